This is an optimization exercise on Yosys and OpenROAD, whose aim is small area, a short achievable clock period and few clock cycles, not a production implementation. Where RTL was checked, it was by simulation tests only, not by an equivalence proof against the original. Runs are listed by start time; runs that overlapped did not see each other's results, and the first one shown may already differ from the original design. Not every run is shown, and edits may drop behaviour that the tests do not exercise. No functional check of the RTL was part of runs 3 and 4. Power is estimated from default activity; no workload was simulated.

`flow/constraint.sdc`:
```
create_clock -name core_clock -period 12.0 [get_ports {clk}]
set_input_delay 2.4000 -clock core_clock [delete_from_list [all_inputs] [get_ports {clk}]]
set_output_delay 2.4000 -clock core_clock [all_outputs]
set_load 0.01 [all_outputs]
```
`flow/run.sh`:
```
#!/bin/bash
# synth_recipe.tcl (not shown) runs the flow's synth.tcl, then flattens the netlist and writes it again
# the make line also repeats each setting of config.mk as NAME=value (left out here)
make -C /OpenROAD-flow-scripts/flow DESIGN_CONFIG=/design/flow/config.mk WORK_HOME=/design/flow/orfs CLKGATE_MAP_FILE= SYNTH_SCRIPT=/design/flow/synth_recipe.tcl finish
```
`flow/design.v`:
```
module musicbytes_synth (
    input  wire        clk,
    input  wire        rst,
    input  wire        note_valid,
    output wire        note_ready,
    input  wire [7:0]  note_tempo,
    input  wire [3:0]  note_dur,
    input  wire [7:0]  note_vol,
    input  wire [21:0] note_freq,
    output wire        out_valid,
    input  wire        out_ready,
    output wire [15:0] out_sample
);
    localparam [2:0] S_IDLE = 3'd0,    
                     S_NDIV = 3'd1,    
                     S_FMOD = 3'd2,    
                     S_PDIV = 3'd3,    
                     S_CALC = 3'd4,    
                     S_OUT  = 3'd5;    
    reg [2:0]  state;
    reg [4:0]  cnt;
    reg [21:0] freq;
    reg [7:0]  vol;
    reg [8:0]  two_bpm;
    reg [25:0] ndiv_q;       
    reg [9:0]  ndiv_r;
    reg [17:0] n_samp;
    reg [17:0] idx;
    reg [25:0] rem;          
    reg [25:0] step;         
    reg [25:0] phase_r;      
    reg [11:0] ph;
    reg [15:0] sample_q;
    wire [25:0] m_mod = {n_samp, 8'd0};
    wire [7:0] tempo_mod = (note_tempo >= 8'd240) ? note_tempo - 8'd240 :
                           (note_tempo >= 8'd120) ? note_tempo - 8'd120 :
                                                    note_tempo;
    wire [7:0] bpm_in    = tempo_mod + 8'd120;
    wire [3:0] cat_in    = (note_dur >= 4'd9) ? note_dur - 4'd9 : note_dur;
    wire [25:0] x_in     = (26'd165375 << (4'd8 - cat_in)) + {18'd0, bpm_in};
    wire [9:0]  ndiv_t   = {ndiv_r[8:0], ndiv_q[25]};
    wire        ndiv_ge  = ndiv_t >= {1'b0, two_bpm};
    wire [26:0] fmod_t   = {rem, freq[5'd21 - cnt]};
    wire        fmod_ge  = fmod_t >= {1'b0, m_mod};
    wire [26:0] pdiv_t   = {rem, 1'b0};
    wire        pdiv_ge  = pdiv_t >= {1'b0, m_mod};
    wire [26:0] phase_sum  = {1'b0, phase_r} + {1'b0, step};
    wire [25:0] phase_next = (phase_sum >= {1'b0, m_mod}) ? phase_sum[25:0] - m_mod
                                                          : phase_sum[25:0];
    reg [14:0] sine_rom [0:1024];
    initial $readmemh("sine_quarter.hex", sine_rom);
    wire [10:0] rom_addr = ph[10] ? (11'd1024 - {1'b0, ph[9:0]}) : {1'b0, ph[9:0]};
    wire [14:0] sine_mag = sine_rom[rom_addr];
    wire        sine_neg = ph[11];
    wire [22:0] prod     = sine_mag * vol;
    wire [14:0] out_mag  = (prod + 23'd128) >> 8;
    wire [15:0] out_val  = sine_neg ? -{1'b0, out_mag} : {1'b0, out_mag};
    assign note_ready = (state == S_IDLE);
    assign out_valid  = (state == S_OUT);
    assign out_sample = sample_q;
    always @(posedge clk) begin
        if (rst) begin
            state    <= S_IDLE;
            cnt      <= 5'd0;
            freq     <= 22'd0;
            vol      <= 8'd0;
            two_bpm  <= 9'd0;
            ndiv_q   <= 26'd0;
            ndiv_r   <= 10'd0;
            n_samp   <= 18'd0;
            idx      <= 18'd0;
            rem      <= 26'd0;
            step     <= 26'd0;
            phase_r  <= 26'd0;
            ph       <= 12'd0;
            sample_q <= 16'd0;
        end else begin
            case (state)
                S_IDLE: begin
                    if (note_valid) begin
                        freq    <= note_freq;
                        vol     <= note_vol;
                        two_bpm <= {bpm_in, 1'b0};
                        ndiv_q  <= x_in;
                        ndiv_r  <= 10'd0;
                        cnt     <= 5'd0;
                        state   <= S_NDIV;
                    end
                end
                S_NDIV: begin
                    ndiv_r <= ndiv_ge ? ndiv_t - {1'b0, two_bpm} : ndiv_t;
                    ndiv_q <= {ndiv_q[24:0], ndiv_ge};
                    cnt    <= cnt + 5'd1;
                    if (cnt == 5'd25) begin
                        n_samp <= {ndiv_q[16:0], ndiv_ge};
                        rem    <= 26'd0;
                        cnt    <= 5'd0;
                        state  <= S_FMOD;
                    end
                end
                S_FMOD: begin
                    rem <= fmod_ge ? fmod_t[25:0] - m_mod : fmod_t[25:0];
                    cnt <= cnt + 5'd1;
                    if (cnt == 5'd21) begin
                        step    <= fmod_ge ? fmod_t[25:0] - m_mod : fmod_t[25:0];
                        phase_r <= 26'd0;
                        idx     <= 18'd0;
                        rem     <= 26'd0;
                        cnt     <= 5'd0;
                        state   <= S_PDIV;
                    end
                end
                S_PDIV: begin
                    rem <= pdiv_ge ? pdiv_t[25:0] - m_mod : pdiv_t[25:0];
                    ph  <= {ph[10:0], pdiv_ge};
                    cnt <= cnt + 5'd1;
                    if (cnt == 5'd11) begin
                        cnt   <= 5'd0;
                        state <= S_CALC;
                    end
                end
                S_CALC: begin
                    sample_q <= out_val;
                    state    <= S_OUT;
                end
                S_OUT: begin
                    if (out_ready) begin
                        if (idx == n_samp - 18'd1) begin
                            state <= S_IDLE;
                        end else begin
                            idx     <= idx + 18'd1;
                            phase_r <= phase_next;
                            rem     <= phase_next;
                            state   <= S_PDIV;
                        end
                    end
                end
                default: state <= S_IDLE;
            endcase
        end
    end
endmodule
```
`flow/config.mk`:
```
export PLATFORM = sky130hd
export DESIGN_NAME = musicbytes_synth
export DESIGN_NICKNAME = musicbytes_synth
export VERILOG_FILES = /design/flow/design.v
export SDC_FILE = /design/flow/constraint.sdc
export NUM_CORES = 4
export LEC_CHECK = 0
export CAP_MARGIN = 20
export CORE_MARGIN = 2
export CORE_UTILIZATION = 30
export SLEW_MARGIN = 20
export SYNTH_MEMORY_MAX_BITS = 16384
```
`flow/sine_quarter.hex`:
```
0000
0032
0065
0097
00c9
00fb
012e
0160
0192
01c4
01f7
0229
025b
028d
02c0
02f2
0324
0356
0389
03bb
03ed
041f
0452
0484
04b6
04e8
051b
054d
057f
05b1
05e3
0616
0648
067a
06ac
06de
0711
0743
0775
07a7
07d9
080b
083e
0870
08a2
08d4
0906
0938
096a
099d
09cf
0a01
0a33
0a65
0a97
0ac9
0afb
0b2d
0b5f
0b92
0bc4
0bf6
0c28
0c5a
0c8c
0cbe
0cf0
0d22
0d54
0d86
0db8
0dea
0e1c
0e4e
0e80
0eb1
0ee3
0f15
0f47
0f79
0fab
0fdd
100f
1041
1072
10a4
10d6
1108
113a
116c
119d
11cf
1201
1233
1264
1296
12c8
12fa
132b
135d
138f
13c0
13f2
1424
1455
1487
14b9
14ea
151c
154d
157f
15b0
15e2
1613
1645
1676
16a8
16d9
170b
173c
176e
179f
17d0
1802
1833
1865
1896
18c7
18f9
192a
195b
198c
19be
19ef
1a20
1a51
1a82
1ab4
1ae5
1b16
1b47
1b78
1ba9
1bda
1c0b
1c3c
1c6d
1c9e
1ccf
1d00
1d31
1d62
1d93
1dc4
1df5
1e26
1e57
1e87
1eb8
1ee9
1f1a
1f4a
1f7b
1fac
1fdd
200d
203e
206f
209f
20d0
2100
2131
2161
2192
21c2
21f3
2223
2254
2284
22b5
22e5
2315
2346
2376
23a6
23d7
2407
2437
2467
2497
24c8
24f8
2528
2558
2588
25b8
25e8
2618
2648
2678
26a8
26d8
2708
2737
2767
2797
27c7
27f7
2826
2856
2886
28b5
28e5
2915
2944
2974
29a3
29d3
2a02
2a32
2a61
2a91
2ac0
2af0
2b1f
2b4e
2b7d
2bad
2bdc
2c0b
2c3a
2c6a
2c99
2cc8
2cf7
2d26
2d55
2d84
2db3
2de2
2e11
2e40
2e6e
2e9d
2ecc
2efb
2f2a
2f58
2f87
2fb6
2fe4
3013
3041
3070
309e
30cd
30fb
312a
3158
3187
31b5
31e3
3211
3240
326e
329c
32ca
32f8
3326
3355
3383
33b1
33df
340c
343a
3468
3496
34c4
34f2
351f
354d
357b
35a8
35d6
3604
3631
365f
368c
36ba
36e7
3715
3742
376f
379c
37ca
37f7
3824
3851
387e
38ab
38d9
3906
3933
3960
398c
39b9
39e6
3a13
3a40
3a6c
3a99
3ac6
3af2
3b1f
3b4c
3b78
3ba5
3bd1
3bfe
3c2a
3c56
3c83
3caf
3cdb
3d07
3d33
3d60
3d8c
3db8
3de4
3e10
3e3c
3e68
3e93
3ebf
3eeb
3f17
3f43
3f6e
3f9a
3fc5
3ff1
401d
4048
4073
409f
40ca
40f6
4121
414c
4177
41a2
41ce
41f9
4224
424f
427a
42a5
42d0
42fa
4325
4350
437b
43a5
43d0
43fb
4425
4450
447a
44a5
44cf
44f9
4524
454e
4578
45a3
45cd
45f7
4621
464b
4675
469f
46c9
46f3
471c
4746
4770
479a
47c3
47ed
4816
4840
4869
4893
48bc
48e5
490f
4938
4961
498a
49b4
49dd
4a06
4a2f
4a58
4a80
4aa9
4ad2
4afb
4b24
4b4c
4b75
4b9d
4bc6
4bee
4c17
4c3f
4c68
4c90
4cb8
4ce0
4d09
4d31
4d59
4d81
4da9
4dd1
4df9
4e20
4e48
4e70
4e98
4ebf
4ee7
4f0e
4f36
4f5d
4f85
4fac
4fd4
4ffb
5022
5049
5070
5097
50be
50e5
510c
5133
515a
5181
51a8
51ce
51f5
521b
5242
5268
528f
52b5
52dc
5302
5328
534e
5374
539b
53c1
53e7
540c
5432
5458
547e
54a4
54c9
54ef
5515
553a
5560
5585
55aa
55d0
55f5
561a
563f
5664
568a
56af
56d3
56f8
571d
5742
5767
578b
57b0
57d5
57f9
581e
5842
5867
588b
58af
58d3
58f8
591c
5940
5964
5988
59ac
59cf
59f3
5a17
5a3b
5a5e
5a82
5aa5
5ac9
5aec
5b0f
5b33
5b56
5b79
5b9c
5bbf
5be2
5c05
5c28
5c4b
5c6e
5c91
5cb3
5cd6
5cf9
5d1b
5d3e
5d60
5d82
5da5
5dc7
5de9
5e0b
5e2d
5e4f
5e71
5e93
5eb5
5ed7
5ef8
5f1a
5f3c
5f5d
5f7f
5fa0
5fc2
5fe3
6004
6025
6047
6068
6089
60aa
60cb
60eb
610c
612d
614e
616e
618f
61af
61d0
61f0
6211
6231
6251
6271
6291
62b1
62d1
62f1
6311
6331
6351
6370
6390
63af
63cf
63ee
640e
642d
644c
646c
648b
64aa
64c9
64e8
6507
6525
6544
6563
6582
65a0
65bf
65dd
65fc
661a
6638
6656
6675
6693
66b1
66cf
66ed
670a
6728
6746
6764
6781
679f
67bc
67da
67f7
6814
6832
684f
686c
6889
68a6
68c3
68e0
68fc
6919
6936
6952
696f
698b
69a8
69c4
69e0
69fd
6a19
6a35
6a51
6a6d
6a89
6aa4
6ac0
6adc
6af8
6b13
6b2f
6b4a
6b65
6b81
6b9c
6bb7
6bd2
6bed
6c08
6c23
6c3e
6c59
6c74
6c8e
6ca9
6cc3
6cde
6cf8
6d13
6d2d
6d47
6d61
6d7b
6d95
6daf
6dc9
6de3
6dfd
6e16
6e30
6e4a
6e63
6e7c
6e96
6eaf
6ec8
6ee1
6efb
6f14
6f2c
6f45
6f5e
6f77
6f90
6fa8
6fc1
6fd9
6ff2
700a
7022
703a
7053
706b
7083
709b
70b2
70ca
70e2
70fa
7111
7129
7140
7158
716f
7186
719d
71b4
71cb
71e2
71f9
7210
7227
723e
7254
726b
7281
7298
72ae
72c4
72db
72f1
7307
731d
7333
7349
735e
7374
738a
739f
73b5
73ca
73e0
73f5
740a
7420
7435
744a
745f
7474
7488
749d
74b2
74c6
74db
74f0
7504
7518
752d
7541
7555
7569
757d
7591
75a5
75b8
75cc
75e0
75f3
7607
761a
762d
7641
7654
7667
767a
768d
76a0
76b3
76c6
76d8
76eb
76fe
7710
7722
7735
7747
7759
776b
777d
778f
77a1
77b3
77c5
77d7
77e8
77fa
780b
781d
782e
783f
7850
7862
7873
7884
7894
78a5
78b6
78c7
78d7
78e8
78f8
7909
7919
7929
7939
794a
795a
796a
7979
7989
7999
79a9
79b8
79c8
79d7
79e6
79f6
7a05
7a14
7a23
7a32
7a41
7a50
7a5f
7a6d
7a7c
7a8b
7a99
7aa8
7ab6
7ac4
7ad2
7ae0
7aee
7afc
7b0a
7b18
7b26
7b33
7b41
7b4f
7b5c
7b69
7b77
7b84
7b91
7b9e
7bab
7bb8
7bc5
7bd2
7bde
7beb
7bf8
7c04
7c10
7c1d
7c29
7c35
7c41
7c4d
7c59
7c65
7c71
7c7d
7c88
7c94
7c9f
7cab
7cb6
7cc1
7ccd
7cd8
7ce3
7cee
7cf9
7d04
7d0e
7d19
7d24
7d2e
7d39
7d43
7d4d
7d57
7d62
7d6c
7d76
7d80
7d89
7d93
7d9d
7da6
7db0
7db9
7dc3
7dcc
7dd5
7ddf
7de8
7df1
7dfa
7e02
7e0b
7e14
7e1d
7e25
7e2e
7e36
7e3e
7e47
7e4f
7e57
7e5f
7e67
7e6f
7e77
7e7e
7e86
7e8d
7e95
7e9c
7ea4
7eab
7eb2
7eb9
7ec0
7ec7
7ece
7ed5
7edc
7ee2
7ee9
7eef
7ef6
7efc
7f02
7f09
7f0f
7f15
7f1b
7f21
7f26
7f2c
7f32
7f37
7f3d
7f42
7f48
7f4d
7f52
7f57
7f5c
7f61
7f66
7f6b
7f70
7f74
7f79
7f7d
7f82
7f86
7f8a
7f8f
7f93
7f97
7f9b
7f9f
7fa2
7fa6
7faa
7fad
7fb1
7fb4
7fb8
7fbb
7fbe
7fc1
7fc4
7fc7
7fca
7fcd
7fd0
7fd2
7fd5
7fd8
7fda
7fdc
7fdf
7fe1
7fe3
7fe5
7fe7
7fe9
7feb
7fec
7fee
7ff0
7ff1
7ff3
7ff4
7ff5
7ff6
7ff7
7ff8
7ff9
7ffa
7ffb
7ffc
7ffd
7ffd
7ffe
7ffe
7ffe
7fff
7fff
7fff
7fff
```
==> summary.txt, run 1 <==
Post-Syn Area: 31,300 sq um
Post-route ant nets: 0
Outcome: complete, no violations
Finished Layout Cells: 5,744
Gpl congestion: 1.11
Logic gate share of total power: 41.1%
Hold_buf cts: 0
Clk buf depth: 3
Initial Utilization: 30.2%
Drt drc: 0
Root buffer cell: clkbuf_16
Compound-gate portion of the synthesized area: 34.0%
Mapped Nets: 4,757
Area Growth Syn to Fin: 10.3%
Most common cell after layout, fill and taps aside: nand2_1
Postcts setup bufs: 0
Number of synthesized flops with an enable pin: 0
DR WL/cell: 31.0 microns
Starting DRC count in detailed routing: 5,498
Final Critical Period: 11,270 ps
Max Clock Freq: 0.0887 GHz
Fin. max-slew vios: 0
Clock-pin slew on the worst setup and hold paths: 70 ps
Max FO, Critical Path: 29
Sequential fraction of the synthesis area: 14.3%
Synthesized instance count: 4,455
Sw Pwr: 1.27 mW
RSZ-0062 raised after global routing: false
HPWL after detailed placement: 130,000 microns
PortBufs: 63
Avg Cell Area, Syn: 7.02 sq um
Slew @ Worst Pin: 1240 ps
Total track usage: 32.1%
Count of final setup violators: 0
Worst-skew pair later-pin latency: 600 ps
DR vias/cell: 6.55
Initial antenna violation count: 11
Worst EP required: 12,430 ps
Top FF cell, synth: dfxtp_1
Clock Skew: 48.5 ps
Switching share of power: 41.8%
Crit path max-delay cell type: nor4_1
CP Capture Type: flip-flop
Power density over the cells: 87.7 nW/um^2
Share of post-route cells with drive strength above 1: 8.05%
CTS sink cnt: 223
Synth area leader: dfxtp_1
Post-synth ARST share: 0%
Filler Cell Count: 11,292
Core Area: 103,000 sq um
Cell-internal power: 1.76 mW
Most frequent cells in the layout: nand2_1 (568), a21oi_1 (410), nor2_1 (350)
Final WL: 178,000 microns
Cell Rows: 118
Critical Path Start Type: flip-flop
Max VDD drop: 120 uV
CP Class: flip-flop to flip-flop
Clock network power share: 28.6%
Final #Nets: 4,643
Maximum level of the CTS H-tree: 1
Setup_tns: 0 ps
Resize count post-CTS: 0
Largest family of logic cells by synthesized area: compound AO/OA/AOI/OAI gates
Hold Path Class: flip-flop to flip-flop
Mux cell area share after synthesis: 3.91%
Fin crit share: 93.9%
First-pass GRT wire length: 255,000 microns
Share of the synthesized area in the top cell type: 14.3%
Post-synthesis adder-cell area fraction: 12.2%
Number of buffers created by CTS: 24
Synth top area cells: dfxtp_1 (14%), ha_1 (7.0%), nand2_1 (6.8%), a21oi_1 (6.6%), fa_1 (5.2%)
CTS tree: built
Post-synthesis simple-gate area fraction: 23.5%
Worst path max stage delay: 1050 ps
Sequential power share: 30.3%
Routed via count: 37,632
Leakage power: 13.2 nW
XOR/XNOR Fraction of Synth Area: 4.30%
Die Width: 327 microns
Yosys warning total: 1
Largest net degree at the start of global routing: 94
Die Footprint: 107,000 sq um
Seq cells post-synth: 223
Die H: 327 microns
Number of global-route vias before repair: 35,311
I/O pins: 64
Placed cells: 5,694
Router iterations before antenna repair: 7
Max_slew headroom: 16.7%
Max_cap viols: 0
Overflow after GRT: 0
Final hold violation count: 0
Data arrival, critical path: 11,700 ps
Cell variety after synth: 106
## Yosys cell counts (66+ instances only)
library cell  number
nand2_1          570
a21oi_1          410
nor2_1           356
o21ai_0          275
dfxtp_1          223
clkbuf_1         181
inv_1            180
ha_1             174
buf_2            140
nor3_1           139
nand3_1          137
a211oi_1         113
xnor2_1          102
fa_1              82
mux2i_1           78
o211ai_1          77
a31oi_1           69
a21o_1            67
and2_1            66
## state kept, by name, indices dropped and copies added, names as in the netlist
signal	flops
step	26
state	3
n_samp	18
phase_r	26
ph	12
sample_q	16
vol	8
cnt	5
ndiv_r	9
two_bpm	8
ndiv_q	26
freq	22
idx	18
rem	26
## metal layers
| metal | vias up | global-route usage, % | routed length (microns) |
|---|---|---|---|
| li1 | 16274 | - | - |
| met1 | 18060 | 39.9 | 69200 |
| met5 | - | 0.887 | 212 |
| met3 | 718 | 10.0 | 20900 |
| met2 | 2566 | 47.6 | 74300 |
| met4 | 14 | 20.4 | 13500 |
## per-stage QoR
step / hold slack (ps) / worst slack (ps) / power, mW / util, % / area [sq um]
after floorplan: 430 / 2200 / 1.72 / - / 31300
after detailed placement: 447 / 1450 / 2.14 / 32.4 / 33600
after CTS: 456 / 1360 / 3.02 / 33.3 / 34500
final: 451 / 732 / 3.03 / 33.3 / 34500
after global routing: 474 / 367 / 3.19 / 33.3 / 34500
after global placement: 437 / 1010 / 2.14 / 32.4 / 33600
## worst max-delay path: cells and delay by family (launching register included)
kind,cells,cell delay [ps]
DFF,1,330
xor gates and xnor gates,1,200
adders and majority gates,7,3040
and+or+nand+nor,9,2850
buffers and inverters,6,1520
AOI/OAI and AO/OA,11,3150
## logic make-up after synthesis
group | after synthesis
compound gates | 1582
simple gates | 1567
buf+inv | 574
fa+ha+maj | 256
flops | 223
xor+xnor | 150
mux | 103
## power groups by stage
stage	Clock, mW	Combinational (mW)	Sequential [mW]
floorplan	0	0.845	0.877
global placement	0	1.21	0.933
detailed placement	0	1.21	0.933
CTS	0.886	1.21	0.917
global route	0.910	1.35	0.931
finish	0.865	1.24	0.918
## final cells by class
| cell class | instances | area [sq um] | share of cell area (%) |
|---|---|---|---|
| Antenna cell | 6 | 15.0 | 0.0435 |
| Clock buffer | 31 | 657 | 1.90 |
| Clock inverter | 12 | 244 | 0.707 |
| Inverter | 190 | 724 | 2.10 |
| Multi-Input combinational cell | 3658 | 24500 | 71.1 |
| Sequential cell | 223 | 4470 | 13.0 |
| Tap cell | 1380 | 1730 | 5.01 |
| Timing Repair Buffer | 244 | 2130 | 6.17 |
## path summary, 6_finish.rpt
check | start | end | slack (ps) | cells past startpoint
worst min-delay path | freq[15]$_SDFFE_PP0P_ | freq[15]$_SDFFE_PP0P_ | 450 | 2
worst max-delay path | ph[0]$_SDFFE_PP0P_ | sample_q[15]$_SDFFE_PP0P_ | 730 | 34
worst max register to register | ph[0]$_SDFFE_PP0P_ | sample_q[15]$_SDFFE_PP0P_ | 730 | 34
worst min register to register | freq[15]$_SDFFE_PP0P_ | freq[15]$_SDFFE_PP0P_ | 450 | 2
Testbench counts, summed over its fixed seeds: cycles 25,293,506.
==> run 2, diff against run 1 <==
==> flow/design.v (replaced) <==
module musicbytes_synth (
    input  wire        clk,
    input  wire        rst,
    input  wire        note_valid,
    output wire        note_ready,
    input  wire [7:0]  note_tempo,
    input  wire [3:0]  note_dur,
    input  wire [7:0]  note_vol,
    input  wire [21:0] note_freq,
    output wire        out_valid,
    input  wire        out_ready,
    output wire [15:0] out_sample
);
    localparam [2:0] S_IDLE = 3'd0,    
                     S_PREP = 3'd1,    
                     S_DIV1 = 3'd2,    
                     S_DIV2 = 3'd3,    
                     S_LAST = 3'd4,    
                     S_RUN  = 3'd5;    
    reg [2:0]  state;
    reg [4:0]  k;
    reg [17:0] e;            
    reg [18:0] q;            
    reg [17:0] dreg;         
    reg [3:0]  ext;          
    reg [11:0] dph;
    reg [11:0] ph;
    reg        c;
    reg [17:0] cnt;          
    reg [7:0]  vol;
    reg [14:0] mag;
    reg        sg1, v1;
    reg [15:0] outq;
    reg        ov;
    wire run   = (state == S_RUN);
    wire div1  = (state == S_DIV1);
    wire div2  = (state == S_DIV2);
    wire stall   = ov & ~out_ready;
    wire drained = ~v1 & ~ov;
    wire [3:0]  cp_in = (note_dur >= 4'd9) ? 4'd17 - note_dur : 4'd8 - note_dur;
    wire [7:0]  tm    = dreg[7:0];
    wire [7:0]  bpm   = (tm < 8'd120) ? tm + 8'd120 :
                        (tm < 8'd240) ? tm : tm - 8'd120;
    wire [25:0] xconst = 26'd165375 << cnt[3:0];
    wire        bit_in = div1 ? xconst[k] : dreg[17];
    wire [17:0] op_a   = run ? dreg : e;
    wire        cin    = run ? 1'b0 : bit_in;
    wire [17:0] op_b   = div1 ? {10'd0, dreg[7:0]} : q[18:1];
    wire        bin    = div1 ? 1'b0 : q[0];
    wire [18:0] t      = {1'b0, e} + {1'b0, op_a} + {18'd0, cin};
    wire [19:0] u      = {1'b0, t} - {2'b0, op_b} - {19'd0, bin};
    wire        ge     = ~u[19];
    wire [17:0] e_nx   = ge ? u[17:0] : t[17:0];
    wire        last   = (cnt == {17'd0, ~q[0]});
    reg [14:0] sine_rom [0:1024];
    initial $readmemh("sine_quarter.hex", sine_rom);
    wire [10:0] rom_addr = ph[10] ? (11'd1024 - {1'b0, ph[9:0]}) : {1'b0, ph[9:0]};
    wire [14:0] sine_mag = sine_rom[rom_addr];
    wire [22:0] prod     = mag * vol;
    wire [14:0] out_mag  = (prod + 23'd128) >> 8;
    wire [15:0] out_val  = sg1 ? -{1'b0, out_mag} : {1'b0, out_mag};
    assign note_ready = (state == S_LAST) & drained;
    assign out_valid  = ov;
    assign out_sample = outq;
    always @(posedge clk) begin
        if (rst) begin
            state <= S_IDLE;
            v1    <= 1'b0;
            ov    <= 1'b0;
        end else begin
            if (!stall) begin
                v1 <= run;
                ov <= v1;
            end
            case (state)
                S_IDLE: if (note_valid) state <= S_PREP;
                S_PREP: state <= S_DIV1;
                S_DIV1: if (k == 5'd0) state <= S_DIV2;
                S_DIV2: if (k == 5'd0) state <= S_LAST;
                S_LAST: if (drained && note_valid) state <= S_RUN;
                S_RUN:  if (!stall && last) state <= S_IDLE;
                default: state <= S_IDLE;
            endcase
        end
    end
    always @(posedge clk) begin
        case (state)
            S_IDLE: begin
                dreg[7:0] <= note_tempo;
                cnt[3:0]  <= cp_in;
            end
            S_PREP: begin
                dreg[7:0] <= bpm;
                e         <= 18'd0;
                k         <= 5'd25;
            end
            S_DIV1: begin
                e <= e_nx;
                q <= {q[17:0], ge};
                k <= k - 5'd1;
                if (k == 5'd0) begin
                    e           <= 18'd0;
                    {dreg, ext} <= note_freq;
                    k           <= 5'd25;
                end
            end
            S_DIV2: begin
                e           <= e_nx;
                dph         <= {dph[10:0], ge};
                {dreg, ext} <= {dreg[16:0], ext, 1'b0};
                k           <= k - 5'd1;
                if (k == 5'd0) dreg <= e_nx;
            end
            S_LAST: begin
                cnt <= q[18:1];
                ph  <= 12'd0;
                c   <= 1'b0;
                if (drained) vol <= note_vol;
            end
            S_RUN: begin
                if (!stall) begin
                    ph  <= ph + dph + {11'd0, c};
                    e   <= e_nx;
                    c   <= ge;
                    cnt <= cnt - 18'd1;
                end
            end
            default: ;
        endcase
        if (!stall) begin
            mag  <= sine_mag;
            sg1  <= ph[11];
            outq <= out_val;
        end
    end
endmodule
==> run 2 against run 1 <==
  * Highest routed layer unchanged
  * Largest power group unchanged
  * Largest cell class unchanged
  * Area after synthesis decreased by 20%
  * Critical endpoint is now dreg[0]$_DFFE_PP_
  * Hold slack improved by 1.8 ps
  * First-iteration DRC count decreased by 8.5%
  * Critical path depth decreased by 4
  * Non-clock buffer count decreased by 72
  * Routed wire length decreased by 27%
  * Flip-flop and latch count decreased by 71
  * Sequential power decreased by about 20%
  * Worst setup slack improved by 3300 ps
  * Critical path type unchanged
  * Via count decreased by 24%
==> summary.txt, run 2 <==
Worst r2r src: cnt[0]$_DFFE_PP_
CTS sink cnt: 152
Worst-skew pair later-pin latency: 470 ps
Synth area leader: edfxtp_1
Worst r2r path cells: 30
Count of final setup violators: 0
Avg Cell Area, Syn: 7.41 sq um
Initial antenna violation count: 7
Post-route ant nets: 0
Cell Rows: 105
Cell variety after synth: 110
Final #Nets: 3,548
Logic gate share of total power: 65.0%
Initial Utilization: 30.3%
Clock network power share: 15.5%
Sequential fraction of the synthesis area: 18.1%
Top Metal Used: met5
Cell-internal power: 2.02 mW
Gpl congestion: 1.09
Max_slew headroom: 15.9%
Share of the synthesized area in the top cell type: 17.7%
Slew @ Worst Pin: 1230 ps
Die Footprint: 85,200 sq um
First-pass GRT wire length: 188,000 microns
Resize count post-CTS: 0
Most common cell in the synthesized netlist: nand2_1
Max Clock Freq: 0.126 GHz
Data arrival, critical path: 8110 ps
Clock-pin slew on the worst setup and hold paths: 70 ps
PortBufs: 63
Outcome: complete, no violations
Number of global-route vias before repair: 26,726
Yosys warning total: 2
Crit path max-delay cell type: o31a_1
Power density over the cells: 138 nW/um^2
WL met2: 53,500 microns
Sw Pwr: 1.74 mW
Clk buf depth: 2
Seq cells post-synth: 152
Top FF cell, synth: edfxtp_1
Routed via count: 28,786
Biggest register: q
Number of synthesized flops with an enable pin: 147
Drt drc: 0
Postcts setup bufs: 0
Synthesized instance count: 3,356
Worst Hold Endpoint: dph[1]$_DFFE_PP_
CP Class: flip-flop to flip-flop
Hold_buf cts: 0
Sequential power share: 19.5%
Mapped Nets: 3,635
Max reg flops: 19
Hold path cells: 0
HPWL after detailed placement: 92,500 microns
Setup_tns: 0 ps
Synth top area cells: edfxtp_1 (18%), ha_1 (7.5%), a21oi_1 (6.8%), fa_1 (6.7%), nand2_1 (5.6%)
RR Endpoint: dreg[0]$_DFFE_PP_
Worst path max stage delay: 590 ps
Fin crit share: 66.2%
Most frequent cells in the layout: nand2_1 (371), a21oi_1 (333), o21ai_0 (259)
Starting DRC count in detailed routing: 5,030
Max FO, Critical Path: 21
Final core utilization: 33.2%
Switching share of power: 46.3%
Overflow after GRT: 0
Die H: 292 microns
DR WL/cell: 30.0 microns
Root buffer cell: clkbuf_16
Final Critical Period: 7940 ps
Most used cell, CP: a21oi_1
I/O pins: 64
DR vias/cell: 6.61
Die Width: 292 microns
Maximum level of the CTS H-tree: 4
Hold Path Class: flip-flop to flip-flop
Post-synth ARST share: 0%
Leakage power: 10.3 nW
Final Instance Area: 27,300 sq um
Final WL: 131,000 microns
Share of post-route cells with drive strength above 1: 7.50%
Worst EP required: 12,170 ps
Placed standard-cell area: 26,600 sq um
Largest net degree at the start of global routing: 112
DR WL met3: 17,300 microns
Critical Path Start Type: flip-flop
Clock Skew: 20.5 ps
M1 wire length: 50,300 microns
Most common cell after layout, fill and taps aside: nand2_1
Area Growth Syn to Fin: 9.68%
Final hold violation count: 0
CTS tree: built
Max VDD drop: 333 uV
Hold path start: dph[0]$_DFFE_PP_
Post-Syn Area: 24,900 sq um
RSZ-0062 raised after global routing: false
Tot Pwr: 3.77 mW
R2R Setup Slk: 4060 ps
Core Area: 82,100 sq um
Total track usage: 29.5%
Fin. max-slew vios: 0
Top cells by count, synth: nand2_1 (373), a21oi_1 (336), o21ai_0 (262)
Router iterations before antenna repair: 7
Max_cap viols: 0
CP Capture Type: flip-flop
Number of buffers created by CTS: 17
## run 2: changes by cell type in the layout (fill, tap and decap cells not counted), sizes merged, moves of 76 or more
cell | previous run | this run
nor2 | 359 | 252
edfxtp | 0 | 147
nand2 | 571 | 374
dfxtp | 223 | 5
nand3 | 138 | 62
## run 2: worst max-delay path, delay by kind of cell (launching register included)
family,cells,cell delay [ps]
AOI/OAI and AO/OA,14,3490
adders and majority gates,5,1590
buffers and inverters,5,750
and+or+nand+nor,4,610
DFF,1,580
muxes,1,470
xor gates and xnor gates,1,180
## run 2: power by group through the flow
stage               clock network [mW]  logic, mW  registers [mW]
global placement                     0       2.43           0.744
finish                           0.584       2.45           0.734
CTS                              0.594       2.45           0.733
floorplan                            0       1.96           0.701
detailed placement                   0       2.44           0.745
global route                     0.616       2.77           0.742
## run 2: cell families after synthesis
| logic type | share of synthesized area (%) |
|---|---|
| simple gates | 21.3 |
| buf+inv | 7.96 |
| flops | 18.1 |
| xor+xnor | 3.67 |
| fa+ha+maj | 14.2 |
| compound gates | 32.3 |
| mux | 2.46 |
## run 2: final cells by class
| cell class | instances | area, sq um |
|---|---|---|
| Clock buffer | 17 | 425 |
| Antenna cell | 3 | 7.51 |
| Fill cell | 8796 | 54800 |
| Clock inverter | 15 | 188 |
| Timing Repair Buffer | 172 | 1470 |
| Sequential cell | 152 | 4510 |
| Multi-Input combinational cell | 2731 | 18600 |
| Inverter | 195 | 738 |
| Tap cell | 1070 | 1340 |
## run 2: worst max-delay path by stage
stage / cells past startpoint / endpoint / slack [ps] / startpoint
final: 30 / dreg[0]$_DFFE_PP_ / 4060 / cnt[0]$_DFFE_PP_
after global routing: 30 / dreg[8]$_DFFE_PP_ / 3260 / cnt[0]$_DFFE_PP_
after CTS: 30 / dreg[0]$_DFFE_PP_ / 4040 / cnt[0]$_DFFE_PP_
after detailed placement: 30 / dreg[0]$_DFFE_PP_ / 4050 / cnt[0]$_DFFE_PP_
after global placement: 30 / dreg[14]$_DFFE_PP_ / 4110 / cnt[0]$_DFFE_PP_
after floorplan: 32 / dreg[7]$_DFFE_PP_ / 5560 / cnt[0]$_DFFE_PP_
## run 2: routing by layer
metal,up-vias,global-route usage (%)
met5,-,0
met4,8,17.1
met3,609,10.9
met2,2128,42.8
met1,13807,37.4
li1,12234,-
## run 2: through the flow
| stage | instances | hold slack (ps) | worst slack [ps] |
|---|---|---|---|
| 2_1_floorplan | 3356 | 426 | 5560 |
| 3_3_place_gp | 4319 | 436 | 4110 |
| 3_5_place_dp | 4319 | 442 | 4050 |
| 4_1_cts | 4351 | 457 | 4040 |
| 5_1_grt | 4352 | 470 | 3260 |
| 6_report | 4355 | 453 | 4060 |
Testbench counts for the RTL of run 2, summed over its fixed seeds: cycles 1,809,167.
==> run 3, diff against run 2 <==
==> flow/design.v (replaced) <==
module musicbytes_synth (
    input  wire        clk,
    input  wire        rst,
    input  wire        note_valid,
    output wire        note_ready,
    input  wire [7:0]  note_tempo,
    input  wire [3:0]  note_dur,
    input  wire [7:0]  note_vol,
    input  wire [21:0] note_freq,
    output wire        out_valid,
    input  wire        out_ready,
    output wire [15:0] out_sample
);
    localparam [2:0] S_IDLE  = 3'd0,    
                     S_PREP  = 3'd1,    
                     S_DIV1A = 3'd2,    
                     S_DIV1B = 3'd3,    
                     S_DIV2  = 3'd4,    
                     S_LAST  = 3'd5,    
                     S_RUN   = 3'd6;    
    localparam [17:0] X_BASE = 18'd165375;
    reg [2:0]  state;
    reg [4:0]  k;
    reg [17:0] e;            
    reg [18:0] q;            
    reg [17:0] dreg;         
    reg [11:0] dph;
    reg [11:0] ph;
    reg        c;
    reg [17:0] cnt;          
    reg [7:0]  vol;
    reg [10:0] addr;
    reg        sa, va;
    reg [14:0] mag;
    reg        sr, vr;
    reg [15:0] outq;
    reg        ov;
    wire run   = (state == S_RUN);
    wire div1a = (state == S_DIV1A);
    wire div1  = div1a | (state == S_DIV1B);
    wire div2  = (state == S_DIV2);
    wire stall   = ov & ~out_ready;
    wire drained = ~va & ~vr & ~ov;
    wire [3:0]  cp_in = (note_dur >= 4'd9) ? 5'd17 - note_dur : 4'd8 - note_dur;
    wire [7:0]  tm    = dreg[7:0];
    wire [7:0]  bpm   = (tm < 8'd120) ? tm + 8'd120 :
                        (tm < 8'd240) ? tm : tm - 8'd120;
    wire        bit_in = div1a ? X_BASE[k] : div2 & dreg[17];
    wire [17:0] op_a   = run ? dreg : e;
    wire        cin    = ~run & bit_in;
    wire [17:0] op_b   = div1 ? {10'd0, dreg[7:0]} : q[18:1];
    wire        bin    = ~div1 & q[0];
    wire [18:0] t      = {1'b0, e} + {1'b0, op_a} + {18'd0, cin};
    wire [19:0] u      = {1'b0, t} - {2'b0, op_b} - {19'd0, bin};
    wire        ge     = ~u[19];
    wire [17:0] e_nx   = ge ? u[17:0] : t[17:0];
    wire        last   = (cnt == {17'd0, ~q[0]});
    wire        to_div2 = (div1a & (k == 5'd0) & (cnt[3:0] == 4'd0)) |
                          ((state == S_DIV1B) & (cnt[3:0] == 4'd1));
    reg [14:0] sine_rom [0:1024];
    initial $readmemh("sine_quarter.hex", sine_rom);
    wire [10:0] addr_nx = ph[10] ? (11'd1024 - {1'b0, ph[9:0]}) : {1'b0, ph[9:0]};
    wire [23:0] scaled  = mag * vol + (sr ? 24'hffff80 : 24'd128);
    wire [15:0] out_val = scaled[23:8] ^ {16{sr}};
    assign note_ready = (state == S_LAST) & drained;
    assign out_valid  = ov;
    assign out_sample = outq;
    always @(posedge clk) begin
        if (rst) begin
            state <= S_IDLE;
            va    <= 1'b0;
            vr    <= 1'b0;
            ov    <= 1'b0;
        end else begin
            if (!stall) begin
                va <= run;
                vr <= va;
                ov <= vr;
            end
            case (state)
                S_IDLE:  if (note_valid) state <= S_PREP;
                S_PREP:  state <= S_DIV1A;
                S_DIV1A: if (k == 5'd0) state <= to_div2 ? S_DIV2 : S_DIV1B;
                S_DIV1B: if (to_div2) state <= S_DIV2;
                S_DIV2:  if (k == 5'd0) state <= S_LAST;
                S_LAST:  if (drained && note_valid) state <= S_RUN;
                S_RUN:   if (!stall && last) state <= S_IDLE;
                default: state <= S_IDLE;
            endcase
        end
    end
    always @(posedge clk) begin
        case (state)
            S_IDLE: begin
                dreg[7:0] <= note_tempo;
                cnt[3:0]  <= cp_in;
            end
            S_PREP: begin
                dreg[7:0] <= bpm;
                e         <= 18'd0;
                q         <= 19'd0;
                k         <= 5'd17;
            end
            S_DIV1A, S_DIV1B: begin
                e <= e_nx;
                q <= {q[17:0], ge};
                k <= k - 5'd1;
                if (!div1a) cnt[3:0] <= cnt[3:0] - 4'd1;
                if (to_div2) begin
                    e                <= 18'd0;
                    {dreg, cnt[3:0]} <= note_freq;
                    k                <= 5'd25;
                end
            end
            S_DIV2: begin
                e                <= e_nx;
                dph              <= {dph[10:0], ge};
                {dreg, cnt[3:0]} <= {dreg[16:0], cnt[3:0], 1'b0};
                k                <= k - 5'd1;
                if (k == 5'd0) dreg <= e_nx;
            end
            S_LAST: begin
                cnt <= q[18:1];
                ph  <= 12'd0;
                c   <= 1'b0;
                if (drained) vol <= note_vol;
            end
            S_RUN: begin
                if (!stall) begin
                    ph  <= ph + dph + {11'd0, c};
                    e   <= e_nx;
                    c   <= ge;
                    cnt <= cnt - 18'd1;
                end
            end
            default: ;
        endcase
        if (!stall) begin
            addr <= addr_nx;
            sa   <= ph[11];
            mag  <= sine_rom[addr];
            sr   <= sa;
            outq <= out_val;
        end
    end
endmodule
==> run 3 against run 2 <==
  * Still clean on timing, DRC and antenna
  * Clock power fell by 4.1%
  * Sequential power rose by 25%
  * Area after synthesis fell by 1.3%
  * Clock skew barely moved
  * Clock-buffer cell count did not move
  * Power rose by 37%
  * Final cell count fell by 3.4%
  * Maximum frequency rose by 12%
  * Non-clock buffer count fell by 35
  * Die area fell by 1.3%
  * Combinational power rose by 51%
==> summary.txt, run 3 <==
Count of final setup violators: 0
Placed standard-cell area: 25,800 sq um
Biggest register: q
Routed via count: 27,355
Gpl congestion: 1.09
Synthesized instance count: 3,261
Die Footprint: 84,100 sq um
Final Instance Area: 26,400 sq um
Top cells by count, synth: nand2_1 (395), nor2_1 (290), o21ai_0 (284)
Worst EP required: 12,290 ps
Router iterations before antenna repair: 9
Share of post-route cells with drive strength above 1: 6.04%
PortBufs: 63
Most frequent cells in the layout: nand2_1 (393), nor2_1 (289), o21ai_0 (284)
Overflow after GRT: 0
Initial antenna violation count: 5
Fin. max-slew vios: 0
Max_slew headroom: 11.2%
Max VDD drop: 537 uV
Drt drc: 0
Number of synthesized flops with an enable pin: 155
Die H: 290 microns
Slew @ Worst Pin: 1330 ps
Core Area: 80,800 sq um
Final worst slack: 4910 ps
Worst-skew pair later-pin latency: 460 ps
Synth area leader: edfxtp_1
Hold_buf cts: 0
Final Critical Period: 7090 ps
Setup_tns: 0 ps
DR vias/cell: 6.50
Outcome: complete, no violations
Mapped Nets: 3,545
Number of global-route vias before repair: 26,042
Max_cap viols: 0
CP Capture Type: flip-flop
Clk buf depth: 2
Area Growth Syn to Fin: 7.73%
Resize count post-CTS: 0
Max reg flops: 19
Top FF cell, synth: edfxtp_1
Place WS: 5090 ps
Most common cell after layout, fill and taps aside: nand2_1
Number of buffers created by CTS: 17
CTS tree: built
Post-route ant nets: 0
Largest net degree at the start of global routing: 133
Synth top area cells: edfxtp_1 (19%), fa_1 (7.8%), ha_1 (7.2%), nand2_1 (6.0%), o21ai_0 (5.8%)
Die Width: 290 microns
First-pass GRT wire length: 181,000 microns
Leakage power: 10.0 nW
Share of the synthesized area in the top cell type: 19.0%
Post-synth ARST share: 0%
Post-Syn Area: 24,500 sq um
Final WL: 124,000 microns
Most common cell in the synthesized netlist: nand2_1
Fin crit share: 59.1%
Maximum level of the CTS H-tree: 4
Sequential fraction of the synthesis area: 19.5%
Avg Cell Area, Syn: 7.53 sq um
Power density over the cells: 195 nW/um^2
HPWL after detailed placement: 86,500 microns
Hold Path Class: flip-flop to flip-flop
Postcts setup bufs: 0
Final #Nets: 3,417
Critical Path Start Type: flip-flop
Max FO, Critical Path: 29
Initial Utilization: 30.4%
Root buffer cell: clkbuf_16
CTS sink cnt: 161
Clock-pin slew on the worst setup and hold paths: 80 ps
CP Class: flip-flop to flip-flop
I/O pins: 64
Seq cells post-synth: 161
Final hold violation count: 0
Max Clock Freq: 0.141 GHz
Cell Rows: 104
Tot Pwr: 5.17 mW
Total track usage: 28.8%
Starting DRC count in detailed routing: 4,749
Yosys warning total: 1
Final core utilization: 32.7%
RSZ-0062 raised after global routing: false
Clock Skew: 20.8 ps
Data arrival, critical path: 7370 ps
DR WL/cell: 29.5 microns
Cell variety after synth: 103
[run 3: cell count changes after synthesis, sizes merged, moves of 19 or more]
cell   delta
nor4     -24
a21oi    -70
nand2    +22
and2     +19
mux2i    -19
nor2     +45
inv      -30
[run 3: path summary, 6_finish.rpt]
path                                             from            endpoint  slack (ps)  cells past startpoint
worst min-delay path                     sa$_DFFE_PN_        sr$_DFFE_PN_         420                      0
worst max-delay path            state[1]$_SDFFE_PP0P_  dreg[14]$_DFFE_PP_        4910                     24
worst max register to register  state[1]$_SDFFE_PP0P_  dreg[14]$_DFFE_PP_        4910                     24
worst min register to register           sa$_DFFE_PN_        sr$_DFFE_PN_         420                      0
[run 3: layout make-up]
cell class                      instances  area [sq um]
Fill cell                            8696         54400
Multi-Input combinational cell       2651         17900
Sequential cell                       161          4770
Tap cell                             1060          1330
Timing Repair Buffer                  137          1220
Inverter                              165           621
Clock buffer                           17           425
Clock inverter                         15           184
Antenna cell                            3          7.51
[run 3: layer usage]
metal | GRT usage, % | up-vias | share of wire [%]
met2 | 41.6 | 2141 | 41
met4 | 17.4 | 6 | 7.7
met3 | 9.40 | 559 | 13
met5 | 0 | - | 0.033
met1 | 37.2 | 12969 | 39
li1 | - | 11680 | -
[run 3: power breakdown]
part / switching, mW / total, mW / leakage (nW) / internal [mW]
registers: 0.121 / 0.916 / 1.54 / 0.794
clock network: 0.277 / 0.560 / 0.295 / 0.282
logic: 2.18 / 3.69 / 8.18 / 1.51
[run 3: per-stage QoR]
| step | hold slack, ps | cells |
|---|---|---|
| final | 421 | 4209 |
| after global routing | 446 | 4207 |
| after CTS | 424 | 4205 |
| after detailed placement | 407 | 4173 |
| after global placement | 402 | 4173 |
| after floorplan | 400 | 3261 |
[run 3: kinds of logic (layout without fill, tap and decap cells)]
kind of cell / Yosys count / after routing / synth area share (%)
AOI/OAI and AO/OA: 1124 / 1124 / 29.9
muxes: 39 / 39 / 2.29
adders and majority gates: 238 / 238 / 15.1
and+or+nand+nor: 1154 / 1154 / 22.0
DFF: 161 / 161 / 19.5
buffers and inverters: 449 / 334 / 7.82
other: 0 / 3 / 0
xor gates and xnor gates: 96 / 96 / 3.43
[run 3: worst max-delay path: stages, from the launching register on]
cell	delay, ps
dfxtp_1	930
clkinv_1	540
nor2_1	190
buf_4	300
a21oi_1	110
nor2_1	150
fa_1	250
inv_1	70
fa_1	430
nor2b_1	170
o31a_1	190
o21ai_1	150
a21oi_1	270
xor2_1	320
or2_2	190
nand2_1	50
ha_1	360
and3_1	230
and3_1	190
nand2_1	70
o211ai_1	350
a311o_1	400
buf_4	390
mux2_2	410
o21ai_1	150
==> run 4, diff against run 3 <==
--- a/flow/design.v
+++ b/flow/design.v
@@ -37,2 +37,3 @@
     reg        ov;
+    reg        nr;           
     wire run   = (state == S_RUN);
@@ -48,8 +49,7 @@
     wire        bit_in = div1a ? X_BASE[k] : div2 & dreg[17];
-    wire [17:0] op_a   = run ? dreg : e;
-    wire        cin    = ~run & bit_in;
+    wire [18:0] t_run  = {1'b0, e} + {1'b0, dreg};
+    wire [18:0] t      = run ? t_run : {e, bit_in};
     wire [17:0] op_b   = div1 ? {10'd0, dreg[7:0]} : q[18:1];
-    wire        bin    = ~div1 & q[0];
-    wire [18:0] t      = {1'b0, e} + {1'b0, op_a} + {18'd0, cin};
-    wire [19:0] u      = {1'b0, t} - {2'b0, op_b} - {19'd0, bin};
+    wire        cin_u  = div1 | ~q[0];
+    wire [19:0] u      = {1'b0, t} + {2'b11, ~op_b} + {19'd0, cin_u};
     wire        ge     = ~u[19];
@@ -62,5 +62,5 @@
     wire [10:0] addr_nx = ph[10] ? (11'd1024 - {1'b0, ph[9:0]}) : {1'b0, ph[9:0]};
-    wire [23:0] scaled  = mag * vol + (sr ? 24'hffff80 : 24'd128);
+    wire [23:0] scaled  = mag * vol + 24'hffff80 + {15'd0, ~sr, 8'd0};
     wire [15:0] out_val = scaled[23:8] ^ {16{sr}};
-    assign note_ready = (state == S_LAST) & drained;
+    assign note_ready = nr;
     assign out_valid  = ov;
@@ -73,3 +73,5 @@
             ov    <= 1'b0;
+            nr    <= 1'b0;
         end else begin
+            nr <= (state == S_LAST) & drained & ~(nr & note_valid);
             if (!stall) begin
@@ -85,3 +87,3 @@
                 S_DIV2:  if (k == 5'd0) state <= S_LAST;
-                S_LAST:  if (drained && note_valid) state <= S_RUN;
+                S_LAST:  if (nr && note_valid) state <= S_RUN;
                 S_RUN:   if (!stall && last) state <= S_IDLE;
@@ -125,3 +127,3 @@
                 c   <= 1'b0;
-                if (drained) vol <= note_vol;
+                if (nr) vol <= note_vol;
             end
--- a/flow/config.mk
+++ b/flow/config.mk
@@ -7,2 +7,3 @@
 export LEC_CHECK = 0
+export ABC_AREA = 1
 export CAP_MARGIN = 20
==> run 4 against run 3 <==
  * Largest power group unchanged
  * Critical path type unchanged
  * Register-to-register slack better by 1200 ps
  * Worst setup slack better by 1200 ps
  * First-iteration DRC count down 21%
  * Area after synthesis down 9.3%
  * Sequential power up about 20%
==> summary.txt, run 4 <==
Clock-pin slew on the worst setup and hold paths: 70 ps
Resize count post-CTS: 0
Postcts setup bufs: 0
Top FF cell, synth: edfxtp_1
Critical Path Start Type: flip-flop
Biggest register: q
Worst-skew pair later-pin latency: 460 ps
HPWL after detailed placement: 80,500 microns
I/O pins: 64
Number of buffers created by CTS: 17
Max FO, Critical Path: 15
Clock Skew: 24.5 ps
Slew @ Worst Pin: 1210 ps
Core Area: 73,200 sq um
Most common cell in the synthesized netlist: nand2_1
Synthesized instance count: 3,290
Outcome: complete, no violations
Die H: 276 microns
Number of global-route vias before repair: 24,493
Hold_buf cts: 0
Clk buf depth: 2
CP Class: flip-flop to flip-flop
Post-synth ARST share: 0%
Post-Syn Area: 22,300 sq um
Post-route ant nets: 0
RSZ-0062 raised after global routing: false
Cell Rows: 99
Mapped Nets: 3,572
Routed via count: 25,273
Cell variety after synth: 75
Seq cells post-synth: 162
Count of final setup violators: 0
Die Width: 276 microns
Number of synthesized flops with an enable pin: 155
Max_slew headroom: 19.1%
Placed cells: 4,203
Overflow after GRT: 0
Final WL: 111,000 microns
DR WL/cell: 26.2 microns
Hold Path Class: flip-flop to flip-flop
Sequential fraction of the synthesis area: 21.5%
Most common cell after layout, fill and taps aside: nand2_1
Data arrival, critical path: 6100 ps
RR Endpoint: outq[14]$_DFFE_PN_
Worst r2r src: vol[2]$_DFFE_PP_
Max Clock Freq: 0.170 GHz
Initial Utilization: 30.4%
First-pass GRT wire length: 163,000 microns
DR vias/cell: 5.97
PortBufs: 63
R2R Setup Slk: 6100 ps
Initial antenna violation count: 7
Worst r2r path cells: 23
Fin. max-slew vios: 0
Final hold violation count: 0
Top cells by count, synth: nand2_1 (771), inv_1 (441), nor2_1 (287)
Finished Layout Cells: 4,236
Leakage power: 11.1 nW
Max VDD drop: 305 uV
Maximum level of the CTS H-tree: 4
Yosys warning total: 1
Origin of the worst setup path: vol[2]$_DFFE_PP_
Setup_tns: 0 ps
Gpl congestion: 1.04
Fin crit share: 49.1%
Total track usage: 28.2%
Share of the synthesized area in the top cell type: 20.9%
Die Footprint: 76,400 sq um
Root buffer cell: clkbuf_16
Final Critical Period: 5900 ps
Synth area leader: edfxtp_1
Router iterations before antenna repair: 7
CTS sink cnt: 162
CTS tree: built
Power density over the cells: 238 nW/um^2
Max reg flops: 19
Tot Pwr: 5.84 mW
Synth top area cells: edfxtp_1 (21%), nand2_1 (13%), ha_1 (8.7%), inv_1 (7.4%), fa_1 (7.4%)
Most frequent cells in the layout: nand2_1 (770), inv_1 (439), a21oi_1 (281)
Final #Nets: 3,545
Worst EP required: 12,210 ps
Avg Cell Area, Syn: 6.77 sq um
Max_cap viols: 0
Share of post-route cells with drive strength above 1: 5.10%
Worst setup path end: outq[14]$_DFFE_PN_
Largest net degree at the start of global routing: 76
CP Capture Type: flip-flop
Starting DRC count in detailed routing: 3,741
Area Growth Syn to Fin: 10.1%
Drt drc: 0
-- run 4: changes by cell type in the layout (fill, tap and decap cells not counted), sizes merged, moves of 43 or more --
| cell | change |
|---|---|
| nand2 | +387 |
| inv | +289 |
| and2 | -104 |
| nand3 | +84 |
| nor3 | -61 |
| a211oi | -46 |
| nor2b | -43 |
-- run 4: final cells by class --
class	count	area, sq um
fillers	7947	48700
multi-input cells	2504	15100
flip-flops and latches	162	4790
inverters	459	1730
well taps	959	1200
repair buffers	119	1100
clock buffers	17	425
clock inverters	15	168
diodes	1	2.50
-- run 4: cells by family (layout without fill, tap and decap cells) --
family,after synthesis,in the layout,synth area share (%)
compound gates,847,847,23.2
buf+inv,624,610,10.8
simple gates,1336,1336,25.2
flops,162,162,21.5
xor+xnor,85,85,3.34
fa+ha+maj,236,236,16.0
other cells,0,1,0
-- run 4: how the worst min path moves through the flow --
stage                  from      endpoint  slack, ps  depth (start not counted)
6_report       sa$_DFFE_PN_  sr$_DFFE_PN_        420                          0
5_1_grt        sa$_DFFE_PN_  sr$_DFFE_PN_        430                          0
4_1_cts        sa$_DFFE_PN_  sr$_DFFE_PN_        420                          0
3_5_place_dp   sa$_DFFE_PN_  sr$_DFFE_PN_        410                          0
3_3_place_gp   sa$_DFFE_PN_  sr$_DFFE_PN_        400                          0
2_1_floorplan  sa$_DFFE_PN_  sr$_DFFE_PN_        400                          0
-- run 4: metal layers --
layer	wire, microns	share of wire [%]	GRT usage [%]
met5	60	0.054	0
met4	7170	6.5	15.1
met3	13400	12	8.46
met2	45900	41	42.0
met1	44500	40	36.6
-- run 4: power breakdown --
part | switching, mW | internal, mW | total (mW)
sequential | 0.131 | 0.973 | 1.10
clock | 0.263 | 0.312 | 0.575
combinational | 2.57 | 1.59 | 4.16
-- run 4: metrics by stage --
| stage | hold slack, ps | utilization, % | cell area (sq um) | setup WS (ps) |
|---|---|---|---|---|
| 6_report | 423 | 33.5 | 24500 | 6100 |
| 5_1_grt | 428 | 33.5 | 24500 | 5590 |
| 4_1_cts | 422 | 33.5 | 24500 | 6060 |
| 3_5_place_dp | 406 | 32.7 | 23900 | 6070 |
| 3_3_place_gp | 403 | 32.7 | 23900 | 6110 |
| 2_1_floorplan | 400 | - | 22300 | 6520 |
-- run 4: worst max-delay path, cell delays in order, from the launching register on --
cell	delay, ps
edfxtp_1	680
nand2_1	150
fa_1	550
inv_1	50
fa_1	530
fa_1	440
fa_1	540
inv_1	50
fa_1	490
inv_1	40
ha_1	320
nand2_1	100
nor2_1	50
a211oi_1	170
nand2_1	130
a21o_1	230
a21oi_1	200
o21ai_0	200
a31oi_1	340
inv_1	80
nand2_1	60
nand2_1	50
xor2_1	130
inv_1	50
--- run 5: outline of the changes from run 4 ---
flow/design.v: 148 -> 3275 lines; modules unchanged: 0
  musicbytes_synth: edited, 148 -> 346 lines
  sine_table: new, 2929 lines, shown in part
==> module musicbytes_synth as of run 5 <==
module musicbytes_synth (
    input  wire        clk,
    input  wire        rst,
    input  wire        note_valid,
    output wire        note_ready,
    input  wire [7:0]  note_tempo,
    input  wire [3:0]  note_dur,
    input  wire [7:0]  note_vol,
    input  wire [21:0] note_freq,
    output wire        out_valid,
    input  wire        out_ready,
    output wire [15:0] out_sample
);
    localparam [2:0] S_IDLE  = 3'd0,    
                     S_PREP  = 3'd1,    
                     S_DIV1A = 3'd2,    
                     S_DIV1B = 3'd3,    
                     S_DIV2  = 3'd4,    
                     S_LAST  = 3'd5,    
                     S_RUN   = 3'd6;    
    localparam [17:0] X_BASE = 18'd165375;
    reg [2:0]  state;
    reg [4:0]  k;
    reg [17:0] e;            
    reg [18:0] q;            
    reg [17:0] dreg;         
    reg [11:0] dph;
    reg [11:0] ph;
    reg        c;
    reg [17:0] cnt;          
    reg [7:0]  vol;
    reg [9:0]  addr;         
    reg        a10, sa, va;
    reg [14:0] mag;
    reg        sr, vr;
    reg [15:0] outq;
    reg        ov;
    reg        nr;           
    wire run   = (state == S_RUN);
    wire div1a = (state == S_DIV1A);
    wire div1  = div1a | (state == S_DIV1B);
    wire div2  = (state == S_DIV2);
    wire stall   = ov & ~out_ready;
    wire drained = ~va & ~vr & ~ov;
    wire [3:0]  cp_in = (note_dur >= 4'd9) ? 5'd17 - note_dur : 4'd8 - note_dur;
    wire [7:0]  tm    = dreg[7:0];
    wire [7:0]  bpm   = (tm < 8'd120) ? tm + 8'd120 :
                        (tm < 8'd240) ? tm : tm - 8'd120;
    wire        bit_in = div1a ? X_BASE[k] : div2 & dreg[17];
    wire [18:0] t_run  = {1'b0, e} + {1'b0, dreg};
    wire [18:0] t      = run ? t_run : {e, bit_in};
    wire [17:0] op_b   = div1 ? {10'd0, dreg[7:0]} : q[18:1];
    wire        cin_u  = div1 | ~q[0];
    wire [19:0] u      = {1'b0, t} + {2'b11, ~op_b} + {19'd0, cin_u};
    wire        ge     = ~u[19];
    wire [17:0] e_nx   = ge ? u[17:0] : t[17:0];
    wire        last   = (cnt == {17'd0, ~q[0]});
    wire        to_div2 = (div1a & (k == 5'd0) & (cnt[3:0] == 4'd0)) |
                          ((state == S_DIV1B) & (cnt[3:0] == 4'd1));
    wire [14:0] table_q;
    sine_table u_table (.a(addr), .q(table_q));
    wire [10:0] addr_nx = ph[10] ? (11'd1024 - {1'b0, ph[9:0]}) : {1'b0, ph[9:0]};
    wire ms1 = (mag[6] & vol[0]) ^ (mag[5] & vol[1]);
    wire mc2 = (mag[6] & vol[0]) & (mag[5] & vol[1]);
    wire ms3 = (mag[7] & vol[0]) ^ (mag[6] & vol[1]) ^ (mag[5] & vol[2]);
    wire mc4 = ((mag[7] & vol[0]) & (mag[6] & vol[1])) | ((mag[5] & vol[2]) & ((mag[7] & vol[0]) ^ (mag[6] & vol[1])));
    wire ms5 = (mag[4] & vol[3]) ^ (mag[3] & vol[4]) ^ (mag[2] & vol[5]);
    wire mc6 = ((mag[4] & vol[3]) & (mag[3] & vol[4])) | ((mag[2] & vol[5]) & ((mag[4] & vol[3]) ^ (mag[3] & vol[4])));
    wire ms7 = (mag[8] & vol[0]) ^ (mag[7] & vol[1]) ^ (mag[6] & vol[2]);
    wire mc8 = ((mag[8] & vol[0]) & (mag[7] & vol[1])) | ((mag[6] & vol[2]) & ((mag[8] & vol[0]) ^ (mag[7] & vol[1])));
    wire ms9 = (mag[5] & vol[3]) ^ (mag[4] & vol[4]) ^ (mag[3] & vol[5]);
    wire mc10 = ((mag[5] & vol[3]) & (mag[4] & vol[4])) | ((mag[3] & vol[5]) & ((mag[5] & vol[3]) ^ (mag[4] & vol[4])));
    wire ms11 = (mag[2] & vol[6]) ^ (mag[1] & vol[7]);
    wire mc12 = (mag[2] & vol[6]) & (mag[1] & vol[7]);
    wire ms13 = (mag[9] & vol[0]) ^ (mag[8] & vol[1]) ^ (mag[7] & vol[2]);
    wire mc14 = ((mag[9] & vol[0]) & (mag[8] & vol[1])) | ((mag[7] & vol[2]) & ((mag[9] & vol[0]) ^ (mag[8] & vol[1])));
    wire ms15 = (mag[6] & vol[3]) ^ (mag[5] & vol[4]) ^ (mag[4] & vol[5]);
    wire mc16 = ((mag[6] & vol[3]) & (mag[5] & vol[4])) | ((mag[4] & vol[5]) & ((mag[6] & vol[3]) ^ (mag[5] & vol[4])));
    wire ms17 = (mag[3] & vol[6]) ^ (mag[2] & vol[7]) ^ sr;
    wire mc18 = ((mag[3] & vol[6]) & (mag[2] & vol[7])) | (sr & ((mag[3] & vol[6]) ^ (mag[2] & vol[7])));
    wire ms19 = (mag[10] & vol[0]) ^ (mag[9] & vol[1]) ^ (mag[8] & vol[2]);
    wire mc20 = ((mag[10] & vol[0]) & (mag[9] & vol[1])) | ((mag[8] & vol[2]) & ((mag[10] & vol[0]) ^ (mag[9] & vol[1])));
    wire ms21 = (mag[7] & vol[3]) ^ (mag[6] & vol[4]) ^ (mag[5] & vol[5]);
    wire mc22 = ((mag[7] & vol[3]) & (mag[6] & vol[4])) | ((mag[5] & vol[5]) & ((mag[7] & vol[3]) ^ (mag[6] & vol[4])));
    wire ms23 = (mag[4] & vol[6]) ^ (mag[3] & vol[7]) ^ sr;
    wire mc24 = ((mag[4] & vol[6]) & (mag[3] & vol[7])) | (sr & ((mag[4] & vol[6]) ^ (mag[3] & vol[7])));
    wire ms25 = (mag[11] & vol[0]) ^ (mag[10] & vol[1]) ^ (mag[9] & vol[2]);
    wire mc26 = ((mag[11] & vol[0]) & (mag[10] & vol[1])) | ((mag[9] & vol[2]) & ((mag[11] & vol[0]) ^ (mag[10] & vol[1])));
    wire ms27 = (mag[8] & vol[3]) ^ (mag[7] & vol[4]) ^ (mag[6] & vol[5]);
    wire mc28 = ((mag[8] & vol[3]) & (mag[7] & vol[4])) | ((mag[6] & vol[5]) & ((mag[8] & vol[3]) ^ (mag[7] & vol[4])));
    wire ms29 = (mag[5] & vol[6]) ^ (mag[4] & vol[7]) ^ sr;
    wire mc30 = ((mag[5] & vol[6]) & (mag[4] & vol[7])) | (sr & ((mag[5] & vol[6]) ^ (mag[4] & vol[7])));
    wire ms31 = (mag[12] & vol[0]) ^ (mag[11] & vol[1]) ^ (mag[10] & vol[2]);
    wire mc32 = ((mag[12] & vol[0]) & (mag[11] & vol[1])) | ((mag[10] & vol[2]) & ((mag[12] & vol[0]) ^ (mag[11] & vol[1])));
    wire ms33 = (mag[9] & vol[3]) ^ (mag[8] & vol[4]) ^ (mag[7] & vol[5]);
    wire mc34 = ((mag[9] & vol[3]) & (mag[8] & vol[4])) | ((mag[7] & vol[5]) & ((mag[9] & vol[3]) ^ (mag[8] & vol[4])));
    wire ms35 = (mag[6] & vol[6]) ^ (mag[5] & vol[7]) ^ sr;
    wire mc36 = ((mag[6] & vol[6]) & (mag[5] & vol[7])) | (sr & ((mag[6] & vol[6]) ^ (mag[5] & vol[7])));
    wire ms37 = (mag[13] & vol[0]) ^ (mag[12] & vol[1]) ^ (mag[11] & vol[2]);
    wire mc38 = ((mag[13] & vol[0]) & (mag[12] & vol[1])) | ((mag[11] & vol[2]) & ((mag[13] & vol[0]) ^ (mag[12] & vol[1])));
    wire ms39 = (mag[10] & vol[3]) ^ (mag[9] & vol[4]) ^ (mag[8] & vol[5]);
    wire mc40 = ((mag[10] & vol[3]) & (mag[9] & vol[4])) | ((mag[8] & vol[5]) & ((mag[10] & vol[3]) ^ (mag[9] & vol[4])));
    wire ms41 = (mag[7] & vol[6]) ^ (mag[6] & vol[7]) ^ sr;
    wire mc42 = ((mag[7] & vol[6]) & (mag[6] & vol[7])) | (sr & ((mag[7] & vol[6]) ^ (mag[6] & vol[7])));
    wire ms43 = (mag[14] & vol[0]) ^ (mag[13] & vol[1]) ^ (mag[12] & vol[2]);
    wire mc44 = ((mag[14] & vol[0]) & (mag[13] & vol[1])) | ((mag[12] & vol[2]) & ((mag[14] & vol[0]) ^ (mag[13] & vol[1])));
    wire ms45 = (mag[11] & vol[3]) ^ (mag[10] & vol[4]) ^ (mag[9] & vol[5]);
    wire mc46 = ((mag[11] & vol[3]) & (mag[10] & vol[4])) | ((mag[9] & vol[5]) & ((mag[11] & vol[3]) ^ (mag[10] & vol[4])));
    wire ms47 = (mag[8] & vol[6]) ^ (mag[7] & vol[7]) ^ sr;
    wire mc48 = ((mag[8] & vol[6]) & (mag[7] & vol[7])) | (sr & ((mag[8] & vol[6]) ^ (mag[7] & vol[7])));
    wire ms49 = (mag[14] & vol[1]) ^ (mag[13] & vol[2]) ^ (mag[12] & vol[3]);
    wire mc50 = ((mag[14] & vol[1]) & (mag[13] & vol[2])) | ((mag[12] & vol[3]) & ((mag[14] & vol[1]) ^ (mag[13] & vol[2])));
    wire ms51 = (mag[11] & vol[4]) ^ (mag[10] & vol[5]) ^ (mag[9] & vol[6]);
    wire mc52 = ((mag[11] & vol[4]) & (mag[10] & vol[5])) | ((mag[9] & vol[6]) & ((mag[11] & vol[4]) ^ (mag[10] & vol[5])));
    wire ms53 = (mag[8] & vol[7]) ^ sr;
    wire mc54 = (mag[8] & vol[7]) & sr;
    wire ms55 = (mag[14] & vol[2]) ^ (mag[13] & vol[3]) ^ (mag[12] & vol[4]);
    wire mc56 = ((mag[14] & vol[2]) & (mag[13] & vol[3])) | ((mag[12] & vol[4]) & ((mag[14] & vol[2]) ^ (mag[13] & vol[3])));
    wire ms57 = (mag[11] & vol[5]) ^ (mag[10] & vol[6]) ^ (mag[9] & vol[7]);
    wire mc58 = ((mag[11] & vol[5]) & (mag[10] & vol[6])) | ((mag[9] & vol[7]) & ((mag[11] & vol[5]) ^ (mag[10] & vol[6])));
    wire ms59 = (mag[14] & vol[3]) ^ (mag[13] & vol[4]) ^ (mag[12] & vol[5]);
    wire mc60 = ((mag[14] & vol[3]) & (mag[13] & vol[4])) | ((mag[12] & vol[5]) & ((mag[14] & vol[3]) ^ (mag[13] & vol[4])));
    wire ms61 = (mag[4] & vol[0]) ^ (mag[3] & vol[1]);
    wire mc62 = (mag[4] & vol[0]) & (mag[3] & vol[1]);
    wire ms63 = (mag[5] & vol[0]) ^ (mag[4] & vol[1]) ^ (mag[3] & vol[2]);
    wire mc64 = ((mag[5] & vol[0]) & (mag[4] & vol[1])) | ((mag[3] & vol[2]) & ((mag[5] & vol[0]) ^ (mag[4] & vol[1])));
    wire ms65 = (mag[2] & vol[3]) ^ (mag[1] & vol[4]);
    wire mc66 = (mag[2] & vol[3]) & (mag[1] & vol[4]);
    wire ms67 = ms1 ^ (mag[4] & vol[2]) ^ (mag[3] & vol[3]);
    wire mc68 = (ms1 & (mag[4] & vol[2])) | ((mag[3] & vol[3]) & (ms1 ^ (mag[4] & vol[2])));
    wire ms69 = (mag[2] & vol[4]) ^ (mag[1] & vol[5]) ^ (mag[0] & vol[6]);
    wire mc70 = ((mag[2] & vol[4]) & (mag[1] & vol[5])) | ((mag[0] & vol[6]) & ((mag[2] & vol[4]) ^ (mag[1] & vol[5])));
    wire ms71 = ms3 ^ ms5 ^ (mag[1] & vol[6]);
    wire mc72 = (ms3 & ms5) | ((mag[1] & vol[6]) & (ms3 ^ ms5));
    wire ms73 = (mag[0] & vol[7]) ^ 1'b1 ^ mc2;
    wire mc74 = ((mag[0] & vol[7]) & 1'b1) | (mc2 & ((mag[0] & vol[7]) ^ 1'b1));
    wire ms75 = ms7 ^ ms9 ^ ms11;
    wire mc76 = (ms7 & ms9) | (ms11 & (ms7 ^ ms9));
    wire ms77 = sr ^ mc4 ^ mc6;
    wire mc78 = (sr & mc4) | (mc6 & (sr ^ mc4));
    wire ms79 = ms13 ^ ms15 ^ ms17;
    wire mc80 = (ms13 & ms15) | (ms17 & (ms13 ^ ms15));
    wire ms81 = mc8 ^ mc10 ^ mc12;
    wire mc82 = (mc8 & mc10) | (mc12 & (mc8 ^ mc10));
    wire ms83 = ms19 ^ ms21 ^ ms23;
    wire mc84 = (ms19 & ms21) | (ms23 & (ms19 ^ ms21));
    wire ms85 = mc14 ^ mc16 ^ mc18;
    wire mc86 = (mc14 & mc16) | (mc18 & (mc14 ^ mc16));
    wire ms87 = ms25 ^ ms27 ^ ms29;
    wire mc88 = (ms25 & ms27) | (ms29 & (ms25 ^ ms27));
    wire ms89 = mc20 ^ mc22 ^ mc24;
    wire mc90 = (mc20 & mc22) | (mc24 & (mc20 ^ mc22));
    wire ms91 = ms31 ^ ms33 ^ ms35;
    wire mc92 = (ms31 & ms33) | (ms35 & (ms31 ^ ms33));
    wire ms93 = mc26 ^ mc28 ^ mc30;
    wire mc94 = (mc26 & mc28) | (mc30 & (mc26 ^ mc28));
    wire ms95 = ms37 ^ ms39 ^ ms41;
    wire mc96 = (ms37 & ms39) | (ms41 & (ms37 ^ ms39));
    wire ms97 = mc32 ^ mc34 ^ mc36;
    wire mc98 = (mc32 & mc34) | (mc36 & (mc32 ^ mc34));
    wire ms99 = ms43 ^ ms45 ^ ms47;
    wire mc100 = (ms43 & ms45) | (ms47 & (ms43 ^ ms45));
    wire ms101 = mc38 ^ mc40 ^ mc42;
    wire mc102 = (mc38 & mc40) | (mc42 & (mc38 ^ mc40));
    wire ms103 = ms49 ^ ms51 ^ ms53;
    wire mc104 = (ms49 & ms51) | (ms53 & (ms49 ^ ms51));
    wire ms105 = mc44 ^ mc46 ^ mc48;
    wire mc106 = (mc44 & mc46) | (mc48 & (mc44 ^ mc46));
    wire ms107 = ms55 ^ ms57 ^ sr;
    wire mc108 = (ms55 & ms57) | (sr & (ms55 ^ ms57));
    wire ms109 = mc50 ^ mc52 ^ mc54;
    wire mc110 = (mc50 & mc52) | (mc54 & (mc50 ^ mc52));
    wire ms111 = ms59 ^ (mag[11] & vol[6]) ^ (mag[10] & vol[7]);
    wire mc112 = (ms59 & (mag[11] & vol[6])) | ((mag[10] & vol[7]) & (ms59 ^ (mag[11] & vol[6])));
    wire ms113 = sr ^ mc56 ^ mc58;
    wire mc114 = (sr & mc56) | (mc58 & (sr ^ mc56));
    wire ms115 = (mag[14] & vol[4]) ^ (mag[13] & vol[5]) ^ (mag[12] & vol[6]);
    wire mc116 = ((mag[14] & vol[4]) & (mag[13] & vol[5])) | ((mag[12] & vol[6]) & ((mag[14] & vol[4]) ^ (mag[13] & vol[5])));
    wire ms117 = (mag[11] & vol[7]) ^ sr ^ mc60;
    wire mc118 = ((mag[11] & vol[7]) & sr) | (mc60 & ((mag[11] & vol[7]) ^ sr));
    wire ms119 = (mag[14] & vol[5]) ^ (mag[13] & vol[6]) ^ (mag[12] & vol[7]);
    wire mc120 = ((mag[14] & vol[5]) & (mag[13] & vol[6])) | ((mag[12] & vol[7]) & ((mag[14] & vol[5]) ^ (mag[13] & vol[6])));
    wire ms121 = (mag[3] & vol[0]) ^ (mag[2] & vol[1]);
    wire mc122 = (mag[3] & vol[0]) & (mag[2] & vol[1]);
    wire ms123 = ms61 ^ (mag[2] & vol[2]) ^ (mag[1] & vol[3]);
    wire mc124 = (ms61 & (mag[2] & vol[2])) | ((mag[1] & vol[3]) & (ms61 ^ (mag[2] & vol[2])));
    wire ms125 = ms63 ^ ms65 ^ (mag[0] & vol[5]);
    wire mc126 = (ms63 & ms65) | ((mag[0] & vol[5]) & (ms63 ^ ms65));
    wire ms127 = ms67 ^ ms69 ^ mc64;
    wire mc128 = (ms67 & ms69) | (mc64 & (ms67 ^ ms69));
    wire ms129 = ms71 ^ ms73 ^ mc68;
    wire mc130 = (ms71 & ms73) | (mc68 & (ms71 ^ ms73));
    wire ms131 = ms75 ^ ms77 ^ mc72;
    wire mc132 = (ms75 & ms77) | (mc72 & (ms75 ^ ms77));
    wire ms133 = ms79 ^ ms81 ^ mc76;
    wire mc134 = (ms79 & ms81) | (mc76 & (ms79 ^ ms81));
    wire ms135 = ms83 ^ ms85 ^ mc80;
    wire mc136 = (ms83 & ms85) | (mc80 & (ms83 ^ ms85));
    wire ms137 = ms87 ^ ms89 ^ mc84;
    wire mc138 = (ms87 & ms89) | (mc84 & (ms87 ^ ms89));
    wire ms139 = ms91 ^ ms93 ^ mc88;
    wire mc140 = (ms91 & ms93) | (mc88 & (ms91 ^ ms93));
    wire ms141 = ms95 ^ ms97 ^ mc92;
    wire mc142 = (ms95 & ms97) | (mc92 & (ms95 ^ ms97));
    wire ms143 = ms99 ^ ms101 ^ mc96;
    wire mc144 = (ms99 & ms101) | (mc96 & (ms99 ^ ms101));
    wire ms145 = ms103 ^ ms105 ^ mc100;
    wire mc146 = (ms103 & ms105) | (mc100 & (ms103 ^ ms105));
    wire ms147 = ms107 ^ ms109 ^ mc104;
    wire mc148 = (ms107 & ms109) | (mc104 & (ms107 ^ ms109));
    wire ms149 = ms111 ^ ms113 ^ mc108;
    wire mc150 = (ms111 & ms113) | (mc108 & (ms111 ^ ms113));
    wire ms151 = ms115 ^ ms117 ^ mc112;
    wire mc152 = (ms115 & ms117) | (mc112 & (ms115 ^ ms117));
    wire ms153 = ms119 ^ sr ^ mc116;
    wire mc154 = (ms119 & sr) | (mc116 & (ms119 ^ sr));
    wire ms155 = (mag[14] & vol[6]) ^ (mag[13] & vol[7]) ^ sr;
    wire mc156 = ((mag[14] & vol[6]) & (mag[13] & vol[7])) | (sr & ((mag[14] & vol[6]) ^ (mag[13] & vol[7])));
    wire ms157 = (mag[2] & vol[0]) ^ (mag[1] & vol[1]);
    wire mc158 = (mag[2] & vol[0]) & (mag[1] & vol[1]);
    wire ms159 = ms121 ^ (mag[1] & vol[2]) ^ (mag[0] & vol[3]);
    wire mc160 = (ms121 & (mag[1] & vol[2])) | ((mag[0] & vol[3]) & (ms121 ^ (mag[1] & vol[2])));
    wire ms161 = ms123 ^ (mag[0] & vol[4]) ^ mc122;
    wire mc162 = (ms123 & (mag[0] & vol[4])) | (mc122 & (ms123 ^ (mag[0] & vol[4])));
    wire ms163 = ms125 ^ mc62 ^ mc124;
    wire mc164 = (ms125 & mc62) | (mc124 & (ms125 ^ mc62));
    wire ms165 = ms127 ^ mc66 ^ mc126;
    wire mc166 = (ms127 & mc66) | (mc126 & (ms127 ^ mc66));
    wire ms167 = ms129 ^ mc70 ^ mc128;
    wire mc168 = (ms129 & mc70) | (mc128 & (ms129 ^ mc70));
    wire ms169 = ms131 ^ mc74 ^ mc130;
    wire mc170 = (ms131 & mc74) | (mc130 & (ms131 ^ mc74));
    wire ms171 = ms133 ^ mc78 ^ mc132;
    wire mc172 = (ms133 & mc78) | (mc132 & (ms133 ^ mc78));
    wire ms173 = ms135 ^ mc82 ^ mc134;
    wire mc174 = (ms135 & mc82) | (mc134 & (ms135 ^ mc82));
    wire ms175 = ms137 ^ mc86 ^ mc136;
    wire mc176 = (ms137 & mc86) | (mc136 & (ms137 ^ mc86));
    wire ms177 = ms139 ^ mc90 ^ mc138;
    wire mc178 = (ms139 & mc90) | (mc138 & (ms139 ^ mc90));
    wire ms179 = ms141 ^ mc94 ^ mc140;
    wire mc180 = (ms141 & mc94) | (mc140 & (ms141 ^ mc94));
    wire ms181 = ms143 ^ mc98 ^ mc142;
    wire mc182 = (ms143 & mc98) | (mc142 & (ms143 ^ mc98));
    wire ms183 = ms145 ^ mc102 ^ mc144;
    wire mc184 = (ms145 & mc102) | (mc144 & (ms145 ^ mc102));
    wire ms185 = ms147 ^ mc106 ^ mc146;
    wire mc186 = (ms147 & mc106) | (mc146 & (ms147 ^ mc106));
    wire ms187 = ms149 ^ mc110 ^ mc148;
    wire mc188 = (ms149 & mc110) | (mc148 & (ms149 ^ mc110));
    wire ms189 = ms151 ^ mc114 ^ mc150;
    wire mc190 = (ms151 & mc114) | (mc150 & (ms151 ^ mc114));
    wire ms191 = ms153 ^ mc118 ^ mc152;
    wire mc192 = (ms153 & mc118) | (mc152 & (ms153 ^ mc118));
    wire ms193 = ms155 ^ mc120 ^ mc154;
    wire mc194 = (ms155 & mc120) | (mc154 & (ms155 ^ mc120));
    wire ms195 = (mag[14] & vol[7]) ^ sr ^ mc156;
    wire mc196 = ((mag[14] & vol[7]) & sr) | (mc156 & ((mag[14] & vol[7]) ^ sr));
    wire [23:0] mrow_a = {sr, sr, ms195, ms193, ms191, ms189, ms187, ms185, ms183, ms181, ms179, ms177, ms175, ms173, ms171, ms169, ms167, ms165, ms163, ms161, ms159, ms157, (mag[1] & vol[0]), (mag[0] & vol[0])};
    wire [23:0] mrow_b = {1'b0, mc196, mc194, mc192, mc190, mc188, mc186, mc184, mc182, mc180, mc178, mc176, mc174, mc172, mc170, mc168, mc166, mc164, mc162, mc160, mc158, (mag[0] & vol[2]), (mag[0] & vol[1]), 1'b0};
    wire [23:0] scaled = mrow_a + mrow_b;
    wire [15:0] out_val = scaled[23:8] ^ {16{sr}};
    assign note_ready = nr;
    assign out_valid  = ov;
    assign out_sample = outq;
    always @(posedge clk) begin
        if (rst) begin
            state <= S_IDLE;
            va    <= 1'b0;
            vr    <= 1'b0;
            ov    <= 1'b0;
            nr    <= 1'b0;
        end else begin
            nr <= (state == S_LAST) & drained & ~(nr & note_valid);
            if (!stall) begin
                va <= run;
                vr <= va;
                ov <= vr;
            end
            case (state)
                S_IDLE:  if (note_valid) state <= S_PREP;
                S_PREP:  state <= S_DIV1A;
                S_DIV1A: if (k == 5'd0) state <= to_div2 ? S_DIV2 : S_DIV1B;
                S_DIV1B: if (to_div2) state <= S_DIV2;
                S_DIV2:  if (k == 5'd0) state <= S_LAST;
                S_LAST:  if (nr && note_valid) state <= S_RUN;
                S_RUN:   if (!stall && last) state <= S_IDLE;
                default: state <= S_IDLE;
            endcase
        end
    end
    always @(posedge clk) begin
        case (state)
            S_IDLE: begin
                dreg[7:0] <= note_tempo;
                cnt[3:0]  <= cp_in;
            end
            S_PREP: begin
                dreg[7:0] <= bpm;
                e         <= 18'd0;
                q         <= 19'd0;
                k         <= 5'd17;
            end
            S_DIV1A, S_DIV1B: begin
                e <= e_nx;
                q <= {q[17:0], ge};
                k <= k - 5'd1;
                if (!div1a) cnt[3:0] <= cnt[3:0] - 4'd1;
                if (to_div2) begin
                    e                <= 18'd0;
                    {dreg, cnt[3:0]} <= note_freq;
                    k                <= 5'd25;
                end
            end
            S_DIV2: begin
                e                <= e_nx;
                dph              <= {dph[10:0], ge};
                {dreg, cnt[3:0]} <= {dreg[16:0], cnt[3:0], 1'b0};
                k                <= k - 5'd1;
                if (k == 5'd0) dreg <= e_nx;
            end
            S_LAST: begin
                cnt <= q[18:1];
                ph  <= 12'd0;
                c   <= 1'b0;
                if (nr) vol <= note_vol;
            end
            S_RUN: begin
                if (!stall) begin
                    ph  <= ph + dph + {11'd0, c};
                    e   <= e_nx;
                    c   <= ge;
                    cnt <= cnt - 18'd1;
                end
            end
            default: ;
        endcase
        if (!stall) begin
            {a10, addr} <= addr_nx;
            sa   <= ph[11];
            mag  <= table_q | {15{a10}};
            sr   <= sa;
            outq <= out_val;
        end
    end
endmodule
==> module sine_table as of run 5, first 118 of 2929 lines <==
module sine_table(a, q);
  input [9:0] a;
  wire [9:0] a;
  output [14:0] q;
  wire [14:0] q;
  wire _0000_;
  wire _0001_;
  wire _0002_;
  wire _0003_;
  wire _0004_;
  wire _0005_;
  wire _0006_;
  wire _0007_;
  wire _0008_;
  wire _0009_;
  wire _0010_;
  wire _0011_;
  wire _0012_;
  wire _0013_;
  wire _0014_;
  wire _0015_;
  wire _0016_;
  wire _0017_;
  wire _0018_;
  wire _0019_;
  wire _0020_;
  wire _0021_;
  wire _0022_;
  wire _0023_;
  wire _0024_;
  wire _0025_;
  wire _0026_;
  wire _0027_;
  wire _0028_;
  wire _0029_;
  wire _0030_;
  wire _0031_;
  wire _0032_;
  wire _0033_;
  wire _0034_;
  wire _0035_;
  wire _0036_;
  wire _0037_;
  wire _0038_;
  wire _0039_;
  wire _0040_;
  wire _0041_;
  wire _0042_;
  wire _0043_;
  wire _0044_;
  wire _0045_;
  wire _0046_;
  wire _0047_;
  wire _0048_;
  wire _0049_;
  wire _0050_;
  wire _0051_;
  wire _0052_;
  wire _0053_;
  wire _0054_;
  wire _0055_;
  wire _0056_;
  wire _0057_;
  wire _0058_;
  wire _0059_;
  wire _0060_;
  wire _0061_;
  wire _0062_;
  wire _0063_;
  wire _0064_;
  wire _0065_;
  wire _0066_;
  wire _0067_;
  wire _0068_;
  wire _0069_;
  wire _0070_;
  wire _0071_;
  wire _0072_;
  wire _0073_;
  wire _0074_;
  wire _0075_;
  wire _0076_;
  wire _0077_;
  wire _0078_;
  wire _0079_;
  wire _0080_;
  wire _0081_;
  wire _0082_;
  wire _0083_;
  wire _0084_;
  wire _0085_;
  wire _0086_;
  wire _0087_;
  wire _0088_;
  wire _0089_;
  wire _0090_;
  wire _0091_;
  wire _0092_;
  wire _0093_;
  wire _0094_;
  wire _0095_;
  wire _0096_;
  wire _0097_;
  wire _0098_;
  wire _0099_;
  wire _0100_;
  wire _0101_;
  wire _0102_;
  wire _0103_;
  wire _0104_;
  wire _0105_;
  wire _0106_;
  wire _0107_;
  wire _0108_;
  wire _0109_;
  wire _0110_;
  wire _0111_;
  wire _0112_;
removed: flow/sine_quarter.hex
==> run 5 against run 4 <==
  * Via count fell by 2.3%
  * Cell area fell by 3.8%
  * Register-to-register slack better by 300 ps
  * Clock power fell by 4.9%
  * Sequential power shrank 15%
  * Hold slack better by 7.0 ps
  * Critical path type unchanged
  * Largest cell class unchanged
==> summary.txt, run 5 <==
Resize count post-CTS: 0
First-pass GRT wire length: 176,000 microns
CP Class: flip-flop to flip-flop
Mapped Nets: 3,374
Worst-skew pair later-pin latency: 460 ps
Count of final setup violators: 0
Outcome: complete, no violations
Share of post-route cells with drive strength above 1: 4.70%
Post-synth ARST share: 0%
Avg Cell Area, Syn: 6.79 sq um
Root buffer cell: clkbuf_16
Fin crit share: 46.6%
Power density over the cells: 142 nW/um^2
Clock-pin slew on the worst setup and hold paths: 60 ps
Fin. max-slew vios: 0
Data arrival, critical path: 5800 ps
Post-route ant nets: 0
DR WL/cell: 30.5 microns
CTS tree: built
Hold Path Class: flip-flop to flip-flop
Setup_tns: 0 ps
Clk buf depth: 2
CP Capture Type: flip-flop
Cell Rows: 97
Cell-internal power: 1.81 mW
Placed cells: 4,054
Number of buffers created by CTS: 17
Max FO, Critical Path: 15
RSZ-0062 raised after global routing: false
Postcts setup bufs: 0
Starting DRC count in detailed routing: 3,452
Number of global-route vias before repair: 23,981
Final WL: 125,000 microns
Area Growth Syn to Fin: 11.3%
Yosys warning total: 1
Overflow after GRT: 0
Clock Skew: 15.0 ps
Seq cells post-synth: 162
Most common cell in the synthesized netlist: nand2_1
Initial antenna violation count: 14
Max_slew headroom: 19.0%
I/O pins: 64
Biggest register: q
Finished Layout Cells: 4,095
Logic gate share of total power: 55.8%
Die Footprint: 72,800 sq um
Sequential fraction of the synthesis area: 22.6%
Largest net degree at the start of global routing: 85
Max Clock Freq: 0.179 GHz
Max reg flops: 19
Total track usage: 33.5%
Core Area: 70,000 sq um
Hold path cells: 0
Number of synthesized flops with an enable pin: 155
Die Width: 270 microns
Max VDD drop: 136 uV
Share of the synthesized area in the top cell type: 22.0%
Place WS: 6460 ps
Critical Path Start Type: flip-flop
Sequential power share: 27.9%
Final hold violation count: 0
Worst EP required: 12,200 ps
Slew @ Worst Pin: 1210 ps
Synth area leader: edfxtp_1
Final #Nets: 3,388
Final worst slack: 6410 ps
Routed via count: 24,683
Worst r2r path cells: 22
Cell variety after synth: 62
Top FF cell, synth: edfxtp_1
Router iterations before antenna repair: 11
Top cells by count, synth: nand2_1 (659), inv_1 (473), nor2_1 (331)
Maximum level of the CTS H-tree: 4
Hold_buf cts: 0
PortBufs: 63
Synth top area cells: edfxtp_1 (22%), nand2_1 (12%), fa_1 (9.2%), inv_1 (8.4%), ha_1 (6.6%)
Clock network power share: 16.3%
Final Critical Period: 5590 ps
Max_cap viols: 0
Synthesized instance count: 3,120
Initial Utilization: 30.3%
Most frequent cells in the layout: nand2_1 (659), inv_1 (471), nor2_1 (326)
DR vias/cell: 6.03
HPWL after detailed placement: 93,300 microns
Gpl congestion: 1.07
Drt drc: 0
Leakage power: 10.4 nW
Sw Pwr: 1.54 mW
Most common cell after layout, fill and taps aside: nand2_1
Switching share of power: 45.9%
Post-Syn Area: 21,200 sq um
Tot Pwr: 3.36 mW
Die H: 270 microns
CTS sink cnt: 162
[run 5: changes by cell type after synthesis, moves of 21 or more]
cell,change
nand2_1,-112
a21oi_1,-79
nand3_1,+49
nor2_1,+44
ha_1,-43
inv_1,+32
o21ai_0,-21
[run 5: cell families after synthesis]
| group | synth area share [%] |
|---|---|
| adder cells (fa/ha/maj) | 15.7 |
| AND/OR/NAND/NOR | 25.7 |
| flip-flops | 22.6 |
| XOR/XNOR | 3.43 |
| AO/OA/AOI/OAI | 21.1 |
| buffers and inverters | 11.4 |
[run 5: area by class of cell]
class	count	area, sq um
clock inverter	15	141
clock buffer	17	425
inverter	492	1850
fill	7787	46400
tap	940	1180
antenna	8	20.0
timing repair buffer	133	1170
sequential	162	4790
multi-input combinational	2328	14000
[run 5: worst paths after layout]
check | from | end | slack [ps]
hold reg to reg | sa$_DFFE_PN_ | sr$_DFFE_PN_ | 430
setup reg to reg | vol[3]$_DFFE_PP_ | outq[13]$_DFFE_PN_ | 6410
hold / removal | sa$_DFFE_PN_ | sr$_DFFE_PN_ | 430
setup / recovery | vol[3]$_DFFE_PP_ | outq[13]$_DFFE_PN_ | 6410
[run 5: worst max-delay path: stages, from the launching register on]
cell and delay, ps:
edfxtp_1 770, nand2_1 190, fa_1 580, inv_1 50, fa_1 530, inv_1 60, fa_1 500, fa_1 540
inv_1 40, ha_1 330, a21oi_1 200, nor2_1 60, a211oi_1 160, o21ai_0 110, a21oi_1 250, o21ai_0 220
nand3_1 120, nand2_1 80, nand3_1 70, nand2_1 100, a21oi_1 170, xor2_1 170, inv_1 60
[run 5: metal layers]
metal / track usage (%) / up-vias / share of wire (%)
met5: 0 / - / 0.061
met4: 20.4 / 12 / 7.5
met3: 12.0 / 559 / 12
met2: 47.6 / 1791 / 40
met1: 43.3 / 11776 / 40
li1: - / 10545 / -
[run 5: power by group through the flow]
stage / Sequential, mW / Combinational (mW) / Clock [mW]
finish: 0.937 / 1.87 / 0.547
global route: 0.954 / 2.12 / 0.582
CTS: 0.937 / 1.86 / 0.557
detailed placement: 0.946 / 1.85 / 0
global placement: 0.945 / 1.85 / 0
floorplan: 0.915 / 1.41 / 0
[run 5: metrics by stage]
stage | hold slack, ps | util [%] | cell area [sq um]
after floorplan | 400 | - | 21200
after global placement | 403 | 32.8 | 23000
after detailed placement | 411 | 32.8 | 23000
after CTS | 426 | 33.6 | 23500
after global routing | 428 | 33.7 | 23600
final | 430 | 33.7 | 23600
Testbench counts for the RTL of run 5, summed over its fixed seeds: cycles 1,809,057.
==> run 6, diff against run 5 <==
--- a/flow/config.mk
+++ b/flow/config.mk
@@ -7,3 +7,2 @@
 export LEC_CHECK = 0
-export ABC_AREA = 1
 export CAP_MARGIN = 20
==> run 6 against run 5 <==
  * Still clean
  * Clock-buffer cell count increased by 2
  * Area after synthesis increased by 2.7%
  * Die area increased by 2.7%
  * Critical endpoint is now outq[14]$_DFFE_PN_
  * Highest routed layer unchanged
==> summary.txt, run 6 <==
Core Area: 71,600 sq um
Gpl congestion: 1.08
Max reg flops: 19
Data arrival, critical path: 6040 ps
CP Capture Type: flip-flop
Biggest register: q
Area Growth Syn to Fin: 9.85%
Post-route ant nets: 0
First-pass GRT wire length: 159,000 microns
XOR/XNOR Fraction of Synth Area: 3.86%
Share of post-route cells with drive strength above 1: 5.17%
Post-synth ARST share: 0%
Initial Utilization: 30.4%
Largest net degree at the start of global routing: 119
Routed via count: 24,395
Overflow after GRT: 0
Most common cell after layout, fill and taps aside: nand2_1
Seq cells post-synth: 162
DR vias/cell: 6.39
Largest family of logic cells by synthesized area: compound AO/OA/AOI/OAI gates
Count of final setup violators: 0
Clock Skew: 15.3 ps
Mux cell area share after synthesis: 1.51%
CTS tree: built
Max_cap viols: 0
Drt drc: 0
Clock-pin slew on the worst setup and hold paths: 70 ps
Total track usage: 28.6%
Resize count post-CTS: 0
Most used cell, CP: fa_1
Share of the synthesized area in the top cell type: 21.4%
Synth area leader: edfxtp_1
Switching share of power: 40.7%
Synthesized instance count: 2,919
Starting DRC count in detailed routing: 4,186
Synth top area cells: edfxtp_1 (21%), fa_1 (8.9%), nand2_1 (6.9%), o21ai_0 (6.8%), ha_1 (6.4%)
Maximum level of the CTS H-tree: 4
Worst-skew pair later-pin latency: 450 ps
Worst EP required: 12,190 ps
Avg Cell Area, Syn: 7.45 sq um
Cell Rows: 98
Number of global-route vias before repair: 23,388
Max_slew headroom: 15.7%
DR WL/cell: 28.5 microns
Die Width: 273 microns
Post-synthesis adder-cell area fraction: 15.4%
CP Buf/Inv Count: 3
Router iterations before antenna repair: 10
Die Footprint: 74,700 sq um
Final worst slack: 6150 ps
CP Class: flip-flop to flip-flop
Clk buf depth: 2
R2R Setup Slk: 6150 ps
Number of synthesized flops with an enable pin: 155
I/O pins: 64
PortBufs: 63
Crit path cell chain: nand2_1 -> fa_1 -> inv_1 -> fa_1 -> inv_1 -> fa_1 -> fa_1 -> inv_1 -> ha_1 -> a21o_1 -> a21oi_1 -> o31a_1 -> o21ai_1 -> a21o_1 -> a21oi_1 -> o21ai_0 -> a31o_1 -> a21o_1 -> a21oi_1 -> xnor2_1
Yosys warning total: 1
Max FO, Critical Path: 15
Final hold violation count: 0
Setup_tns: 0 ps
Compound-gate portion of the synthesized area: 29.0%
Die H: 273 microns
Max Clock Freq: 0.171 GHz
Hold_buf cts: 0
Mapped Nets: 3,173
Place WS: 6100 ps
Delay-heaviest family, CP: adder cells
Sw Pwr: 1.05 mW
Most frequent cells in the layout: nand2_1 (400), o21ai_0 (295), nor2_1 (272)
Sequential power share: 32.6%
Worst path max stage delay: 680 ps
Final #Nets: 3,105
Clock network power share: 21.3%
Hold Path Class: flip-flop to flip-flop
Max VDD drop: 83.0 uV
Fin crit share: 48.7%
Cell variety after synth: 88
Post-Syn Area: 21,800 sq um
Leakage power: 9.12 nW
Top FF cell, synth: edfxtp_1
Slew @ Worst Pin: 1260 ps
Post-synthesis simple-gate area fraction: 21.1%
Final WL: 109,000 microns
CTS sink cnt: 162
Logic gate share of total power: 46.0%
Crit path max-delay cell type: edfxtp_1
Sequential fraction of the synthesis area: 22.0%
Tot Pwr: 2.58 mW
RSZ-0062 raised after global routing: false
Cell-internal power: 1.53 mW
HPWL after detailed placement: 75,700 microns
Outcome: complete, no violations
Root buffer cell: clkbuf_16
Fin. max-slew vios: 0
Final Critical Period: 5850 ps
Most common cell in the synthesized netlist: nand2_1
Number of buffers created by CTS: 17
Postcts setup bufs: 0
Critical Path Start Type: flip-flop
Top cells by count, synth: nand2_1 (400), o21ai_0 (295), nor2_1 (273)
Initial antenna violation count: 5
Power density over the cells: 108 nW/um^2
==> run 6: kinds of logic (layout without fill, tap and decap cells) <==
kind of cell               after synthesis  count (layout)
AOI/OAI and AO/OA                     1002            1002
xor gates and xnor gates                96              96
adders and majority gates              210             210
buffers and inverters                  403             347
DFF                                    162             162
muxes                                   30              30
other                                    0               5
and+or+nand+nor                       1016            1016
==> run 6: power groups by stage <==
stage | registers, mW | logic, mW | clock network, mW
after floorplan | 0.803 | 0.920 | 0
after global placement | 0.850 | 1.16 | 0
after detailed placement | 0.853 | 1.17 | 0
after CTS | 0.841 | 1.18 | 0.560
after global routing | 0.856 | 1.33 | 0.582
final | 0.842 | 1.19 | 0.550
==> run 6: final timing paths <==
check,from,depth (start not counted),endpoint
worst min-delay path,sa$_DFFE_PN_,0,sr$_DFFE_PN_
worst max register to register,vol[3]$_DFFE_PP_,20,outq[14]$_DFFE_PN_
worst min register to register,sa$_DFFE_PN_,0,sr$_DFFE_PN_
worst max-delay path,vol[3]$_DFFE_PP_,20,outq[14]$_DFFE_PN_
==> run 6: cell type report <==
cell class              instances  area, sq um
multi-input cells            2354        15500
well taps                     950         1190
clock inverters                12          133
inverters                     174          654
flip-flops and latches        162         4790
fillers                      7719        47700
clock buffers                  19          433
diodes                          5         12.5
repair buffers                142         1240
==> run 6: stage by stage <==
step	utilization [%]	hold slack [ps]	std cells	cell area [sq um]
2_1_floorplan	-	400	2919	21800
3_3_place_gp	32.5	409	3780	23300
3_5_place_dp	32.5	422	3780	23300
4_1_cts	33.3	432	3811	23900
5_1_grt	33.4	452	3814	23900
6_report	33.4	438	3818	23900
==> run 6: per-layer routing <==
metal	global-route usage [%]	part of all wire, %	up-vias	wire (microns)
li1	-	-	10411	-
met1	37.0	39	11642	42600
met2	42.0	41	1810	44900
met3	8.74	12	530	13300
met4	16.6	7.4	2	8070
met5	0	0.012	-	13
==> run 7, diff against run 6 <==
==> flow/flow/run.sh (new file) <==
#!/bin/bash
set -euo pipefail
bash standard.sh SETUP_SLACK_MARGIN=7.5 finish > flow_make.log 2>&1
==> flow/standard.sh (new file) <==
#!/bin/bash
# synth_recipe.tcl (not shown) runs the flow's synth.tcl, then flattens the netlist and writes it again
# the make line also repeats each setting of config.mk as NAME=value (left out here)
make -C /OpenROAD-flow-scripts/flow DESIGN_CONFIG=/design/flow/config.mk WORK_HOME=/design/flow/orfs CLKGATE_MAP_FILE= SYNTH_SCRIPT=/design/flow/synth_recipe.tcl "${@:-finish}"
--- a/flow/config.mk
+++ b/flow/config.mk
@@ -7,2 +7,3 @@
 export LEC_CHECK = 0
+export ABC_AREA = 1
 export CAP_MARGIN = 20
removed: flow/run.sh
==> run 7 against run 6 <==
  * Still clean
  * Worst setup slack better by 890 ps
  * Combinational power rose by 69%
  * Flip-flop and latch count did not move
  * Area after synthesis decreased by 2.6%
  * Power increased by 35%
  * Register-to-register slack better by 890 ps
  * Sequential power increased by about 10%
  * Hold slack got worse by 8.5 ps
  * Routed wire length grew 8.9%
  * Sequential share of layout area decreased by 0.51 points
  * Via count increased by 1.2%
  * Critical endpoint is now mag[4]$_DFFE_PN_
==> summary.txt, run 7 <==
Core Area: 70,000 sq um
Share of the synthesized area in the top cell type: 22.0%
Share of post-route cells with drive strength above 1: 8.91%
Critical Path Start Type: flip-flop
Drt drc: 0
Die Width: 270 microns
Data arrival, critical path: 5240 ps
RR Endpoint: mag[4]$_DFFE_PN_
Area Growth Syn to Fin: 15.8%
Avg Cell Area, Syn: 6.79 sq um
Crit path cell chain: buf_4 -> inv_2 -> buf_4 -> ha_1 -> buf_4 -> inv_1 -> buf_4 -> nor2_2 -> nand2_1 -> o21ai_0 -> nor3_1 -> o41ai_2 -> nand3_1 -> nand2_1
Largest net degree at the start of global routing: 53
R2R Setup Slk: 7050 ps
Number of global-route vias before repair: 24,158
Sequential fraction of the synthesis area: 22.6%
Max FO, Critical Path: 38
Overflow after GRT: 0
Number of buffers created by CTS: 17
Worst r2r path cells: 14
Mapped Nets: 3,374
Synthesized instance count: 3,120
Clk buf depth: 2
Max VDD drop: 108 uV
Worst r2r src: addr[4]$_DFFE_PN_
PortBufs: 63
Most frequent cells in the layout: nand2_1 (647), inv_1 (464), nor2_1 (310)
First-pass GRT wire length: 170,000 microns
Cell Rows: 97
Hold Path Class: flip-flop to flip-flop
Final WL: 119,000 microns
Initial antenna violation count: 7
Placed cells: 4,050
Worst setup path end: mag[4]$_DFFE_PN_
Post-route ant nets: 0
Power density over the cells: 142 nW/um^2
CP Capture Type: flip-flop
Fin. max-slew vios: 0
Finished Layout Cells: 4,151
Routed via count: 24,689
Die Footprint: 72,800 sq um
Synth top area cells: edfxtp_1 (22%), nand2_1 (12%), fa_1 (9.2%), inv_1 (8.4%), ha_1 (6.6%)
DR vias/cell: 5.95
Worst EP required: 12,290 ps
Worst path max stage delay: 770 ps
Die H: 270 microns
I/O pins: 64
Clock-pin slew on the worst setup and hold paths: 80 ps
Maximum level of the CTS H-tree: 4
Most common cell in the synthesized netlist: nand2_1
Worst-skew pair later-pin latency: 450 ps
Top cells by count, synth: nand2_1 (659), inv_1 (473), nor2_1 (331)
Final #Nets: 3,452
Clock Skew: 24.6 ps
CP Class: flip-flop to flip-flop
Seq cells post-synth: 162
Fin crit share: 41.3%
Gpl congestion: 1.09
DR WL/cell: 28.6 microns
Biggest register: q
Initial Utilization: 30.3%
Max_slew headroom: 20.3%
Slew @ Worst Pin: 1180 ps
Filler Cell Count: 7,728
Max reg flops: 19
HPWL after detailed placement: 88,200 microns
Post-synth ARST share: 0%
Final hold violation count: 0
Number of synthesized flops with an enable pin: 155
Root buffer cell: clkbuf_16
Synth area leader: edfxtp_1
# diodes: 0
RSZ-0062 raised after global routing: true
CTS sink cnt: 162
CP Buf/Inv Count: 6
Tot Pwr: 3.49 mW
CTS tree: built
Top FF cell, synth: edfxtp_1
Starting DRC count in detailed routing: 3,736
Max_cap viols: 0
Final core utilization: 35.0%
Total track usage: 31.9%
Outcome: complete, no violations
Count of final setup violators: 0
CP Depth: 14
Router iterations before antenna repair: 11
Leakage power: 10.7 nW
Fin Hold WS: 429 ps
Setup_tns: 0 ps
Most used cell, CP: buf_4
Crit path max-delay cell type: o41ai_2
Final Critical Period: 4950 ps
Max Clock Freq: 0.202 GHz
Post-Syn Area: 21,200 sq um
Yosys warning total: 1
Origin of the worst setup path: addr[4]$_DFFE_PN_
Cell variety after synth: 62
Most common cell after layout, fill and taps aside: nand2_1
Delay-heaviest family, CP: buffers and inverters
-- run 7: metal layers --
metal  global-route usage (%)  vias to the layer above  wire length [microns]
met3                     10.7                      505                  15300
met2                     47.2                     1781                  49200
met5                        0                        -                     84
li1                         -                    10653                      -
met4                     17.7                       12                   8390
met1                     40.7                    11738                  45600
-- run 7: final cells by class --
type	count	area, sq um	area share (%)
Clock buffer	18	429	1.75
Clock inverter	14	151	0.617
Inverter	492	1880	7.66
Tap cell	940	1180	4.79
Multi-Input combinational cell	2329	14400	58.7
Sequential cell	162	4790	19.5
Timing Repair Buffer	196	1710	6.97
-- run 7: report_power, final --
part	internal, mW	switching, mW
Sequential	0.825	0.106
Combinational	0.767	1.24
Clock	0.293	0.262
Total	1.89	1.61
-- run 7: kinds of logic (layout without fill, tap and decap cells) --
family                   after synthesis  in the layout  share of synthesized area, %
XOR/XNOR                              83             83                          3.43
adder cells (fa/ha/maj)              208            208                          15.7
flip-flops                           162            162                          22.6
buffers and inverters                630            720                          11.4
AND/OR/NAND/NOR                     1304           1305                          25.7
AO/OA/AOI/OAI                        733            733                          21.1
-- run 7: repair_timing --
item                                    CTS  global route
endpoints found under the setup margin   40            61
gates resized for setup                  56            42
cloned                                    0             1
setup buffers                            57            11
hold buffers                              0             0
pin swaps                                42            16
-- run 7: worst min path at each step --
stage / depth (start not counted) / endpoint / from
global route: 0 / sr$_DFFE_PN_ / sa$_DFFE_PN_
floorplan: 0 / sr$_DFFE_PN_ / sa$_DFFE_PN_
detailed placement: 0 / sr$_DFFE_PN_ / sa$_DFFE_PN_
finish: 0 / sr$_DFFE_PN_ / sa$_DFFE_PN_
global placement: 0 / sr$_DFFE_PN_ / sa$_DFFE_PN_
CTS: 0 / sr$_DFFE_PN_ / sa$_DFFE_PN_
-- run 7: stage by stage --
stage               setup slack (ps)  area [sq um]
finish                          7050         24500
global route                    6890         24500
CTS                             7150         24300
detailed placement              6710         23100
global placement                6640         23000
floorplan                       7380         21400
==> run 8, diff against run 7 <==
--- a/flow/design.v
+++ b/flow/design.v
@@ -35,2 +35,4 @@
     reg        sr, vr;
+    reg [15:0] ma, mb;       
+    reg        mc, sm, vm;
     reg [15:0] outq;
@@ -43,3 +45,3 @@
     wire stall   = ov & ~out_ready;
-    wire drained = ~va & ~vr & ~ov;
+    wire drained = ~va & ~vr & ~vm & ~ov;
     wire [3:0]  cp_in = (note_dur >= 4'd9) ? 5'd17 - note_dur : 4'd8 - note_dur;
@@ -56,3 +58,4 @@
     wire [17:0] e_nx   = ge ? u[17:0] : t[17:0];
-    wire        last   = (cnt == {17'd0, ~q[0]});
+    reg         lastq;
+    wire        pre_last = (cnt == {16'd0, ~q[0], q[0]});
     wire        to_div2 = (div1a & (k == 5'd0) & (cnt[3:0] == 4'd0)) |
@@ -260,4 +263,5 @@
     wire [23:0] mrow_b = {1'b0, mc196, mc194, mc192, mc190, mc188, mc186, mc184, mc182, mc180, mc178, mc176, mc174, mc172, mc170, mc168, mc166, mc164, mc162, mc160, mc158, (mag[0] & vol[2]), (mag[0] & vol[1]), 1'b0};
-    wire [23:0] scaled = mrow_a + mrow_b;
-    wire [15:0] out_val = scaled[23:8] ^ {16{sr}};
+    wire [8:0]  low_sum = {1'b0, mrow_a[7:0]} + {1'b0, mrow_b[7:0]};
+    wire [15:0] scaled  = ma + mb + {15'd0, mc};
+    wire [15:0] out_val = scaled ^ {16{sm}};
     assign note_ready = nr;
@@ -270,2 +274,3 @@
             vr    <= 1'b0;
+            vm    <= 1'b0;
             ov    <= 1'b0;
@@ -277,3 +282,4 @@
                 vr <= va;
-                ov <= vr;
+                vm <= vr;
+                ov <= vm;
             end
@@ -286,3 +292,3 @@
                 S_LAST:  if (nr && note_valid) state <= S_RUN;
-                S_RUN:   if (!stall && last) state <= S_IDLE;
+                S_RUN:   if (!stall && lastq) state <= S_IDLE;
                 default: state <= S_IDLE;
@@ -319,8 +325,9 @@
                 k                <= k - 5'd1;
-                if (k == 5'd0) dreg <= e_nx;
             end
             S_LAST: begin
-                cnt <= q[18:1];
-                ph  <= 12'd0;
-                c   <= 1'b0;
+                cnt   <= q[18:1];
+                lastq <= 1'b0;
+                dreg  <= e;
+                ph    <= 12'd0;
+                c     <= 1'b0;
                 if (nr) vol <= note_vol;
@@ -333,2 +340,3 @@
                     cnt <= cnt - 18'd1;
+                    lastq <= pre_last;
                 end
@@ -342,2 +350,6 @@
             sr   <= sa;
+            ma   <= mrow_a[23:8];
+            mb   <= mrow_b[23:8];
+            mc   <= low_sum[8];
+            sm   <= sr;
             outq <= out_val;
==> flow/flow/run.sh (replaced) <==
#!/bin/bash
set -euo pipefail
bash standard.sh SETUP_SLACK_MARGIN=8.5 finish > flow_make.log 2>&1
==> run 8 against run 7 <==
  * Combinational power increased by 54%
  * Critical path type unchanged
  * Still clean
  * Sequential share of layout area increased by 1.7 points
  * Cell area increased by 11%
  * Flip-flop and latch count increased by 33
  * Register-to-register slack improved by 1400 ps
==> summary.txt, run 8 <==
Count of final setup violators: 0
Post-Syn Area: 23,200 sq um
HPWL after detailed placement: 86,900 microns
Most common cell in the synthesized netlist: nand2_1
CP Capture Type: flip-flop
Hold_buf cts: 0
Sequential fraction of the synthesis area: 24.9%
Clock network power share: 12.3%
I/O pins: 64
Max_cap viols: 0
Clock-pin slew on the worst setup and hold paths: 80 ps
Outcome: complete, no violations
Final WL: 122,000 microns
Fin Hold WS: 433 ps
Setup_tns: 0 ps
Cell variety after synth: 52
CTS tree: built
Post-synth ARST share: 0%
Top FF cell, synth: edfxtp_1
Starting DRC count in detailed routing: 3,613
DR vias/cell: 5.68
Place WS: 7320 ps
Worst EP required: 12,130 ps
Post-route ant nets: 0
Tot Pwr: 4.85 mW
Seq cells post-synth: 195
Initial Utilization: 30.1%
Cell Rows: 102
Initial antenna violation count: 7
Final Critical Period: 3580 ps
Final #Nets: 3,862
R2R Setup Slk: 8420 ps
Worst-skew pair later-pin latency: 470 ps
DR WL/cell: 26.1 microns
Number of synthesized flops with an enable pin: 187
Die H: 282 microns
Max Clock Freq: 0.279 GHz
Routed via count: 26,452
Biggest register: q
Top cells by count, synth: nand2_1 (1,051), inv_1 (495), nand3_1 (335), nor2_1 (335), o21ai_0 (209)
Slew @ Worst Pin: 1060 ps
Power density over the cells: 178 nW/um^2
Max FO, Critical Path: 38
Drt drc: 0
Hold Path Class: flip-flop to flip-flop
Synth area leader: edfxtp_1
Max reg flops: 19
Fin. max-slew vios: 0
Maximum level of the CTS H-tree: 4
Area Growth Syn to Fin: 17.6%
Number of buffers created by CTS: 17
RSZ-0062 raised after global routing: true
Max_slew headroom: 29.5%
Share of post-route cells with drive strength above 1: 11.3%
Final hold violation count: 0
CTS sink cnt: 195
Clk buf depth: 2
Fin crit share: 29.8%
Max VDD drop: 128 uV
Final worst slack: 8420 ps
Die Width: 282 microns
Router iterations before antenna repair: 8
PortBufs: 63
Filler Cell Count: 8,398
Most common cell after layout, fill and taps aside: nand2_1
Cell-internal power: 2.45 mW
Root buffer cell: clkbuf_16
Synthesized instance count: 3,542
Avg Cell Area, Syn: 6.56 sq um
First-pass GRT wire length: 172,000 microns
Critical Path Start Type: flip-flop
Clock Skew: 16.8 ps
Total track usage: 29.9%
Die Footprint: 79,600 sq um
Sequential power share: 23.7%
Synth top area cells: edfxtp_1 (24%), nand2_1 (17%), fa_1 (8.5%), inv_1 (8.0%), nand3_1 (7.2%)
Overflow after GRT: 0
Leakage power: 13.2 nW
Switching share of power: 49.5%
Yosys warning total: 1
Data arrival, critical path: 3710 ps
Largest net degree at the start of global routing: 82
Sw Pwr: 2.40 mW
Share of the synthesized area in the top cell type: 24.2%
CP Class: flip-flop to flip-flop
Core Area: 77,100 sq um
Logic gate share of total power: 64.0%
Gpl congestion: 1.12
Number of global-route vias before repair: 25,131
Mapped Nets: 3,800
Most frequent cells in the layout: nand2_1 (1,005), inv_1 (476), nand3_1 (326)
## run 8: cell count changes in the layout (fill, tap and decap cells not counted), sizes merged, moves of 21 or more
cell,change
o21ai,-26
nand3,+138
nand4,+21
inv,+21
o311ai,-24
nor3,-28
nand2,+410
a31oi,-25
clkdlybuf4s50,-21
edfxtp,+32
## run 8: layout make-up
| type | count | area (sq um) | share of cell area (%) |
|---|---|---|---|
| clock inverter | 14 | 161 | 0.591 |
| inverter | 510 | 1960 | 7.17 |
| sequential | 195 | 5790 | 21.2 |
| antenna | 3 | 7.51 | 0.0275 |
| tap | 1040 | 1300 | 4.77 |
| timing repair inverter | 3 | 22.5 | 0.0825 |
| multi-input combinational | 2691 | 15800 | 57.9 |
| timing repair buffer | 186 | 1810 | 6.61 |
| clock buffer | 18 | 439 | 1.61 |
## run 8: repair_timing
action | CTS | global route
pin swaps | 27 | 47
gates cloned | 7 | 5
resized for setup | 189 | 156
setup endpoints to repair | 190 | 123
setup buffers | 41 | 29
## run 8: per-layer routing
| layer | GRT usage [%] | wire (microns) | up-vias |
|---|---|---|---|
| li1 | - | - | 11674 |
| met3 | 9.70 | 14500 | 453 |
| met5 | 0 | 23 | - |
| met4 | 15.6 | 7930 | 4 |
| met2 | 44.8 | 51500 | 1790 |
| met1 | 38.2 | 47600 | 12531 |
## run 8: power by group through the flow
stage	combinational (mW)	sequential (mW)	clock [mW]
detailed placement	2.44	1.16	0
CTS	2.74	1.14	0.613
global route	3.38	1.17	0.636
finish	3.10	1.15	0.596
floorplan	1.75	1.12	0
global placement	2.46	1.16	0
## run 8: kinds of logic after synthesis
| kind of cell | count (synthesis) | synth area share [%] |
|---|---|---|
| multiplexers | 2 | 0.0862 |
| XOR/XNOR | 70 | 2.64 |
| flip-flops | 195 | 24.9 |
| AO/OA/AOI/OAI | 545 | 13.1 |
| AND/OR/NAND/NOR | 1859 | 33.4 |
| adder cells (fa/ha/maj) | 212 | 14.6 |
| buffers and inverters | 659 | 11.3 |
## run 8: path summary, 6_finish.rpt
kind                     start          endpoint  depth (start not counted)
max reg2reg  addr[4]$_DFFE_PN_  mag[1]$_DFFE_PN_                         14
min               sa$_DFFE_PN_      sr$_DFFE_PN_                          0
max          addr[4]$_DFFE_PN_  mag[1]$_DFFE_PN_                         14
min reg2reg       sa$_DFFE_PN_      sr$_DFFE_PN_                          0
## run 8: worst max-delay path: stages, from the launching register on
cell and delay (ps):
edfxtp_1 460, inv_2 90, buf_8 320, ha_1 220, buf_4 280, clkinv_2 210
buf_4 310, nor2_4 250, nor2_1 140, nand4_1 160, nand3_1 280, nand2_1 160
inv_1 60, nand4_1 70, nand3_1 190
## run 8: through the flow
step | area (sq um) | utilization, % | instances
5_1_grt | 27300 | 35.4 | 4658
2_1_floorplan | 23300 | - | 3542
4_1_cts | 26400 | 34.3 | 4623
6_report | 27300 | 35.4 | 4660
3_3_place_gp | 24900 | 32.3 | 4543
3_5_place_dp | 24900 | 32.3 | 4543
Testbench counts for the RTL of run 8, summed over its fixed seeds: cycles 1,809,065.
==> run 9: too many edits to list; what changed since run 8 <==
flow/design.v: 3287 -> 8497 lines; modules unchanged: 1
  sine_table: edited, 2929 -> 8139 lines, shown in part
==> module sine_table as of run 9, first 118 of 8139 lines <==
module sine_table(a, q);
  input [9:0] a;
  wire [9:0] a;
  output [14:0] q;
  wire [14:0] q;
  wire _0000_;
  wire _0001_;
  wire _0002_;
  wire _0003_;
  wire _0004_;
  wire _0005_;
  wire _0006_;
  wire _0007_;
  wire _0008_;
  wire _0009_;
  wire _0010_;
  wire _0011_;
  wire _0012_;
  wire _0013_;
  wire _0014_;
  wire _0015_;
  wire _0016_;
  wire _0017_;
  wire _0018_;
  wire _0019_;
  wire _0020_;
  wire _0021_;
  wire _0022_;
  wire _0023_;
  wire _0024_;
  wire _0025_;
  wire _0026_;
  wire _0027_;
  wire _0028_;
  wire _0029_;
  wire _0030_;
  wire _0031_;
  wire _0032_;
  wire _0033_;
  wire _0034_;
  wire _0035_;
  wire _0036_;
  wire _0037_;
  wire _0038_;
  wire _0039_;
  wire _0040_;
  wire _0041_;
  wire _0042_;
  wire _0043_;
  wire _0044_;
  wire _0045_;
  wire _0046_;
  wire _0047_;
  wire _0048_;
  wire _0049_;
  wire _0050_;
  wire _0051_;
  wire _0052_;
  wire _0053_;
  wire _0054_;
  wire _0055_;
  wire _0056_;
  wire _0057_;
  wire _0058_;
  wire _0059_;
  wire _0060_;
  wire _0061_;
  wire _0062_;
  wire _0063_;
  wire _0064_;
  wire _0065_;
  wire _0066_;
  wire _0067_;
  wire _0068_;
  wire _0069_;
  wire _0070_;
  wire _0071_;
  wire _0072_;
  wire _0073_;
  wire _0074_;
  wire _0075_;
  wire _0076_;
  wire _0077_;
  wire _0078_;
  wire _0079_;
  wire _0080_;
  wire _0081_;
  wire _0082_;
  wire _0083_;
  wire _0084_;
  wire _0085_;
  wire _0086_;
  wire _0087_;
  wire _0088_;
  wire _0089_;
  wire _0090_;
  wire _0091_;
  wire _0092_;
  wire _0093_;
  wire _0094_;
  wire _0095_;
  wire _0096_;
  wire _0097_;
  wire _0098_;
  wire _0099_;
  wire _0100_;
  wire _0101_;
  wire _0102_;
  wire _0103_;
  wire _0104_;
  wire _0105_;
  wire _0106_;
  wire _0107_;
  wire _0108_;
  wire _0109_;
  wire _0110_;
  wire _0111_;
  wire _0112_;
==> run 9 against run 8 <==
  * Still clean
  * Routed wire length up 2.8%
  * Clock skew about the same
  * Flip-flop and latch count unchanged
  * Hold slack worse by 7.0 ps
  * Via count up 3.2%
  * Synthesized cell count up 1.4%
  * Final cell count up 1.4%
  * Core utilization up 0.11 points
  * Global-route usage up 0.90 points
  * Cell area up 0.49%
  * Largest cell class unchanged
  * Largest power group unchanged
==> summary.txt, run 9 <==
Outcome: complete, no violations
Maximum level of the CTS H-tree: 4
CTS sink cnt: 195
Cell Rows: 102
Synthesized instance count: 3,591
Tot Pwr: 5.41 mW
Final #Nets: 3,919
RSZ-0062 raised after global routing: true
Max_cap viols: 0
Max VDD drop: 119 uV
R2R Setup Slk: 8330 ps
Core Area: 77,200 sq um
Sequential fraction of the synthesis area: 24.8%
Yosys warning total: 1
Number of global-route vias before repair: 25,945
Die H: 283 microns
Setup_tns: 0 ps
I/O pins: 64
Most frequent cells in the layout: nand2_1 (1,058), inv_1 (454), nand3_1 (359)
Filler Cell Count: 8,447
Post-Syn Area: 23,300 sq um
Area Growth Syn to Fin: 17.7%
Clock-pin slew on the worst setup and hold paths: 90 ps
Die Footprint: 80,000 sq um
Seq cells post-synth: 195
Final WL: 125,000 microns
Worst-skew pair later-pin latency: 470 ps
Worst r2r path cells: 14
Worst r2r src: addr[4]$_DFFE_PN_
Die Width: 283 microns
Finished Layout Cells: 4,724
First-pass GRT wire length: 179,000 microns
Root buffer cell: clkbuf_16
Routed via count: 27,294
CTS tree: built
Top cells by count, synth: nand2_1 (1,106), inv_1 (477), nand3_1 (369)
Hold Path Class: flip-flop to flip-flop
Count of final setup violators: 0
Cell variety after synth: 57
Mapped Nets: 3,846
Synth top area cells: edfxtp_1 (24%), nand2_1 (18%), fa_1 (8.5%), nand3_1 (7.9%), inv_1 (7.7%)
Share of post-route cells with drive strength above 1: 11.1%
HPWL after detailed placement: 89,000 microns
Power density over the cells: 197 nW/um^2
Leakage power: 13.2 nW
Fin Hold WS: 426 ps
Synth area leader: edfxtp_1
Max reg flops: 19
Starting DRC count in detailed routing: 3,808
Number of synthesized flops with an enable pin: 187
Critical Path Start Type: flip-flop
Final hold violation count: 0
Most common cell in the synthesized netlist: nand2_1
Drt drc: 0
Most common cell after layout, fill and taps aside: nand2_1
CP Class: flip-flop to flip-flop
Post-route ant nets: 0
Placed cells: 4,587
Place WS: 7500 ps
Gpl congestion: 1.10
Total track usage: 30.8%
Router iterations before antenna repair: 9
Share of the synthesized area in the top cell type: 24.1%
Max FO, Critical Path: 29
Hold path cells: 0
Initial Utilization: 30.2%
Largest net degree at the start of global routing: 94
CP Capture Type: flip-flop
Post-synth ARST share: 0%
Hold path start: sa$_DFFE_PN_
Avg Cell Area, Syn: 6.49 sq um
Initial antenna violation count: 9
Overflow after GRT: 0
Data arrival, critical path: 3900 ps
Max_slew headroom: 17.8%
Fin. max-slew vios: 0
Worst EP required: 12,220 ps
DR WL/cell: 26.5 microns
Top FF cell, synth: edfxtp_1
Slew @ Worst Pin: 1230 ps
Number of buffers created by CTS: 17
Hold_buf cts: 0
PortBufs: 63
Biggest register: q
Final worst slack: 8330 ps
DR vias/cell: 5.78
Fin crit share: 30.6%
Worst Hold Endpoint: sr$_DFFE_PN_
Max Clock Freq: 0.272 GHz
Final Critical Period: 3670 ps
RR Endpoint: mag[1]$_DFFE_PN_
Clk buf depth: 2
Clock Skew: 16.9 ps
run 9: through the flow:
step	utilization [%]	instance area [sq um]
2_1_floorplan	-	23400
3_5_place_dp	32.4	25000
4_1_cts	34.5	26600
5_1_grt	35.5	27400
6_report	35.5	27400
3_3_place_gp	32.4	25000
run 9: critical path, stage by stage (launching register included):
cell and delay (ps):
edfxtp_1 540, buf_8 300, inv_4 160, nand2_1 110, buf_6 330, inv_2 230
buf_4 320, nand2_1 270, nand3_1 240, nor3_1 300, nor2_1 80, nand3_1 90
nand2_1 90, nand2_2 200, nand2_1 100
run 9: layer usage:
metal | vias up | wire (microns) | GRT usage, %
li1 | 11882 | - | -
met1 | 12979 | 49000 | 40.1
met2 | 1895 | 51900 | 45.7
met3 | 534 | 14200 | 7.62
met4 | 4 | 9810 | 19.1
met5 | - | 23 | 0
run 9: cell type report:
type                    instances  area (sq um)  area share, %
clock inverters                15           195          0.712
clock buffers                  17           425           1.55
diodes                          7          17.5         0.0639
flip-flops and latches        195          5780           21.1
well taps                    1040          1300           4.74
inverters                     488          1900           6.94
repair buffers                206          1910           6.97
multi-input cells            2756         15900           58.0
run 9: cells by family (layout without fill, tap and decap cells):
| kind of cell | count (synthesis) | count (layout) | share of synthesized area, % |
|---|---|---|---|
| AOI/OAI and AO/OA | 535 | 535 | 12.6 |
| DFF | 195 | 195 | 24.8 |
| adders and majority gates | 209 | 209 | 14.4 |
| muxes | 2 | 2 | 0.0859 |
| xor gates and xnor gates | 65 | 65 | 2.44 |
| buffers and inverters | 644 | 726 | 11.0 |
| other | 0 | 7 | 0 |
| and+or+nand+nor | 1941 | 1945 | 34.7 |
run 9: worst max-delay path by stage:
stage | startpoint | end | cells past startpoint
after floorplan | out_ready | e[0]$_DFFE_PP_ | 4
after global placement | addr[1]$_DFFE_PN_ | mag[1]$_DFFE_PN_ | 19
after detailed placement | addr[1]$_DFFE_PN_ | mag[1]$_DFFE_PN_ | 19
after CTS | addr[0]$_DFFE_PN_ | mag[1]$_DFFE_PN_ | 13
after global routing | e[6]$_DFFE_PP_ | e[2]$_DFFE_PP_ | 21
final | addr[4]$_DFFE_PN_ | mag[1]$_DFFE_PN_ | 14
run 9: power by group:
part / total (mW) / switching (mW) / internal (mW)
logic: 3.60 / 2.28 / 1.32
clock network: 0.628 / 0.310 / 0.319
registers: 1.18 / 0.151 / 1.03
total: 5.41 / 2.74 / 2.67
run 9: what timing repair did:
item / CTS / global route
setup buffers: 57 / 33
endpoints found under the hold margin: 0 / 0
pin swaps: 29 / 28
endpoints found under the setup margin: 166 / 106
gates resized for setup: 175 / 151
cloned: 4 / 4
Testbench counts for the RTL of run 9, summed over its fixed seeds: cycles 1,809,065.
==> run 10, diff against run 9 <==
==> flow/flow/run.sh (replaced) <==
#!/bin/bash
# The standard layout (standard.sh: standard synthesis, floorplan, place, CTS,
# route, finish) with two changes to how it is made:
#  - the setup repair steps are asked to keep 8.5 ns of slack at the design's 12 ns clock,
#    so that they size up the longest paths;
#  - the port buffers that placement inserts on every input and output are buf_2 cells.
# The constraints (constraint.sdc, clock period 12 ns) are unchanged.
# make's full output goes to flow_make.log here; each ORFS step logs under orfs/logs.
set -euo pipefail
bash standard.sh SETUP_SLACK_MARGIN=8.5 "BUFFER_PORTS_ARGS=-buffer_cell sky130_fd_sc_hd__buf_2" finish > flow_make.log 2>&1
==> run 10 against run 9 <==
  * Still clean
  * Flip-flop and latch count unchanged
  * Register-to-register slack gained 30 ps
  * Clock-buffer cell count unchanged
  * Routed wire length increased by 5.1%
  * Clock power is 3% lower
  * Die area did not move
  * Final cell count fell by 0.34%
  * Global-route usage is 1.7 points higher
  * Clock skew up 4.4 ps
  * Sequential power barely moved
  * Critical path depth is 2 lower
==> summary.txt, run 10 <==
First-pass GRT wire length: 186,000 microns
Worst path max stage delay: 590 ps
Max_cap viols: 0
Final hold violation count: 0
Crit path cell chain: buf_4 -> nand2_1 -> nand2_2 -> nand2_1 -> nand4_1 -> nand3_1 -> a21oi_1 -> nand2_1 -> nand2_1 -> nand3_1 -> nand2_1 -> nand2_1
Max reg flops: 19
HPWL after detailed placement: 94,800 microns
Die Footprint: 80,000 sq um
CP Buf/Inv Count: 1
Filler Cell Count: 8,467
Fin. max-slew vios: 0
Total track usage: 32.5%
Router iterations before antenna repair: 8
Yosys warning total: 1
Synth top area cells: edfxtp_1 (24%), nand2_1 (18%), fa_1 (8.5%), nand3_1 (7.9%), inv_1 (7.7%)
Top cells by count, synth: nand2_1 (1,106), inv_1 (477), nand3_1 (369)
CP Class: flip-flop to flip-flop
Die Width: 283 microns
Share of post-route cells with drive strength above 1: 12.4%
Cell Rows: 102
Most used cell, CP: nand2_1
Most frequent cells in the layout: nand2_1 (1,055), inv_1 (452), nand3_1 (354)
Biggest register: q
Gpl congestion: 1.12
Initial Utilization: 30.2%
Final WL: 131,000 microns
Power density over the cells: 199 nW/um^2
Cell variety after synth: 57
Routed via count: 27,581
Worst-skew pair later-pin latency: 480 ps
Avg Cell Area, Syn: 6.49 sq um
Mapped Nets: 3,846
I/O pins: 64
Slew @ Worst Pin: 1320 ps
Final Critical Period: 3650 ps
Synthesized instance count: 3,591
Outcome: complete, no violations
Post-Syn Area: 23,300 sq um
Synth area leader: edfxtp_1
Share of the synthesized area in the top cell type: 24.1%
Setup_tns: 0 ps
Starting DRC count in detailed routing: 4,198
CTS sink cnt: 195
Number of buffers created by CTS: 17
Delay-heaviest family, CP: simple AND/OR/NAND/NOR gates
Data arrival, critical path: 3870 ps
Clock Skew: 21.3 ps
Post-route ant nets: 0
Initial antenna violation count: 9
Crit path max-delay cell type: edfxtp_1
Max FO, Critical Path: 30
Final #Nets: 3,903
Hold Path Class: flip-flop to flip-flop
Tot Pwr: 5.36 mW
Number of global-route vias before repair: 26,412
Die H: 283 microns
Top FF cell, synth: edfxtp_1
Max VDD drop: 120 uV
DR vias/cell: 5.86
Worst EP required: 12,220 ps
PortBufs: 63
Maximum level of the CTS H-tree: 4
DR WL/cell: 27.9 microns
Count of final setup violators: 0
Core Area: 77,200 sq um
Footprint of the multi-input gates: 16,000 sq um
Area Growth Syn to Fin: 15.9%
Root buffer cell: clkbuf_16
Post-synth ARST share: 0%
Reg area: 5780 sq um
Seq cells post-synth: 195
RSZ-0062 raised after global routing: true
Clock-pin slew on the worst setup and hold paths: 90 ps
Drt drc: 0
Hold_buf cts: 0
Clk buf depth: 2
CTS tree: built
Most common cell in the synthesized netlist: nand2_1
Number of synthesized flops with an enable pin: 187
Leakage power: 13.0 nW
Largest net degree at the start of global routing: 58
Fin crit share: 30.4%
Max Clock Freq: 0.274 GHz
Overflow after GRT: 0
Max_slew headroom: 11.7%
CP Capture Type: flip-flop
Sequential fraction of the synthesis area: 24.8%
Critical Path Start Type: flip-flop
Most common cell after layout, fill and taps aside: nand2_1
[run 10: changes by cell type in the layout (fill, tap and decap cells not counted), moves of 4 or more]
cell | before | now
buf_6 | 11 | 16
nand3_1 | 359 | 354
clkbuf_16 | 21 | 17
clkbuf_2 | 10 | 0
o21ai_2 | 5 | 10
buf_2 | 5 | 64
nand3_2 | 9 | 14
buf_4 | 111 | 95
clkdlybuf4s50_1 | 40 | 0
[run 10: logic make-up (layout without fill, tap and decap cells)]
group	count (synthesis)	count (layout)	synth area share, %
other	0	7	0
buffers and inverters	644	709	11.0
muxes	2	2	0.0859
and+or+nand+nor	1941	1946	34.7
AOI/OAI and AO/OA	535	535	12.6
adders and majority gates	209	209	14.4
xor gates and xnor gates	65	65	2.44
DFF	195	195	24.8
[run 10: power breakdown]
group          switching (mW)  internal, mW  total [mW]
Combinational            2.30          1.28        3.58
Clock                   0.325         0.284       0.608
Sequential              0.142          1.03        1.17
Total                    2.77          2.59        5.36
[run 10: final timing paths]
| kind | startpoint | endpoint | slack [ps] | depth (start not counted) |
|---|---|---|---|---|
| max | addr[3]$_DFFE_PN_ | mag[4]$_DFFE_PN_ | 8350 | 12 |
| min | sa$_DFFE_PN_ | sr$_DFFE_PN_ | 430 | 0 |
| max reg2reg | addr[3]$_DFFE_PN_ | mag[4]$_DFFE_PN_ | 8350 | 12 |
| min reg2reg | sa$_DFFE_PN_ | sr$_DFFE_PN_ | 430 | 0 |
[run 10: layout make-up]
class / instances / area share (%)
multi-input combinational: 2757 / 59.1
sequential: 195 / 21.4
inverter: 488 / 6.99
timing repair buffer: 188 / 5.35
tap: 1040 / 4.82
clock buffer: 17 / 1.58
clock inverter: 15 / 0.649
antenna: 7 / 0.0649
timing repair inverter: 1 / 0.0185
[run 10: metrics by stage]
stage	setup slack, ps	instance area [sq um]	util, %	instances	hold slack [ps]
after floorplan	7630	23400	-	3591	400
after global placement	7130	24600	31.9	4586	436
after detailed placement	7140	24600	31.9	4586	415
after CTS	8430	26200	33.9	4673	435
after global routing	8250	27000	35.0	4702	444
final	8350	27000	35.0	4708	434
[run 10: what timing repair did]
item	CTS	global route
resized for setup	135	141
pin swaps	26	45
gates cloned	6	1
setup buffers	49	26
setup endpoints to repair	159	88
[run 10: routing by layer]
layer  GRT usage (%)  routed length [microns]  vias up  share of wire (%)
met3            10.6                    16200      618                 12
met2            48.2                    54800     2079                 42
li1                -                        -    11858                  -
met1            40.6                    50400    13020                 38
met5               0                       40        -              0.030
met4            20.1                    10100        6                7.7
==> run 11, diff against run 10 <==
--- a/flow/design.v
+++ b/flow/design.v
@@ -19,3 +19,4 @@
                      S_LAST  = 3'd5,    
-                     S_RUN   = 3'd6;    
+                     S_RUN   = 3'd6,    
+                     S_DN    = 3'd7;    
     localparam [17:0] X_BASE = 18'd165375;
@@ -32,3 +33,3 @@
     reg [9:0]  addr;         
-    reg        a10, sa, va;
+    reg        sa, va;
     reg [14:0] mag;
@@ -50,12 +51,15 @@
                         (tm < 8'd240) ? tm : tm - 8'd120;
+    wire        dn_st  = (state == S_DN);
     wire        bit_in = div1a ? X_BASE[k] : div2 & dreg[17];
-    wire [18:0] t_run  = {1'b0, e} + {1'b0, dreg};
-    wire [18:0] t      = run ? t_run : {e, bit_in};
+    wire [18:0] s_add  = {1'b0, e} + {1'b0, dreg};
+    wire [18:0] a_op   = (run | dn_st) ? {1'b0, e} : {e, bit_in};
     wire [17:0] op_b   = div1 ? {10'd0, dreg[7:0]} : q[18:1];
-    wire        cin_u  = div1 | ~q[0];
-    wire [19:0] u      = {1'b0, t} + {2'b11, ~op_b} + {19'd0, cin_u};
+    wire [19:0] b_op   = run ? {q[18], q} : {2'b11, ~op_b};
+    wire        cin_u  = ~run & (div1 | ~q[0]);
+    wire [19:0] u      = {1'b0, a_op} + b_op + {19'd0, cin_u};
     wire        ge     = ~u[19];
-    wire [17:0] e_nx   = ge ? u[17:0] : t[17:0];
-    reg         lastq;
-    wire        pre_last = (cnt == {16'd0, ~q[0], q[0]});
+    wire [17:0] e_nx   = ge ? u[17:0] : a_op[17:0];
+    wire [17:0] e_run  = ge ? u[17:0] : s_add[17:0];
+    reg         lastq, rbq;
+    wire        pre_last = (cnt == {16'd0, ~rbq, rbq});
     wire        to_div2 = (div1a & (k == 5'd0) & (cnt[3:0] == 4'd0)) |
@@ -64,3 +68,4 @@
     sine_table u_table (.a(addr), .q(table_q));
-    wire [10:0] addr_nx = ph[10] ? (11'd1024 - {1'b0, ph[9:0]}) : {1'b0, ph[9:0]};
+    wire        ph_zero = (ph[9:0] == 10'd0);
+    wire [9:0]  addr_nx = ph[10] ? (ph_zero ? 10'h3ff : 10'd0 - ph[9:0]) : ph[9:0];
     wire ms1 = (mag[6] & vol[0]) ^ (mag[5] & vol[1]);
@@ -290,3 +295,4 @@
                 S_DIV1B: if (to_div2) state <= S_DIV2;
-                S_DIV2:  if (k == 5'd0) state <= S_LAST;
+                S_DIV2:  if (k == 5'd0) state <= S_DN;
+                S_DN:    state <= S_LAST;
                 S_LAST:  if (nr && note_valid) state <= S_RUN;
@@ -326,4 +332,6 @@
             end
-            S_LAST: begin
+            S_DN: begin
+                q     <= u[18:0];
                 cnt   <= q[18:1];
+                rbq   <= q[0];
                 lastq <= 1'b0;
@@ -332,2 +340,4 @@
                 c     <= 1'b0;
+            end
+            S_LAST: begin
                 if (nr) vol <= note_vol;
@@ -337,3 +347,3 @@
                     ph  <= ph + dph + {11'd0, c};
-                    e   <= e_nx;
+                    e   <= e_run;
                     c   <= ge;
@@ -346,5 +356,5 @@
         if (!stall) begin
-            {a10, addr} <= addr_nx;
+            addr <= addr_nx;
             sa   <= ph[11];
-            mag  <= table_q | {15{a10}};
+            mag  <= table_q;
             sr   <= sa;
==> run 11 against run 10 <==
  * Still clean on timing, DRC and antenna
  * Worst setup slack better by 12 ps
  * Combinational power shrank 29%
  * Global-route usage fell by 1.5 points
  * Hold slack got worse by 13 ps
  * Cell area is 0.35% lower
  * Non-clock buffer count is 19 lower
  * Final cell count is 0.85% higher
  * Area after synthesis up 1.9%
  * Clock power is 1% higher
==> summary.txt, run 11 <==
Final worst slack: 8360 ps
Share of the synthesized area in the top cell type: 23.6%
Delay-heaviest family, CP: simple AND/OR/NAND/NOR gates
Crit path cell chain: buf_4 -> ha_2 -> inv_1 -> nand2_2 -> inv_1 -> nand2_1 -> nand2_1 -> o21ai_0 -> nand2_1 -> nand3_1 -> nand2_1 -> nor2_1 -> nor2_1
Final hold violation count: 0
Outcome: complete, no violations
Synth top area cells: edfxtp_1 (24%), nand2_1 (17%), fa_1 (8.3%), inv_1 (7.6%), nand3_1 (7.4%)
Die Footprint: 81,400 sq um
CP Capture Type: flip-flop
Fin. max-slew vios: 0
Biggest register: q
Setup_tns: 0 ps
Most common cell after layout, fill and taps aside: nand2_1
Root buffer cell: clkbuf_16
Most used cell, CP: nand2_1
Number of buffers created by CTS: 17
Most frequent cells in the layout: nand2_1 (1,061), inv_1 (465), nand3_1 (346)
Grt met1 use: 40.3%
First-pass GRT wire length: 184,000 microns
Clk buf depth: 2
Hold Path Class: flip-flop to flip-flop
Max_cap viols: 0
Core Area: 78,700 sq um
Hold_buf cts: 0
GRT Max-Usage Layer: met2
Max FO, Critical Path: 16
Critical Path Start Type: flip-flop
Finished Layout Cells: 4,748
Met2 global-route usage: 44.6%
Top FF cell, synth: edfxtp_1
Area Growth Syn to Fin: 13.3%
Synthesized instance count: 3,652
Max Clock Freq: 0.275 GHz
Fin Hold WS: 422 ps
Count of final setup violators: 0
Final WL: 130,000 microns
Avg Cell Area, Syn: 6.50 sq um
RR Endpoint: mag[3]$_DFFE_PN_
Final core utilization: 34.2%
HPWL after detailed placement: 93,900 microns
Initial Utilization: 30.2%
I/O pins: 64
Crit path max-delay cell type: ha_2
Synth area leader: edfxtp_1
Hold path start: sa$_DFFE_PN_
Max VDD drop: 117 uV
Placed cells: 4,649
Worst EP required: 12,240 ps
Post-route ant nets: 0
Starting DRC count in detailed routing: 4,325
Initial antenna violation count: 9
Worst path max stage delay: 500 ps
Tot Pwr: 4.24 mW
Top cells by count, synth: nand2_1 (1,093), inv_1 (479), nand3_1 (349)
Final Instance Area: 26,900 sq um
Router iterations before antenna repair: 8
DR WL/cell: 27.3 microns
Most common cell in the synthesized netlist: nand2_1
Final Critical Period: 3640 ps
Clock-pin slew on the worst setup and hold paths: 90 ps
Filler Cell Count: 8,699
Leakage power: 12.7 nW
M3 GR Usage: 10.6%
Share of post-route cells with drive strength above 1: 9.91%
DR vias/cell: 5.82
RSZ-0062 raised after global routing: true
Seq cells post-synth: 195
Total track usage: 30.9%
Footprint of the multi-input gates: 15,900 sq um
Power density over the cells: 158 nW/um^2
Clock Skew: 17.6 ps
CP Class: flip-flop to flip-flop
R2R Setup Slk: 8360 ps
CTS tree: built
Max reg flops: 19
Place WS: 7380 ps
Maximum level of the CTS H-tree: 4
Overflow after GRT: 0
Origin of the worst setup path: addr[0]$_DFFE_PN_
Worst Hold Endpoint: sr$_DFFE_PN_
Die H: 285 microns
Cell variety after synth: 56
Mapped Nets: 3,905
Fin crit share: 30.3%
Routed via count: 27,645
CP Buf/Inv Count: 3
Die Width: 285 microns
Cell Rows: 103
Worst r2r src: addr[0]$_DFFE_PN_
Yosys warning total: 1
Hold path cells: 0
CTS sink cnt: 195
Post-synth ARST share: 0%
Data arrival, critical path: 3880 ps
Sequential fraction of the synthesis area: 24.3%
Worst r2r path cells: 13
Final #Nets: 3,935
Worst-skew pair later-pin latency: 480 ps
Placed standard-cell area: 25,000 sq um
PortBufs: 63
Largest net degree at the start of global routing: 83
Slew @ Worst Pin: 972 ps
Max_slew headroom: 35.0%
Reg area: 5780 sq um
Gpl congestion: 1.12
Drt drc: 0
Number of synthesized flops with an enable pin: 187
Post-Syn Area: 23,800 sq um
Number of global-route vias before repair: 26,145
-- run 11: changes by cell type in the layout (fill, tap and decap cells not counted), moves of 9 or more --
cell | before | now
inv_1 | 452 | 465
a21oi_1 | 199 | 220
o22ai_1 | 11 | 36
buf_4 | 95 | 79
ha_1 | 78 | 97
nand3_2 | 14 | 5
nand4_1 | 64 | 41
o21ai_1 | 16 | 25
o21ai_0 | 184 | 229
ha_4 | 26 | 5
nand2_2 | 47 | 31
nor2_1 | 308 | 276
o211ai_1 | 23 | 43
-- run 11: layer usage --
metal  up-vias  part of all wire (%)
li1      12082                     -
met1     13089                    40
met2      1926                    41
met3       540                    12
met4         8                   6.9
met5         -                 0.042
-- run 11: worst max-delay path by stage --
stage	slack [ps]	end	depth (start not counted)
6_report	8360	mag[3]$_DFFE_PN_	13
5_1_grt	8390	mc$_DFFE_PN_	12
4_1_cts	8470	mc$_DFFE_PN_	11
3_5_place_dp	7380	e[14]$_DFFE_PP_	15
3_3_place_gp	7390	mag[2]$_DFFE_PN_	14
2_1_floorplan	7590	c$_DFFE_PP_	4
-- run 11: final cells by class --
type	instances	share of cell area, %
Tap cell	1050	4.88
Clock buffer	17	1.58
Clock inverter	14	0.609
Antenna cell	4	0.0372
Sequential cell	195	21.5
Inverter	501	7.28
Timing Repair Buffer	169	5.03
Multi-Input combinational cell	2798	59.1
-- run 11: kinds of logic after synthesis --
group / after synthesis / synth area share [%]
flops: 195 / 24.3
buf+inv: 662 / 11.1
fa+ha+maj: 207 / 14.0
xor+xnor: 66 / 2.43
simple gates: 1867 / 32.9
compound gates: 655 / 15.3
-- run 11: report_power, final --
part / switching (mW) / leakage (nW) / internal, mW
clock network: 0.317 / 0.285 / 0.298
registers: 0.115 / 1.93 / 0.981
logic: 1.66 / 10.5 / 0.873
total: 2.09 / 12.7 / 2.15
-- run 11: what timing repair did --
action,CTS,global route
setup buffers,27,30
pin swaps,13,21
endpoints found under the setup margin,67,46
gates resized for setup,87,107
cloned,2,3
Testbench counts for the RTL of run 11, summed over its fixed seeds: cycles 1,809,113.
==> run 12, diff against run 11 <==
--- a/flow/config.mk
+++ b/flow/config.mk
@@ -10,3 +10,3 @@
 export CORE_MARGIN = 2
-export CORE_UTILIZATION = 30
+export CORE_UTILIZATION = 45
 export SLEW_MARGIN = 20
==> run 12 against run 11 <==
  * Still clean
  * Flip-flop and latch count stayed put
  * Register-to-register slack got worse by 40 ps
  * Combinational power about the same
  * Global-route usage grew 16 points
  * Critical path type unchanged
  * Largest power group unchanged
==> summary.txt, run 12 <==
RSZ-0062 raised after global routing: true
Most common cell in the synthesized netlist: nand2_1
DR vias/cell: 6.47
Hold path cells: 0
Worst-skew pair later-pin latency: 490 ps
Top FF cell, synth: edfxtp_1
Sequential fraction of the synthesis area: 24.3%
Number of buffers created by CTS: 17
Leakage power: 12.8 nW
Cell-internal power: 2.16 mW
Mapped Nets: 3,905
Setup_tns: 0 ps
Initial Utilization: 45.4%
Fin. max-slew vios: 0
Clk buf depth: 2
Worst r2r path cells: 13
Worst EP required: 12,250 ps
Biggest register: q
Starting DRC count in detailed routing: 4,176
Crit path max-delay cell type: nand2_1
Hold path start: sa$_DFFE_PN_
Power density over the cells: 163 nW/um^2
Max_cap viols: 0
Total track usage: 47.3%
Core Area: 52,300 sq um
Fin Hold WS: 437 ps
Sequential power share: 25.8%
Synth top area cells: edfxtp_1 (24%), nand2_1 (17%), fa_1 (8.3%), inv_1 (7.6%), nand3_1 (7.4%)
CP Capture Type: flip-flop
Final #Nets: 3,938
Seq cells post-synth: 195
Post-route ant nets: 0
Max FO, Critical Path: 16
Sw Pwr: 2.15 mW
Cell variety after synth: 56
Number of synthesized flops with an enable pin: 187
Routed via count: 28,409
Critical Path Start Type: flip-flop
Max_slew headroom: 29.4%
Slew @ Worst Pin: 1050 ps
Die Width: 234 microns
Cell Rows: 84
Drt drc: 0
Synthesized instance count: 3,652
CTS tree: built
Router iterations before antenna repair: 7
Post-Syn Area: 23,800 sq um
Top cells by count, synth: nand2_1 (1,093), inv_1 (479), nand3_1 (349)
Clock Skew: 14.3 ps
Switching share of power: 49.9%
Final hold violation count: 0
Clock network power share: 14.8%
Crit path cell chain: buf_6 -> clkinv_4 -> ha_4 -> nand2_1 -> nand2_1 -> inv_1 -> o21ai_0 -> o21ai_0 -> nand2_1 -> nand3_1 -> nor2_1 -> nor2_1 -> nor2_1
Number of global-route vias before repair: 26,732
Count of final setup violators: 0
PortBufs: 63
CP Class: flip-flop to flip-flop
Most frequent cells in the layout: nand2_1 (1,065), inv_1 (466), nand3_1 (346)
Fin crit share: 30.6%
Die H: 234 microns
First-pass GRT wire length: 184,000 microns
Max Clock Freq: 0.272 GHz
Hold Path Class: flip-flop to flip-flop
Most common cell after layout, fill and taps aside: nand2_1
Overflow after GRT: 0
Tot Pwr: 4.30 mW
CTS sink cnt: 195
Maximum level of the CTS H-tree: 4
Worst Hold Endpoint: sr$_DFFE_PN_
R2R Setup Slk: 8330 ps
Final Critical Period: 3670 ps
Logic gate share of total power: 59.4%
Avg Cell Area, Syn: 6.50 sq um
Gpl congestion: 1.15
Initial antenna violation count: 10
RR Endpoint: mag[1]$_DFFE_PN_
Clock-pin slew on the worst setup and hold paths: 90 ps
Outcome: complete, no violations
Die Footprint: 54,600 sq um
Max VDD drop: 215 uV
Post-synth ARST share: 0%
Worst path max stage delay: 510 ps
Share of the synthesized area in the top cell type: 23.6%
I/O pins: 64
DR WL/cell: 29.7 microns
Synth area leader: edfxtp_1
Share of post-route cells with drive strength above 1: 9.71%
Final WL: 131,000 microns
Hold_buf cts: 0
Yosys warning total: 1
Area Growth Syn to Fin: 11.4%
Data arrival, critical path: 3920 ps
Max reg flops: 19
Worst r2r src: addr[0]$_DFFE_PN_
Origin of the worst setup path: addr[0]$_DFFE_PN_
HPWL after detailed placement: 93,800 microns
Root buffer cell: clkbuf_16
Largest net degree at the start of global routing: 75
-- run 12: cell counts after synthesis --
No cell type changed its count.
-- run 12: cells by family after synthesis --
group,synth area share (%)
xor+xnor,2.43
buf+inv,11.1
fa+ha+maj,14.0
simple gates,32.9
compound gates,15.3
flops,24.3
-- run 12: what timing repair did --
action,in CTS,in global routing
setup buffers,32,31
resized for setup,118,82
pin swaps,18,14
hold endpoints to repair,0,0
cloned,4,3
setup endpoints to repair,65,121
-- run 12: stage by stage --
stage | setup WS (ps) | cell area (sq um) | cells | util (%)
finish | 8330 | 26500 | 4392 | 50.5
global route | 8440 | 26400 | 4387 | 50.5
CTS | 8480 | 25900 | 4352 | 49.4
detailed placement | 7150 | 24500 | 4284 | 46.9
global placement | 7130 | 24500 | 4284 | 46.9
floorplan | 7590 | 23800 | 3652 | -
-- run 12: worst max-delay path by stage --
stage	endpoint	slack, ps
2_1_floorplan	c$_DFFE_PP_	7590
3_3_place_gp	e[16]$_DFFE_PP_	7130
3_5_place_dp	e[16]$_DFFE_PP_	7150
4_1_cts	e[16]$_DFFE_PP_	8480
5_1_grt	mag[0]$_DFFE_PN_	8440
6_report	mag[1]$_DFFE_PN_	8330
-- run 12: metal layers --
metal | global-route usage [%] | share of wire (%)
met5 | 0 | 0.090
met2 | 68.7 | 41
met4 | 34.4 | 9.1
met3 | 19.5 | 14
met1 | 56.2 | 36
-- run 12: critical path: cells and delay by family (launching register included) --
kind / cells / cell delay (ps)
and+or+nand+nor: 7 / 1450
buffers and inverters: 3 / 890
AOI/OAI and AO/OA: 2 / 450
DFF: 1 / 350
adders and majority gates: 1 / 250
-- run 12: power by group through the flow --
| stage | sequential, mW | clock [mW] | combinational (mW) |
|---|---|---|---|
| 6_report | 1.11 | 0.637 | 2.56 |
| 3_5_place_dp | 1.12 | 0 | 2.30 |
| 4_1_cts | 1.11 | 0.646 | 2.39 |
| 3_3_place_gp | 1.11 | 0 | 2.31 |
| 5_1_grt | 1.12 | 0.664 | 2.79 |
| 2_1_floorplan | 1.08 | 0 | 1.65 |
-- run 12: cell type report --
type | instances | area (sq um)
clock inverters | 15 | 206
inverters | 501 | 1960
multi-input cells | 2800 | 15900
flip-flops and latches | 195 | 5780
fillers | 5421 | 25900
diodes | 6 | 15.0
repair buffers | 170 | 1300
well taps | 688 | 861
clock buffers | 17 | 425
==> run 13, diff against run 12 <==
--- a/flow/design.v
+++ b/flow/design.v
@@ -33,2 +33,3 @@
     reg [9:0]  addr;         
+    reg [9:0]  addr_n;       
     reg        sa, va;
@@ -67,3 +68,3 @@
     wire [14:0] table_q;
-    sine_table u_table (.a(addr), .q(table_q));
+    sine_table u_table (.a(addr), .an(addr_n), .q(table_q));
     wire        ph_zero = (ph[9:0] == 10'd0);
@@ -357,2 +358,3 @@
             addr <= addr_nx;
+            addr_n <= ~addr_nx;
             sa   <= ph[11];
@@ -368,5 +370,7 @@
 endmodule
-module sine_table(a, q);
+module sine_table(a, an, q);
   input [9:0] a;
   wire [9:0] a;
+  input [9:0] an;             
+  wire [9:0] an;
   output [14:0] q;
@@ -4498,5 +4502,5 @@
   assign _0107_ = _1196_ & _1194_;
-  assign _1194_ = ~a[2];
+  assign _1194_ = an[2];
   assign _0034_ = a[3] | a[2];
-  assign _1195_ = ~a[1];
+  assign _1195_ = an[1];
   assign _0035_ = _1195_ & _1239_;
@@ -4508,3 +4512,3 @@
   assign _0038_ = _0176_ | _1243_;
-  assign _1202_ = ~a[7];
+  assign _1202_ = an[7];
   assign _1242_ = ~_0036_;
@@ -4522,3 +4526,3 @@
   assign _0040_ = _1251_ | _1250_;
-  assign _1192_ = ~a[6];
+  assign _1192_ = an[6];
   assign _1221_ = ~_0019_;
@@ -4535,3 +4539,3 @@
   assign _0087_ = _1194_ | _1210_;
-  assign _1210_ = ~a[0];
+  assign _1210_ = an[0];
   assign _0044_ = _1210_ | _1197_;
@@ -4540,3 +4544,3 @@
   assign _0092_ = _0318_ | _1259_;
-  assign _1196_ = ~a[3];
+  assign _1196_ = an[3];
   assign _1258_ = ~_0043_;
@@ -4553,3 +4557,3 @@
   assign _1266_ = ~_0049_;
-  assign _1226_ = ~a[9];
+  assign _1226_ = an[9];
   assign q[12] = _1268_ | _1269_;
@@ -4562,3 +4566,3 @@
   assign _1272_ = ~_0053_;
-  assign _1204_ = ~a[8];
+  assign _1204_ = an[8];
   assign _0054_ = _1196_ | _1234_;
@@ -4566,3 +4570,3 @@
   assign _0239_ = _1274_ | _0157_;
-  assign _0001_ = ~a[4];
+  assign _0001_ = an[4];
   assign _1222_ = ~_0020_;
@@ -4625,3 +4629,3 @@
   assign _0742_ = _0074_ | _0000_;
-  assign _0000_ = ~a[5];
+  assign _0000_ = an[5];
   assign _0150_ = _1299_ & _1309_;
--- a/flow/config.mk
+++ b/flow/config.mk
@@ -10,3 +10,3 @@
 export CORE_MARGIN = 2
-export CORE_UTILIZATION = 45
+export CORE_UTILIZATION = 30
 export SLEW_MARGIN = 20
==> run 13 against run 12 <==
  * Global-route usage decreased by 14 points
  * Clock-buffer cell count increased by 13
  * Die area increased by 50%
  * Worst setup slack got worse by 22 ps
  * Area after synthesis increased by 0.75%
  * Hold slack got worse by 7.4 ps
  * Still clean on timing, DRC and antenna
  * First-iteration DRC count decreased by 0.36%
  * Register-to-register slack got worse by 20 ps
  * Core utilization decreased by 15 points
==> summary.txt, run 13 <==
Initial Utilization: 30.3%
Final Critical Period: 3690 ps
Most common cell after layout, fill and taps aside: nand2_1
CP Capture Type: flip-flop
Worst Hold Endpoint: nr$_SDFF_PP0_
Fin crit share: 30.8%
Data arrival, critical path: 4120 ps
Post-route ant nets: 0
Max VDD drop: 212 uV
Logic gate share of total power: 56.9%
Biggest register: q
RR Endpoint: mag[0]$_DFFE_PN_
Number of global-route vias before repair: 26,694
Post-synth ARST share: 0%
CTS tree: built
Die Footprint: 82,000 sq um
R2R Setup Slk: 8310 ps
Outcome: complete, no violations
Sequential fraction of the synthesis area: 25.4%
Top cells by count, synth: nand2_1 (1,059), inv_1 (486), nand3_1 (353)
Total track usage: 33.6%
Hold path cells: 1
Slew @ Worst Pin: 1290 ps
Starting DRC count in detailed routing: 4,161
Hold Path Class: flip-flop to flip-flop
Finished Layout Cells: 4,800
Max Clock Freq: 0.271 GHz
Count of final setup violators: 0
Post-Syn Area: 23,900 sq um
Most used cell, CP: a21oi_1
Worst r2r path cells: 13
Max FO, Critical Path: 29
DR WL/cell: 29.6 microns
Worst path max stage delay: 520 ps
Top FF cell, synth: edfxtp_1
Most frequent cells in the layout: nand2_1 (1,030), inv_1 (472), nand3_1 (345)
Cell Rows: 103
Tot Pwr: 4.58 mW
Number of buffers created by CTS: 27
Power density over the cells: 165 nW/um^2
Area Growth Syn to Fin: 15.8%
Clock-pin slew on the worst setup and hold paths: 60 ps
Cell-internal power: 2.40 mW
Clk buf depth: 3
Yosys warning total: 1
Most common cell in the synthesized netlist: nand2_1
Max reg flops: 19
Synthesized instance count: 3,642
Core Area: 79,000 sq um
Crit path cell chain: buf_4 -> nor2_4 -> buf_4 -> clkinv_4 -> nor2_4 -> inv_1 -> a21oi_1 -> a21oi_1 -> nand2_1 -> a21oi_1 -> a21oi_1 -> nand2_1 -> nand2_1
Synth top area cells: edfxtp_1 (25%), nand2_1 (17%), fa_1 (8.1%), inv_1 (7.6%), nand3_1 (7.4%)
Placed cells: 4,654
Final #Nets: 3,953
DR vias/cell: 5.90
Mapped Nets: 3,870
Delay-heaviest family, CP: buffers and inverters
Leakage power: 13.2 nW
Final core utilization: 35.1%
Fin. max-slew vios: 0
Crit path max-delay cell type: buf_4
Switching share of power: 47.5%
Avg Cell Area, Syn: 6.57 sq um
Worst-skew pair later-pin latency: 580 ps
Share of the synthesized area in the top cell type: 24.7%
Seq cells post-synth: 205
Gpl congestion: 1.14
Overflow after GRT: 0
Share of post-route cells with drive strength above 1: 11.2%
Max_cap viols: 0
Root buffer cell: clkbuf_16
Number of synthesized flops with an enable pin: 197
Final WL: 142,000 microns
Worst EP required: 12,430 ps
HPWL after detailed placement: 103,000 microns
CP Buf/Inv Count: 4
Critical Path Start Type: flip-flop
PortBufs: 63
Clock Skew: 22.8 ps
First-pass GRT wire length: 197,000 microns
Die H: 286 microns
Setup_tns: 0 ps
Routed via count: 28,337
I/O pins: 64
Drt drc: 0
RSZ-0062 raised after global routing: true
Origin of the worst setup path: addr[4]$_DFFE_PN_
Maximum level of the CTS H-tree: 1
Hold_buf cts: 0
CTS sink cnt: 205
Sw Pwr: 2.18 mW
Clock network power share: 18.2%
Largest net degree at the start of global routing: 54
Cell variety after synth: 57
Initial antenna violation count: 7
CP Class: flip-flop to flip-flop
Die Width: 286 microns
Worst r2r src: addr[4]$_DFFE_PN_
Router iterations before antenna repair: 9
Synth area leader: edfxtp_1
Max_slew headroom: 13.9%
Hold path start: ov$_SDFFE_PP0N_
Final hold violation count: 0
Sequential power share: 24.9%
run 13: what timing repair did:
item,CTS,global route
endpoints found under the setup margin,170,98
pin swaps,19,37
resized for setup,93,91
setup buffers,37,41
gates cloned,10,4
run 13: final cells by class:
type	count	area (sq um)
Fill cell	8730	51300
Sequential cell	205	6090
Multi-Input combinational cell	2775	15800
Clock inverter	20	213
Tap cell	1050	1310
Timing Repair Buffer	201	1580
Antenna cell	4	10.0
Clock buffer	30	687
Timing Repair inverter	4	31.3
Inverter	511	2020
run 13: how the worst max path moves through the flow:
stage                       end  slack (ps)  cells after the start
6_report       mag[0]$_DFFE_PN_        8310                     13
5_1_grt         e[16]$_DFFE_PP_        8380                     20
4_1_cts          out_sample[15]        8450                      1
3_5_place_dp     e[3]$_DFFE_PP_        6370                     19
3_3_place_gp    e[15]$_DFFE_PP_        6540                     19
2_1_floorplan       c$_DFFE_PP_        7440                      4
run 13: cells by family after synthesis:
logic type | synth area share (%)
and+or+nand+nor | 32.4
DFF | 25.4
AOI/OAI and AO/OA | 15.7
adders and majority gates | 12.6
buffers and inverters | 11.0
xor gates and xnor gates | 2.93
run 13: worst reg2reg max path, stage by stage (launching register included):
cell      delay [ps]
edfxtp_1         350
buf_4            330
nor2_4           180
buf_4            520
clkinv_4         370
nor2_4           340
inv_1            230
a21oi_1          290
a21oi_1           80
nand2_1          170
a21oi_1           90
a21oi_1          400
nand2_1          110
nand2_1           80
run 13: per-layer routing:
metal  track usage (%)  routed length [microns]
met4              20.2                    11100
met2              48.1                    57100
met5                 0                       12
met1              43.0                    55200
met3              12.2                    18500
run 13: power groups by stage:
stage          logic [mW]  clock network, mW  registers [mW]
2_1_floorplan        1.58                  0            1.11
4_1_cts              2.32              0.850            1.13
3_5_place_dp         2.17                  0            1.14
6_report             2.61              0.836            1.14
3_3_place_gp         2.20                  0            1.14
5_1_grt              2.83              0.875            1.16
run 13: metrics by stage:
step           setup WS [ps]  hold WS, ps  area (sq um)
4_1_cts                 8450          437         27000
5_1_grt                 8380          447         27700
6_report                8310          430         27700
3_5_place_dp            6370          442         25300
2_1_floorplan           7440          400         24000
3_3_place_gp            6540          438         25300
Testbench counts for the RTL of run 13, summed over its fixed seeds: cycles 1,809,113.

-- separate check: timing with driven ports --
Ports are ideal in the flow. The routed layouts listed here were re-timed in OpenROAD. Step 1, drivers: a clkbuf_16 drives clk and a buf_2 each remaining input, both assumed. Step 2 also shifts input and output timing later by t, the mid clock arrival at the registers, as if the neighbouring blocks saw the same clock. Three values: no drivers, after step 1, after step 2; two values: the first two.
run	t (ns)	setup slack, ns	worst setup path at the end
run 1	0.635	0.732 / 0.732 / 0.732	register to register
run 2	0.516	4.059 / 4.059 / 4.059	register to register
run 3	0.501	4.912 / 4.912 / 4.912	register to register
run 4	0.502	6.104 / 6.104 / 6.104	register to register
run 5	0.506	6.406 / 6.406 / 6.406	register to register
run 6	0.496	6.153 / 6.153 / 6.153	register to register
run 7	0.495	7.045 / 7.045 / 7.045	register to register
run 8	0.522	8.421 / 8.421 / 8.103	input to register
run 9	0.518	8.326 / 8.326 / 8.072	input to register
run 10	0.526	8.352 / 8.352 / 8.125	input to register
run 11	0.525	8.364 / 8.364 / 8.100	input to register
run 12	0.553	8.327 / 8.327 / 8.049	input to register
run 13	0.635	8.306 / 8.306 / 8.042	input to register
After both steps setup and hold are still met in every run listed. For run 8, which loses most, drivers alone change the setup slack by 0.000 ns; drivers and shift together by -0.318 ns.
